Source: an optimization exercise on an open RTL-to-GDS flow (aim: small area, a short achievable clock period and few clock cycles per item). Production flows keep margins and buffers that such runs may drop. Where RTL was checked, it was by simulation tests only, not by an equivalence proof against the original. Order is by start time. A run may have started before the one above it ended, and the first run may already hold edits. Some runs may be left out. An edit can pass the tests and still lose a function that they never use. No functional check of the RTL was part of runs 12, 14 to 16 and 19.

==> design.v <==
module sd_classifier (
    input  wire        clk,
    input  wire        clear,       
    input  wire        bit_valid,
    input  wire        bit_in,
    input  wire        bit_first,   
    output reg         sym_we,
    output reg  [6:0]  sym_waddr,
    output reg  [1:0]  sym_wdata,
    output wire [7:0]  nsym,
    output wire        ovf,
    output wire        excl,
    output wire [1:0]  sym0
);
    localparam [1:0] S_ZERO = 2'd0, S_ONE = 2'd1, S_AMB = 2'd2;
    reg        prev;
    reg [10:0] runlen;
    reg [7:0]  count;       
    reg        ovf_r;
    reg        len0_is1;
    reg        sym1_amb;
    reg [1:0]  sym0_r;
    function [1:0] cls;
        input [10:0] len;
        begin
            if (len >= 11'd5)      cls = S_ZERO;
            else if (len <= 11'd3) cls = S_ONE;
            else                   cls = S_AMB;
        end
    endfunction
    wire        closes = bit_valid && !bit_first && (bit_in != prev);
    wire [1:0]  run_cls = cls(runlen);
    always @(posedge clk) begin
        sym_we <= 1'b0;
        if (clear) begin
            count    <= 8'd0;
            ovf_r    <= 1'b0;
            len0_is1 <= 1'b0;
            sym1_amb <= 1'b0;
            sym0_r   <= S_ZERO;
            runlen   <= 11'd0;
            prev     <= 1'b0;
        end else if (bit_valid) begin
            prev <= bit_in;
            if (bit_first) begin
                runlen <= 11'd1;
            end else if (closes) begin
                runlen <= 11'd1;
                if (count == 8'd128) begin
                    ovf_r <= 1'b1;
                end else begin
                    sym_we    <= 1'b1;
                    sym_waddr <= count[6:0];
                    sym_wdata <= run_cls;
                    count     <= count + 8'd1;
                    if (count == 8'd0) begin
                        len0_is1 <= (runlen == 11'd1);
                        sym0_r   <= run_cls;
                    end
                    if (count == 8'd1)
                        sym1_amb <= (run_cls == S_AMB);
                end
            end else begin
                runlen <= runlen + 11'd1;
            end
        end
    end
    assign ovf  = ovf_r;
    assign nsym = ovf_r ? 8'd0 : count;
    assign excl = !ovf_r && (count >= 8'd2) && len0_is1 && sym1_amb;
    assign sym0 = ovf_r ? S_ZERO : sym0_r;
endmodule
module sd_resolver (
    input  wire        clk,
    input  wire        rst,
    input  wire        sym_we,
    input  wire [6:0]  sym_waddr,
    input  wire [1:0]  sym_wdata,
    input  wire [7:0]  nsym,
    input  wire        excl,
    input  wire [1:0]  sym0,
    input  wire        start,
    output reg         done,        
    output reg  [63:0] chips,
    output reg         skip0
);
    localparam [1:0] S_ZERO = 2'd0, S_ONE = 2'd1, S_AMB = 2'd2;
    localparam [1:0] P_IDLE = 2'd0, P_FWD = 2'd1, P_CLEAN = 2'd2, P_PACK = 2'd3;
    reg [1:0] sym [0:127];
    reg [1:0] phase;
    reg [7:0] idx;       
    reg [7:0] kcnt;      
    wire [7:0] n    = nsym;
    wire [7:0] lo   = {7'd0, excl};
    wire       last = (idx + 8'd1 == n);
    wire [1:0] cur = sym[idx[6:0]];
    wire [1:0] nxt = sym[idx[6:0] + 7'd1];
    wire [1:0] prv = sym[idx[6:0] - 7'd1];
    reg [1:0] fwd_val;
    always @(*) begin
        fwd_val = cur;
        if (cur == S_AMB) begin
            if (last)
                fwd_val = S_ZERO;                                
            else if (nxt == S_AMB || (idx != 8'd0 && prv == S_AMB))
                fwd_val = S_AMB;                                 
            else if (kcnt[0] && nxt == S_ONE)
                fwd_val = S_ONE;                                 
            else if (!kcnt[0] && nxt == S_ZERO)
                fwd_val = S_ZERO;                                
            else
                fwd_val = S_AMB;                                 
        end
    end
    reg [1:0] cln_val;
    always @(*) begin
        cln_val = cur;
        if (cur == S_AMB)
            cln_val = kcnt[0] ? S_ONE : S_ZERO;                  
    end
    wire       c1_fire = (cur == S_ZERO) && kcnt[0] && (idx > kcnt);    
    wire [6:0] c1_addr = idx[6:0] - kcnt[6:0] - 7'd1;
    wire [1:0] new_val = (phase == P_FWD) ? fwd_val : cln_val;
    wire [7:0] k_next  = (new_val == S_ONE && idx >= lo) ? kcnt + 8'd1 : 8'd0;
    wire        skip = (n != 8'd0) && (sym0 != S_ZERO);
    reg  [63:0] packed_chips;
    integer j;
    always @(*) begin
        for (j = 0; j < 64; j = j + 1) begin
            if (skip)
                packed_chips[63-j] = (j + 1 < n) && (sym[j+1] == S_ONE);
            else
                packed_chips[63-j] = (j < n) && (sym[j] == S_ONE);
        end
    end
    always @(posedge clk) begin
        if (sym_we)
            sym[sym_waddr] <= sym_wdata;
        else if (phase == P_FWD)
            sym[idx[6:0]] <= fwd_val;
        else if (phase == P_CLEAN) begin
            if (c1_fire)
                sym[c1_addr] <= S_ONE;
            else
                sym[idx[6:0]] <= cln_val;
        end
    end
    always @(posedge clk) begin
        if (rst) begin
            phase <= P_IDLE;
            done  <= 1'b0;
            idx   <= 8'd0;
            kcnt  <= 8'd0;
        end else begin
            done <= 1'b0;
            case (phase)
                P_IDLE: if (start) begin
                    idx   <= 8'd0;
                    kcnt  <= 8'd0;
                    phase <= (n == 8'd0) ? P_PACK : P_FWD;
                end
                P_FWD: begin
                    if (last) begin
                        idx   <= 8'd0;
                        kcnt  <= 8'd0;
                        phase <= P_CLEAN;
                    end else begin
                        idx   <= idx + 8'd1;
                        kcnt  <= k_next;
                    end
                end
                P_CLEAN: begin
                    if (last) begin
                        phase <= P_PACK;
                    end else begin
                        idx   <= idx + 8'd1;
                        kcnt  <= k_next;
                    end
                end
                P_PACK: begin
                    chips <= packed_chips;
                    skip0 <= skip;
                    done  <= 1'b1;
                    phase <= P_IDLE;
                end
            endcase
        end
    end
endmodule
module sd_matcher (
    input  wire        clk,
    input  wire        rst,
    input  wire [16:0] tap0,
    input  wire [16:0] tap1,
    input  wire [63:0] chips,
    input  wire        start,
    output reg         done,        
    output reg         found,
    output reg         poly,
    output reg  [3:0]  offset,
    output reg  [5:0]  window,
    output reg  [2:0]  thr,
    output reg  [5:0]  dist0,
    output reg  [5:0]  dist1
);
    localparam [1:0] M_IDLE = 2'd0, M_INIT = 2'd1, M_STEP = 2'd2, M_DEC = 2'd3;
    reg [1:0]  state;
    reg [16:0] lf0, lf1;
    reg [46:0] act;         
    reg [5:0]  j;
    wire q0 = ^(lf0 & tap0);
    wire q1 = ^(lf1 & tap1);
    wire [63:0] sh_seed = chips >> (6'd47 - {2'd0, offset});
    wire [63:0] sh_act  = chips << (6'd17 + {2'd0, offset});
    wire [5:0] dmin = (dist0 < dist1) ? dist0 : dist1;
    always @(posedge clk) begin
        if (rst) begin
            state <= M_IDLE;
            done  <= 1'b0;
        end else begin
            done <= 1'b0;
            case (state)
                M_IDLE: if (start) begin
                    offset <= 4'd0;
                    window <= 6'd47;
                    thr    <= 3'd4;
                    dist0  <= 6'd0;
                    dist1  <= 6'd0;
                    found  <= 1'b0;
                    poly   <= 1'b0;
                    state  <= M_INIT;
                end
                M_INIT: begin
                    if (window < 6'd10) begin
                        done  <= 1'b1;
                        state <= M_IDLE;
                    end else begin
                        lf0   <= sh_seed[16:0];
                        lf1   <= sh_seed[16:0];
                        act   <= sh_act[63:17];
                        dist0 <= 6'd0;
                        dist1 <= 6'd0;
                        j     <= 6'd0;
                        state <= M_STEP;
                    end
                end
                M_STEP: begin
                    lf0   <= {lf0[15:0], q0};
                    lf1   <= {lf1[15:0], q1};
                    act   <= {act[45:0], 1'b0};
                    dist0 <= dist0 + {5'd0, q0 ^ act[46]};
                    dist1 <= dist1 + {5'd0, q1 ^ act[46]};
                    j     <= j + 6'd1;
                    if (j + 6'd1 == window)
                        state <= M_DEC;
                end
                M_DEC: begin
                    if (dmin <= {3'd0, thr} && dist0 != dist1) begin
                        found <= 1'b1;
                        poly  <= (dist1 < dist0);
                        done  <= 1'b1;
                        state <= M_IDLE;
                    end else begin
                        if (offset == 4'd8) begin
                            offset <= 4'd0;
                            if (thr != 3'd1)
                                thr <= thr - 3'd1;
                        end else begin
                            offset <= offset + 4'd1;
                        end
                        window <= window - 6'd1;
                        state  <= M_INIT;
                    end
                end
            endcase
        end
    end
endmodule
module sweep_decoder (
    input  wire        clk,
    input  wire        rst,
    input  wire [16:0] tap0,
    input  wire [16:0] tap1,
    input  wire        in_valid,
    output wire        in_ready,
    input  wire [7:0]  in_data,
    output wire        out_valid,
    input  wire        out_ready,
    output wire [63:0] out_chips,
    output wire [7:0]  out_nsym,
    output wire        out_ovf,
    output wire        out_excl,
    output wire        out_skip0,
    output wire        out_found,
    output wire        out_poly,
    output wire [3:0]  out_offset,
    output wire [5:0]  out_window,
    output wire [2:0]  out_thr,
    output wire [5:0]  out_dist0,
    output wire [5:0]  out_dist1
);
    localparam [2:0] T_LOAD = 3'd0, T_FLUSH = 3'd1, T_RESOLVE = 3'd2,
                     T_MATCH = 3'd3, T_OUT = 3'd4;
    reg [2:0] state;
    reg [7:0] byte_sr;
    reg       byte_full;
    reg [2:0] bit_idx;
    reg [6:0] byte_cnt;
    reg       first_bit;
    wire bit_valid = (state == T_LOAD) && byte_full;
    wire bit_last  = bit_valid && (bit_idx == 3'd7);
    wire cap_last  = bit_last && (byte_cnt == 7'd127);
    assign in_ready = (state == T_LOAD) && (!byte_full || (bit_last && !cap_last));
    wire   in_fire  = in_valid && in_ready;
    always @(posedge clk) begin
        if (rst) begin
            byte_full <= 1'b0;
            bit_idx   <= 3'd0;
            byte_cnt  <= 7'd0;
            first_bit <= 1'b1;
        end else begin
            if (bit_valid) begin
                byte_sr   <= {byte_sr[6:0], 1'b0};
                bit_idx   <= bit_idx + 3'd1;
                first_bit <= 1'b0;
                if (bit_last) begin
                    byte_full <= 1'b0;
                    byte_cnt  <= byte_cnt + 7'd1;
                end
            end
            if (in_fire) begin
                byte_sr   <= in_data;
                byte_full <= 1'b1;
            end
            if (state == T_OUT && out_ready)
                first_bit <= 1'b1;
        end
    end
    wire       sym_we;
    wire [6:0] sym_waddr;
    wire [1:0] sym_wdata;
    wire [7:0] nsym;
    wire       ovf, excl;
    wire [1:0] sym0;
    sd_classifier u_cls (
        .clk       (clk),
        .clear     (rst || (state == T_OUT && out_ready)),
        .bit_valid (bit_valid),
        .bit_in    (byte_sr[7]),
        .bit_first (first_bit),
        .sym_we    (sym_we),
        .sym_waddr (sym_waddr),
        .sym_wdata (sym_wdata),
        .nsym      (nsym),
        .ovf       (ovf),
        .excl      (excl),
        .sym0      (sym0)
    );
    wire        res_done;
    wire [63:0] chips;
    wire        skip0;
    sd_resolver u_res (
        .clk       (clk),
        .rst       (rst),
        .sym_we    (sym_we),
        .sym_waddr (sym_waddr),
        .sym_wdata (sym_wdata),
        .nsym      (nsym),
        .excl      (excl),
        .sym0      (sym0),
        .start     (state == T_FLUSH),
        .done      (res_done),
        .chips     (chips),
        .skip0     (skip0)
    );
    wire match_done;
    sd_matcher u_mat (
        .clk    (clk),
        .rst    (rst),
        .tap0   (tap0),
        .tap1   (tap1),
        .chips  (chips),
        .start  (res_done),
        .done   (match_done),
        .found  (out_found),
        .poly   (out_poly),
        .offset (out_offset),
        .window (out_window),
        .thr    (out_thr),
        .dist0  (out_dist0),
        .dist1  (out_dist1)
    );
    always @(posedge clk) begin
        if (rst) begin
            state <= T_LOAD;
        end else begin
            case (state)
                T_LOAD:    if (cap_last)   state <= T_FLUSH;    
                T_FLUSH:                   state <= T_RESOLVE;
                T_RESOLVE: if (res_done)   state <= T_MATCH;
                T_MATCH:   if (match_done) state <= T_OUT;
                T_OUT:     if (out_ready)  state <= T_LOAD;
                default:                   state <= T_LOAD;
            endcase
        end
    end
    assign out_valid = (state == T_OUT);
    assign out_chips = chips;
    assign out_nsym  = nsym;
    assign out_ovf   = ovf;
    assign out_excl  = excl;
    assign out_skip0 = skip0;
endmodule
==> run.sh <==
#!/bin/bash
# synth_recipe.tcl (not shown) runs the flow's synth.tcl, then flattens the netlist and writes it again
# the make line also repeats each setting of config.mk as NAME=value (left out here)
make -C /OpenROAD-flow-scripts/flow DESIGN_CONFIG=/design/flow/config.mk WORK_HOME=/design/flow/orfs CLKGATE_MAP_FILE= SYNTH_SCRIPT=/design/flow/synth_recipe.tcl finish
==> config.mk <==
export PLATFORM = sky130hd
export DESIGN_NAME = sweep_decoder
export DESIGN_NICKNAME = sweep_decoder
export VERILOG_FILES = /design/flow/design.v
export SDC_FILE = /design/flow/constraint.sdc
export NUM_CORES = 4
export LEC_CHECK = 0
export CAP_MARGIN = 20
export CORE_MARGIN = 2
export CORE_UTILIZATION = 40
export SLEW_MARGIN = 20
==> constraint.sdc <==
create_clock -name core_clock -period 10.0 [get_ports {clk}]
set_input_delay 2.0000 -clock core_clock [delete_from_list [all_inputs] [get_ports {clk}]]
set_output_delay 2.0000 -clock core_clock [all_outputs]
set_load 0.01 [all_outputs]
==> impl_metrics.toml, run 1 <==
[placed_design]
placedCellCount = 4263
post-place-ws_ps = 3310
place_area_mm2 = 0.0356
gp_congestion = 0.990
dp_hpwl_mm = 77.4
port-buffer-count = 149

[timing]
postLayoutSetupSlackWorst_ps = 3230
rsz0062_at_grt = "false"
relSlewSlack = 0.186
max_freq_mhz = 148
min_period_ps = 6770
finalCritPeriodShare = 0.677
tightest_slew_ps = 1220
setup_violations = 0
finClkSkew_ps = 41.4
slew_viol_final = 0
tns_ps = 0
report.final.hold_viol_count = 0

[grt]
overflow = 0
grt_pass1_wl_mm = 164
grt_max_degree = 94
grt_usage = 0.249
antenna_found_initial = 0
first_global_vias = 25900

[route]
ant_nets = 0
drt-initial-drc-count = 3119
vias = 27300
viasPerCell = 6.25
drt_pass1_iterations = 7
wl_per_cell_um = 24.8
drc = 0
wl_mm = 109

[floorplanning]
io_pins = 150
num_rows = 105
coreArea_mm2 = 0.0820
initial_utilization = 0.403
die_h_um = 291
die_area_mm2 = 0.0849
fp.dieW_um = 291

[synthesis]
synth.distinct_cells = 82
yosysWarnings = 4
ys_seq_area_frac = 0.453
postSynthRegisterBits = 522
synth_area_mm2 = 0.0330
syn_nets = 3301
ys_async_sr_fraction = 0
synthFlopType = "edfxtp_1"
synth-edff-count = 452
netlist_instances = 3209
avgSynthCellArea_um2 = 10.3

[setup_path]
r2r_cells = 13
r2r_slack_ps = 3230
startpoint_type = "register"
worstPathArrival_ps = 7100
timing.rr.start = "u_res.idx[0]"
required_ps = 10320
cp_max_fo = 80
crit_path_end_kind = "register"
timing.rr.end = "u_res.sym[55][0]"
crit_type = "register to register"

[cells_and_area]
final_nets = 3344
seqCellArea_mm2 = 0.0150
post-route-cell-area_mm2 = 0.0375
area_growth_syn_to_layout_pct = 13.5
multiInputGateArea_mm2 = 0.0169
fin_cells = 4370
n_antenna_cell = 0
n_fill_cell = 7758
drive_above_1_share = 0.118

[outcome]
status = "timing/DRC/antenna clean"

[clock_network]
cts_root_buf = "clkbuf_16"
cts_num_sinks = 522
clock_latency_ps = 650
cts_tree = "done"
htree_levels = 2
post_cts_resize_count = 0
post_cts_buffers = 0
cts_made_buffers = 57
hold_buffers = 0
path_clk_slew_ps = 60
clockBufferDepth = 3

[flow_run]
drv_cap = 0

[min_path]
hold_path_startpoint = "u_cls.sym1_amb"
hold_path.class = "register to register"
whs_path_depth = 2
min_to = "u_cls.sym1_amb"
area by class of cell:
cell class	count	area share
clock buffers	71	0.0410
clock inverters	36	0.00910
inverters	124	0.0124
multi-input cells	2335	0.450
flip-flops and latches	522	0.399
well taps	1070	0.0357
repair buffers	212	0.0524
placed cells by master, fill, tap and decap left out, drive strengths merged, types with 11 or more instances in the layout:
cell type / Yosys / routed
a211oi: 40 / 40
nand3b: 14 / 14
or3: 18 / 18
xnor2: 81 / 81
nor3: 31 / 31
a31oi: 29 / 29
o21ai: 144 / 144
a2111oi: 18 / 18
clkinv: 3 / 29
mux2: 37 / 37
inv: 121 / 123
nand4: 21 / 21
nor2: 376 / 376
dfxtp: 70 / 70
mux4: 149 / 149
clkbuf: 177 / 71
nor3b: 14 / 14
nor4: 13 / 13
o211ai: 23 / 23
edfxtp: 452 / 452
o2111ai: 50 / 50
buf: 51 / 63
nor2b: 49 / 49
a22oi: 17 / 17
a21oi: 120 / 120
nand2: 492 / 492
a221oi: 28 / 28
ha: 45 / 45
a22o: 14 / 14
nand3: 80 / 80
and2: 16 / 16
nand4b: 11 / 11
xor2: 29 / 29
a21o: 13 / 13
a32oi: 41 / 41
clkdlybuf4s50: 0 / 149
and3: 24 / 24
a311oi: 13 / 13
mux2i: 165 / 165
routing by layer:
metal,track usage,wire length (µm),vias to the layer above
li1,-,-,12200
met5,0,0,-
met3,0.0438,9370,309
met1,0.333,43800,13400
met4,0.110,5260,0
met2,0.398,50100,1461
how the worst max path moves through the flow:
stage | depth (start not counted) | start | endpoint | slack, ps
after detailed placement | 13 | u_res.idx[0] | u_res.sym[83][0] | 3310
after CTS | 13 | u_res.idx[0] | u_res.sym[9][0] | 3310
after floorplan | 3 | rst | u_mat.act[0] | 1020
final | 13 | u_res.idx[0] | u_res.sym[55][0] | 3230
after global routing | 13 | u_res.idx[0] | u_res.sym[8][0] | 2860
after global placement | 13 | u_res.idx[0] | u_res.sym[82][0] | 3400
flip-flops by register name (all words and copies together) (netlist names), 3 cells and up, named ones only:
register / count
bit_idx: 3
byte_cnt: 7
byte_sr: 8
state: 3
u_cls.count: 8
u_cls.runlen: 11
u_cls.sym_waddr: 7
u_mat.act: 47
u_mat.dist0: 6
u_mat.dist1: 6
u_mat.j: 6
u_mat.lf0: 17
u_mat.lf1: 17
u_mat.offset: 4
u_mat.thr: 3
u_mat.window: 6
u_res.chips: 64
u_res.idx: 8
u_res.kcnt: 8
u_res.sym: 256
worst max-delay path, stage by stage (launching register included):
cell and delay (ps):
dfxtp_4 890, inv_1 600, ha_2 510, buf_4 470
and2_1 830, a311oi_1 190, nand4_1 150, nand3_1 90
or4_1 510, o21ai_0 130, nand4_1 250, o21ai_0 220
o31a_2 740, buf_4 790
logic make-up (layout without fill, tap and decap cells):
kind of cell | count (synthesis) | in the layout | synth area share
AO/OA/AOI/OAI | 639 | 639 | 0.134
XOR/XNOR | 110 | 110 | 0.0292
adder cells (fa/ha/maj) | 46 | 46 | 0.0176
buffers and inverters | 352 | 443 | 0.0423
flip-flops | 522 | 522 | 0.453
multiplexers | 351 | 351 | 0.164
AND/OR/NAND/NOR | 1189 | 1189 | 0.160
synthesized netlist by cell type (16+ instances only):
cell         n  share of area
nand2_1    492          0.056
edfxtp_1   452           0.41
nor2_1     376          0.043
clkbuf_1   177          0.020
mux2i_1    165          0.050
mux4_2     149           0.10
o21ai_0    142          0.022
a21oi_1    120          0.018
inv_1      120          0.014
xnor2_1     81          0.021
nand3_1     80          0.012
dfxtp_1     70          0.042
o2111ai_1   50          0.013
nor2b_1     49         0.0093
ha_1        45          0.017
a32oi_1     41          0.011
a211oi_1    40         0.0091
mux2_2      36          0.012
nor3_1      31         0.0047
a31oi_1     29         0.0055
xor2_1      29         0.0077
a221oi_1    27         0.0072
and3_1      24         0.0045
buf_2       24         0.0036
o211ai_1    23         0.0052
buf_1       20         0.0023
nand4_1     20         0.0038
a2111oi_0   18         0.0048
or3_1       18         0.0034
a22oi_1     17         0.0039
and2_1      16         0.0030
stage by stage:
step	hold WS, ps	util
final	454	0.458
after global routing	481	0.458
after CTS	455	0.458
after detailed placement	446	0.435
after global placement	441	0.434
after floorplan	406	-
Testbench counts, summed over its fixed seeds: cycles 220,702, items 96.
Power of run 1 is not shown: the default activity estimate is doubtful for this run.
==> run 2: changes to the inputs <==
==> design.v (replaced) <==
module sd_classifier (
    input  wire        clk,
    input  wire        rst,
    input  wire [7:0]  byte_in,
    input  wire        byte_vld,
    output wire        byte_pop,
    input  wire        hold,        
    input  wire        restart,     
    input  wire        fast,        
    output reg         sym_v,
    output reg  [1:0]  sym,
    output reg         sym_is1,     
    output reg  [7:0]  count,       
    output reg         ovf,
    output wire        last_pop     
);
    localparam [1:0] S_ZERO = 2'd0, S_ONE = 2'd1, S_AMB = 2'd2;
    reg        prevbit;
    reg        first;       
    reg  [2:0] pos;         
    reg        mid;         
    reg  [2:0] rl;          
    reg  [6:0] bcnt;
    wire [7:0] b = {byte_in[0], byte_in[1], byte_in[2], byte_in[3],
                    byte_in[4], byte_in[5], byte_in[6], byte_in[7]};
    wire [7:0] tr = b ^ {b[6:0], prevbit};
    wire [7:0] avail = mid ? ~((8'd2 << pos) - 8'd1) : {7'h7f, ~first};
    wire [7:0] rem = tr & avail;
    wire [7:0] hot   = rem & (~rem + 8'd1);
    wire       more  = |(rem & ~hot);
    wire       any   = |rem;
    reg  [2:0] j1;
    always @(*) begin
        casez (rem)
            8'b???????1: j1 = 3'd0;
            8'b??????10: j1 = 3'd1;
            8'b?????100: j1 = 3'd2;
            8'b????1000: j1 = 3'd3;
            8'b???10000: j1 = 3'd4;
            8'b??100000: j1 = 3'd5;
            8'b?1000000: j1 = 3'd6;
            default:     j1 = 3'd7;
        endcase
    end
    wire [2:0] rs   = mid ? pos : 3'd0;
    wire [4:0] len  = {2'd0, rl} + {2'd0, j1} - {2'd0, rs};
    wire [1:0] lcls = (len >= 5'd5) ? S_ZERO : (len <= 5'd3) ? S_ONE : S_AMB;
    wire [4:0] rest = {2'd0, rl} + 5'd8 - {2'd0, rs};
    wire [3:0] tail = 4'd8 - {1'b0, j1};
    wire [3:0] pc = rem[0] + rem[1] + rem[2] + rem[3] + rem[4] + rem[5] + rem[6] + rem[7];
    wire [8:0] csum = {1'b0, count} + {5'd0, pc};
    wire go     = byte_vld && !hold;
    wire counting = fast || ovf;
    wire detail_step = go && !counting && any;
    assign byte_pop = go && (counting || !any || !more);
    assign last_pop = byte_pop && (bcnt == 7'd127);
    always @(posedge clk) begin
        sym_v <= 1'b0;
        if (rst || restart) begin
            first <= 1'b1;
            mid   <= 1'b0;
            rl    <= 3'd0;
            bcnt  <= 7'd0;
            count <= 8'd0;
            ovf   <= 1'b0;
        end else begin
            if (detail_step) begin
                if (count == 8'd128) begin
                    ovf <= 1'b1;
                end else begin
                    sym_v   <= 1'b1;
                    sym     <= lcls;
                    sym_is1 <= (len == 5'd1);
                    count   <= count + 8'd1;
                end
            end else if (go && counting) begin
                if (csum > 9'd128) ovf <= 1'b1;
                else count <= csum[7:0];
            end
            if (byte_pop) begin
                prevbit <= b[7];
                first   <= 1'b0;
                mid     <= 1'b0;
                bcnt    <= bcnt + 7'd1;
                if (any) rl <= (tail >= 4'd5) ? 3'd5 : tail[2:0];
                else     rl <= (rest >= 5'd5) ? 3'd5 : rest[2:0];
            end else if (detail_step) begin
                mid <= 1'b1;
                pos <= j1;
                rl  <= 3'd0;
            end
        end
    end
endmodule
module sd_resolver (
    input  wire        clk,
    input  wire        rst,
    input  wire        restart,     
    input  wire        sym_v,
    input  wire [1:0]  sym,
    input  wire        sym_is1,
    input  wire        flush,       
    output wire        idle,        
    output reg         fast,        
    output reg  [63:0] chips,
    output reg         excl,
    output reg         skip0
);
    localparam [1:0] S_ZERO = 2'd0, S_ONE = 2'd1, S_AMB = 2'd2;
    reg       pend_v, pend_is0, len0_is1;
    reg [1:0] pend, prevf;
    reg       kfp;
    reg       f_v, f_is0;
    reg [1:0] f;
    reg       kcp;
    reg [6:0] ci;           
    reg [7:0] tgt;          
    wire       fwd_go  = pend_v && (sym_v || flush);
    wire       is_last = !sym_v;
    wire       excl_now = pend_is0 ? (sym_v && len0_is1 && sym == S_AMB) : excl;
    reg [1:0] fval;
    always @(*) begin
        fval = pend;
        if (pend == S_AMB) begin
            if (is_last)
                fval = S_ZERO;
            else if (sym == S_AMB || (!pend_is0 && prevf == S_AMB))
                fval = S_AMB;
            else if (kfp && sym == S_ONE)
                fval = S_ONE;
            else if (!kfp && sym == S_ZERO)
                fval = S_ZERO;
            else
                fval = S_AMB;
        end
    end
    always @(posedge clk) begin
        f_v <= 1'b0;
        if (rst || restart) begin
            pend_v <= 1'b0;
            excl   <= 1'b0;
            skip0  <= 1'b0;
            prevf  <= S_ZERO;
            kfp    <= 1'b0;
        end else begin
            if (fwd_go) begin
                f_v   <= 1'b1;
                f     <= fval;
                f_is0 <= pend_is0;
                prevf <= fval;
                kfp   <= (fval == S_ONE && !(pend_is0 && excl_now)) ? !kfp : 1'b0;
                if (pend_is0) excl <= excl_now;
            end
            if (sym_v) begin
                pend     <= sym;
                pend_v   <= 1'b1;
                pend_is0 <= !pend_v;
                if (!pend_v) begin
                    len0_is1 <= sym_is1;
                    skip0    <= (sym != S_ZERO);
                end
            end else if (fwd_go) begin
                pend_v <= 1'b0;
            end
        end
    end
    wire       c1   = f_v && f == S_ZERO && kcp && tgt != 8'd0;
    wire [1:0] cv   = (f == S_AMB) ? (kcp ? S_ONE : S_ZERO) : f;
    wire       cone = f_v && cv == S_ONE;
    wire [7:0] pj   = {1'b0, ci} - {7'd0, skip0};           
    wire [7:0] tj   = tgt - 8'd1 - {7'd0, skip0};           
    wire       keep = cone && !(f_is0 && excl);
    wire [7:0] tgt_n = keep ? tgt : {1'b0, ci} + 8'd1;
    integer k;
    always @(posedge clk) begin
        if (rst || restart) begin
            kcp   <= 1'b0;
            ci    <= 7'd0;
            tgt   <= 8'd0;
            fast  <= 1'b0;
            chips <= 64'd0;
        end else if (f_v) begin
            kcp <= keep ? !kcp : 1'b0;
            tgt <= tgt_n;
            ci  <= ci + 7'd1;
            if (tgt_n > 8'd64 + {7'd0, skip0}) fast <= 1'b1;
            for (k = 0; k < 64; k = k + 1)
                if ((cone && pj == k) || (c1 && tj == k))
                    chips[63-k] <= 1'b1;
        end
    end
    assign idle = !sym_v && !pend_v && !f_v;
endmodule
module sd_matcher (
    input  wire        clk,
    input  wire        rst,
    input  wire [16:0] tap0,
    input  wire [16:0] tap1,
    input  wire [63:0] chips_in,
    input  wire        start,
    output reg         busy,
    output reg         done,        
    output reg  [63:0] chips,
    output reg         found,
    output reg         poly,
    output reg  [3:0]  offset,
    output reg  [5:0]  window,
    output reg  [2:0]  thr,
    output reg  [5:0]  dist0,
    output reg  [5:0]  dist1
);
    reg [5:0]  tau;
    reg [16:0] l0, l1, z0, z1;
    reg [7:0]  e0, e1;
    reg [5:0]  d0 [0:8];
    reg [5:0]  d1 [0:8];
    wire act = chips[46];                  
    wire y0  = ^(l0 & tap0);
    wire y1  = ^(l1 & tap1);
    wire stepping = busy && tau < 6'd47;
    reg [8:0] x0, x1;
    integer o, m;
    always @(*) begin
        for (o = 0; o < 9; o = o + 1) begin
            x0[o] = y0 ^ act;
            x1[o] = y1 ^ act;
            for (m = 0; m < o; m = m + 1) begin
                x0[o] = x0[o] ^ (e0[m] & z0[m]);
                x1[o] = x1[o] ^ (e1[m] & z1[m]);
            end
        end
    end
    wire chk = busy && (tau == 6'd11 || tau == 6'd20 || tau == 6'd29 ||
                        tau == 6'd38 || tau == 6'd47);
    reg [2:0] h;
    always @(*) begin
        case (tau)
            6'd11:   h = 3'd1;
            6'd20:   h = 3'd1;
            6'd29:   h = 3'd2;
            6'd38:   h = 3'd3;
            default: h = 3'd4;
        endcase
    end
    reg [8:0] mt;
    always @(*) begin
        for (o = 0; o < 9; o = o + 1)
            mt[o] = (d0[o] != d1[o]) &&
                    (((d0[o] < d1[o]) ? d0[o] : d1[o]) <= {3'd0, h}) &&
                    (tau != 6'd11 || o < 2);
    end
    reg       hit;
    reg [3:0] ho;
    reg [5:0] hd0, hd1;
    always @(*) begin
        hit = 1'b0; ho = 4'd0; hd0 = d0[1]; hd1 = d1[1];
        for (o = 8; o >= 0; o = o - 1)
            if (mt[o]) begin
                hit = 1'b1; ho = o; hd0 = d0[o]; hd1 = d1[o];
            end
    end
    always @(posedge clk) begin
        done <= 1'b0;
        if (rst) begin
            busy <= 1'b0;
        end else if (start) begin
            busy  <= 1'b1;
            tau   <= 6'd0;
            chips <= chips_in;
            l0    <= chips_in[63:47];
            l1    <= chips_in[63:47];
            z0    <= 17'd1;
            z1    <= 17'd1;
            for (o = 0; o < 9; o = o + 1) begin
                d0[o] <= 6'd0;
                d1[o] <= 6'd0;
            end
        end else if (busy) begin
            tau   <= tau + 6'd1;
            chips <= {chips[62:0], chips[63]};
            if (tau == 6'd63) begin
                busy <= 1'b0;
                done <= 1'b1;
            end
            if (stepping) begin
                l0 <= {l0[15:0], y0};
                l1 <= {l1[15:0], y1};
                z0 <= {z0[15:0], ^(z0 & tap0)};
                z1 <= {z1[15:0], ^(z1 & tap1)};
                for (o = 0; o < 9; o = o + 1) begin
                    if (tau >= o) begin
                        d0[o] <= d0[o] + {5'd0, x0[o]};
                        d1[o] <= d1[o] + {5'd0, x1[o]};
                    end
                    if (o < 8 && tau == o) begin
                        e0[o] <= x0[o];
                        e1[o] <= x1[o];
                    end
                end
            end
            if (chk) begin
                if (hit) begin
                    found  <= 1'b1;
                    poly   <= (hd1 < hd0);
                    offset <= ho;
                    window <= tau - {2'd0, ho};
                    thr    <= h;
                    dist0  <= hd0;
                    dist1  <= hd1;
                end else if (tau == 6'd11) begin
                    found  <= 1'b0;
                    poly   <= 1'b0;
                    offset <= 4'd2;
                    window <= 6'd9;
                    thr    <= 3'd1;
                    dist0  <= hd0;
                    dist1  <= hd1;
                end
            end
        end
    end
endmodule
module sweep_decoder (
    input  wire        clk,
    input  wire        rst,
    input  wire [16:0] tap0,
    input  wire [16:0] tap1,
    input  wire        in_valid,
    output wire        in_ready,
    input  wire [7:0]  in_data,
    output wire        out_valid,
    input  wire        out_ready,
    output wire [63:0] out_chips,
    output reg  [7:0]  out_nsym,
    output reg         out_ovf,
    output reg         out_excl,
    output reg         out_skip0,
    output wire        out_found,
    output wire        out_poly,
    output wire [3:0]  out_offset,
    output wire [5:0]  out_window,
    output wire [2:0]  out_thr,
    output wire [5:0]  out_dist0,
    output wire [5:0]  out_dist1
);
    reg [7:0] q0, q1;
    reg       q0v, q1v, rdy;
    wire      push = in_valid && rdy;
    wire      pop;
    always @(posedge clk) begin
        if (rst) begin
            q0v <= 1'b0;
            q1v <= 1'b0;
            rdy <= 1'b1;
        end else begin
            if (pop) begin
                if (q1v) begin
                    q0 <= q1;
                    q1 <= in_data;
                    q1v <= push;
                end else begin
                    q0 <= in_data;
                    q0v <= push;
                end
            end else if (push) begin
                if (q0v) begin
                    q1  <= in_data;
                    q1v <= 1'b1;
                end else begin
                    q0  <= in_data;
                    q0v <= 1'b1;
                end
            end
            rdy <= !(q0v && q1v && !pop) && !(q0v && !q1v && push && !pop) && !(q0v && q1v && push);
        end
    end
    assign in_ready = rdy;
    reg  held;                  
    reg  ovalid;
    wire mat_busy, mat_done;
    wire res_idle;
    wire handoff = held && res_idle && !mat_busy && !ovalid;
    wire last_pop;
    always @(posedge clk) begin
        if (rst || handoff) held <= 1'b0;
        else if (last_pop)  held <= 1'b1;
    end
    wire       sym_v, sym_is1;
    wire [1:0] sym;
    wire [7:0] count;
    wire       ovf, fast;
    sd_classifier u_cls (
        .clk      (clk),
        .rst      (rst),
        .byte_in  (q0),
        .byte_vld (q0v),
        .byte_pop (pop),
        .hold     (held),
        .restart  (handoff),
        .fast     (fast),
        .sym_v    (sym_v),
        .sym      (sym),
        .sym_is1  (sym_is1),
        .count    (count),
        .ovf      (ovf),
        .last_pop (last_pop)
    );
    wire [63:0] chips;
    wire        excl, skip0;
    sd_resolver u_res (
        .clk     (clk),
        .rst     (rst),
        .restart (handoff),
        .sym_v   (sym_v),
        .sym     (sym),
        .sym_is1 (sym_is1),
        .flush   (held),
        .idle    (res_idle),
        .fast    (fast),
        .chips   (chips),
        .excl    (excl),
        .skip0   (skip0)
    );
    sd_matcher u_mat (
        .clk      (clk),
        .rst      (rst),
        .tap0     (tap0),
        .tap1     (tap1),
        .chips_in (ovf ? 64'd0 : chips),
        .start    (handoff),
        .busy     (mat_busy),
        .done     (mat_done),
        .chips    (out_chips),
        .found    (out_found),
        .poly     (out_poly),
        .offset   (out_offset),
        .window   (out_window),
        .thr      (out_thr),
        .dist0    (out_dist0),
        .dist1    (out_dist1)
    );
    always @(posedge clk) begin
        if (handoff) begin
            out_nsym  <= ovf ? 8'd0 : count;
            out_ovf   <= ovf;
            out_excl  <= excl && !ovf;
            out_skip0 <= skip0 && !ovf;
        end
    end
    always @(posedge clk) begin
        if (rst)                      ovalid <= 1'b0;
        else if (mat_done)            ovalid <= 1'b1;
        else if (ovalid && out_ready) ovalid <= 1'b0;
    end
    assign out_valid = ovalid;
endmodule
==> run 2 against run 1 <==
Design area is 20% lower. Core utilization up 0.99 points. Sequential share of layout area increased by 0.86 points. Clock skew increased by 1.2 ps. Routed wire length shrank 35%. Register-to-register slack better by 260 ps. Highest routed layer unchanged. Critical path depth rose by 5. Via count down 27%. Flip-flop and latch count down 75. Synthesized area decreased by 22%.
==> impl_metrics.toml, run 2 <==
[grt]
antenna_found_initial = 0
overflow = 0
first_global_vias = 19600
grt_usage = 0.209
grt_pass1_wl_mm = 111
grt_max_degree = 89

[synthesis]
synth.distinct_cells = 83
ys_top_cells_by_count = "edfxtp_1, nor2_1, nand2_1"
synth_area_mm2 = 0.0259
yosysTopAreaCell = "edfxtp_1"
netlist_instances = 2552
avgSynthCellArea_um2 = 10.1
synthFlopType = "edfxtp_1"
synth_area_leaders = "edfxtp_1, dfxtp_1, ha_1, xnor2_1, nor2_1"
synth-edff-count = 330
synth_top_area_share = 0.383
yosysMostFrequentCell = "edfxtp_1"
syn_nets = 2769
postSynthRegisterBits = 447
ys_seq_area_frac = 0.474
yosysWarnings = 10
ys_async_sr_fraction = 0

[min_path]
min_to = "u_res.len0_is1"
hold_path.class = "register to register"
whs_path_depth = 0
hold_path_startpoint = "u_cls.sym_is1"

[route]
drt_pass1_iterations = 5
ant_nets = 0
wl_per_cell_um = 19.8
vias = 19900
wl_mm = 70.7
viasPerCell = 5.57
drc = 0
drt-initial-drc-count = 1448

[setup_path]
worstPathArrival_ps = 7040
timing.rr.end = "u_cls.count[2]"
crit_path_end_kind = "register"
crit_type = "register to register"
cp_max_fo = 13
timing.rr.start = "u_cls.pos[2]"
startpoint_type = "register"
required_ps = 10520
r2r_slack_ps = 3490
r2r_cells = 18

[timing]
rsz0062_at_grt = "false"
max_freq_mhz = 154
postLayoutSetupSlackWorst_ps = 3490
finalCritPeriodShare = 0.651
min_period_ps = 6510
setup_violations = 0
tightest_slew_ps = 1160
report.final.hold_viol_count = 0
finClkSkew_ps = 42.7
relSlewSlack = 0.229
fin_hold_ws_ps = 439
tns_ps = 0
slew_viol_final = 0

[cells_and_area]
n_antenna_cell = 0
final_common_cell = "edfxtp_1"
n_fill_cell = 5999
final_nets = 2893
area_growth_syn_to_layout_pct = 16.1
mostFrequentLayoutCells = "edfxtp_1, nor2_1, nand2_1, ha_1, clkdlybuf4s50_1"
drive_above_1_share = 0.0663
largestRegisters = "u_mat.chips x64, u_res.chips x64"

[clock_network]
hold_buffers = 0
cts_tree = "done"
post_cts_buffers = 0
cts_root_buf = "clkbuf_16"
clock_latency_ps = 630
path_clk_slew_ps = 60
clockBufferDepth = 3
cts_num_sinks = 447
post_cts_resize_count = 0
cts_made_buffers = 50
htree_levels = 2

[outcome]
status = "timing/DRC/antenna clean"

[floorplanning]
num_rows = 93
initial_utilization = 0.403
die_area_mm2 = 0.0667
fp.dieW_um = 258
io_pins = 150
coreArea_mm2 = 0.0642
die_h_um = 258

[placed_design]
gp_congestion = 0.939
post-place-ws_ps = 3490
dp_hpwl_mm = 51.5
port-buffer-count = 149

[flow_run]
drv_cap = 0
run 2: cell types whose count changed after synthesis, sizes merged, moves of 60 or more:
cell	delta
mux4	-149
edfxtp	-122
o21ai	-79
clkbuf	-76
mux2i	-137
ha	+117
nor2	-72
xnor2	+60
nand2	-202
and2	+77
run 2: metrics by stage:
| step | util | std cells | instance area [µm²] |
|---|---|---|---|
| after floorplan | - | 2552 | 25900 |
| after global placement | 0.441 | 3477 | 28300 |
| after detailed placement | 0.441 | 3478 | 28400 |
| after CTS | 0.467 | 3569 | 30000 |
| after global routing | 0.468 | 3570 | 30000 |
| final | 0.468 | 3570 | 30000 |
run 2: layout make-up:
class / count / area (µm²) / area share
timing repair buffer: 180 / 1760 / 0.0587
multi-input combinational: 1873 / 12800 / 0.427
sequential: 447 / 12300 / 0.408
tap: 855 / 1070 / 0.0356
clock inverter: 24 / 272 / 0.00904
inverter: 124 / 468 / 0.0156
clock buffer: 67 / 1380 / 0.0458
run 2: routing by layer:
layer	vias up	part of all wire	GRT usage
met3	119	0.050	0.0279
met4	0	0.033	0.0713
met1	9747	0.45	0.286
met5	-	0	0
li1	9436	-	-
met2	570	0.46	0.342
run 2: worst max-delay path: stages (launching register included):
cell      delay (ps)
edfxtp_1         510
or3_1            440
ha_1             310
o21ai_0          490
fa_1             520
fa_1             450
fa_1             410
fa_1             500
inv_1             70
ha_1             270
a21o_1           160
a21o_1           190
a21oi_1          310
mux2i_1          240
a31oi_1          120
o221a_2          320
o41a_1           540
or3_1            430
a21oi_1          150
run 2: worst max-delay path by stage:
stage | depth (start not counted) | start | slack, ps | end
floorplan | 3 | rst | 3230 | u_mat.d0[7][0]
CTS | 18 | u_cls.pos[2] | 3450 | u_cls.count[2]
detailed placement | 18 | u_cls.pos[2] | 3490 | u_cls.count[2]
global placement | 17 | u_cls.pos[2] | 3670 | u_cls.count[2]
finish | 18 | u_cls.pos[2] | 3490 | u_cls.count[2]
global route | 18 | u_cls.pos[2] | 3070 | u_cls.count[2]
run 2: cell families (layout without fill, tap and decap cells):
kind of cell | count (synthesis) | after routing | synth area share
simple gates | 988 | 988 | 0.181
compound gates | 445 | 445 | 0.125
fa+ha+maj | 171 | 171 | 0.0853
buf+inv | 232 | 395 | 0.0339
flops | 447 | 447 | 0.474
mux | 58 | 58 | 0.0239
xor+xnor | 211 | 211 | 0.0772
Testbench counts for the RTL of run 2, summed over its fixed seeds: cycles 16,285, items 96.
Power of run 2 is not shown: the default activity estimate is doubtful for this run.
==> run 3: changes to the inputs <==
==> design.v (replaced) <==
module sd_classifier (
    input  wire        clk,
    input  wire        rst,
    input  wire [7:0]  tr,
    input  wire        tr_last,     
    input  wire        tr_vld,
    output wire        byte_pop,
    input  wire        hold,        
    input  wire        restart,     
    input  wire        fast,        
    output reg         sym_v,
    output reg  [1:0]  sym,
    output reg         sym_is1,     
    output reg         sym2_v,      
    output reg  [1:0]  sym2,
    output wire        busy,        
    output wire [7:0]  nsym,
    output wire        ovf,
    output wire        last_pop     
);
    localparam [1:0] S_ZERO = 2'd0, S_ONE = 2'd1, S_AMB = 2'd2;
    reg  [7:0] used;        
    reg  [4:0] base;        
    reg  [9:0] count;       
    reg  [3:0] pcr;         
    reg        pcv;
    wire [7:0] rem   = tr & ~used;
    wire [7:0] hot   = rem & (~rem + 8'd1);
    wire [7:0] rem2  = rem & ~hot;
    wire [7:0] hot2  = rem2 & (~rem2 + 8'd1);
    wire       any   = |rem;
    wire       more  = |rem2;
    wire       more2 = |(rem2 & ~hot2);
    function [2:0] enc;
        input [7:0] x;
        begin
            casez (x)
                8'b???????1: enc = 3'd0;
                8'b??????10: enc = 3'd1;
                8'b?????100: enc = 3'd2;
                8'b????1000: enc = 3'd3;
                8'b???10000: enc = 3'd4;
                8'b??100000: enc = 3'd5;
                8'b?1000000: enc = 3'd6;
                default:     enc = 3'd7;
            endcase
        end
    endfunction
    function [1:0] cls;
        input [4:0] len;
        begin
            if (len >= 5'd5)      cls = S_ZERO;
            else if (len <= 5'd3) cls = S_ONE;
            else                  cls = S_AMB;
        end
    endfunction
    function [4:0] sat5;
        input [4:0] x;      
        begin
            sat5 = (!x[4] && x >= 5'd5) ? 5'd5 : x;
        end
    endfunction
    wire [2:0] j1   = enc(rem);
    wire [2:0] j2   = enc(rem2);
    wire [4:0] len  = base + {2'd0, j1};
    wire [4:0] len2 = {2'd0, j2} - {2'd0, j1};
    wire [3:0] pc = rem[0] + rem[1] + rem[2] + rem[3] + rem[4] + rem[5] + rem[6] + rem[7];
    wire go          = tr_vld && !hold;
    wire counting    = fast || count[7] || count[8] || count[9];
    wire detail_step = go && !counting && any;
    wire two = detail_step && more && count[6:0] != 7'd0 && count[6:0] != 7'd127;
    assign byte_pop = go && (counting || !any || !more || (two && !more2));
    assign last_pop = byte_pop && tr_last;
    always @(posedge clk) begin
        sym_v  <= 1'b0;
        sym2_v <= 1'b0;
        pcv    <= 1'b0;
        if (rst || restart) begin
            used  <= 8'd0;
            base  <= 5'd0;
            count <= 10'd0;
        end else begin
            if (pcv)
                count <= count + {6'd0, pcr};
            if (detail_step) begin
                sym_v   <= 1'b1;
                sym     <= cls(len);
                sym_is1 <= (len == 5'd1);
                sym2_v  <= two;
                sym2    <= cls(len2);
                count   <= count + (two ? 10'd2 : 10'd1);
            end else if (go && counting) begin
                pcr <= pc;
                pcv <= 1'b1;
            end
            if (byte_pop) begin
                used <= 8'd0;
                if (two)      base <= sat5(5'd8 - {2'd0, j2});
                else if (any) base <= sat5(5'd8 - {2'd0, j1});
                else          base <= sat5(base + 5'd8);
            end else if (detail_step) begin
                used <= two ? (hot2 | (hot2 - 8'd1)) : (hot | (hot - 8'd1));
                base <= 5'd0 - {2'd0, (two ? j2 : j1)};
            end
        end
    end
    assign busy = pcv;
    assign ovf  = (count > 10'd128);
    assign nsym = ovf ? 8'd0 : count[7:0];
endmodule
module sd_resolver (
    input  wire        clk,
    input  wire        rst,
    input  wire        restart,     
    input  wire        sym_v,
    input  wire [1:0]  sym,
    input  wire        sym_is1,
    input  wire        sym2_v,      
    input  wire [1:0]  sym2,
    input  wire        flush,       
    output wire        idle,        
    output reg         fast,        
    output reg  [63:0] chips,
    output reg         excl,
    output reg         skip0
);
    localparam [1:0] S_ZERO = 2'd0, S_ONE = 2'd1, S_AMB = 2'd2;
    function [1:0] fwd;
        input [1:0] cur, nxt, prv;
        input       last, first, kodd;
        begin
            fwd = cur;
            if (cur == S_AMB) begin
                if (last)
                    fwd = S_ZERO;
                else if (nxt == S_AMB || (!first && prv == S_AMB))
                    fwd = S_AMB;
                else if (kodd && nxt == S_ONE)
                    fwd = S_ONE;
                else if (!kodd && nxt == S_ZERO)
                    fwd = S_ZERO;
                else
                    fwd = S_AMB;
            end
        end
    endfunction
    reg       pend_v, pend_is0, len0_is1;
    reg [1:0] pend, prevf;
    reg       kfp;
    reg       fa_v, fb_v, fa_is0;
    reg [1:0] fa, fb;
    reg       kcp;
    reg [6:0] ci;           
    reg [7:0] tgt;          
    wire       fwd_go   = pend_v && (sym_v || flush);
    wire       excl_now = pend_is0 ? (sym_v && len0_is1 && sym == S_AMB) : excl;
    wire [1:0] fva  = fwd(pend, sym, prevf, !sym_v, pend_is0, kfp);
    wire       kfa  = (fva == S_ONE && !(pend_is0 && excl_now)) ? !kfp : 1'b0;
    wire [1:0] fvb  = fwd(sym, sym2, fva, 1'b0, 1'b0, kfa);
    wire       kfb  = (fvb == S_ONE) ? !kfa : 1'b0;
    wire       do_b = fwd_go && sym2_v;
    always @(posedge clk) begin
        fa_v <= 1'b0;
        fb_v <= 1'b0;
        if (rst || restart) begin
            pend_v <= 1'b0;
            excl   <= 1'b0;
            skip0  <= 1'b0;
            prevf  <= S_ZERO;
            kfp    <= 1'b0;
        end else begin
            if (fwd_go) begin
                fa_v   <= 1'b1;
                fa     <= fva;
                fb_v   <= sym2_v;
                fb     <= fvb;
                fa_is0 <= pend_is0;
                prevf  <= do_b ? fvb : fva;
                kfp    <= do_b ? kfb : kfa;
                if (pend_is0) excl <= excl_now;
            end
            if (sym_v) begin
                pend     <= sym2_v ? sym2 : sym;
                pend_v   <= 1'b1;
                pend_is0 <= !pend_v;
                if (!pend_v) begin
                    len0_is1 <= sym_is1;
                    skip0    <= (sym != S_ZERO);
                end
            end else if (fwd_go) begin
                pend_v <= 1'b0;
            end
        end
    end
    wire [1:0] cva   = (fa == S_AMB) ? (kcp ? S_ONE : S_ZERO) : fa;
    wire       onea  = fa_v && cva == S_ONE;
    wire       keepa = onea && !(fa_is0 && excl);
    wire       kca   = keepa ? !kcp : 1'b0;
    wire [7:0] tgta  = keepa ? tgt : {1'b0, ci} + 8'd1;
    wire [1:0] cvb   = (fb == S_AMB) ? (kca ? S_ONE : S_ZERO) : fb;
    wire       oneb  = fb_v && cvb == S_ONE;
    wire       kcb   = oneb ? !kca : 1'b0;
    wire [7:0] tgtb  = oneb ? tgta : {1'b0, ci} + 8'd2;
    wire       c1    = tgt != 8'd0 && ((fa_v && fa == S_ZERO && kcp) ||
                                       (fb_v && fb == S_ZERO && kca));
    wire [7:0] pj    = {1'b0, ci} - {7'd0, skip0};           
    wire [7:0] pj1   = pj + 8'd1;
    wire [7:0] tj    = tgt - 8'd1 - {7'd0, skip0};           
    wire [7:0] tgt_n = fb_v ? tgtb : tgta;
    integer k;
    always @(posedge clk) begin
        if (rst || restart) begin
            kcp   <= 1'b0;
            ci    <= 7'd0;
            tgt   <= 8'd0;
            fast  <= 1'b0;
            chips <= 64'd0;
        end else if (fa_v) begin
            kcp <= fb_v ? kcb : kca;
            tgt <= tgt_n;
            ci  <= ci + (fb_v ? 7'd2 : 7'd1);
            if (tgt_n > 8'd64 + {7'd0, skip0}) fast <= 1'b1;
            for (k = 0; k < 64; k = k + 1)
                if ((onea && pj == k) || (oneb && pj1 == k) || (c1 && tj == k))
                    chips[63-k] <= 1'b1;
        end
    end
    assign idle = !sym_v && !pend_v && !fa_v;
endmodule
module sd_matcher (
    input  wire        clk,
    input  wire        rst,
    input  wire [16:0] tap0,
    input  wire [16:0] tap1,
    input  wire [63:0] chips_in,
    input  wire        start,
    output reg         busy,
    output reg         done,        
    output reg  [63:0] chips,
    output reg         found,
    output reg         poly,
    output reg  [3:0]  offset,
    output reg  [5:0]  window,
    output reg  [2:0]  thr,
    output reg  [5:0]  dist0,
    output reg  [5:0]  dist1
);
    reg        pass2;
    reg [5:0]  tau;
    reg [16:0] l0, l1, z0, z1;
    reg [7:0]  e0, e1;
    reg [2:0]  d0 [0:8];
    reg [2:0]  d1 [0:8];
    reg [3:0]  so;          
    reg [5:0]  send;        
    wire act = chips[6'd46 - tau];         
    wire y0  = ^(l0 & tap0);
    wire y1  = ^(l1 & tap1);
    reg [8:0] x0, x1;
    integer o, m;
    always @(*) begin
        for (o = 0; o < 9; o = o + 1) begin
            x0[o] = y0 ^ act;
            x1[o] = y1 ^ act;
            for (m = 0; m < o; m = m + 1) begin
                x0[o] = x0[o] ^ (e0[m] & z0[m]);
                x1[o] = x1[o] ^ (e1[m] & z1[m]);
            end
        end
    end
    wire sx0 = x0[so];
    wire sx1 = x1[so];
    wire chk = !pass2 && (tau == 6'd11 || tau == 6'd20 || tau == 6'd29 ||
                          tau == 6'd38 || tau == 6'd47);
    reg [2:0] h;
    always @(*) begin
        case (tau)
            6'd11:   h = 3'd1;
            6'd20:   h = 3'd1;
            6'd29:   h = 3'd2;
            6'd38:   h = 3'd3;
            default: h = 3'd4;
        endcase
    end
    reg [8:0] mt;
    always @(*) begin
        for (o = 0; o < 9; o = o + 1)
            mt[o] = (d0[o] != d1[o]) &&
                    (((d0[o] < d1[o]) ? d0[o] : d1[o]) <= h) &&
                    (tau != 6'd11 || o < 2);
    end
    reg       hit, hp;
    reg [3:0] ho;
    always @(*) begin
        hit = 1'b0; ho = 4'd1; hp = 1'b0;
        for (o = 8; o >= 0; o = o - 1)
            if (mt[o]) begin
                hit = 1'b1; ho = o; hp = (d1[o] < d0[o]);
            end
    end
    always @(posedge clk) begin
        done <= 1'b0;
        if (rst) begin
            busy <= 1'b0;
        end else if (start) begin
            busy  <= 1'b1;
            pass2 <= 1'b0;
            tau   <= 6'd0;
            chips <= chips_in;
            l0    <= chips_in[63:47];
            l1    <= chips_in[63:47];
            z0    <= 17'd1;
            z1    <= 17'd1;
            for (o = 0; o < 9; o = o + 1) begin
                d0[o] <= 3'd0;
                d1[o] <= 3'd0;
            end
        end else if (busy) begin
            tau <= tau + 6'd1;
            l0  <= {l0[15:0], y0};
            l1  <= {l1[15:0], y1};
            z0  <= {z0[15:0], ^(z0 & tap0)};
            z1  <= {z1[15:0], ^(z1 & tap1)};
            for (o = 0; o < 9; o = o + 1) begin
                if (tau >= o) begin
                    if (d0[o] != 3'd7) d0[o] <= d0[o] + {2'd0, x0[o]};
                    if (d1[o] != 3'd7) d1[o] <= d1[o] + {2'd0, x1[o]};
                end
                if (o < 8 && tau == o) begin
                    e0[o] <= x0[o];
                    e1[o] <= x1[o];
                end
            end
            if (chk) begin
                if (hit) begin
                    found  <= 1'b1;
                    poly   <= hp;
                    offset <= ho;
                    window <= tau - {2'd0, ho};
                    thr    <= h;
                    so     <= ho;
                    send   <= tau;
                end else if (tau == 6'd11) begin
                    found  <= 1'b0;
                    poly   <= 1'b0;
                    offset <= 4'd2;
                    window <= 6'd9;
                    thr    <= 3'd1;
                    so     <= 4'd1;
                    send   <= 6'd11;
                end
                if (tau == 6'd47) begin
                    pass2 <= 1'b1;
                    tau   <= 6'd0;
                    l0    <= chips[63:47];
                    l1    <= chips[63:47];
                    z0    <= 17'd1;
                    z1    <= 17'd1;
                    dist0 <= 6'd0;
                    dist1 <= 6'd0;
                end
            end
            if (pass2) begin
                if (tau >= {2'd0, so}) begin
                    dist0 <= dist0 + {5'd0, sx0};
                    dist1 <= dist1 + {5'd0, sx1};
                end
                if (tau + 6'd1 == send) begin
                    busy <= 1'b0;
                    done <= 1'b1;
                end
            end
        end
    end
endmodule
module sweep_decoder (
    input  wire        clk,
    input  wire        rst,
    input  wire [16:0] tap0,
    input  wire [16:0] tap1,
    input  wire        in_valid,
    output wire        in_ready,
    input  wire [7:0]  in_data,
    output wire        out_valid,
    input  wire        out_ready,
    output wire [63:0] out_chips,
    output reg  [7:0]  out_nsym,
    output reg         out_ovf,
    output reg         out_excl,
    output reg         out_skip0,
    output wire        out_found,
    output wire        out_poly,
    output wire [3:0]  out_offset,
    output wire [5:0]  out_window,
    output wire [2:0]  out_thr,
    output wire [5:0]  out_dist0,
    output wire [5:0]  out_dist1
);
    reg [6:0] pcnt;             
    reg       pprev;            
    wire [7:0] pb = {in_data[0], in_data[1], in_data[2], in_data[3],
                     in_data[4], in_data[5], in_data[6], in_data[7]};
    wire [8:0] pin = {pcnt == 7'd127,
                      (pb ^ {pb[6:0], pprev}) & {7'h7f, pcnt != 7'd0}};
    reg [8:0] q0, q1;
    reg       q0v, q1v, rdy;
    wire      push = in_valid && rdy;
    wire      pop;
    always @(posedge clk) begin
        if (rst) begin
            q0v  <= 1'b0;
            q1v  <= 1'b0;
            rdy  <= 1'b1;
            pcnt <= 7'd0;
        end else begin
            if (push) begin
                pcnt  <= pcnt + 7'd1;
                pprev <= in_data[0];
            end
            if (pop) begin
                if (q1v) begin
                    q0 <= q1;
                    q1 <= pin;
                    q1v <= push;
                end else begin
                    q0 <= pin;
                    q0v <= push;
                end
            end else if (push) begin
                if (q0v) begin
                    q1  <= pin;
                    q1v <= 1'b1;
                end else begin
                    q0  <= pin;
                    q0v <= 1'b1;
                end
            end
            rdy <= !(q0v && q1v && !pop) && !(q0v && !q1v && push && !pop) && !(q0v && q1v && push);
        end
    end
    assign in_ready = rdy;
    reg  held;                  
    reg  ovalid;
    wire mat_busy, mat_done;
    wire res_idle;
    wire cls_busy;
    wire handoff = held && res_idle && !cls_busy && !mat_busy && !ovalid;
    wire last_pop;
    always @(posedge clk) begin
        if (rst || handoff) held <= 1'b0;
        else if (last_pop)  held <= 1'b1;
    end
    wire       sym_v, sym_is1, sym2_v;
    wire [1:0] sym, sym2;
    wire [7:0] nsym;
    wire       ovf, fast;
    sd_classifier u_cls (
        .clk      (clk),
        .rst      (rst),
        .tr       (q0[7:0]),
        .tr_last  (q0[8]),
        .tr_vld   (q0v),
        .byte_pop (pop),
        .hold     (held),
        .restart  (handoff),
        .fast     (fast),
        .sym_v    (sym_v),
        .sym      (sym),
        .sym_is1  (sym_is1),
        .sym2_v   (sym2_v),
        .sym2     (sym2),
        .busy     (cls_busy),
        .nsym     (nsym),
        .ovf      (ovf),
        .last_pop (last_pop)
    );
    wire [63:0] chips;
    wire        excl, skip0;
    sd_resolver u_res (
        .clk     (clk),
        .rst     (rst),
        .restart (handoff),
        .sym_v   (sym_v),
        .sym     (sym),
        .sym_is1 (sym_is1),
        .sym2_v  (sym2_v),
        .sym2    (sym2),
        .flush   (held),
        .idle    (res_idle),
        .fast    (fast),
        .chips   (chips),
        .excl    (excl),
        .skip0   (skip0)
    );
    sd_matcher u_mat (
        .clk      (clk),
        .rst      (rst),
        .tap0     (tap0),
        .tap1     (tap1),
        .chips_in (ovf ? 64'd0 : chips),
        .start    (handoff),
        .busy     (mat_busy),
        .done     (mat_done),
        .chips    (out_chips),
        .found    (out_found),
        .poly     (out_poly),
        .offset   (out_offset),
        .window   (out_window),
        .thr      (out_thr),
        .dist0    (out_dist0),
        .dist1    (out_dist1)
    );
    always @(posedge clk) begin
        if (handoff) begin
            out_nsym  <= nsym;
            out_ovf   <= ovf;
            out_excl  <= excl && !ovf;
            out_skip0 <= skip0 && !ovf;
        end
    end
    always @(posedge clk) begin
        if (rst)                      ovalid <= 1'b0;
        else if (mat_done)            ovalid <= 1'b1;
        else if (ovalid && out_ready) ovalid <= 1'b0;
    end
    assign out_valid = ovalid;
endmodule
==> run 3 against run 2 <==
Critical endpoint is now u_mat.window[4]. Setup slack gained 660 ps. Flip-flop and latch count shrank 26. Global-route usage grew 0.82 points. Clock-buffer cell count shrank 4. Synthesized cell count grew 1.6%. Sequential share of layout area shrank 0.99 points. Largest cell class unchanged. Fmax grew 11%. Design area shrank 5.0%. Synthesized area shrank 4.0%.
==> impl_metrics.toml, run 3 <==
[outcome]
status = "timing/DRC/antenna clean"

[min_path]
hold_path.class = "register to register"

[floorplanning]
fp.dieW_um = 253
die_h_um = 253
initial_utilization = 0.404
io_pins = 150
coreArea_mm2 = 0.0615
die_area_mm2 = 0.0641
num_rows = 91

[flow_run]
drv_cap = 0

[synthesis]
avgSynthCellArea_um2 = 9.58
postSynthRegisterBits = 421
yosysTopAreaCell = "edfxtp_1"
synth_area_mm2 = 0.0248
synth-edff-count = 292
ys_top_cells_by_count = "nor2_1, edfxtp_1, nand2_1"
synth.distinct_cells = 88
synth_area_leaders = "edfxtp_1, dfxtp_1, ha_1, nor2_1, nand2_1"
syn_nets = 2798
netlist_instances = 2592
yosysWarnings = 10
ys_seq_area_frac = 0.457
synthFlopType = "edfxtp_1"
synth_top_area_share = 0.353
ys_async_sr_fraction = 0
yosysMostFrequentCell = "nor2_1"

[route]
viasPerCell = 5.57
ant_nets = 0
vias = 19600
drc = 0
wl_mm = 70.5
drt-initial-drc-count = 1463
drt_pass1_iterations = 5
wl_per_cell_um = 20.0

[cells_and_area]
largestRegisters = "u_mat.chips x64, u_res.chips x64"
n_fill_cell = 5817
mostFrequentLayoutCells = "nor2_1, edfxtp_1, nand2_1, a21oi_1, inv_1"
final_nets = 2897
n_antenna_cell = 0
final_common_cell = "nor2_1"
drive_above_1_share = 0.0612
area_growth_syn_to_layout_pct = 14.9

[setup_path]
cp_max_fo = 25
crit_type = "register to register"
startpoint_type = "register"
required_ps = 10330
timing.rr.start = "u_mat.tau[0]"
crit_path_end_kind = "register"
crit_start = "u_mat.tau[0]"
timing.rr.end = "u_mat.window[4]"
r2r_cells = 22
r2r_slack_ps = 4150
endpoint = "u_mat.window[4]"
worstPathArrival_ps = 6190

[clock_network]
hold_buffers = 0
cts_made_buffers = 46
post_cts_resize_count = 0
clock_latency_ps = 590
clockBufferDepth = 3
path_clk_slew_ps = 60
htree_levels = 2
post_cts_buffers = 0
cts_root_buf = "clkbuf_16"
cts_num_sinks = 421
cts_tree = "done"

[timing]
tightest_slew_ps = 1060
min_period_ps = 5850
slew_viol_final = 0
rsz0062_at_grt = "false"
max_freq_mhz = 171
finClkSkew_ps = 16.7
relSlewSlack = 0.293
report.final.hold_viol_count = 0
setup_violations = 0
finalCritPeriodShare = 0.585
tns_ps = 0

[grt]
antenna_found_initial = 0
grt_usage = 0.218
overflow = 0
grt_pass1_wl_mm = 109
first_global_vias = 19000
grt_max_degree = 95

[placed_design]
port-buffer-count = 149
dp_hpwl_mm = 51.4
gp_congestion = 0.917
run 3: per-layer routing:
layer | routed length, µm | GRT usage | share of wire | up-vias
met5 | 0 | 0 | 0 | -
met4 | 1280 | 0.0441 | 0.018 | 0
met3 | 4120 | 0.0325 | 0.058 | 93
met2 | 32400 | 0.354 | 0.46 | 583
met1 | 32700 | 0.308 | 0.46 | 9524
li1 | - | - | - | 9389
run 3: cell type report:
type | count | area (µm²) | share of cell area
multi-input combinational | 1890 | 12400 | 0.436
timing repair buffer | 169 | 1640 | 0.0575
clock inverter | 22 | 263 | 0.00921
tap | 790 | 988 | 0.0347
clock buffer | 63 | 1240 | 0.0437
sequential | 421 | 11400 | 0.398
inverter | 163 | 612 | 0.0215
run 3: logic make-up (layout without fill, tap and decap cells):
logic type	count (synthesis)	in the layout	synth area share
buffers and inverters	281	417	0.0441
adders and majority gates	160	160	0.0837
AOI/OAI and AO/OA	568	568	0.139
and+or+nand+nor	914	914	0.169
muxes	61	61	0.0344
DFF	421	421	0.457
xor gates and xnor gates	187	187	0.0725
run 3: how the worst min path moves through the flow:
| stage | from | to | cells past startpoint |
|---|---|---|---|
| 5_1_grt | u_cls.sym_is1 | u_res.len0_is1 | 0 |
| 6_report | u_cls.sym_is1 | u_res.len0_is1 | 0 |
| 4_1_cts | u_cls.sym_is1 | u_res.len0_is1 | 0 |
| 3_5_place_dp | u_cls.sym_is1 | u_res.len0_is1 | 0 |
| 2_1_floorplan | u_cls.sym_is1 | u_res.len0_is1 | 0 |
| 3_3_place_gp | u_cls.sym_is1 | u_res.len0_is1 | 0 |
run 3: through the flow:
step           hold WS (ps)  std cells  worst slack, ps  area (µm²)  utilization
5_1_grt                 460       3518             3720       28500        0.464
6_report                443       3518             4150       28500        0.464
4_1_cts                 447       3517             4210       28500        0.464
3_3_place_gp            424       3432             3850       27000        0.439
3_5_place_dp            432       3432             3830       27000        0.439
2_1_floorplan           400       2592             4760       24800            -
run 3: worst max-delay path: stages, from the launching register on:
cell and delay, ps:
edfxtp_1 380, buf_4 280, ha_1 380, nand2_1 130
nor4_2 50, buf_4 230, a31oi_1 330, nand2_1 510
ha_1 490, a21oi_1 140, a31oi_1 60, a311oi_1 530
o21ba_2 250, o21a_1 170, o21ai_0 240, a21oi_1 160
ha_1 270, fa_1 480, inv_1 70, a21o_1 110
a21oi_1 70, xnor2_1 180, nor2_1 80
Testbench counts for the RTL of run 3, summed over its fixed seeds: cycles 14,024, items 96.
Power of run 3 is not shown: the default activity estimate is doubtful for this run.
==> run 4: changes to the inputs <==
--- a/design.v
+++ b/design.v
@@ -234,6 +234,7 @@
     input  wire [16:0] tap1,
     input  wire [63:0] chips_in,
     input  wire        start,
+    input  wire        zap,         
     output reg         busy,
     output reg         done,        
     output reg  [63:0] chips,
@@ -270,24 +271,28 @@
     end
     wire sx0 = x0[so];
     wire sx1 = x1[so];
-    wire chk = !pass2 && (tau == 6'd11 || tau == 6'd20 || tau == 6'd29 ||
-                          tau == 6'd38 || tau == 6'd47);
+    reg       chk;
     reg [2:0] h;
+    wire [5:0] tau1 = tau + 6'd1;
+    wire chk_n = (tau1 == 6'd11 || tau1 == 6'd20 || tau1 == 6'd29 ||
+                  tau1 == 6'd38 || tau1 == 6'd47);
+    reg [2:0] h_n;
     always @(*) begin
-        case (tau)
-            6'd11:   h = 3'd1;
-            6'd20:   h = 3'd1;
-            6'd29:   h = 3'd2;
-            6'd38:   h = 3'd3;
-            default: h = 3'd4;
+        case (tau1)
+            6'd11:   h_n = 3'd1;
+            6'd20:   h_n = 3'd1;
+            6'd29:   h_n = 3'd2;
+            6'd38:   h_n = 3'd3;
+            default: h_n = 3'd4;
         endcase
     end
+    reg last_grp;           
     reg [8:0] mt;
     always @(*) begin
         for (o = 0; o < 9; o = o + 1)
             mt[o] = (d0[o] != d1[o]) &&
                     (((d0[o] < d1[o]) ? d0[o] : d1[o]) <= h) &&
-                    (tau != 6'd11 || o < 2);
+                    (!last_grp || o < 2);
     end
     reg       hit, hp;
     reg [3:0] ho;
@@ -302,10 +307,22 @@
         done <= 1'b0;
         if (rst) begin
             busy <= 1'b0;
+        end else if (zap) begin
+            busy   <= 1'b0;
+            chips  <= 64'd0;
+            found  <= 1'b0;
+            poly   <= 1'b0;
+            offset <= 4'd2;
+            window <= 6'd9;
+            thr    <= 3'd1;
+            dist0  <= 6'd0;
+            dist1  <= 6'd0;
         end else if (start) begin
             busy  <= 1'b1;
             pass2 <= 1'b0;
             tau   <= 6'd0;
+            chk   <= 1'b0;
+            last_grp <= 1'b0;
             chips <= chips_in;
             l0    <= chips_in[63:47];
             l1    <= chips_in[63:47];
@@ -316,7 +333,10 @@
                 d1[o] <= 3'd0;
             end
         end else if (busy) begin
-            tau <= tau + 6'd1;
+            tau <= tau1;
+            chk <= !pass2 && chk_n;
+            h   <= h_n;
+            last_grp <= (tau1 == 6'd11);
             l0  <= {l0[15:0], y0};
             l1  <= {l1[15:0], y1};
             z0  <= {z0[15:0], ^(z0 & tap0)};
@@ -336,7 +356,6 @@
                     found  <= 1'b1;
                     poly   <= hp;
                     offset <= ho;
-                    window <= tau - {2'd0, ho};
                     thr    <= h;
                     so     <= ho;
                     send   <= tau;
@@ -344,13 +363,13 @@
                     found  <= 1'b0;
                     poly   <= 1'b0;
                     offset <= 4'd2;
-                    window <= 6'd9;
                     thr    <= 3'd1;
                     so     <= 4'd1;
                     send   <= 6'd11;
                 end
                 if (tau == 6'd47) begin
                     pass2 <= 1'b1;
+                    chk   <= 1'b0;
                     tau   <= 6'd0;
                     l0    <= chips[63:47];
                     l1    <= chips[63:47];
@@ -361,6 +380,7 @@
                 end
             end
             if (pass2) begin
+                window <= found ? send - {2'd0, so} : 6'd9;
                 if (tau >= {2'd0, so}) begin
                     dist0 <= dist0 + {5'd0, sx0};
                     dist1 <= dist1 + {5'd0, sx1};
@@ -444,16 +464,33 @@
     wire mat_busy, mat_done;
     wire res_idle;
     wire cls_busy;
-    wire handoff = held && res_idle && !cls_busy && !mat_busy && !ovalid;
     wire last_pop;
+    wire fast, ovf;
+    reg  mcur;                  
+    reg  rel;                   
+    wire mfree   = !mat_busy && !ovalid && !rel;
+    wire handoff = held && res_idle && !cls_busy && !ovalid && !rel && (mcur || mfree);
+    wire early   = fast && !mcur && mfree && !held;
+    wire mstart  = early || (handoff && !mcur && !ovf);
+    wire mzap    = handoff && ovf;
     always @(posedge clk) begin
         if (rst || handoff) held <= 1'b0;
         else if (last_pop)  held <= 1'b1;
     end
+    always @(posedge clk) begin
+        if (rst) begin
+            mcur <= 1'b0;
+            rel  <= 1'b0;
+        end else begin
+            if (handoff)    mcur <= 1'b0;
+            else if (early) mcur <= 1'b1;
+            if (handoff)    rel <= 1'b1;
+            else if (rel && !mat_busy) rel <= 1'b0;
+        end
+    end
     wire       sym_v, sym_is1, sym2_v;
     wire [1:0] sym, sym2;
     wire [7:0] nsym;
-    wire       ovf, fast;
     sd_classifier u_cls (
         .clk      (clk),
         .rst      (rst),
@@ -497,8 +534,9 @@
         .rst      (rst),
         .tap0     (tap0),
         .tap1     (tap1),
-        .chips_in (ovf ? 64'd0 : chips),
-        .start    (handoff),
+        .chips_in (chips),
+        .start    (mstart),
+        .zap      (mzap),
         .busy     (mat_busy),
         .done     (mat_done),
         .chips    (out_chips),
@@ -520,7 +558,7 @@
     end
     always @(posedge clk) begin
         if (rst)                      ovalid <= 1'b0;
-        else if (mat_done)            ovalid <= 1'b1;
+        else if (rel && !mat_busy)    ovalid <= 1'b1;
         else if (ovalid && out_ready) ovalid <= 1'b0;
     end
     assign out_valid = ovalid;
==> run 4 against run 3 <==
Synthesized area rose by 1.1%. Die area rose by 1.0%. Routed wire length rose by 1.6%. Non-clock buffer count fell by 1. Fmax fell by 6.1%. Design area rose by 1.5%. Clock skew fell by 2.6 ps.
==> impl_metrics.toml, run 4 <==
[min_path]
hold_path_startpoint = "u_cls.sym_is1"
hold_path.class = "register to register"

[synthesis]
synth_area_mm2 = 0.0251
netlist_instances = 2538
synthFlopType = "edfxtp_1"
synth_top_area_share = 0.358
synth_xor_area_frac = 0.0664
synth.distinct_cells = 79
synth_comb_area_leader = "simple AND/OR/NAND/NOR gates"
synth_area_leaders = "edfxtp_1, dfxtp_1, ha_1, a21oi_1, nand2_1"
synth_compound_area_frac = 0.138
synthSimpleGateAreaFrac = 0.168
postSynthRegisterBits = 429
synthMuxAreaShare = 0.0480
ys_top_cells_by_count = "edfxtp_1, nand2_1, nor2_1"
synth-edff-count = 299
ys_async_sr_fraction = 0
ys_seq_area_frac = 0.462
synthAdderAreaFrac = 0.0808
syn_nets = 2740
yosysMostFrequentCell = "edfxtp_1"
avgSynthCellArea_um2 = 9.88
yosysWarnings = 10
yosysTopAreaCell = "edfxtp_1"

[setup_path]
timing.rr.start = "u_mat.tau[1]"
worstPathArrival_ps = 6680
startpoint_type = "register"
cp_top_family = "multiplexers"
path_cells = "inv_1, ha_1, mux4_2, mux4_1, mux2i_1, mux2i_4, xnor2_4, xnor2_2, xnor2_4, mux2_2, a221o_1, ha_1, and3_1, nand3_1, mux2_2, nor2_1"
crit_start = "u_mat.tau[1]"
cp_slowest_cell = "ha_1"
crit_path_end_kind = "register"
cp_max_fo = 18
critPathMaxStageDelay_ps = 1030
required_ps = 10450
crit_type = "register to register"
cp_num_buf_inv = 1

[timing]
setup_violations = 0
max_freq_mhz = 160
finalCritPeriodShare = 0.623
report.final.hold_viol_count = 0
min_period_ps = 6230
slew_viol_final = 0
tightest_slew_ps = 1060
tns_ps = 0
rsz0062_at_grt = "false"
finClkSkew_ps = 14.1
relSlewSlack = 0.296

[grt]
overflow = 0
grt_pass1_wl_mm = 112
first_global_vias = 19200
grt_usage = 0.221
grt_max_degree = 82
antenna_found_initial = 0

[cells_and_area]
final_common_cell = "edfxtp_1"
largestRegisters = "u_mat.chips x64, u_res.chips x64"
fin_cells = 3527
final_nets = 2851
drive_above_1_share = 0.0565
n_antenna_cell = 0
n_fill_cell = 5737
area_growth_syn_to_layout_pct = 15.4
mostFrequentLayoutCells = "edfxtp_1, nand2_1, nor2_1, a21oi_1, clkdlybuf4s50_1"

[placed_design]
port-buffer-count = 149
placedCellCount = 3435
dp_hpwl_mm = 52.7
gp_congestion = 0.934

[route]
wl_mm = 71.7
vias = 19500
drt_pass1_iterations = 6
viasPerCell = 5.53
drt-initial-drc-count = 1484
ant_nets = 0
wl_per_cell_um = 20.3
drc = 0

[floorplanning]
io_pins = 150
initial_utilization = 0.406
num_rows = 91
fp.dieW_um = 254
die_area_mm2 = 0.0647
die_h_um = 254
coreArea_mm2 = 0.0618

[clock_network]
post_cts_buffers = 0
clock_latency_ps = 600
clockBufferDepth = 3
path_clk_slew_ps = 60
post_cts_resize_count = 0
cts_tree = "done"
cts_root_buf = "clkbuf_16"
hold_buffers = 0
htree_levels = 2
cts_num_sinks = 429
cts_made_buffers = 49

[flow_run]
drv_cap = 0

[outcome]
status = "timing/DRC/antenna clean"
-- run 4: layout make-up --
| cell class | instances | area [µm²] | area share |
|---|---|---|---|
| well taps | 837 | 1050 | 0.0362 |
| clock inverters | 21 | 208 | 0.00717 |
| multi-input cells | 1865 | 12600 | 0.437 |
| repair buffers | 168 | 1630 | 0.0564 |
| inverters | 136 | 510 | 0.0176 |
| clock buffers | 71 | 1330 | 0.0459 |
| flip-flops and latches | 429 | 11600 | 0.400 |
-- run 4: cell families after synthesis --
group	Yosys count
multiplexers	84
adder cells (fa/ha/maj)	156
XOR/XNOR	176
flip-flops	429
AO/OA/AOI/OAI	557
AND/OR/NAND/NOR	892
buffers and inverters	244
-- run 4: final timing paths --
check,cells after the start,slack [ps],to
max reg2reg,16,3770,u_mat.dist1[5]
max,16,3770,u_mat.dist1[5]
min,0,420,u_res.len0_is1
min reg2reg,0,420,u_res.len0_is1
-- run 4: stage by stage --
| step | area (µm²) | utilization | hold WS [ps] | setup WS, ps |
|---|---|---|---|---|
| 4_1_cts | 28900 | 0.468 | 422 | 3800 |
| 2_1_floorplan | 25100 | - | 400 | 3630 |
| 6_report | 29000 | 0.468 | 418 | 3770 |
| 3_5_place_dp | 27400 | 0.443 | 409 | 3490 |
| 3_3_place_gp | 27400 | 0.443 | 412 | 3510 |
| 5_1_grt | 29000 | 0.468 | 431 | 3540 |
-- run 4: routing by layer --
metal  routed length (µm)  GRT usage
met5                    0          0
met4                 1840     0.0635
met3                 3550     0.0257
met2                34400      0.370
met1                31900      0.300
Testbench counts for the RTL of run 4, summed over its fixed seeds: cycles 13,611, items 96.
Power of run 4 is not shown: the default activity estimate is doubtful for this run.
==> run 5: changes to the inputs <==
--- a/config.mk
+++ b/config.mk
@@ -5,6 +5,7 @@
 export SDC_FILE = /design/flow/constraint.sdc
 export NUM_CORES = 4
 export LEC_CHECK = 0
+export ABC_AREA = 1
 export CAP_MARGIN = 20
 export CORE_MARGIN = 2
 export CORE_UTILIZATION = 40
==> run 5 against run 4 <==
Global-route usage is 0.33 points lower. Routed wire length is 3.2% higher. Setup slack better by 470 ps. Largest cell class unchanged. Cell count is 22% higher. Still clean on timing, DRC and antenna. Critical path type unchanged. Fmax is 8.1% higher. Sequential share of layout area is 1.3 points lower. Flip-flop and latch count stayed put. Die area is 3.6% higher. First-iteration DRC count is 25% higher. Hold slack better by 9.4 ps.
==> impl_metrics.toml, run 5 <==
[outcome]
status = "timing/DRC/antenna clean"

[clock_network]
clockBufferDepth = 3
cts_tree = "done"
post_cts_resize_count = 0
cts_made_buffers = 50
hold_buffers = 0
cts_num_sinks = 429
path_clk_slew_ps = 60
clock_latency_ps = 620
htree_levels = 2
cts_root_buf = "clkbuf_16"
post_cts_buffers = 0

[min_path]
whs_path_depth = 0
hold_path_startpoint = "u_cls.sym_is1"
min_to = "u_res.len0_is1"
hold_path.class = "register to register"

[synthesis]
synth_xor_area_frac = 0.0346
synthFlopType = "edfxtp_1"
synth_area_mm2 = 0.0260
synth_area_leaders = "edfxtp_1, nand2_1, dfxtp_1, inv_1, ha_1"
synth_top_area_share = 0.345
synth_compound_area_frac = 0.109
synthAdderAreaFrac = 0.0779
yosysWarnings = 10
synth.distinct_cells = 65
ys_async_sr_fraction = 0
avgSynthCellArea_um2 = 7.92
synth-edff-count = 299
ys_seq_area_frac = 0.445
yosysMostFrequentCell = "nand2_1"
yosysTopAreaCell = "edfxtp_1"
syn_nets = 3485
synthMuxAreaShare = 0.000385
ys_top_cells_by_count = "nand2_1, inv_1, nor2_1"
synthSimpleGateAreaFrac = 0.240
postSynthRegisterBits = 429
synth_comb_area_leader = "simple AND/OR/NAND/NOR gates"
netlist_instances = 3283

[timing]
rsz0062_at_grt = "false"
min_period_ps = 5760
finClkSkew_ps = 26.7
finalCritPeriodShare = 0.576
relSlewSlack = 0.307
tightest_slew_ps = 1040
tns_ps = 0
setup_violations = 0
max_freq_mhz = 174
slew_viol_final = 0
report.final.hold_viol_count = 0

[placed_design]
place_area_mm2 = 0.0283
dp_hpwl_mm = 54.4
gp_congestion = 0.951
port-buffer-count = 149

[grt]
antenna_found_initial = 0
overflow = 0
grt_usage = 0.217
first_global_vias = 20600
grt_max_degree = 84
grt_pass1_wl_mm = 115

[cells_and_area]
mostFrequentLayoutCells = "nand2_1, inv_1, nor2_1, edfxtp_1, nand3_1"
post-route-cell-area_mm2 = 0.0299
area_growth_syn_to_layout_pct = 15.1
drive_above_1_share = 0.0448
largestRegisters = "u_mat.chips x64, u_res.chips x64"
n_antenna_cell = 0
final_common_cell = "nand2_1"
final_nets = 3619

[route]
wl_per_cell_um = 17.2
ant_nets = 0
viasPerCell = 5.13
vias = 22100
wl_mm = 74.0
drt-initial-drc-count = 1856
drt_pass1_iterations = 6
drc = 0

[floorplanning]
fp.dieW_um = 259
die_area_mm2 = 0.0671
coreArea_mm2 = 0.0643
io_pins = 150
die_h_um = 259
num_rows = 93
initial_utilization = 0.404

[setup_path]
startpoint_type = "register"
r2r_cells = 34
timing.rr.end = "u_mat.dist0[5]"
critPathMaxStageDelay_ps = 470
cp_slowest_cell = "buf_4"
required_ps = 10460
worstPathArrival_ps = 6220
crit_type = "register to register"
r2r_slack_ps = 4240
cp_max_fo = 40
timing.rr.start = "u_mat.tau[0]"
crit_path_frequent_cell = "nand3_1"
crit_path_end_kind = "register"

[flow_run]
drv_cap = 0
==> run 5: cell count changes in the layout (fill, tap and decap cells not counted), sizes merged, moves of 39 or more <==
cell | previous run | this run
a21oi | 198 | 157
and3 | 43 | 4
and2 | 72 | 3
inv | 136 | 532
nand3 | 52 | 213
nor2 | 257 | 410
nand2 | 263 | 755
xnor2 | 116 | 58
o21ai | 126 | 168
nor2b | 92 | 0
o22a | 49 | 0
==> run 5: routing by layer <==
metal | vias to the layer above | routed length (µm) | global-route usage
met3 | 87 | 4680 | 0.0365
met5 | - | 0 | 0
met2 | 581 | 33600 | 0.352
li1 | 11100 | - | -
met4 | 0 | 1250 | 0.0470
met1 | 10400 | 34500 | 0.305
==> run 5: area by class of cell <==
type	count	area, µm²
fill	6322	34400
tap	855	1070
timing repair buffer	167	1630
inverter	539	2030
multi-input combinational	2230	12000
sequential	429	11600
clock inverter	19	194
clock buffer	74	1380
==> run 5: stage by stage <==
| step | hold slack [ps] | worst slack, ps | utilization | cells |
|---|---|---|---|---|
| 2_1_floorplan | 400 | 4720 | - | 3283 |
| 3_3_place_gp | 421 | 3880 | 0.440 | 4220 |
| 3_5_place_dp | 415 | 3820 | 0.440 | 4220 |
| 4_1_cts | 429 | 4270 | 0.465 | 4313 |
| 5_1_grt | 438 | 3640 | 0.465 | 4313 |
| 6_report | 428 | 4240 | 0.465 | 4313 |
==> run 5: worst max-delay path, delay by kind of cell (launching register included) <==
family,cells,cell delay [ps]
AND/OR/NAND/NOR,25,2860
buffers and inverters,5,1430
adder cells (fa/ha/maj),2,600
AO/OA/AOI/OAI,2,340
flip-flops,1,330
==> run 5: worst max-delay path by stage <==
stage	start	to	slack, ps	cells past startpoint
after detailed placement	tap0[0]	u_mat.dist0[4]	3820	37
final	u_mat.tau[0]	u_mat.dist0[5]	4240	34
after global routing	q0[1]	q1[4]	3640	23
after global placement	tap0[1]	u_mat.dist0[5]	3880	37
after floorplan	u_res.fa_v	u_mat.d0[7][0]	4720	12
after CTS	q0[1]	q1[3]	4270	23
==> run 5: kinds of logic after synthesis <==
group | count (synthesis)
xor gates and xnor gates | 101
AOI/OAI and AO/OA | 487
adders and majority gates | 156
DFF | 429
muxes | 1
buffers and inverters | 624
and+or+nand+nor | 1485
Power of run 5 is not shown: the default activity estimate is doubtful for this run.
==> run 6: changes to the inputs <==
==> design.v (replaced) <==
module sd_classifier (
    input  wire        clk,
    input  wire        rst,
    input  wire        in_valid,
    input  wire [7:0]  in_data,
    output wire        in_ready,
    input  wire        hold,        
    input  wire        restart,     
    input  wire        fast,        
    output reg         sym_v,
    output reg  [1:0]  sym,
    output reg         sym_is1,     
    output reg         sym2_v,      
    output reg  [1:0]  sym2,
    output wire [7:0]  nsym,
    output wire        ovf,
    output wire        last_pop     
);
    localparam [1:0] S_ZERO = 2'd0, S_ONE = 2'd1, S_AMB = 2'd2;
    reg  [6:0] pcnt;            
    reg        pprev;           
    wire [7:0] pb  = {in_data[0], in_data[1], in_data[2], in_data[3],
                      in_data[4], in_data[5], in_data[6], in_data[7]};
    wire [8:0] pin = {pcnt == 7'd127,
                      (pb ^ {pb[6:0], pprev}) & {7'h7f, pcnt != 7'd0}};
    reg  [8:0] hd, nx;          
    reg        hv, nv, rdy;
    wire       push = in_valid && rdy;
    assign in_ready = rdy;
    reg  [4:0] base;            
    reg  [9:0] count;           
    reg        c_ok;            
    reg  [3:0] pcr;             
    reg        pcv;
    wire [7:0] rem   = hd[7:0];
    wire [7:0] hot   = rem & (~rem + 8'd1);
    wire [7:0] rem2  = rem & ~hot;
    wire [7:0] hot2  = rem2 & (~rem2 + 8'd1);
    wire [7:0] rem3  = rem2 & ~hot2;
    wire       any   = |rem;
    wire       more  = |rem2;
    wire       more2 = |rem3;
    reg  [7:0] cz, co, c1;
    reg  [5:0] lj;              
    integer j;
    always @(*) begin
        for (j = 0; j < 8; j = j + 1) begin
            lj    = {base[4], base} + j;
            cz[j] = !lj[5] && lj >= 6'd5;
            co[j] = lj[5] || lj <= 6'd3;
            c1[j] = lj == 6'd1;
        end
    end
    wire [1:0] s1  = |(hot & cz) ? S_ZERO : |(hot & co) ? S_ONE : S_AMB;
    wire       i1  = |(hot & c1);
    wire [7:0] nr  = (hot << 1) | (hot << 2) | (hot << 3);
    wire [7:0] n4  = hot << 4;
    wire [1:0] s2  = |(hot2 & nr) ? S_ONE : |(hot2 & n4) ? S_AMB : S_ZERO;
    wire [3:0] pc = rem[0] + rem[1] + rem[2] + rem[3] + rem[4] + rem[5] + rem[6] + rem[7];
    wire go          = hv && !hold;
    wire counting    = fast || count[7] || count[8] || count[9];
    wire detail_step = go && !counting && any;
    wire two         = detail_step && more && c_ok;
    wire pop         = go && (counting || !more || (c_ok && !more2));
    assign last_pop  = pop && hd[8];
    wire [7:0] hl = two ? hot2 : hot;
    wire [2:0] jl = {|(hl & 8'hf0), |(hl & 8'hcc), |(hl & 8'haa)};
    wire [4:0] base_pop = (hl[3:0] != 4'd0) ? 5'd5 : hl[4] ? 5'd4 : hl[5] ? 5'd3 :
                          hl[6] ? 5'd2 : 5'd1;
    wire [5:0] base8    = {base[4], base} + 6'd8;
    wire [4:0] base_run = (!base8[5] && base8 >= 6'd5) ? 5'd5 : base8[4:0];
    wire [9:0] count_n = pcv ? count + {6'd0, pcr} :
                         detail_step ? count + (two ? 10'd2 : 10'd1) : count;
    always @(posedge clk) begin
        if (rst) begin
            hv   <= 1'b0;
            nv   <= 1'b0;
            rdy  <= 1'b1;
            pcnt <= 7'd0;
        end else begin
            if (push) begin
                pcnt  <= pcnt + 7'd1;
                pprev <= in_data[0];
            end
            if (pop) begin
                if (nv) begin
                    hd <= nx;
                    nx <= pin;
                    nv <= push;
                end else begin
                    hd <= pin;
                    hv <= push;
                end
            end else begin
                if (detail_step)
                    hd[7:0] <= two ? rem3 : rem2;
                if (push) begin
                    if (hv) begin
                        nx <= pin;
                        nv <= 1'b1;
                    end else begin
                        hd <= pin;
                        hv <= 1'b1;
                    end
                end
            end
            rdy <= !(hv && nv && !pop) && !(hv && !nv && push && !pop) && !(hv && nv && push);
        end
    end
    always @(posedge clk) begin
        sym_v  <= 1'b0;
        sym2_v <= 1'b0;
        pcv    <= 1'b0;
        if (rst || restart) begin
            base  <= 5'd0;
            count <= 10'd0;
            c_ok  <= 1'b0;
        end else begin
            count <= count_n;
            c_ok  <= count_n != 10'd0 && count_n < 10'd127;
            if (detail_step) begin
                sym_v   <= 1'b1;
                sym     <= s1;
                sym_is1 <= i1;
                sym2_v  <= two;
                sym2    <= s2;
            end else if (go && counting) begin
                pcr <= pc;
                pcv <= 1'b1;
            end
            if (pop) begin
                if (detail_step) base <= base_pop;
                else             base <= base_run;
            end else if (detail_step) begin
                base <= 5'd0 - {2'd0, jl};
            end
        end
    end
    reg       ovf_r;
    reg [7:0] nsym_r;
    always @(posedge clk) begin
        if (rst || restart) begin
            ovf_r  <= 1'b0;
            nsym_r <= 8'd0;
        end else begin
            ovf_r  <= count_n > 10'd128;
            nsym_r <= (count_n > 10'd128) ? 8'd0 : count_n[7:0];
        end
    end
    assign ovf  = ovf_r;
    assign nsym = nsym_r;
endmodule
module sd_resolver (
    input  wire        clk,
    input  wire        rst,
    input  wire        restart,     
    input  wire        sym_v,
    input  wire [1:0]  sym,
    input  wire        sym_is1,
    input  wire        sym2_v,      
    input  wire [1:0]  sym2,
    input  wire        flush,       
    output wire        idle,        
    output reg         fast,        
    output reg  [63:0] chips,
    output reg         excl,
    output reg         skip0
);
    localparam [1:0] S_ZERO = 2'd0, S_ONE = 2'd1, S_AMB = 2'd2;
    function [1:0] fwd;
        input [1:0] cur, nxt, prv;
        input       last, first, kodd;
        begin
            fwd = cur;
            if (cur == S_AMB) begin
                if (last)
                    fwd = S_ZERO;
                else if (nxt == S_AMB || (!first && prv == S_AMB))
                    fwd = S_AMB;
                else if (kodd && nxt == S_ONE)
                    fwd = S_ONE;
                else if (!kodd && nxt == S_ZERO)
                    fwd = S_ZERO;
                else
                    fwd = S_AMB;
            end
        end
    endfunction
    reg       pend_v, pend_is0, len0_is1;
    reg [1:0] pend, prevf;
    reg       kfp;
    reg       fa_v, fb_v, fa_is0;
    reg [1:0] fa, fb;
    reg       kcp;
    reg [7:0] pn;           
    reg [7:0] tq;           
    reg       tv;
    wire       fwd_go   = pend_v && (sym_v || flush);
    wire       excl_now = pend_is0 ? (sym_v && len0_is1 && sym == S_AMB) : excl;
    wire [1:0] fva  = fwd(pend, sym, prevf, !sym_v, pend_is0, kfp);
    wire       kfa  = (fva == S_ONE && !(pend_is0 && excl_now)) ? !kfp : 1'b0;
    wire [1:0] fvb  = fwd(sym, sym2, fva, 1'b0, 1'b0, kfa);
    wire       kfb  = (fvb == S_ONE) ? !kfa : 1'b0;
    wire       do_b = fwd_go && sym2_v;
    always @(posedge clk) begin
        fa_v <= 1'b0;
        fb_v <= 1'b0;
        if (rst || restart) begin
            pend_v <= 1'b0;
            excl   <= 1'b0;
            skip0  <= 1'b0;
            prevf  <= S_ZERO;
            kfp    <= 1'b0;
        end else begin
            if (fwd_go) begin
                fa_v   <= 1'b1;
                fa     <= fva;
                fb_v   <= sym2_v;
                fb     <= fvb;
                fa_is0 <= pend_is0;
                prevf  <= do_b ? fvb : fva;
                kfp    <= do_b ? kfb : kfa;
                if (pend_is0) excl <= excl_now;
            end
            if (sym_v) begin
                pend     <= sym2_v ? sym2 : sym;
                pend_v   <= 1'b1;
                pend_is0 <= !pend_v;
                if (!pend_v) begin
                    len0_is1 <= sym_is1;
                    skip0    <= (sym != S_ZERO);
                end
            end else if (fwd_go) begin
                pend_v <= 1'b0;
            end
        end
    end
    wire [7:0] pq    = fa_is0 ? {7'd0, !skip0} : pn;     
    wire [1:0] cva   = (fa == S_AMB) ? (kcp ? S_ONE : S_ZERO) : fa;
    wire       onea  = fa_v && cva == S_ONE;
    wire       keepa = onea && !(fa_is0 && excl);
    wire       kca   = keepa ? !kcp : 1'b0;
    wire [7:0] tgta  = keepa ? tq : pq;
    wire [1:0] cvb   = (fb == S_AMB) ? (kca ? S_ONE : S_ZERO) : fb;
    wire       oneb  = fb_v && cvb == S_ONE;
    wire       kcb   = oneb ? !kca : 1'b0;
    wire [7:0] tgtb  = oneb ? tgta : pq + 8'd1;
    wire       c1    = tv && ((fa_v && fa == S_ZERO && kcp) ||
                              (fb_v && fb == S_ZERO && kca));
    wire [7:0] tgt_n = fb_v ? tgtb : tgta;
    integer k;
    always @(posedge clk) begin
        if (rst || restart) begin
            kcp   <= 1'b0;
            tv    <= 1'b0;
            tq    <= 8'd0;
            fast  <= 1'b0;
            chips <= 64'd0;
        end else if (fa_v) begin
            kcp <= fb_v ? kcb : kca;
            tq  <= tgt_n;
            tv  <= tv || !(fb_v ? oneb && keepa : keepa);
            pn  <= pq + (fb_v ? 8'd2 : 8'd1);
            if (tgt_n > 8'd64) fast <= 1'b1;
            for (k = 0; k < 64; k = k + 1)
                if ((onea && pq == k + 1) || (oneb && pq == k) || (c1 && tq == k + 1))
                    chips[63-k] <= 1'b1;
        end
    end
    assign idle = fast || (!sym_v && !pend_v && !fa_v);
endmodule
module sd_matcher (
    input  wire        clk,
    input  wire        rst,
    input  wire [16:0] tap0,
    input  wire [16:0] tap1,
    input  wire [63:0] chips_in,
    input  wire        start,
    input  wire        zap,         
    output reg         busy,
    output reg  [63:0] chips,
    output reg         found,
    output reg         poly,
    output reg  [3:0]  offset,
    output reg  [5:0]  window,
    output reg  [2:0]  thr,
    output reg  [5:0]  dist0,
    output reg  [5:0]  dist1
);
    reg        pass2;
    reg        run1;        
    reg [5:0]  tau;         
    reg        act;         
    reg [16:0] l0, l1, z0, z1;
    reg        s2v;         
    reg [5:0]  t2;          
    reg        g0, g1;      
    reg [7:0]  e0, e1;
    reg [2:0]  d0 [0:8];
    reg [2:0]  d1 [0:8];
    reg [3:0]  so;          
    reg [5:0]  send;        
    wire y0 = ^(l0 & tap0);
    wire y1 = ^(l1 & tap1);
    wire [5:0] tau1 = tau + 6'd1;
    reg [8:0] x0, x1;
    integer o, m;
    always @(*) begin
        for (o = 0; o < 9; o = o + 1) begin
            x0[o] = g0;
            x1[o] = g1;
            for (m = 0; m < o; m = m + 1) begin
                x0[o] = x0[o] ^ (e0[m] & z0[m+1]);
                x1[o] = x1[o] ^ (e1[m] & z1[m+1]);
            end
        end
    end
    wire sx0 = x0[so];
    wire sx1 = x1[so];
    reg       chk, last_grp;
    reg [5:0] tend;         
    reg [2:0] h;
    wire [5:0] t21 = t2 + 6'd1;
    wire chk_n = (t21 == 6'd11 || t21 == 6'd20 || t21 == 6'd29 ||
                  t21 == 6'd38 || t21 == 6'd47);
    reg [2:0] h_n;
    always @(*) begin
        case (t21)
            6'd11:   h_n = 3'd1;
            6'd20:   h_n = 3'd1;
            6'd29:   h_n = 3'd2;
            6'd38:   h_n = 3'd3;
            default: h_n = 3'd4;
        endcase
    end
    reg [8:0] mt;
    always @(*) begin
        for (o = 0; o < 9; o = o + 1)
            mt[o] = (d0[o] != d1[o]) &&
                    (((d0[o] < d1[o]) ? d0[o] : d1[o]) <= h) &&
                    (!last_grp || o < 2);
    end
    reg       hit, hp;
    reg [3:0] ho;
    always @(*) begin
        hit = 1'b0; ho = 4'd1; hp = 1'b0;
        for (o = 8; o >= 0; o = o - 1)
            if (mt[o]) begin
                hit = 1'b1; ho = o; hp = (d1[o] < d0[o]);
            end
    end
    always @(posedge clk) begin
        if (rst) begin
            busy <= 1'b0;
            run1 <= 1'b0;
            s2v  <= 1'b0;
            chk  <= 1'b0;
        end else if (zap) begin
            busy   <= 1'b0;
            run1   <= 1'b0;
            s2v    <= 1'b0;
            chk    <= 1'b0;
            chips  <= 64'd0;
            found  <= 1'b0;
            poly   <= 1'b0;
            offset <= 4'd2;
            window <= 6'd9;
            thr    <= 3'd1;
            dist0  <= 6'd0;
            dist1  <= 6'd0;
        end else if (start) begin
            busy  <= 1'b1;
            pass2 <= 1'b0;
            run1  <= 1'b1;
            s2v   <= 1'b0;
            chk   <= 1'b0;
            tau   <= 6'd0;
            act   <= chips_in[46];
            chips <= chips_in;
            l0    <= chips_in[63:47];
            l1    <= chips_in[63:47];
            z0    <= 17'd1;
            z1    <= 17'd1;
            for (o = 0; o < 9; o = o + 1) begin
                d0[o] <= 3'd0;
                d1[o] <= 3'd0;
            end
        end else if (busy) begin
            if (run1) begin
                tau <= tau1;
                act <= chips[6'd45 - tau];
                l0  <= {l0[15:0], y0};
                l1  <= {l1[15:0], y1};
                z0  <= {z0[15:0], ^(z0 & tap0)};
                z1  <= {z1[15:0], ^(z1 & tap1)};
                g0  <= y0 ^ act;
                g1  <= y1 ^ act;
                t2  <= tau;
                s2v <= 1'b1;
                if (tau == 6'd46) run1 <= 1'b0;
            end else begin
                s2v <= 1'b0;
            end
            chk      <= !pass2 && s2v && chk_n;
            h        <= h_n;
            tend     <= t21;
            last_grp <= (t21 == 6'd11);
            if (s2v) begin
                for (o = 0; o < 9; o = o + 1) begin
                    if (t2 >= o) begin
                        if (d0[o] != 3'd7) d0[o] <= d0[o] + {2'd0, x0[o]};
                        if (d1[o] != 3'd7) d1[o] <= d1[o] + {2'd0, x1[o]};
                    end
                    if (o < 8 && t2 == o) begin
                        e0[o] <= x0[o];
                        e1[o] <= x1[o];
                    end
                end
                if (pass2 && t2 >= {2'd0, so}) begin
                    dist0 <= dist0 + {5'd0, sx0};
                    dist1 <= dist1 + {5'd0, sx1};
                end
                if (pass2 && t21 == send) begin
                    busy <= 1'b0;
                    run1 <= 1'b0;
                    s2v  <= 1'b0;
                end
            end
            if (pass2)
                window <= found ? send - {2'd0, so} : 6'd9;
            if (chk) begin
                if (hit) begin
                    found  <= 1'b1;
                    poly   <= hp;
                    offset <= ho;
                    thr    <= h;
                    so     <= ho;
                    send   <= tend;
                end else if (last_grp) begin
                    found  <= 1'b0;
                    poly   <= 1'b0;
                    offset <= 4'd2;
                    thr    <= 3'd1;
                    so     <= 4'd1;
                    send   <= 6'd11;
                end
                if (!run1 && !s2v) begin
                    pass2 <= 1'b1;
                    run1  <= 1'b1;
                    tau   <= 6'd0;
                    act   <= chips[46];
                    l0    <= chips[63:47];
                    l1    <= chips[63:47];
                    z0    <= 17'd1;
                    z1    <= 17'd1;
                    dist0 <= 6'd0;
                    dist1 <= 6'd0;
                end
            end
        end
    end
endmodule
module sweep_decoder (
    input  wire        clk,
    input  wire        rst,
    input  wire [16:0] tap0,
    input  wire [16:0] tap1,
    input  wire        in_valid,
    output wire        in_ready,
    input  wire [7:0]  in_data,
    output wire        out_valid,
    input  wire        out_ready,
    output wire [63:0] out_chips,
    output reg  [7:0]  out_nsym,
    output reg         out_ovf,
    output reg         out_excl,
    output reg         out_skip0,
    output wire        out_found,
    output wire        out_poly,
    output wire [3:0]  out_offset,
    output wire [5:0]  out_window,
    output wire [2:0]  out_thr,
    output wire [5:0]  out_dist0,
    output wire [5:0]  out_dist1
);
    reg  held;                  
    reg  ovalid;
    wire mat_busy;
    wire res_idle;
    wire last_pop;
    wire fast, ovf;
    reg  mcur;                  
    reg  rel;                   
    wire mfree   = !mat_busy && !ovalid && !rel;
    reg  handoff;
    always @(posedge clk)
        handoff <= !rst && !handoff && held && res_idle && !ovalid && !rel && (mcur || mfree);
    wire early   = fast && !mcur && mfree && !held;
    wire mstart  = early || (handoff && !mcur && !ovf);
    wire mzap    = handoff && ovf;
    always @(posedge clk) begin
        if (rst || handoff) held <= 1'b0;
        else if (last_pop)  held <= 1'b1;
    end
    always @(posedge clk) begin
        if (rst) begin
            mcur <= 1'b0;
            rel  <= 1'b0;
        end else begin
            if (handoff)    mcur <= 1'b0;
            else if (early) mcur <= 1'b1;
            if (handoff)    rel <= 1'b1;
            else if (rel && !mat_busy) rel <= 1'b0;
        end
    end
    wire       sym_v, sym_is1, sym2_v;
    wire [1:0] sym, sym2;
    wire [7:0] nsym;
    sd_classifier u_cls (
        .clk      (clk),
        .rst      (rst),
        .in_valid (in_valid),
        .in_data  (in_data),
        .in_ready (in_ready),
        .hold     (held),
        .restart  (handoff),
        .fast     (fast),
        .sym_v    (sym_v),
        .sym      (sym),
        .sym_is1  (sym_is1),
        .sym2_v   (sym2_v),
        .sym2     (sym2),
        .nsym     (nsym),
        .ovf      (ovf),
        .last_pop (last_pop)
    );
    wire [63:0] chips;
    wire        excl, skip0;
    sd_resolver u_res (
        .clk     (clk),
        .rst     (rst),
        .restart (handoff),
        .sym_v   (sym_v),
        .sym     (sym),
        .sym_is1 (sym_is1),
        .sym2_v  (sym2_v),
        .sym2    (sym2),
        .flush   (held),
        .idle    (res_idle),
        .fast    (fast),
        .chips   (chips),
        .excl    (excl),
        .skip0   (skip0)
    );
    sd_matcher u_mat (
        .clk      (clk),
        .rst      (rst),
        .tap0     (tap0),
        .tap1     (tap1),
        .chips_in (chips),
        .start    (mstart),
        .zap      (mzap),
        .busy     (mat_busy),
        .chips    (out_chips),
        .found    (out_found),
        .poly     (out_poly),
        .offset   (out_offset),
        .window   (out_window),
        .thr      (out_thr),
        .dist0    (out_dist0),
        .dist1    (out_dist1)
    );
    always @(posedge clk) begin
        if (handoff) begin
            out_nsym  <= nsym;
            out_ovf   <= ovf;
            out_excl  <= excl && !ovf;
            out_skip0 <= skip0 && !ovf;
        end
    end
    always @(posedge clk) begin
        if (rst)                      ovalid <= 1'b0;
        else if (rel && !mat_busy)    ovalid <= 1'b1;
        else if (ovalid && out_ready) ovalid <= 1'b0;
    end
    assign out_valid = ovalid;
endmodule
--- a/config.mk
+++ b/config.mk
@@ -5,7 +5,6 @@
 export SDC_FILE = /design/flow/constraint.sdc
 export NUM_CORES = 4
 export LEC_CHECK = 0
-export ABC_AREA = 1
 export CAP_MARGIN = 20
 export CORE_MARGIN = 2
 export CORE_UTILIZATION = 40
==> run 6 against run 5 <==
Hold slack lost 5.7 ps. Highest routed layer unchanged. Largest cell class unchanged. Sequential share of layout area rose by 0.95 points. Global-route usage up 1.4 points. Setup slack improved by 360 ps. Flip-flop and latch count grew 21. Synthesized area increased by 3.1%. Die area is 3.0% higher. Critical endpoint is now u_cls.nsym_r[0]. Synthesized cell count is 18% lower. Non-clock buffer count up 13. Via count is 1.6% lower. Still clean on timing, DRC and antenna. Clock-buffer cell count down 13.
==> impl_metrics.toml, run 6 <==
[outcome]
status = "timing/DRC/antenna clean"

[floorplanning]
coreArea_mm2 = 0.0661
initial_utilization = 0.405
fp.dieW_um = 263
die_h_um = 263
num_rows = 94
die_area_mm2 = 0.0691
io_pins = 150

[clock_network]
path_clk_slew_ps = 60
hold_buffers = 0
cts_made_buffers = 51
cts_root_buf = "clkbuf_16"
clock_latency_ps = 620
clockBufferDepth = 3
post_cts_buffers = 0
htree_levels = 2
cts_tree = "done"
cts_num_sinks = 450
post_cts_resize_count = 0

[route]
vias = 21800
drc = 0
drt_pass1_iterations = 8
viasPerCell = 5.92
drt-initial-drc-count = 2315
wl_mm = 81.5
wl_per_cell_um = 22.2
ant_nets = 0

[synthesis]
ys_seq_area_frac = 0.456
synth_area_leaders = "edfxtp_1, dfxtp_1, ha_1, xnor2_1, nand2_1"
yosysWarnings = 10
synth-edff-count = 321
yosysTopAreaCell = "edfxtp_1"
syn_nets = 2884
synth_top_area_share = 0.360
synthFlopType = "edfxtp_1"
avgSynthCellArea_um2 = 10.0
ys_async_sr_fraction = 0
yosysMostFrequentCell = "edfxtp_1"
netlist_instances = 2680
postSynthRegisterBits = 450
synth.distinct_cells = 95
synth_area_mm2 = 0.0268
ys_top_cells_by_count = "edfxtp_1, nand2_1, nor2_1"

[timing]
relSlewSlack = 0.239
max_freq_mhz = 185
tns_ps = 0
tightest_slew_ps = 1140
report.final.hold_viol_count = 0
finClkSkew_ps = 27.7
finalCritPeriodShare = 0.540
min_period_ps = 5400
slew_viol_final = 0
setup_violations = 0
rsz0062_at_grt = "false"

[cells_and_area]
post-route-cell-area_mm2 = 0.0308
largestRegisters = "u_mat.chips x64, u_res.chips x64"
n_antenna_cell = 0
n_fill_cell = 6163
drive_above_1_share = 0.0736
final_nets = 2977
mostFrequentLayoutCells = "edfxtp_1, nand2_1, nor2_1, o21ai_0"
area_growth_syn_to_layout_pct = 15.0
final_common_cell = "edfxtp_1"

[setup_path]
timing.rr.start = "u_cls.hd[0]"
r2r_slack_ps = 4600
crit_path_end_kind = "register"
crit_type = "register to register"
required_ps = 10510
timing.rr.end = "u_cls.nsym_r[0]"
startpoint_type = "register"
cp_max_fo = 11
worstPathArrival_ps = 5910
r2r_cells = 15

[flow_run]
drv_cap = 0

[grt]
overflow = 0
grt_usage = 0.231
first_global_vias = 21500
grt_max_degree = 82
grt_pass1_wl_mm = 127
antenna_found_initial = 1

[min_path]
hold_path.class = "register to register"
min_to = "out_nsym[6]"
whs_path_depth = 0
hold_path_startpoint = "u_cls.nsym_r[6]"

[placed_design]
dp_hpwl_mm = 58.9
port-buffer-count = 149
place_area_mm2 = 0.0291
gp_congestion = 0.886
## run 6: how the worst max path moves through the flow
| stage | cells after the start | to | from | slack (ps) |
|---|---|---|---|---|
| after global routing | 15 | u_cls.nsym_r[0] | u_cls.hd[0] | 4300 |
| after floorplan | 5 | u_mat.pass2 | rst | 2980 |
| after CTS | 15 | u_cls.ovf_r | u_cls.hd[0] | 4600 |
| final | 15 | u_cls.nsym_r[0] | u_cls.hd[0] | 4600 |
| after detailed placement | 7 | u_mat.d1[3][0] | rst | 4570 |
| after global placement | 7 | u_mat.d0[1][0] | rst | 4630 |
## run 6: per-stage QoR
stage / worst slack [ps] / hold slack (ps) / util / std cells
finish: 4600 / 422 / 0.466 / 3677
global route: 4300 / 436 / 0.466 / 3677
CTS: 4600 / 422 / 0.466 / 3676
detailed placement: 4570 / 389 / 0.440 / 3583
global placement: 4630 / 406 / 0.440 / 3583
floorplan: 2980 / 386 / - / 2680
## run 6: logic make-up after synthesis
group,share of synthesized area
adders and majority gates,0.0763
buffers and inverters,0.0372
DFF,0.456
and+or+nand+nor,0.165
AOI/OAI and AO/OA,0.162
muxes,0.0457
xor gates and xnor gates,0.0580
## run 6: area by class of cell
type,count,area (µm²),share of cell area
clock buffers,61,1330,0.0433
clock inverters,32,369,0.0120
inverters,121,454,0.0147
multi-input cells,1969,13600,0.442
flip-flops and latches,450,12200,0.397
well taps,864,1080,0.0351
repair buffers,180,1720,0.0559
## run 6: critical path: stages, from the launching register on
cell	delay, ps
edfxtp_1	520
inv_1	200
ha_1	450
or3b_2	520
a211o_1	350
a211oi_2	370
nor2_2	140
inv_1	270
ha_1	230
inv_1	60
fa_1	420
nor4b_2	460
o21ai_0	230
xnor2_1	180
or4b_1	590
a211oi_1	300
## run 6: routing by layer
layer,routed length (µm),vias up,share of wire,track usage
met2,38300,876,0.47,0.381
met1,35400,10700,0.43,0.316
met3,5440,139,0.067,0.0317
met4,2370,0,0.029,0.0723
li1,-,10000,-,-
met5,0,-,0,0
Testbench counts for the RTL of run 6, summed over its fixed seeds: cycles 13,543, items 96.
Power of run 6 is not shown: the default activity estimate is doubtful for this run.
==> run 7: changes to the inputs <==
--- a/config.mk
+++ b/config.mk
@@ -8,4 +8,5 @@
 export CAP_MARGIN = 20
 export CORE_MARGIN = 2
 export CORE_UTILIZATION = 40
+export SETUP_SLACK_MARGIN = 5
 export SLEW_MARGIN = 20
==> run 7 against run 6 <==
Still clean. Clock skew up 1.7 ps. Non-clock buffer count up 1. Routed wire length down 1.4%. Synthesized area unchanged. Design area up 0.25%. Sequential share of layout area down 0.098 points. Cell count up 0.16%. Die area unchanged. Register-to-register slack better by 670 ps. Critical path depth unchanged. Fmax up 14%. Core utilization up 0.12 points. Highest routed layer unchanged.
==> impl_metrics.toml, run 7 <==
[floorplanning]
io_pins = 150
die_h_um = 263
die_area_mm2 = 0.0691
initial_utilization = 0.405
num_rows = 94
fp.dieW_um = 263
coreArea_mm2 = 0.0661

[clock_network]
cts_made_buffers = 52
hold_buffers = 0
clock_latency_ps = 630
cts_num_sinks = 450
clockBufferDepth = 3
cts_root_buf = "clkbuf_16"
htree_levels = 2
path_clk_slew_ps = 60
cts_tree = "done"

[placed_design]
gp_congestion = 0.924
dp_hpwl_mm = 58.4
port-buffer-count = 149

[setup_path]
startpoint_type = "register"
cp_max_fo = 11
crit_type = "register to register"
worstPathArrival_ps = 5250
required_ps = 10520
crit_path_end_kind = "register"

[flow_run]
drv_cap = 0

[cells_and_area]
multiInputGateArea_mm2 = 0.0137
seqCellArea_mm2 = 0.0122
drive_above_1_share = 0.0763
area_growth_syn_to_layout_pct = 15.3
mostFrequentLayoutCells = "edfxtp_1, nand2_1, nor2_1, o21ai_0, clkdlybuf4s50_1"
final_common_cell = "edfxtp_1"
n_fill_cell = 6150
n_antenna_cell = 0
largestRegisters = "u_mat.chips x64, u_res.chips x64"
final_nets = 2979

[route]
wl_per_cell_um = 21.8
vias = 21600
ant_nets = 0
drc = 0
viasPerCell = 5.86
drt-initial-drc-count = 2027
wl_mm = 80.4
drt_pass1_iterations = 7

[synthesis]
yosysTopAreaCell = "edfxtp_1"
synthFlopType = "edfxtp_1"
avgSynthCellArea_um2 = 10.0
yosysWarnings = 10
synth_area_mm2 = 0.0268
postSynthRegisterBits = 450
netlist_instances = 2680
synth.distinct_cells = 95
synth_top_area_share = 0.360
ys_seq_area_frac = 0.456
ys_top_cells_by_count = "edfxtp_1, nand2_1, nor2_1"
syn_nets = 2884
ys_async_sr_fraction = 0
synth_area_leaders = "edfxtp_1, dfxtp_1, ha_1, xnor2_1, nand2_1"
yosysMostFrequentCell = "edfxtp_1"
synth-edff-count = 321

[timing]
finalCritPeriodShare = 0.473
rsz0062_at_grt = "false"
relSlewSlack = 0.315
setup_violations = 0
tightest_slew_ps = 1020
tns_ps = 0
max_freq_mhz = 211
report.final.hold_viol_count = 0
min_period_ps = 4730
slew_viol_final = 0
finClkSkew_ps = 29.4

[grt]
grt_max_degree = 84
grt_usage = 0.228
overflow = 0
grt_pass1_wl_mm = 125
first_global_vias = 21500
antenna_found_initial = 0

[outcome]
status = "timing/DRC/antenna clean"

[min_path]
hold_path.class = "register to register"
==> run 7: area by class of cell <==
type | instances | area share
inverter | 121 | 0.0147
multi-input combinational | 1969 | 0.443
timing repair buffer | 181 | 0.0560
sequential | 450 | 0.396
tap | 864 | 0.0350
clock inverter | 24 | 0.00842
clock buffer | 74 | 0.0474
==> run 7: path summary, 6_finish.rpt <==
path                                     from  depth (start not counted)  slack (ps)             end
worst max-delay path              u_cls.hd[1]                         15        5270     u_cls.ovf_r
worst min-delay path            u_cls.sym_is1                          0         420  u_res.len0_is1
worst max register to register    u_cls.hd[1]                         15        5270     u_cls.ovf_r
worst min register to register  u_cls.sym_is1                          0         420  u_res.len0_is1
==> run 7: routing by layer <==
layer,share of wire,GRT usage
met5,0,0
met4,0.033,0.0792
met3,0.074,0.0465
met2,0.47,0.378
met1,0.42,0.297
==> run 7: cells by family after synthesis <==
group                      after synthesis  share of synthesized area
DFF                                    450                      0.456
AOI/OAI and AO/OA                      654                      0.162
buffers and inverters                  261                     0.0372
and+or+nand+nor                        897                      0.165
muxes                                   93                     0.0457
xor gates and xnor gates               167                     0.0580
adders and majority gates              158                     0.0763
==> run 7: worst max-delay path: stages (launching register included) <==
cell and delay, ps:
edfxtp_1 480, inv_1 180, ha_4 230, or3b_2 490, a211o_1 370, a211oi_4 340, nor2_2 140, inv_2 160
ha_1 200, inv_1 60, fa_1 450, nor4b_4 330, o21ai_1 150, xnor2_1 180, or4b_1 580, a31o_2 280
==> run 7: metrics by stage <==
stage / cells / hold WS [ps] / worst slack [ps] / instance area (µm²) / utilization
global route: 3683 / 437 / 5070 / 30900 / 0.467
finish: 3683 / 422 / 5270 / 30900 / 0.467
floorplan: 2680 / 386 / 5210 / 26800 / -
CTS: 3681 / 425 / 5010 / 30900 / 0.467
global placement: 3582 / 407 / 4640 / 29100 / 0.440
detailed placement: 3582 / 390 / 4460 / 29100 / 0.440
==> run 7: repair_timing <==
action,in CTS,in global routing
setup endpoints to repair,10,10
gates resized for setup,5,4
endpoints found under the hold margin,0,0
pin swaps,1,1
setup buffers,1,2
Power of run 7 is not shown: the default activity estimate is doubtful for this run.
==> run 8: changes to the inputs <==
--- a/design.v
+++ b/design.v
@@ -117,7 +117,8 @@
             c_ok  <= 1'b0;
         end else begin
             count <= count_n;
-            c_ok  <= count_n != 10'd0 && count_n < 10'd127;
+            c_ok  <= (detail_step ? (two ? count < 10'd125 : count < 10'd126)
+                                  : (count != 10'd0 && count < 10'd127));
             if (detail_step) begin
                 sym_v   <= 1'b1;
                 sym     <= s1;
@@ -136,19 +137,13 @@
             end
         end
     end
-    reg       ovf_r;
-    reg [7:0] nsym_r;
+    reg ovf_r;
     always @(posedge clk) begin
-        if (rst || restart) begin
-            ovf_r  <= 1'b0;
-            nsym_r <= 8'd0;
-        end else begin
-            ovf_r  <= count_n > 10'd128;
-            nsym_r <= (count_n > 10'd128) ? 8'd0 : count_n[7:0];
-        end
+        if (rst || restart) ovf_r <= 1'b0;
+        else if (pcv && count + {6'd0, pcr} > 10'd128) ovf_r <= 1'b1;
     end
     assign ovf  = ovf_r;
-    assign nsym = nsym_r;
+    assign nsym = count[7:0];
 endmodule
 module sd_resolver (
     input  wire        clk,
@@ -349,115 +344,117 @@
                 hit = 1'b1; ho = o; hp = (d1[o] < d0[o]);
             end
     end
+    reg  fin;               
+    wire done2 = s2v && pass2 && t21 == send;
+    wire ld    = start || fin;
     always @(posedge clk) begin
-        if (rst) begin
+        if (rst || zap) begin
             busy <= 1'b0;
             run1 <= 1'b0;
             s2v  <= 1'b0;
             chk  <= 1'b0;
-        end else if (zap) begin
-            busy   <= 1'b0;
-            run1   <= 1'b0;
-            s2v    <= 1'b0;
-            chk    <= 1'b0;
-            chips  <= 64'd0;
-            found  <= 1'b0;
-            poly   <= 1'b0;
-            offset <= 4'd2;
-            window <= 6'd9;
-            thr    <= 3'd1;
-            dist0  <= 6'd0;
-            dist1  <= 6'd0;
+            fin  <= 1'b0;
         end else if (start) begin
             busy  <= 1'b1;
             pass2 <= 1'b0;
             run1  <= 1'b1;
             s2v   <= 1'b0;
             chk   <= 1'b0;
-            tau   <= 6'd0;
-            act   <= chips_in[46];
-            chips <= chips_in;
-            l0    <= chips_in[63:47];
-            l1    <= chips_in[63:47];
-            z0    <= 17'd1;
-            z1    <= 17'd1;
+            fin   <= 1'b0;
+        end else begin
+            chk <= !pass2 && s2v && chk_n;
+            fin <= !pass2 && s2v && t21 == 6'd47;
+            if (fin) begin
+                pass2 <= 1'b1;
+                run1  <= 1'b1;
+            end else if (run1 && tau == 6'd46) begin
+                run1 <= 1'b0;
+            end
+            s2v <= run1;
+            if (done2) begin
+                busy <= 1'b0;
+                run1 <= 1'b0;
+                s2v  <= 1'b0;
+            end
+        end
+    end
+    always @(posedge clk) begin
+        if (ld) begin
+            tau <= 6'd0;
+            act <= start ? chips_in[46] : chips[46];
+            l0  <= start ? chips_in[63:47] : chips[63:47];
+            l1  <= start ? chips_in[63:47] : chips[63:47];
+            z0  <= 17'd1;
+            z1  <= 17'd1;
+        end else if (run1) begin
+            tau <= tau1;
+            act <= chips[6'd45 - tau];
+            l0  <= {l0[15:0], y0};
+            l1  <= {l1[15:0], y1};
+            z0  <= {z0[15:0], ^(z0 & tap0)};
+            z1  <= {z1[15:0], ^(z1 & tap1)};
+        end
+        g0 <= y0 ^ act;
+        g1 <= y1 ^ act;
+        t2 <= tau;
+    end
+    always @(posedge clk) begin
+        h        <= h_n;
+        tend     <= t21;
+        last_grp <= (t21 == 6'd11);
+        if (start) begin
             for (o = 0; o < 9; o = o + 1) begin
                 d0[o] <= 3'd0;
                 d1[o] <= 3'd0;
             end
-        end else if (busy) begin
-            if (run1) begin
-                tau <= tau1;
-                act <= chips[6'd45 - tau];
-                l0  <= {l0[15:0], y0};
-                l1  <= {l1[15:0], y1};
-                z0  <= {z0[15:0], ^(z0 & tap0)};
-                z1  <= {z1[15:0], ^(z1 & tap1)};
-                g0  <= y0 ^ act;
-                g1  <= y1 ^ act;
-                t2  <= tau;
-                s2v <= 1'b1;
-                if (tau == 6'd46) run1 <= 1'b0;
-            end else begin
-                s2v <= 1'b0;
-            end
-            chk      <= !pass2 && s2v && chk_n;
-            h        <= h_n;
-            tend     <= t21;
-            last_grp <= (t21 == 6'd11);
-            if (s2v) begin
-                for (o = 0; o < 9; o = o + 1) begin
-                    if (t2 >= o) begin
-                        if (d0[o] != 3'd7) d0[o] <= d0[o] + {2'd0, x0[o]};
-                        if (d1[o] != 3'd7) d1[o] <= d1[o] + {2'd0, x1[o]};
-                    end
-                    if (o < 8 && t2 == o) begin
-                        e0[o] <= x0[o];
-                        e1[o] <= x1[o];
-                    end
-                end
-                if (pass2 && t2 >= {2'd0, so}) begin
-                    dist0 <= dist0 + {5'd0, sx0};
-                    dist1 <= dist1 + {5'd0, sx1};
+        end else if (s2v) begin
+            for (o = 0; o < 9; o = o + 1) begin
+                if (t2 >= o) begin
+                    if (d0[o] != 3'd7) d0[o] <= d0[o] + {2'd0, x0[o]};
+                    if (d1[o] != 3'd7) d1[o] <= d1[o] + {2'd0, x1[o]};
                 end
-                if (pass2 && t21 == send) begin
-                    busy <= 1'b0;
-                    run1 <= 1'b0;
-                    s2v  <= 1'b0;
+                if (o < 8 && t2 == o) begin
+                    e0[o] <= x0[o];
+                    e1[o] <= x1[o];
                 end
             end
+        end
+        if (zap || fin) begin
+            dist0 <= 6'd0;
+            dist1 <= 6'd0;
+        end else if (s2v && pass2 && t2 >= {2'd0, so}) begin
+            dist0 <= dist0 + {5'd0, sx0};
+            dist1 <= dist1 + {5'd0, sx1};
+        end
+    end
+    always @(posedge clk) begin
+        if (zap) begin
+            found  <= 1'b0;
+            poly   <= 1'b0;
+            offset <= 4'd2;
+            thr    <= 3'd1;
+            window <= 6'd9;
+        end else begin
+            if (chk && hit) begin
+                found  <= 1'b1;
+                poly   <= hp;
+                offset <= ho;
+                thr    <= h;
+                so     <= ho;
+                send   <= tend;
+            end else if (chk && last_grp) begin
+                found  <= 1'b0;
+                poly   <= 1'b0;
+                offset <= 4'd2;
+                thr    <= 3'd1;
+                so     <= 4'd1;
+                send   <= 6'd11;
+            end
             if (pass2)
                 window <= found ? send - {2'd0, so} : 6'd9;
-            if (chk) begin
-                if (hit) begin
-                    found  <= 1'b1;
-                    poly   <= hp;
-                    offset <= ho;
-                    thr    <= h;
-                    so     <= ho;
-                    send   <= tend;
-                end else if (last_grp) begin
-                    found  <= 1'b0;
-                    poly   <= 1'b0;
-                    offset <= 4'd2;
-                    thr    <= 3'd1;
-                    so     <= 4'd1;
-                    send   <= 6'd11;
-                end
-                if (!run1 && !s2v) begin
-                    pass2 <= 1'b1;
-                    run1  <= 1'b1;
-                    tau   <= 6'd0;
-                    act   <= chips[46];
-                    l0    <= chips[63:47];
-                    l1    <= chips[63:47];
-                    z0    <= 17'd1;
-                    z1    <= 17'd1;
-                    dist0 <= 6'd0;
-                    dist1 <= 6'd0;
-                end
-            end
         end
+        if (zap)        chips <= 64'd0;
+        else if (start) chips <= chips_in;
     end
 endmodule
 module sweep_decoder (
@@ -572,7 +569,7 @@
     );
     always @(posedge clk) begin
         if (handoff) begin
-            out_nsym  <= nsym;
+            out_nsym  <= ovf ? 8'd0 : nsym;
             out_ovf   <= ovf;
             out_excl  <= excl && !ovf;
             out_skip0 <= skip0 && !ovf;
--- a/config.mk
+++ b/config.mk
@@ -8,5 +8,4 @@
 export CAP_MARGIN = 20
 export CORE_MARGIN = 2
 export CORE_UTILIZATION = 40
-export SETUP_SLACK_MARGIN = 5
 export SLEW_MARGIN = 20
==> run 8 against run 7 <==
Hold slack improved by 14 ps. Flip-flop and latch count decreased by 7. Critical path depth decreased by 1. Register-to-register slack got worse by 20 ps. Critical path type unchanged.
==> impl_metrics.toml, run 8 <==
[synthesis]
yosysMostFrequentCell = "nand2_1"
syn_nets = 3129
synthFlopType = "dfxtp_1"
synth_area_leaders = "dfxtp_1, edfxtp_1, ha_1, a21oi_1, nand2_1"
yosysTopAreaCell = "dfxtp_1"
ys_async_sr_fraction = 0
netlist_instances = 2918
yosysWarnings = 10
synth_top_area_share = 0.257
synth-edff-count = 118
synth_area_mm2 = 0.0253
avgSynthCellArea_um2 = 8.68
ys_top_cells_by_count = "nand2_1, a21oi_1, dfxtp_1"
synth.distinct_cells = 97
ys_seq_area_frac = 0.397
postSynthRegisterBits = 443

[timing]
setup_violations = 0
tightest_slew_ps = 1130
finClkSkew_ps = 27.2
tns_ps = 0
relSlewSlack = 0.245
postLayoutSetupSlackWorst_ps = 5250
min_period_ps = 4750
max_freq_mhz = 211
rsz0062_at_grt = "false"
finalCritPeriodShare = 0.475
slew_viol_final = 0
report.final.hold_viol_count = 0

[cells_and_area]
final_common_cell = "nand2_1"
fin_cells = 3868
final_nets = 3192
area_growth_syn_to_layout_pct = 15.3
n_antenna_cell = 0
post-route-cell-area_mm2 = 0.0292
mostFrequentLayoutCells = "nand2_1, a21oi_1, dfxtp_1, nor2_1, ha_1"
drive_above_1_share = 0.0665
largestRegisters = "u_mat.chips x64, u_res.chips x64"

[placed_design]
post-place-ws_ps = 5360
dp_hpwl_mm = 55.3
port-buffer-count = 149
place_area_mm2 = 0.0275
gp_congestion = 0.905
placedCellCount = 3775

[route]
wl_per_cell_um = 19.6
drt-initial-drc-count = 1698
drt_pass1_iterations = 7
wl_mm = 75.7
ant_nets = 0
drc = 0
vias = 21800
viasPerCell = 5.63

[setup_path]
crit_path_end_kind = "register"
cp_max_fo = 15
required_ps = 10460
cp_slowest_cell = "edfxtp_1"
critPathMaxStageDelay_ps = 610
worstPathArrival_ps = 5210
startpoint_type = "register"
crit_type = "register to register"
path_cells = "inv_1, ha_1, or3b_2, o211a_1, and2_1, nand2_1, clkinv_1, ha_1, a21oi_1, nor2_1, a31oi_1, a211oi_1, xnor2_1, nor2_1"

[clock_network]
post_cts_resize_count = 0
cts_made_buffers = 49
clockBufferDepth = 3
cts_root_buf = "clkbuf_16"
cts_num_sinks = 443
hold_buffers = 0
clock_latency_ps = 610
post_cts_buffers = 0
cts_tree = "done"
htree_levels = 2
path_clk_slew_ps = 60

[grt]
grt_max_degree = 86
antenna_found_initial = 1
first_global_vias = 21100
overflow = 0
grt_pass1_wl_mm = 120
grt_usage = 0.226

[outcome]
status = "timing/DRC/antenna clean"

[floorplanning]
coreArea_mm2 = 0.0629
die_area_mm2 = 0.0654
initial_utilization = 0.403
num_rows = 92
die_h_um = 256
fp.dieW_um = 256
io_pins = 150

[flow_run]
drv_cap = 0

[min_path]
hold_path.class = "register to register"
-- run 8: worst max-delay path: cells and delay by family, from the launching register on --
| family | cells | cell delay (ps) |
|---|---|---|
| buf+inv | 2 | 680 |
| simple gates | 5 | 1330 |
| flops | 1 | 610 |
| xor+xnor | 1 | 150 |
| fa+ha+maj | 2 | 970 |
| compound gates | 4 | 850 |
-- run 8: per-stage QoR --
step,hold WS [ps],util
floorplan,329,-
global placement,404,0.436
detailed placement,409,0.437
CTS,441,0.464
global route,445,0.465
finish,436,0.465
-- run 8: cell families (layout without fill, tap and decap cells) --
kind of cell	count (synthesis)	after routing	share of synthesized area
adder cells (fa/ha/maj)	165	165	0.0842
multiplexers	86	86	0.0448
AND/OR/NAND/NOR	1037	1037	0.189
AO/OA/AOI/OAI	753	753	0.185
buffers and inverters	273	377	0.0422
XOR/XNOR	161	161	0.0581
flip-flops	443	443	0.397
-- run 8: cell type report --
type,instances,area (µm²)
Inverter,107,402
Timing Repair Buffer,178,1710
Clock inverter,33,394
Sequential cell,443,10100
Tap cell,846,1060
Multi-Input combinational cell,2202,14200
Fill cell,6093,33600
Clock buffer,59,1340
-- run 8: final timing paths --
path         cells after the start     startpoint              to  slack [ps]
min reg2reg                      0  u_cls.sym_is1  u_res.len0_is1         440
max reg2reg                     14    u_cls.hd[0]  u_cls.count[5]        5250
max                             14    u_cls.hd[0]  u_cls.count[5]        5250
min                              0  u_cls.sym_is1  u_res.len0_is1         440
-- run 8: per-layer routing --
layer	GRT usage	wire [µm]	up-vias
li1	-	-	10500
met1	0.315	34900	10500
met2	0.369	34800	617
met3	0.0303	4210	116
met4	0.0619	1840	0
met5	0	0	-
Testbench counts for the RTL of run 8, summed over its fixed seeds: cycles 13,543, items 96.
Power of run 8 is not shown: the default activity estimate is doubtful for this run.
==> run 9: changes to the inputs <==
--- a/config.mk
+++ b/config.mk
@@ -8,4 +8,5 @@
 export CAP_MARGIN = 20
 export CORE_MARGIN = 2
 export CORE_UTILIZATION = 40
+export SETUP_SLACK_MARGIN = 5
 export SLEW_MARGIN = 20
==> run 9 against run 8 <==
First-iteration DRC count down 4.4%. Fmax is 3.1% higher. Register-to-register slack better by 140 ps. Design area hardly changed. Critical path type unchanged. Setup slack better by 140 ps. Global-route usage unchanged. Largest cell class unchanged.
==> impl_metrics.toml, run 9 <==
[cells_and_area]
n_antenna_cell = 0
final_nets = 3192
post-route-cell-area_mm2 = 0.0292
drive_above_1_share = 0.0668
final_common_cell = "nand2_1"
largestRegisters = "u_mat.chips x64, u_res.chips x64"
area_growth_syn_to_layout_pct = 15.3
fin_cells = 3868
mostFrequentLayoutCells = "nand2_1, a21oi_1, dfxtp_1, nor2_1, ha_1"

[synthesis]
ys_top_cells_by_count = "nand2_1, a21oi_1, dfxtp_1"
postSynthRegisterBits = 443
ys_seq_area_frac = 0.397
avgSynthCellArea_um2 = 8.68
netlist_instances = 2918
yosysTopAreaCell = "dfxtp_1"
yosysWarnings = 10
synth-edff-count = 118
yosysMostFrequentCell = "nand2_1"
synth_area_leaders = "dfxtp_1, edfxtp_1, ha_1, a21oi_1, nand2_1"
ys_async_sr_fraction = 0
synthFlopType = "dfxtp_1"
syn_nets = 3129
synth_top_area_share = 0.257
synth_area_mm2 = 0.0253
synth.distinct_cells = 97

[floorplanning]
coreArea_mm2 = 0.0629
die_h_um = 256
num_rows = 92
fp.dieW_um = 256
initial_utilization = 0.403
die_area_mm2 = 0.0654
io_pins = 150

[grt]
grt_max_degree = 86
first_global_vias = 21100
grt_pass1_wl_mm = 120
use_met2 = 0.369
antenna_found_initial = 1
grt-busiest-layer = "met2"
globalRouteMet3Util = 0.0303
overflow = 0
grt_usage = 0.226
grt_use_met1 = 0.315

[clock_network]
cts_made_buffers = 49
clockBufferDepth = 3
cts_tree = "done"
htree_levels = 2
clock_latency_ps = 610
path_clk_slew_ps = 60
cts_num_sinks = 443
post_cts_buffers = 0
cts_root_buf = "clkbuf_16"

[setup_path]
crit_path_end_kind = "register"
r2r_slack_ps = 5390
cp_max_fo = 15
r2r_cells = 14
startpoint_type = "register"
worstPathArrival_ps = 5070
timing.rr.end = "u_cls.count[5]"
crit_type = "register to register"
required_ps = 10470
timing.rr.start = "u_cls.hd[0]"

[route]
drt_pass1_iterations = 7
drt-initial-drc-count = 1624
drc = 0
viasPerCell = 5.64
ant_nets = 0
wl_per_cell_um = 19.6
vias = 21800
wl_mm = 75.7

[placed_design]
place_area_mm2 = 0.0275
gp_congestion = 0.905
port-buffer-count = 149
dp_hpwl_mm = 55.3
post-place-ws_ps = 5360
placedCellCount = 3775

[timing]
setup_violations = 0
relSlewSlack = 0.221
tightest_slew_ps = 1160
tns_ps = 0
max_freq_mhz = 217
rsz0062_at_grt = "false"
finClkSkew_ps = 26.2
report.final.hold_viol_count = 0
finalCritPeriodShare = 0.461
postLayoutSetupSlackWorst_ps = 5390
slew_viol_final = 0
min_period_ps = 4610

[min_path]
min_to = "u_res.len0_is1"
hold_path.class = "register to register"
whs_path_depth = 0
hold_path_startpoint = "u_cls.sym_is1"

[outcome]
status = "timing/DRC/antenna clean"

[flow_run]
drv_cap = 0
-- run 9: cell types whose count changed in the layout (fill, tap and decap cells not counted) --
cell,change
ha_2,+1
ha_1,-1
-- run 9: worst max-delay path, cell delays in order (launching register included) --
cell,delay [ps]
edfxtp_1,620
inv_1,240
ha_2,400
or3b_2,490
o211a_1,400
and2_1,260
nand2_1,390
clkinv_1,450
ha_1,420
a21oi_1,60
nor2_1,130
a31oi_1,130
a211oi_1,290
xnor2_1,150
nor2_1,50
-- run 9: how the worst max path moves through the flow --
stage / from / endpoint / slack [ps] / cells after the start
6_report: u_cls.hd[0] / u_cls.count[5] / 5390 / 14
5_1_grt: u_cls.hd[0] / u_cls.count[5] / 5080 / 14
4_1_cts: u_cls.hd[0] / u_cls.count[5] / 5340 / 14
3_5_place_dp: u_cls.hd[0] / u_cls.count[5] / 5360 / 14
3_3_place_gp: u_cls.hd[0] / u_cls.count[5] / 5350 / 14
2_1_floorplan: u_mat.d1[6][1] / u_mat.send[0] / 6140 / 15
-- run 9: what timing repair did --
item	CTS	global route
hold buffers	0	0
hold endpoints to repair	0	0
resized for setup	0	1
endpoints found under the setup margin	0	1
-- run 9: stage by stage --
step | hold slack, ps | utilization
CTS | 441 | 0.464
finish | 437 | 0.465
floorplan | 329 | -
global placement | 404 | 0.436
global route | 445 | 0.465
detailed placement | 409 | 0.437
-- run 9: layer usage --
metal | vias to the layer above | part of all wire
li1 | 10500 | -
met1 | 10500 | 0.46
met2 | 676 | 0.46
met3 | 114 | 0.060
met4 | 0 | 0.024
met5 | - | 0
-- run 9: cell type report --
type,instances,area (µm²)
tap,846,1060
clock buffer,59,1340
sequential,443,10100
timing repair buffer,178,1710
multi-input combinational,2202,14200
fill,6092,33600
inverter,107,402
clock inverter,33,394
-- run 9: cell families (layout without fill, tap and decap cells) --
logic type,Yosys count,in the layout,synth area share
compound gates,753,753,0.185
mux,86,86,0.0448
simple gates,1037,1037,0.189
xor+xnor,161,161,0.0581
flops,443,443,0.397
buf+inv,273,377,0.0422
fa+ha+maj,165,165,0.0842
Power of run 9 is not shown: the default activity estimate is doubtful for this run.
==> run 10: changes to the inputs <==
--- a/design.v
+++ b/design.v
@@ -27,22 +27,33 @@
     reg        hv, nv, rdy;
     wire       push = in_valid && rdy;
     assign in_ready = rdy;
+    integer j;
     reg  [4:0] base;            
-    reg  [9:0] count;           
+    reg  [7:0] count;           
+    reg        ovf_r;
     reg        c_ok;            
     reg  [3:0] pcr;             
     reg        pcv;
     wire [7:0] rem   = hd[7:0];
-    wire [7:0] hot   = rem & (~rem + 8'd1);
-    wire [7:0] rem2  = rem & ~hot;
-    wire [7:0] hot2  = rem2 & (~rem2 + 8'd1);
-    wire [7:0] rem3  = rem2 & ~hot2;
+    reg  [7:0] a, b;
+    integer k;
+    always @(*) begin
+        for (k = 0; k < 8; k = k + 1) begin
+            a[k] = |(rem & ((8'd1 << k) - 8'd1));
+            b[k] = 1'b0;
+            for (j = 0; j < k; j = j + 1)
+                b[k] = b[k] | (rem[j] & |(rem & ((8'd1 << j) - 8'd1)));
+        end
+    end
+    wire [7:0] hot   = rem & ~a;            
+    wire [7:0] rem2  = rem & a;
+    wire [7:0] hot2  = rem & a & ~b;        
+    wire [7:0] rem3  = rem & b;
     wire       any   = |rem;
     wire       more  = |rem2;
     wire       more2 = |rem3;
     reg  [7:0] cz, co, c1;
     reg  [5:0] lj;              
-    integer j;
     always @(*) begin
         for (j = 0; j < 8; j = j + 1) begin
             lj    = {base[4], base} + j;
@@ -58,7 +69,7 @@
     wire [1:0] s2  = |(hot2 & nr) ? S_ONE : |(hot2 & n4) ? S_AMB : S_ZERO;
     wire [3:0] pc = rem[0] + rem[1] + rem[2] + rem[3] + rem[4] + rem[5] + rem[6] + rem[7];
     wire go          = hv && !hold;
-    wire counting    = fast || count[7] || count[8] || count[9];
+    wire counting    = fast || count[7] || ovf_r;
     wire detail_step = go && !counting && any;
     wire two         = detail_step && more && c_ok;
     wire pop         = go && (counting || !more || (c_ok && !more2));
@@ -69,8 +80,10 @@
                           hl[6] ? 5'd2 : 5'd1;
     wire [5:0] base8    = {base[4], base} + 6'd8;
     wire [4:0] base_run = (!base8[5] && base8 >= 6'd5) ? 5'd5 : base8[4:0];
-    wire [9:0] count_n = pcv ? count + {6'd0, pcr} :
-                         detail_step ? count + (two ? 10'd2 : 10'd1) : count;
+    wire [8:0] csum    = {1'b0, count} + {5'd0, pcr};
+    wire [7:0] cnt1    = count + 8'd1;
+    wire [7:0] cnt2    = count + 8'd2;
+    wire [7:0] count_n = pcv ? csum[7:0] : !detail_step ? count : two ? cnt2 : cnt1;
     always @(posedge clk) begin
         if (rst) begin
             hv   <= 1'b0;
@@ -113,12 +126,12 @@
         pcv    <= 1'b0;
         if (rst || restart) begin
             base  <= 5'd0;
-            count <= 10'd0;
+            count <= 8'd0;
             c_ok  <= 1'b0;
         end else begin
             count <= count_n;
-            c_ok  <= (detail_step ? (two ? count < 10'd125 : count < 10'd126)
-                                  : (count != 10'd0 && count < 10'd127));
+            c_ok  <= (detail_step ? (two ? count < 8'd125 : count < 8'd126)
+                                  : (count != 8'd0 && count < 8'd127));
             if (detail_step) begin
                 sym_v   <= 1'b1;
                 sym     <= s1;
@@ -137,10 +150,9 @@
             end
         end
     end
-    reg ovf_r;
     always @(posedge clk) begin
         if (rst || restart) ovf_r <= 1'b0;
-        else if (pcv && count + {6'd0, pcr} > 10'd128) ovf_r <= 1'b1;
+        else if (pcv && csum > 9'd128) ovf_r <= 1'b1;
     end
     assign ovf  = ovf_r;
     assign nsym = count[7:0];
@@ -278,7 +290,7 @@
     output reg         poly,
     output reg  [3:0]  offset,
     output reg  [5:0]  window,
-    output reg  [2:0]  thr,
+    output wire [2:0]  thr,
     output reg  [5:0]  dist0,
     output reg  [5:0]  dist1
 );
@@ -288,16 +300,39 @@
     reg        act;         
     reg [16:0] l0, l1, z0, z1;
     reg        s2v;         
-    reg [5:0]  t2;          
     reg        g0, g1;      
     reg [7:0]  e0, e1;
     reg [2:0]  d0 [0:8];
     reg [2:0]  d1 [0:8];
-    reg [3:0]  so;          
-    reg [5:0]  send;        
+    reg [2:0]  rq;          
+    function [2:0] hq;      
+        input [2:0] q;
+        begin
+            case (q)
+                3'd0:    hq = 3'd4;
+                3'd1:    hq = 3'd3;
+                3'd2:    hq = 3'd2;
+                default: hq = 3'd1;
+            endcase
+        end
+    endfunction
+    function [5:0] endq;    
+        input [2:0] q;
+        begin
+            case (q)
+                3'd0:    endq = 6'd47;
+                3'd1:    endq = 6'd38;
+                3'd2:    endq = 6'd29;
+                3'd3:    endq = 6'd20;
+                default: endq = 6'd11;
+            endcase
+        end
+    endfunction
+    assign thr = hq(rq);
+    wire [3:0] so   = found ? offset : 4'd1;      
+    wire [5:0] send = endq(rq);                   
     wire y0 = ^(l0 & tap0);
     wire y1 = ^(l1 & tap1);
-    wire [5:0] tau1 = tau + 6'd1;
     reg [8:0] x0, x1;
     integer o, m;
     always @(*) begin
@@ -312,28 +347,28 @@
     end
     wire sx0 = x0[so];
     wire sx1 = x1[so];
-    reg       chk, last_grp;
-    reg [5:0] tend;         
-    reg [2:0] h;
-    wire [5:0] t21 = t2 + 6'd1;
-    wire chk_n = (t21 == 6'd11 || t21 == 6'd20 || t21 == 6'd29 ||
-                  t21 == 6'd38 || t21 == 6'd47);
-    reg [2:0] h_n;
+    reg       chk;
+    reg [2:0] grp;
+    reg [2:0] grp_n;
+    reg       chk_n;
     always @(*) begin
-        case (t21)
-            6'd11:   h_n = 3'd1;
-            6'd20:   h_n = 3'd1;
-            6'd29:   h_n = 3'd2;
-            6'd38:   h_n = 3'd3;
-            default: h_n = 3'd4;
+        chk_n = 1'b1;
+        case (tau)
+            6'd47:   grp_n = 3'd0;
+            6'd38:   grp_n = 3'd1;
+            6'd29:   grp_n = 3'd2;
+            6'd20:   grp_n = 3'd3;
+            6'd11:   grp_n = 3'd4;
+            default: begin grp_n = 3'd4; chk_n = 1'b0; end
         endcase
     end
+    wire [2:0] h = hq(grp);
     reg [8:0] mt;
     always @(*) begin
         for (o = 0; o < 9; o = o + 1)
             mt[o] = (d0[o] != d1[o]) &&
                     (((d0[o] < d1[o]) ? d0[o] : d1[o]) <= h) &&
-                    (!last_grp || o < 2);
+                    (grp != 3'd4 || o < 2);
     end
     reg       hit, hp;
     reg [3:0] ho;
@@ -345,7 +380,7 @@
             end
     end
     reg  fin;               
-    wire done2 = s2v && pass2 && t21 == send;
+    wire done2 = s2v && pass2 && tau == send;
     wire ld    = start || fin;
     always @(posedge clk) begin
         if (rst || zap) begin
@@ -363,7 +398,7 @@
             fin   <= 1'b0;
         end else begin
             chk <= !pass2 && s2v && chk_n;
-            fin <= !pass2 && s2v && t21 == 6'd47;
+            fin <= !pass2 && s2v && tau == 6'd47;
             if (fin) begin
                 pass2 <= 1'b1;
                 run1  <= 1'b1;
@@ -387,7 +422,7 @@
             z0  <= 17'd1;
             z1  <= 17'd1;
         end else if (run1) begin
-            tau <= tau1;
+            tau <= tau + 6'd1;
             act <= chips[6'd45 - tau];
             l0  <= {l0[15:0], y0};
             l1  <= {l1[15:0], y1};
@@ -396,12 +431,9 @@
         end
         g0 <= y0 ^ act;
         g1 <= y1 ^ act;
-        t2 <= tau;
     end
     always @(posedge clk) begin
-        h        <= h_n;
-        tend     <= t21;
-        last_grp <= (t21 == 6'd11);
+        grp <= grp_n;
         if (start) begin
             for (o = 0; o < 9; o = o + 1) begin
                 d0[o] <= 3'd0;
@@ -409,11 +441,11 @@
             end
         end else if (s2v) begin
             for (o = 0; o < 9; o = o + 1) begin
-                if (t2 >= o) begin
+                if (tau > o) begin
                     if (d0[o] != 3'd7) d0[o] <= d0[o] + {2'd0, x0[o]};
                     if (d1[o] != 3'd7) d1[o] <= d1[o] + {2'd0, x1[o]};
                 end
-                if (o < 8 && t2 == o) begin
+                if (o < 8 && tau == o + 1) begin
                     e0[o] <= x0[o];
                     e1[o] <= x1[o];
                 end
@@ -422,37 +454,25 @@
         if (zap || fin) begin
             dist0 <= 6'd0;
             dist1 <= 6'd0;
-        end else if (s2v && pass2 && t2 >= {2'd0, so}) begin
+        end else if (s2v && pass2 && tau > {2'd0, so}) begin
             dist0 <= dist0 + {5'd0, sx0};
             dist1 <= dist1 + {5'd0, sx1};
         end
     end
     always @(posedge clk) begin
-        if (zap) begin
+        if (zap || (chk && !hit && grp == 3'd4)) begin
             found  <= 1'b0;
             poly   <= 1'b0;
             offset <= 4'd2;
-            thr    <= 3'd1;
-            window <= 6'd9;
-        end else begin
-            if (chk && hit) begin
-                found  <= 1'b1;
-                poly   <= hp;
-                offset <= ho;
-                thr    <= h;
-                so     <= ho;
-                send   <= tend;
-            end else if (chk && last_grp) begin
-                found  <= 1'b0;
-                poly   <= 1'b0;
-                offset <= 4'd2;
-                thr    <= 3'd1;
-                so     <= 4'd1;
-                send   <= 6'd11;
-            end
-            if (pass2)
-                window <= found ? send - {2'd0, so} : 6'd9;
+            rq     <= 3'd4;
+        end else if (chk && hit) begin
+            found  <= 1'b1;
+            poly   <= hp;
+            offset <= ho;
+            rq     <= grp;
         end
+        if (zap)        window <= 6'd9;
+        else if (pass2) window <= found ? send - {2'd0, offset} : 6'd9;
         if (zap)        chips <= 64'd0;
         else if (start) chips <= chips_in;
     end
==> run 10 against run 9 <==
Via count fell by 3.9%. Synthesized cell count fell by 3.1%. First-iteration DRC count rose by 21%. Routed wire length fell by 5.9%. Cell count fell by 4.2%. Core utilization fell by 0.22 points. Fmax rose by 7.0%. Die area fell by 4.0%.
==> impl_metrics.toml, run 10 <==
[outcome]
status = "timing/DRC/antenna clean"

[setup_path]
worstPathArrival_ps = 4510
critPathMaxStageDelay_ps = 860
crit_type = "register to register"
startpoint_type = "register"
path_cells = "inv_1, ha_1, nor2b_1, o21ai_1, a221oi_1, a22o_1, and3_1, nand2_1, a21oi_1"
cp_top_family = "compound AO/OA/AOI/OAI gates"
required_ps = 10210
cp_max_fo = 14
crit_path_end_kind = "register"
cp_num_buf_inv = 1
cp_slowest_cell = "nor2b_1"

[timing]
report.final.hold_viol_count = 0
tightest_slew_ps = 1100
relSlewSlack = 0.262
min_period_ps = 4300
finalCritPeriodShare = 0.430
setup_violations = 0
finClkSkew_ps = 17.9
tns_ps = 0
max_freq_mhz = 232
rsz0062_at_grt = "false"
slew_viol_final = 0
fin_hold_ws_ps = 447

[route]
viasPerCell = 5.65
wl_per_cell_um = 19.2
ant_nets = 0
drt-initial-drc-count = 1970
drt_pass1_iterations = 12
drc = 0
vias = 21000
wl_mm = 71.2

[floorplanning]
die_area_mm2 = 0.0627
num_rows = 90
fp.dieW_um = 250
coreArea_mm2 = 0.0602
die_h_um = 250
initial_utilization = 0.403
io_pins = 150

[cells_and_area]
final_util = 0.462
n_antenna_cell = 0
seqCellArea_mm2 = 0.00945
final_common_cell = "nand2_1"
area_growth_syn_to_layout_pct = 14.7
n_fill_cell = 5749
fin_cells = 3707
largestRegisters = "u_mat.chips x64, u_res.chips x64"
multiInputGateArea_mm2 = 0.0138
final_nets = 3091
drive_above_1_share = 0.0578
mostFrequentLayoutCells = "nand2_1, dfxtp_1, a21oi_1, nor2_1, clkdlybuf4s50_1"

[grt]
antenna_found_initial = 0
overflow = 0
grt_pass1_wl_mm = 112
grt_max_degree = 74
first_global_vias = 20000
grt_usage = 0.221

[clock_network]
cts_tree = "done"
htree_levels = 2
cts_root_buf = "clkbuf_16"
clockBufferDepth = 3
clock_latency_ps = 600
cts_made_buffers = 46
path_clk_slew_ps = 60
post_cts_resize_count = 0
post_cts_buffers = 0
cts_num_sinks = 418
hold_buffers = 0

[synthesis]
yosysTopAreaCell = "dfxtp_1"
synth_top_area_share = 0.255
synth_area_leaders = "dfxtp_1, edfxtp_1, ha_1, nand2_1, a21oi_1"
synthFlopType = "dfxtp_1"
postSynthRegisterBits = 418
netlist_instances = 2829
yosysWarnings = 10
ys_seq_area_frac = 0.389
synth-edff-count = 108
synth.distinct_cells = 88
yosysMostFrequentCell = "nand2_1"
ys_top_cells_by_count = "nand2_1, dfxtp_1, a21oi_1, nor2_1, ha_1"
synth_area_mm2 = 0.0243
syn_nets = 3031
ys_async_sr_fraction = 0
avgSynthCellArea_um2 = 8.59

[min_path]
hold_path.class = "register to register"

[placed_design]
gp_congestion = 0.948
dp_hpwl_mm = 52.7
port-buffer-count = 149
placedCellCount = 3620

[flow_run]
drv_cap = 0
run 10: worst paths after layout:
path	start	end	slack, ps	cells past startpoint
max	u_cls.hd[0]	u_cls.nx[6]	5700	9
min reg2reg	u_res.chips[33]	u_res.chips[33]	450	2
max reg2reg	u_cls.hd[0]	u_cls.nx[6]	5700	9
min	u_res.chips[33]	u_res.chips[33]	450	2
run 10: metal layers:
| metal | wire length (µm) | track usage | share of wire |
|---|---|---|---|
| met5 | 0 | 0 | 0 |
| met3 | 4390 | 0.0352 | 0.062 |
| met4 | 2200 | 0.0746 | 0.031 |
| met1 | 32400 | 0.306 | 0.46 |
| met2 | 32200 | 0.352 | 0.45 |
run 10: cell families after synthesis:
family | after synthesis | synth area share
and+or+nand+nor | 1005 | 0.185
muxes | 111 | 0.0582
buffers and inverters | 276 | 0.0429
adders and majority gates | 158 | 0.0836
AOI/OAI and AO/OA | 709 | 0.183
DFF | 418 | 0.389
xor gates and xnor gates | 152 | 0.0580
run 10: worst min-delay path: cells and delay by family (launching register included):
kind / cells / cell delay, ps
compound gates: 1 / 50
simple gates: 1 / 50
flops: 1 / 310
run 10: area by class of cell:
cell class / instances / area share
inverters: 118 / 0.0159
clock inverters: 14 / 0.00525
repair buffers: 170 / 0.0591
well taps: 782 / 0.0351
multi-input cells: 2135 / 0.496
clock buffers: 70 / 0.0493
flip-flops and latches: 418 / 0.339
run 10: through the flow:
step	setup slack [ps]	instance area, µm²
global route	5290	27900
finish	5700	27900
floorplan	6430	24300
global placement	5670	26300
CTS	5710	27800
detailed placement	5580	26300
Testbench counts for the RTL of run 10, summed over its fixed seeds: cycles 13,543, items 96.
Power of run 10 is not shown: the default activity estimate is doubtful for this run.
==> run 11: changes to the inputs <==
--- a/config.mk
+++ b/config.mk
@@ -7,6 +7,6 @@
 export LEC_CHECK = 0
 export CAP_MARGIN = 20
 export CORE_MARGIN = 2
-export CORE_UTILIZATION = 40
+export CORE_UTILIZATION = 60
 export SETUP_SLACK_MARGIN = 5
 export SLEW_MARGIN = 20
==> run 11 against run 10 <==
Still clean. Flip-flop and latch count stayed put. Sequential share of layout area is 0.40 points higher. Hold slack worse by 20 ps. First-iteration DRC count is 13% higher. Critical path depth is 1 lower. Clock-buffer cell count is 9 lower. Synthesized cell count stayed put. Cell count is 7.0% lower. Largest cell class unchanged.
==> impl_metrics.toml, run 11 <==
[outcome]
status = "timing/DRC/antenna clean"

[timing]
setup_violations = 0
tightest_slew_ps = 1160
report.final.hold_viol_count = 0
min_period_ps = 4300
relSlewSlack = 0.222
slew_viol_final = 0
max_freq_mhz = 233
rsz0062_at_grt = "false"
finClkSkew_ps = 21.8
finalCritPeriodShare = 0.430
tns_ps = 0

[placed_design]
port-buffer-count = 149
dp_hpwl_mm = 49.7
gp_congestion = 0.963

[synthesis]
synth.distinct_cells = 88
synthFlopType = "dfxtp_1"
ys_async_sr_fraction = 0
postSynthRegisterBits = 418
yosysMostFrequentCell = "nand2_1"
syn_nets = 3031
yosysTopAreaCell = "dfxtp_1"
ys_seq_area_frac = 0.389
synth_area_leaders = "dfxtp_1, edfxtp_1, ha_1, nand2_1, a21oi_1"
synth_top_area_share = 0.255
synth_area_mm2 = 0.0243
ys_top_cells_by_count = "nand2_1, dfxtp_1, a21oi_1, nor2_1, ha_1"
synth-edff-count = 108
avgSynthCellArea_um2 = 8.59
yosysWarnings = 10
netlist_instances = 2829

[setup_path]
crit_path_end_kind = "register"
timing.rr.end = "u_res.chips[20]"
path_cells = "or3b_1, o41ai_1, nand2_1, nor2_1, a22oi_1, o21ai_1, a21oi_1, nor2_1"
cp_num_buf_inv = 0
startpoint_type = "register"
cp_max_fo = 53
crit_type = "register to register"
required_ps = 10530
timing.rr.start = "u_res.fa_v"
worstPathArrival_ps = 4830
cp_top_family = "simple AND/OR/NAND/NOR gates"
r2r_slack_ps = 5700
r2r_cells = 8
critPathMaxStageDelay_ps = 1000
cp_slowest_cell = "dfxtp_2"
crit_path_frequent_cell = "nor2_1"

[cells_and_area]
n_antenna_cell = 0
mostFrequentLayoutCells = "nand2_1, dfxtp_1, nor2_1, a21oi_1, clkdlybuf4s50_1"
n_fill_cell = 3271
area_growth_syn_to_layout_pct = 13.3
drive_above_1_share = 0.0568
final_common_cell = "nand2_1"
final_nets = 3088
largestRegisters = "u_mat.chips x64, u_res.chips x64"

[floorplanning]
coreArea_mm2 = 0.0398
die_area_mm2 = 0.0421
num_rows = 73
die_h_um = 205
initial_utilization = 0.610
fp.dieW_um = 205
io_pins = 150

[clock_network]
hold_buffers = 0
clockBufferDepth = 3
htree_levels = 2
post_cts_buffers = 0
cts_made_buffers = 45
cts_num_sinks = 418
cts_root_buf = "clkbuf_16"
cts_tree = "done"
clock_latency_ps = 590
path_clk_slew_ps = 60
post_cts_resize_count = 0

[route]
wl_mm = 68.8
ant_nets = 0
drt-initial-drc-count = 2226
drc = 0
drt_pass1_iterations = 9
wl_per_cell_um = 19.9
viasPerCell = 6.19
vias = 21300

[flow_run]
drv_cap = 0

[grt]
antenna_found_initial = 0
grt_max_degree = 77
grt_pass1_wl_mm = 108
first_global_vias = 20100
grt_usage = 0.321
overflow = 0

[min_path]
hold_path_startpoint = "u_cls.sym_is1"
min_to = "u_res.len0_is1"
whs_path_depth = 0
hold_path.class = "register to register"
[run 11: cell count changes in the layout (fill, tap and decap cells not counted), sizes merged]
cell    previous run  this run
inv              119       120
clkbuf            71        61
bufinv             2         4
clkinv            10        16
buf               20        19
[run 11: worst register-to-register path: stages, from the launching register on]
cell and delay (ps):
dfxtp_2 1000, or3b_1 490, o41ai_1 760, nand2_1 340
nor2_1 970, a22oi_1 210, o21ai_1 240, a21oi_1 120
nor2_1 130
[run 11: worst max path at each step]
stage                            to           start  slack (ps)  cells past startpoint
finish              u_res.chips[20]      u_res.fa_v        5700                      8
global route        u_res.chips[20]      u_res.fa_v        5530                      8
detailed placement          handoff             rst        5240                      5
global placement            handoff             rst        5260                      5
floorplan               u_mat.rq[2]  u_mat.d1[7][0]        6430                     15
CTS                  u_mat.d1[1][0]    u_mat.tau[1]        5790                      7
[run 11: layout make-up]
cell class                      instances  area, µm²  area share
Clock buffer                           61       1290      0.0468
Multi-Input combinational cell       2135      13800       0.502
Tap cell                              525        657      0.0239
Sequential cell                       418       9450       0.343
Inverter                              118        443      0.0161
Clock inverter                         23        241     0.00877
Timing Repair Buffer                  168       1630      0.0593
[run 11: metal layers]
layer  track usage  up-vias  part of all wire
li1              -    10200                 -
met1         0.433    10200              0.43
met2         0.529      855              0.46
met3        0.0561      121             0.074
met4        0.0925        0             0.027
met5             0        -                 0
[run 11: cells by family (layout without fill, tap and decap cells)]
family,after synthesis,after routing,synth area share
xor gates and xnor gates,152,152,0.0580
and+or+nand+nor,1005,1005,0.185
muxes,111,111,0.0582
DFF,418,418,0.389
AOI/OAI and AO/OA,709,709,0.183
buffers and inverters,276,370,0.0429
adders and majority gates,158,158,0.0836
[run 11: per-stage QoR]
stage | utilization | setup slack, ps | hold slack [ps] | area (µm²) | std cells
3_3_place_gp | 0.653 | 5260 | 416 | 26000 | 3364
4_1_cts | 0.691 | 5790 | 429 | 27500 | 3448
2_1_floorplan | - | 6430 | 400 | 24300 | 2829
5_1_grt | 0.691 | 5530 | 458 | 27500 | 3448
6_report | 0.691 | 5700 | 428 | 27500 | 3448
3_5_place_dp | 0.653 | 5240 | 415 | 26000 | 3364
Power of run 11 is not shown: the default activity estimate is doubtful for this run.
==> run 12: changes to the inputs <==
--- a/design.v
+++ b/design.v
@@ -85,37 +85,32 @@
     wire [7:0] cnt2    = count + 8'd2;
     wire [7:0] count_n = pcv ? csum[7:0] : !detail_step ? count : two ? cnt2 : cnt1;
     always @(posedge clk) begin
+        if (push) begin
+            nx    <= pin;
+            pprev <= in_data[0];
+        end
+        if (pop)
+            hd <= nv ? nx : pin;
+        else if (detail_step)
+            hd[7:0] <= two ? rem3 : rem2;
+        else if (!hv)
+            hd <= pin;
+    end
+    always @(posedge clk) begin
         if (rst) begin
             hv   <= 1'b0;
             nv   <= 1'b0;
             rdy  <= 1'b1;
             pcnt <= 7'd0;
         end else begin
-            if (push) begin
-                pcnt  <= pcnt + 7'd1;
-                pprev <= in_data[0];
-            end
+            if (push)
+                pcnt <= pcnt + 7'd1;
             if (pop) begin
-                if (nv) begin
-                    hd <= nx;
-                    nx <= pin;
-                    nv <= push;
-                end else begin
-                    hd <= pin;
-                    hv <= push;
-                end
-            end else begin
-                if (detail_step)
-                    hd[7:0] <= two ? rem3 : rem2;
-                if (push) begin
-                    if (hv) begin
-                        nx <= pin;
-                        nv <= 1'b1;
-                    end else begin
-                        hd <= pin;
-                        hv <= 1'b1;
-                    end
-                end
+                hv <= nv || push;
+                nv <= nv && push;
+            end else if (push) begin
+                hv <= 1'b1;
+                nv <= hv;
             end
             rdy <= !(hv && nv && !pop) && !(hv && !nv && push && !pop) && !(hv && nv && push);
         end
--- a/config.mk
+++ b/config.mk
@@ -7,6 +7,6 @@
 export LEC_CHECK = 0
 export CAP_MARGIN = 20
 export CORE_MARGIN = 2
-export CORE_UTILIZATION = 60
+export CORE_UTILIZATION = 70
 export SETUP_SLACK_MARGIN = 5
 export SLEW_MARGIN = 20
==> run 12 against run 11 <==
Highest routed layer is now met5. Setup slack gained 70 ps. Clock skew shrank 7.4 ps. Fmax grew 1.7%. First-iteration DRC count grew 5.9%. Still clean. Critical path type is now input pin to register.
==> impl_metrics.toml, run 12 <==
[placed_design]
place_area_mm2 = 0.0261
dp_hpwl_mm = 48.6
placedCellCount = 3319
port-buffer-count = 149
gp_congestion = 0.982

[cells_and_area]
mostFrequentLayoutCells = "nand2_1, dfxtp_1, nor2_1, a21oi_1, clkdlybuf4s50_1"
fin_cells = 3401
post-route-cell-area_mm2 = 0.0275
final_common_cell = "nand2_1"
n_antenna_cell = 0
area_growth_syn_to_layout_pct = 12.3
drive_above_1_share = 0.0570
final_nets = 3112
largestRegisters = "u_mat.chips x64, u_res.chips x64"

[route]
vias = 22100
wl_mm = 68.0
viasPerCell = 6.51
wl_per_cell_um = 20.0
drt_pass1_iterations = 7
ant_nets = 0
drt-initial-drc-count = 2358
drc = 0

[setup_path]
cp_max_fo = 29
crit_type = "input pin to register"
startpoint_type = "input pin"
path_cells = "clkdlybuf4s50_1, nor2_2, buf_4, nand2_1, inv_1"
crit_path_end_kind = "register"
cp_slowest_cell = "clkdlybuf4s50_1"
worstPathArrival_ps = 4460
critPathMaxStageDelay_ps = 770
required_ps = 10230

[floorplanning]
fp.dieW_um = 191
die_h_um = 191
io_pins = 150
coreArea_mm2 = 0.0345
initial_utilization = 0.710
num_rows = 68
die_area_mm2 = 0.0365

[synthesis]
synth-edff-count = 108
yosysMostFrequentCell = "nand2_1"
synthFlopType = "dfxtp_1"
syn_nets = 3058
ys_async_sr_fraction = 0
synth.distinct_cells = 94
synth_area_leaders = "dfxtp_1, edfxtp_1, ha_1, nand2_1, a21oi_1"
synth_top_area_share = 0.254
yosysWarnings = 10
avgSynthCellArea_um2 = 8.57
ys_seq_area_frac = 0.386
netlist_instances = 2856
yosysTopAreaCell = "dfxtp_1"
ys_top_cells_by_count = "nand2_1, dfxtp_1, nor2_1"
synth_area_mm2 = 0.0245
postSynthRegisterBits = 418

[grt]
grt_max_degree = 81
grt-busiest-layer = "met2"
grt_usage = 0.370
use_met2 = 0.595
first_global_vias = 21000
globalRouteMet3Util = 0.0756
antenna_found_initial = 2
overflow = 0
grt_pass1_wl_mm = 109
grt_use_met1 = 0.487

[clock_network]
path_clk_slew_ps = 60
cts_made_buffers = 44
cts_num_sinks = 418
clock_latency_ps = 590
post_cts_resize_count = 0
hold_buffers = 0
post_cts_buffers = 0
cts_tree = "done"
clockBufferDepth = 3
htree_levels = 2
cts_root_buf = "clkbuf_16"

[timing]
fin_hold_ws_ps = 436
finClkSkew_ps = 14.3
tns_ps = 0
slew_viol_final = 0
relSlewSlack = 0.241
setup_violations = 0
tightest_slew_ps = 1130
rsz0062_at_grt = "false"
min_period_ps = 4230
report.final.hold_viol_count = 0
finalCritPeriodShare = 0.423
max_freq_mhz = 236

[flow_run]
drv_cap = 0

[min_path]
hold_path.class = "register to register"

[outcome]
status = "timing/DRC/antenna clean"
[run 12: cell count changes after synthesis, sizes merged, moves of 11 or more]
cell	delta
nand3	+20
xor2	+11
a22oi	-20
nand2	+14
o221ai	+35
o21ai	-33
[run 12: cells by family (layout without fill, tap and decap cells)]
family | after synthesis | after routing | share of synthesized area
fa+ha+maj | 158 | 158 | 0.0830
compound gates | 662 | 662 | 0.173
buf+inv | 277 | 367 | 0.0431
xor+xnor | 158 | 158 | 0.0593
simple gates | 1076 | 1076 | 0.201
mux | 107 | 107 | 0.0550
flops | 418 | 418 | 0.386
[run 12: final timing paths]
kind / end / from / depth (start not counted) / slack [ps]
worst min-delay path: u_res.len0_is1 / u_cls.sym_is1 / 0 / 440
worst max-delay path: u_res.pn[3] / rst / 5 / 5770
worst max register to register: u_cls.base[2] / u_cls.hd[0] / 11 / 6020
worst min register to register: u_res.len0_is1 / u_cls.sym_is1 / 0 / 440
[run 12: worst max-delay path: cells and delay by family]
kind | cells | cell delay [ps]
buffers and inverters | 3 | 1690
AND/OR/NAND/NOR | 2 | 750
[run 12: metrics by stage]
step | worst slack [ps] | utilization
after floorplan | 6570 | -
after global routing | 5590 | 0.797
after detailed placement | 5230 | 0.757
final | 5770 | 0.797
after CTS | 5840 | 0.797
after global placement | 5340 | 0.757
[run 12: final cells by class]
type	instances	area, µm²
multi-input cells	2161	14000
flip-flops and latches	418	9450
fillers	2338	6980
repair buffers	170	1650
clock buffers	68	1290
well taps	455	569
inverters	115	432
clock inverters	14	108
[run 12: layer usage]
layer / routed length, µm / vias up
li1: - / 10300
met5: 13 / -
met1: 27600 / 10600
met4: 2930 / 2
met2: 31300 / 1109
met3: 6200 / 206
Power of run 12 is not shown: the default activity estimate is doubtful for this run.
==> run 13: changes to the inputs <==
--- a/design.v
+++ b/design.v
@@ -116,6 +116,11 @@
         end
     end
     always @(posedge clk) begin
+        sym     <= s1;
+        sym_is1 <= i1;
+        sym2    <= s2;
+    end
+    always @(posedge clk) begin
         sym_v  <= 1'b0;
         sym2_v <= 1'b0;
         pcv    <= 1'b0;
@@ -129,10 +134,7 @@
                                   : (count != 8'd0 && count < 8'd127));
             if (detail_step) begin
                 sym_v   <= 1'b1;
-                sym     <= s1;
-                sym_is1 <= i1;
                 sym2_v  <= two;
-                sym2    <= s2;
             end else if (go && counting) begin
                 pcr <= pc;
                 pcv <= 1'b1;
@@ -168,7 +170,7 @@
     output reg         excl,
     output reg         skip0
 );
-    localparam [1:0] S_ZERO = 2'd0, S_ONE = 2'd1, S_AMB = 2'd2;
+    localparam [1:0] S_ZERO = 2'd0, S_ONE = 2'd1, S_AMB = 2'd2, S_NONE = 2'd3;
     function [1:0] fwd;
         input [1:0] cur, nxt, prv;
         input       last, first, kodd;
@@ -205,8 +207,11 @@
     wire       kfb  = (fvb == S_ONE) ? !kfa : 1'b0;
     wire       do_b = fwd_go && sym2_v;
     always @(posedge clk) begin
-        fa_v <= 1'b0;
-        fb_v <= 1'b0;
+        fa_v   <= 1'b0;
+        fb_v   <= 1'b0;
+        fa     <= (fwd_go && !rst && !restart) ? fva : S_NONE;
+        fb     <= (fwd_go && sym2_v && !rst && !restart) ? fvb : S_NONE;
+        fa_is0 <= pend_is0;
         if (rst || restart) begin
             pend_v <= 1'b0;
             excl   <= 1'b0;
@@ -216,10 +221,7 @@
         end else begin
             if (fwd_go) begin
                 fa_v   <= 1'b1;
-                fa     <= fva;
                 fb_v   <= sym2_v;
-                fb     <= fvb;
-                fa_is0 <= pend_is0;
                 prevf  <= do_b ? fvb : fva;
                 kfp    <= do_b ? kfb : kfa;
                 if (pend_is0) excl <= excl_now;
@@ -239,16 +241,15 @@
     end
     wire [7:0] pq    = fa_is0 ? {7'd0, !skip0} : pn;     
     wire [1:0] cva   = (fa == S_AMB) ? (kcp ? S_ONE : S_ZERO) : fa;
-    wire       onea  = fa_v && cva == S_ONE;
+    wire       onea  = cva == S_ONE;
     wire       keepa = onea && !(fa_is0 && excl);
     wire       kca   = keepa ? !kcp : 1'b0;
     wire [7:0] tgta  = keepa ? tq : pq;
     wire [1:0] cvb   = (fb == S_AMB) ? (kca ? S_ONE : S_ZERO) : fb;
-    wire       oneb  = fb_v && cvb == S_ONE;
+    wire       oneb  = cvb == S_ONE;
     wire       kcb   = oneb ? !kca : 1'b0;
     wire [7:0] tgtb  = oneb ? tgta : pq + 8'd1;
-    wire       c1    = tv && ((fa_v && fa == S_ZERO && kcp) ||
-                              (fb_v && fb == S_ZERO && kca));
+    wire       c1    = tv && ((fa == S_ZERO && kcp) || (fb == S_ZERO && kca));
     wire [7:0] tgt_n = fb_v ? tgtb : tgta;
     integer k;
     always @(posedge clk) begin
@@ -257,18 +258,21 @@
             tv    <= 1'b0;
             tq    <= 8'd0;
             fast  <= 1'b0;
-            chips <= 64'd0;
         end else if (fa_v) begin
             kcp <= fb_v ? kcb : kca;
             tq  <= tgt_n;
             tv  <= tv || !(fb_v ? oneb && keepa : keepa);
             pn  <= pq + (fb_v ? 8'd2 : 8'd1);
             if (tgt_n > 8'd64) fast <= 1'b1;
-            for (k = 0; k < 64; k = k + 1)
-                if ((onea && pq == k + 1) || (oneb && pq == k) || (c1 && tq == k + 1))
-                    chips[63-k] <= 1'b1;
         end
     end
+    always @(posedge clk) begin
+        for (k = 0; k < 64; k = k + 1)
+            if (rst || restart)
+                chips[63-k] <= 1'b0;
+            else if ((onea && pq == k + 1) || (oneb && pq == k) || (c1 && tq == k + 1))
+                chips[63-k] <= 1'b1;
+    end
     assign idle = fast || (!sym_v && !pend_v && !fa_v);
 endmodule
 module sd_matcher (
--- a/config.mk
+++ b/config.mk
@@ -7,6 +7,6 @@
 export LEC_CHECK = 0
 export CAP_MARGIN = 20
 export CORE_MARGIN = 2
-export CORE_UTILIZATION = 70
+export CORE_UTILIZATION = 40
 export SETUP_SLACK_MARGIN = 5
 export SLEW_MARGIN = 20
==> run 13 against run 12 <==
Die area increased by 70%. Cell count increased by 7.3%. Synthesized cell count decreased by 3.0%. Hold slack got worse by 28 ps. Routed wire length increased by 6.2%. Clock skew increased by 11 ps. First-iteration DRC count decreased by 17%. Flip-flop and latch count unchanged. Synthesized area decreased by 1.7%. Global-route usage decreased by 14 points. Sequential share of layout area decreased by 0.75 points. Register-to-register slack got worse by 150 ps. Largest cell class unchanged. Highest routed layer is now met4.
==> impl_metrics.toml, run 13 <==
[cells_and_area]
final_nets = 3047
final_common_cell = "nand2_1"
area_growth_syn_to_layout_pct = 15.5
largestRegisters = "u_mat.chips x64, u_res.chips x64"
drive_above_1_share = 0.0667
final_util = 0.469
mostFrequentLayoutCells = "nand2_1, dfxtp_1, a21oi_1, nor2_1, ha_1"
fin_cells = 3650
n_antenna_cell = 0

[setup_path]
worstPathArrival_ps = 4450
cp_slowest_cell = "edfxtp_1"
r2r_cells = 9
required_ps = 10320
cp_max_fo = 13
timing.rr.end = "u_cls.hd[5]"
startpoint_type = "register"
cp_num_buf_inv = 1
critPathMaxStageDelay_ps = 570
cp_top_family = "compound AO/OA/AOI/OAI gates"
timing.rr.start = "u_cls.hd[0]"
r2r_slack_ps = 5870
crit_type = "register to register"
path_cells = "inv_1, ha_1, and2b_1, a211oi_1, nor4_1, o22ai_1, o21ai_2, nand2_1, a311o_1"
crit_path_end_kind = "register"

[timing]
max_freq_mhz = 242
finClkSkew_ps = 25.7
fin_hold_ws_ps = 408
report.final.hold_viol_count = 0
setup_violations = 0
min_period_ps = 4130
rsz0062_at_grt = "false"
slew_viol_final = 0
finalCritPeriodShare = 0.413
relSlewSlack = 0.322
tightest_slew_ps = 1010
tns_ps = 0

[synthesis]
ys_async_sr_fraction = 0
yosysMostFrequentCell = "nand2_1"
synth.distinct_cells = 95
synth_top_area_share = 0.266
yosysTopAreaCell = "dfxtp_1"
syn_nets = 2978
ys_seq_area_frac = 0.389
synth_area_mm2 = 0.0241
postSynthRegisterBits = 418
avgSynthCellArea_um2 = 8.68
ys_top_cells_by_count = "nand2_1, dfxtp_1, a21oi_1"
synth-edff-count = 98
netlist_instances = 2770
synthFlopType = "dfxtp_1"
yosysWarnings = 10
synth_area_leaders = "dfxtp_1, edfxtp_1, ha_1, nand2_1, a21oi_1"

[clock_network]
clockBufferDepth = 3
hold_buffers = 0
cts_root_buf = "clkbuf_16"
clock_latency_ps = 600
cts_made_buffers = 48
cts_tree = "done"
cts_num_sinks = 418
htree_levels = 2
post_cts_buffers = 0
post_cts_resize_count = 0
path_clk_slew_ps = 60

[grt]
grt_max_degree = 86
grt_pass1_wl_mm = 113
first_global_vias = 19900
grt_usage = 0.226
antenna_found_initial = 0
overflow = 0

[route]
drt-initial-drc-count = 1958
viasPerCell = 5.70
top_layer = "met4"
drc = 0
drt-met1-wl_mm = 33.2
wl_met2_mm = 33.3
vias = 20800
drt_pass1_iterations = 6
ant_nets = 0
wl_per_cell_um = 19.8
wl_met3_mm = 4.31
wl_mm = 72.2

[flow_run]
drv_cap = 0

[floorplanning]
die_area_mm2 = 0.0621
io_pins = 150
initial_utilization = 0.406
die_h_um = 249
coreArea_mm2 = 0.0592
fp.dieW_um = 249
num_rows = 89

[placed_design]
placedCellCount = 3561
dp_hpwl_mm = 53.0
port-buffer-count = 149
gp_congestion = 0.910

[min_path]
whs_path_depth = 0
hold_path.class = "register to register"
min_to = "u_res.len0_is1"
hold_path_startpoint = "u_cls.sym_is1"

[outcome]
status = "timing/DRC/antenna clean"
-- run 13: stage by stage --
stage	instance area, µm²	setup slack (ps)
floorplan	24100	6210
global placement	26100	5480
detailed placement	26100	5410
CTS	27800	5860
global route	27800	5560
finish	27800	5870
-- run 13: per-layer routing --
layer,global-route usage,up-vias
met5,0,-
met3,0.0327,89
li1,-,9972
met4,0.0554,0
met2,0.365,658
met1,0.317,10100
-- run 13: how the worst max path moves through the flow --
| stage | end | cells past startpoint | slack [ps] | startpoint |
|---|---|---|---|---|
| 4_1_cts | out_thr[2] | 2 | 5860 | u_mat.rq[2] |
| 3_3_place_gp | u_res.pn[4] | 5 | 5480 | rst |
| 5_1_grt | u_mat.poly | 15 | 5560 | u_mat.d1[2][1] |
| 3_5_place_dp | u_res.pn[0] | 5 | 5410 | rst |
| 2_1_floorplan | u_res.pn[0] | 6 | 6210 | rst |
| 6_report | u_cls.hd[5] | 9 | 5870 | u_cls.hd[0] |
-- run 13: logic make-up after synthesis --
group	share of synthesized area
compound gates	0.175
buf+inv	0.0436
simple gates	0.194
mux	0.0533
flops	0.389
xor+xnor	0.0578
fa+ha+maj	0.0872
-- run 13: area by class of cell --
type | count | area (µm²)
Fill cell | 5637 | 31500
Multi-Input combinational cell | 2083 | 13700
Sequential cell | 418 | 9350
Timing Repair Buffer | 172 | 1660
Clock buffer | 74 | 1470
Tap cell | 773 | 967
Inverter | 116 | 435
Clock inverter | 14 | 186
-- run 13: worst register-to-register path, cell delays in order, from the launching register on --
cell	delay, ps
edfxtp_1	570
inv_1	240
ha_1	440
and2b_1	350
a211oi_1	140
nor4_1	500
o22ai_1	260
o21ai_2	460
nand2_1	450
a311o_1	470
Testbench counts for the RTL of run 13, summed over its fixed seeds: cycles 13,543, items 96.
Power of run 13 is not shown: the default activity estimate is doubtful for this run.
==> run 14: changes to the inputs <==
--- a/design.v
+++ b/design.v
@@ -1,6 +1,7 @@
 module sd_classifier (
     input  wire        clk,
-    input  wire        rst,
+    input  wire        rst,         
+    input  wire        rst_in,      
     input  wire        in_valid,
     input  wire [7:0]  in_data,
     output wire        in_ready,
@@ -97,12 +98,15 @@
             hd <= pin;
     end
     always @(posedge clk) begin
+        if (rst_in) begin
+            rdy  <= 1'b0;
+        end
         if (rst) begin
             hv   <= 1'b0;
             nv   <= 1'b0;
-            rdy  <= 1'b1;
+            if (!rst_in) rdy <= 1'b1;
             pcnt <= 7'd0;
-        end else begin
+        end else if (!rst_in) begin
             if (push)
                 pcnt <= pcnt + 7'd1;
             if (pop) begin
@@ -346,6 +350,7 @@
     end
     wire sx0 = x0[so];
     wire sx1 = x1[so];
+    reg  sb0, sb1;
     reg       chk;
     reg [2:0] grp;
     reg [2:0] grp_n;
@@ -369,17 +374,28 @@
                     (((d0[o] < d1[o]) ? d0[o] : d1[o]) <= h) &&
                     (grp != 3'd4 || o < 2);
     end
+    reg [8:0] mtr, hpr;
+    reg       chk2;
+    reg [2:0] grp2;
+    always @(posedge clk) begin
+        for (o = 0; o < 9; o = o + 1) begin
+            mtr[o] <= mt[o];
+            hpr[o] <= (d1[o] < d0[o]);
+        end
+        grp2 <= grp;
+    end
     reg       hit, hp;
     reg [3:0] ho;
     always @(*) begin
         hit = 1'b0; ho = 4'd1; hp = 1'b0;
         for (o = 8; o >= 0; o = o - 1)
-            if (mt[o]) begin
-                hit = 1'b1; ho = o; hp = (d1[o] < d0[o]);
+            if (mtr[o]) begin
+                hit = 1'b1; ho = o; hp = hpr[o];
             end
     end
-    reg  fin;               
+    reg  fin, fin0;         
     wire done2 = s2v && pass2 && tau == send;
+    reg  done3;             
     wire ld    = start || fin;
     always @(posedge clk) begin
         if (rst || zap) begin
@@ -387,17 +403,27 @@
             run1 <= 1'b0;
             s2v  <= 1'b0;
             chk  <= 1'b0;
+            chk2 <= 1'b0;
+            fin0 <= 1'b0;
             fin  <= 1'b0;
+            done3 <= 1'b0;
         end else if (start) begin
             busy  <= 1'b1;
             pass2 <= 1'b0;
             run1  <= 1'b1;
             s2v   <= 1'b0;
             chk   <= 1'b0;
+            chk2  <= 1'b0;
+            fin0  <= 1'b0;
             fin   <= 1'b0;
+            done3 <= 1'b0;
         end else begin
-            chk <= !pass2 && s2v && chk_n;
-            fin <= !pass2 && s2v && tau == 6'd47;
+            chk  <= !pass2 && s2v && chk_n;
+            chk2 <= chk;
+            fin0 <= !pass2 && s2v && tau == 6'd47;
+            fin  <= fin0;
+            done3 <= done2;
+            if (done3) busy <= 1'b0;
             if (fin) begin
                 pass2 <= 1'b1;
                 run1  <= 1'b1;
@@ -406,7 +432,6 @@
             end
             s2v <= run1;
             if (done2) begin
-                busy <= 1'b0;
                 run1 <= 1'b0;
                 s2v  <= 1'b0;
             end
@@ -450,25 +475,27 @@
                 end
             end
         end
+        sb0 <= !zap && s2v && pass2 && tau > {2'd0, so} && sx0;
+        sb1 <= !zap && s2v && pass2 && tau > {2'd0, so} && sx1;
         if (zap || fin) begin
             dist0 <= 6'd0;
             dist1 <= 6'd0;
-        end else if (s2v && pass2 && tau > {2'd0, so}) begin
-            dist0 <= dist0 + {5'd0, sx0};
-            dist1 <= dist1 + {5'd0, sx1};
+        end else begin
+            dist0 <= dist0 + {5'd0, sb0};
+            dist1 <= dist1 + {5'd0, sb1};
         end
     end
     always @(posedge clk) begin
-        if (zap || (chk && !hit && grp == 3'd4)) begin
+        if (zap || (chk2 && !hit && grp2 == 3'd4)) begin
             found  <= 1'b0;
             poly   <= 1'b0;
             offset <= 4'd2;
             rq     <= 3'd4;
-        end else if (chk && hit) begin
+        end else if (chk2 && hit) begin
             found  <= 1'b1;
             poly   <= hp;
             offset <= ho;
-            rq     <= grp;
+            rq     <= grp2;
         end
         if (zap)        window <= 6'd9;
         else if (pass2) window <= found ? send - {2'd0, offset} : 6'd9;
@@ -499,6 +526,8 @@
     output wire [5:0]  out_dist0,
     output wire [5:0]  out_dist1
 );
+    reg  rs;
+    always @(posedge clk) rs <= rst;
     reg  held;                  
     reg  ovalid;
     wire mat_busy;
@@ -510,16 +539,16 @@
     wire mfree   = !mat_busy && !ovalid && !rel;
     reg  handoff;
     always @(posedge clk)
-        handoff <= !rst && !handoff && held && res_idle && !ovalid && !rel && (mcur || mfree);
+        handoff <= !rs && !handoff && held && res_idle && !ovalid && !rel && (mcur || mfree);
     wire early   = fast && !mcur && mfree && !held;
     wire mstart  = early || (handoff && !mcur && !ovf);
     wire mzap    = handoff && ovf;
     always @(posedge clk) begin
-        if (rst || handoff) held <= 1'b0;
+        if (rs || handoff) held <= 1'b0;
         else if (last_pop)  held <= 1'b1;
     end
     always @(posedge clk) begin
-        if (rst) begin
+        if (rs) begin
             mcur <= 1'b0;
             rel  <= 1'b0;
         end else begin
@@ -534,7 +563,8 @@
     wire [7:0] nsym;
     sd_classifier u_cls (
         .clk      (clk),
-        .rst      (rst),
+        .rst      (rs),
+        .rst_in   (rst),
         .in_valid (in_valid),
         .in_data  (in_data),
         .in_ready (in_ready),
@@ -554,7 +584,7 @@
     wire        excl, skip0;
     sd_resolver u_res (
         .clk     (clk),
-        .rst     (rst),
+        .rst     (rs),
         .restart (handoff),
         .sym_v   (sym_v),
         .sym     (sym),
@@ -570,7 +600,7 @@
     );
     sd_matcher u_mat (
         .clk      (clk),
-        .rst      (rst),
+        .rst      (rs),
         .tap0     (tap0),
         .tap1     (tap1),
         .chips_in (chips),
@@ -595,7 +625,7 @@
         end
     end
     always @(posedge clk) begin
-        if (rst)                      ovalid <= 1'b0;
+        if (rst || rs)                ovalid <= 1'b0;
         else if (rel && !mat_busy)    ovalid <= 1'b1;
         else if (ovalid && out_ready) ovalid <= 1'b0;
     end
--- a/config.mk
+++ b/config.mk
@@ -7,6 +7,6 @@
 export LEC_CHECK = 0
 export CAP_MARGIN = 20
 export CORE_MARGIN = 2
-export CORE_UTILIZATION = 40
+export CORE_UTILIZATION = 60
 export SETUP_SLACK_MARGIN = 5
 export SLEW_MARGIN = 20
==> run 14 against run 13 <==
First-iteration DRC count is 5.2% higher. Critical endpoint is now out_thr[2]. Hold slack worse by 25 ps. Clock skew decreased by 0.57 ps.
==> impl_metrics.toml, run 14 <==
[outcome]
status = "timing/DRC/antenna clean"

[synthesis]
avgSynthCellArea_um2 = 8.66
yosysMostFrequentCell = "nand2_1"
ys_async_sr_fraction = 0
synth_area_mm2 = 0.0245
synthFlopType = "dfxtp_1"
netlist_instances = 2830
syn_nets = 3037
ys_top_cells_by_count = "nand2_1, dfxtp_1, a21oi_1"
synth_area_leaders = "dfxtp_1, edfxtp_1, ha_1, nand2_1, a21oi_1"
ys_seq_area_frac = 0.403
synth.distinct_cells = 90
synth-edff-count = 98
yosysWarnings = 10
synth_top_area_share = 0.283
postSynthRegisterBits = 445
yosysTopAreaCell = "dfxtp_1"

[route]
vias = 21300
wl_met3_mm = 4.68
top_layer = "met5"
ant_nets = 0
wl_per_cell_um = 19.5
drc = 0
drt_pass1_iterations = 6
drt-initial-drc-count = 2059
wl_met2_mm = 31.8
viasPerCell = 6.17
drt-met1-wl_mm = 29.0
wl_mm = 67.3

[timing]
min_period_ps = 4020
finClkSkew_ps = 25.1
slew_viol_final = 0
postLayoutSetupSlackWorst_ps = 5980
setup_violations = 0
report.final.hold_viol_count = 0
fin_hold_ws_ps = 383
max_freq_mhz = 249
relSlewSlack = 0.262
finalCritPeriodShare = 0.402
rsz0062_at_grt = "false"
tns_ps = 0
tightest_slew_ps = 1100

[floorplanning]
die_area_mm2 = 0.0425
fp.dieW_um = 206
initial_utilization = 0.604
coreArea_mm2 = 0.0406
die_h_um = 206
num_rows = 74
io_pins = 150

[cells_and_area]
final_nets = 3095
seqCellArea_mm2 = 0.00989
n_fill_cell = 3318
drive_above_1_share = 0.0554
largestRegisters = "u_mat.chips x64, u_res.chips x64"
fin_cells = 3458
mostFrequentLayoutCells = "nand2_1, dfxtp_1, a21oi_1, nor2_1, ha_1"
final_common_cell = "nand2_1"
multiInputGateArea_mm2 = 0.0136
n_antenna_cell = 0
area_growth_syn_to_layout_pct = 13.5

[setup_path]
timing.rr.start = "u_cls.hd[0]"
cp_top_family = "buffers and inverters"
r2r_slack_ps = 6060
r2r_cells = 12
cp_slowest_cell = "clkdlybuf4s50_1"
worstPathArrival_ps = 2020
path_cells = "or2_2, nor2_1, clkdlybuf4s50_1"
startpoint_type = "register"
cp_max_fo = 10
critPathMaxStageDelay_ps = 540
required_ps = 8000
crit_start = "u_mat.rq[2]"
cp_num_buf_inv = 1
crit_type = "register to primary output"
timing.rr.end = "u_cls.base[1]"
crit_path_end_kind = "primary output"

[clock_network]
cts_num_sinks = 445
cts_tree = "done"
post_cts_resize_count = 0
hold_buffers = 0
clock_latency_ps = 590
cts_root_buf = "clkbuf_16"
cts_made_buffers = 48
path_clk_slew_ps = 60
post_cts_buffers = 0
clockBufferDepth = 3
htree_levels = 2

[grt]
grt_usage = 0.313
first_global_vias = 20100
grt_max_degree = 99
overflow = 0
antenna_found_initial = 1
grt_pass1_wl_mm = 106

[min_path]
whs_path_depth = 0
hold_path_startpoint = "u_mat.grp[2]"
hold_path.class = "register to register"
min_to = "u_mat.grp2[2]"

[placed_design]
post-place-ws_ps = 5770
placedCellCount = 3370
port-buffer-count = 149
dp_hpwl_mm = 48.2
gp_congestion = 0.917

[flow_run]
drv_cap = 0
[run 14: cell types whose count changed after synthesis, sizes merged, moves of 10 or more]
| cell | before | now |
|---|---|---|
| dfxtp | 320 | 347 |
| a31oi | 11 | 36 |
| nand2 | 419 | 449 |
| mux2 | 14 | 4 |
| mux2i | 65 | 55 |
| a21boi | 16 | 6 |
| a21oi | 301 | 327 |
| nor2 | 256 | 236 |
| a21o | 5 | 15 |
| nor3 | 26 | 39 |
[run 14: layout make-up]
class	instances	share of cell area
Tap cell	532	0.0239
Multi-Input combinational cell	2099	0.489
Clock inverter	10	0.00216
Clock buffer	78	0.0534
Timing Repair Buffer	171	0.0596
Sequential cell	445	0.356
Inverter	123	0.0166
[run 14: worst max-delay path by stage]
stage               endpoint  depth (start not counted)
2_1_floorplan  u_cls.pcnt[5]                          7
3_3_place_gp   u_cls.pcnt[5]                          6
3_5_place_dp   u_cls.pcnt[5]                          6
4_1_cts           out_thr[2]                          3
5_1_grt        u_cls.base[1]                         12
6_report          out_thr[2]                          3
[run 14: cell families (layout without fill, tap and decap cells)]
group / after synthesis / count (layout) / share of synthesized area
AND/OR/NAND/NOR: 1008 / 1008 / 0.187
AO/OA/AOI/OAI: 700 / 700 / 0.179
flip-flops: 445 / 445 / 0.403
buffers and inverters: 286 / 382 / 0.0452
adder cells (fa/ha/maj): 162 / 162 / 0.0850
XOR/XNOR: 148 / 148 / 0.0561
multiplexers: 81 / 81 / 0.0445
[run 14: layer usage]
layer | track usage | vias up
li1 | - | 10100
met5 | 0 | -
met1 | 0.419 | 10300
met3 | 0.0473 | 117
met2 | 0.520 | 784
met4 | 0.100 | 2
[run 14: metrics by stage]
step           utilization  instance area, µm²
2_1_floorplan            -               24500
3_3_place_gp         0.647               26200
3_5_place_dp         0.647               26300
4_1_cts              0.685               27800
5_1_grt              0.686               27800
6_report             0.686               27800
Power of run 14 is not shown: the default activity estimate is doubtful for this run.
==> run 15: changes to the inputs <==
--- a/design.v
+++ b/design.v
@@ -350,7 +350,6 @@
     end
     wire sx0 = x0[so];
     wire sx1 = x1[so];
-    reg  sb0, sb1;
     reg       chk;
     reg [2:0] grp;
     reg [2:0] grp_n;
@@ -374,28 +373,17 @@
                     (((d0[o] < d1[o]) ? d0[o] : d1[o]) <= h) &&
                     (grp != 3'd4 || o < 2);
     end
-    reg [8:0] mtr, hpr;
-    reg       chk2;
-    reg [2:0] grp2;
-    always @(posedge clk) begin
-        for (o = 0; o < 9; o = o + 1) begin
-            mtr[o] <= mt[o];
-            hpr[o] <= (d1[o] < d0[o]);
-        end
-        grp2 <= grp;
-    end
     reg       hit, hp;
     reg [3:0] ho;
     always @(*) begin
         hit = 1'b0; ho = 4'd1; hp = 1'b0;
         for (o = 8; o >= 0; o = o - 1)
-            if (mtr[o]) begin
-                hit = 1'b1; ho = o; hp = hpr[o];
+            if (mt[o]) begin
+                hit = 1'b1; ho = o; hp = (d1[o] < d0[o]);
             end
     end
-    reg  fin, fin0;         
+    reg  fin;               
     wire done2 = s2v && pass2 && tau == send;
-    reg  done3;             
     wire ld    = start || fin;
     always @(posedge clk) begin
         if (rst || zap) begin
@@ -403,27 +391,17 @@
             run1 <= 1'b0;
             s2v  <= 1'b0;
             chk  <= 1'b0;
-            chk2 <= 1'b0;
-            fin0 <= 1'b0;
             fin  <= 1'b0;
-            done3 <= 1'b0;
         end else if (start) begin
             busy  <= 1'b1;
             pass2 <= 1'b0;
             run1  <= 1'b1;
             s2v   <= 1'b0;
             chk   <= 1'b0;
-            chk2  <= 1'b0;
-            fin0  <= 1'b0;
             fin   <= 1'b0;
-            done3 <= 1'b0;
         end else begin
-            chk  <= !pass2 && s2v && chk_n;
-            chk2 <= chk;
-            fin0 <= !pass2 && s2v && tau == 6'd47;
-            fin  <= fin0;
-            done3 <= done2;
-            if (done3) busy <= 1'b0;
+            chk <= !pass2 && s2v && chk_n;
+            fin <= !pass2 && s2v && tau == 6'd47;
             if (fin) begin
                 pass2 <= 1'b1;
                 run1  <= 1'b1;
@@ -432,6 +410,7 @@
             end
             s2v <= run1;
             if (done2) begin
+                busy <= 1'b0;
                 run1 <= 1'b0;
                 s2v  <= 1'b0;
             end
@@ -475,27 +454,25 @@
                 end
             end
         end
-        sb0 <= !zap && s2v && pass2 && tau > {2'd0, so} && sx0;
-        sb1 <= !zap && s2v && pass2 && tau > {2'd0, so} && sx1;
         if (zap || fin) begin
             dist0 <= 6'd0;
             dist1 <= 6'd0;
-        end else begin
-            dist0 <= dist0 + {5'd0, sb0};
-            dist1 <= dist1 + {5'd0, sb1};
+        end else if (s2v && pass2 && tau > {2'd0, so}) begin
+            dist0 <= dist0 + {5'd0, sx0};
+            dist1 <= dist1 + {5'd0, sx1};
         end
     end
     always @(posedge clk) begin
-        if (zap || (chk2 && !hit && grp2 == 3'd4)) begin
+        if (zap || (chk && !hit && grp == 3'd4)) begin
             found  <= 1'b0;
             poly   <= 1'b0;
             offset <= 4'd2;
             rq     <= 3'd4;
-        end else if (chk2 && hit) begin
+        end else if (chk && hit) begin
             found  <= 1'b1;
             poly   <= hp;
             offset <= ho;
-            rq     <= grp2;
+            rq     <= grp;
         end
         if (zap)        window <= 6'd9;
         else if (pass2) window <= found ? send - {2'd0, offset} : 6'd9;
==> run 15 against run 14 <==
Design area fell by 1.9%. Synthesized cell count fell by 2.7%. Core utilization rose by 0.22 points. Critical endpoint is now u_mat.offset[1]. Via count fell by 2.1%. Cell count fell by 2.5%. First-iteration DRC count rose by 6.1%. Setup slack got worse by 180 ps. Fmax fell by 4.2%. Still clean.
==> impl_metrics.toml, run 15 <==
[outcome]
status = "timing/DRC/antenna clean"

[synthesis]
synth_area_mm2 = 0.0240
ys_async_sr_fraction = 0
netlist_instances = 2753
synth_area_leaders = "dfxtp_1, edfxtp_1, ha_1, nand2_1, a21oi_1"
synthFlopType = "dfxtp_1"
ys_top_cells_by_count = "nand2_1, dfxtp_1, a21oi_1"
avgSynthCellArea_um2 = 8.73
yosysTopAreaCell = "dfxtp_1"
synth.distinct_cells = 92
ys_seq_area_frac = 0.390
syn_nets = 2963
synth-edff-count = 98
yosysWarnings = 10
synth_top_area_share = 0.268
yosysMostFrequentCell = "nand2_1"
postSynthRegisterBits = 419

[clock_network]
post_cts_resize_count = 0
clockBufferDepth = 3
cts_num_sinks = 419
cts_made_buffers = 45
cts_tree = "done"
htree_levels = 2
path_clk_slew_ps = 60
post_cts_buffers = 0
clock_latency_ps = 580
hold_buffers = 0
cts_root_buf = "clkbuf_16"

[setup_path]
startpoint_type = "register"
crit_type = "register to register"
crit_path_end_kind = "register"
required_ps = 10480
worstPathArrival_ps = 4680
cp_max_fo = 11

[route]
wl_per_cell_um = 20.0
ant_nets = 0
viasPerCell = 6.20
wl_mm = 67.3
drt-initial-drc-count = 2184
drc = 0
vias = 20900
drt_pass1_iterations = 6

[cells_and_area]
n_fill_cell = 3169
seqCellArea_mm2 = 0.00937
final_common_cell = "nand2_1"
multiInputGateArea_mm2 = 0.0136
final_util = 0.688
mostFrequentLayoutCells = "nand2_1, dfxtp_1, a21oi_1, nor2_1, ha_1"
final_nets = 3019
drive_above_1_share = 0.0608
area_growth_syn_to_layout_pct = 13.6
largestRegisters = "u_mat.chips x64, u_res.chips x64"

[grt]
grt_pass1_wl_mm = 107
first_global_vias = 19900
grt_max_degree = 99
antenna_found_initial = 0
grt_usage = 0.320
overflow = 0

[timing]
min_period_ps = 4200
relSlewSlack = 0.271
rsz0062_at_grt = "false"
setup_violations = 0
slew_viol_final = 0
tightest_slew_ps = 1090
max_freq_mhz = 238
tns_ps = 0
report.final.hold_viol_count = 0
finalCritPeriodShare = 0.420
finClkSkew_ps = 20.6

[floorplanning]
die_area_mm2 = 0.0417
fp.dieW_um = 204
coreArea_mm2 = 0.0396
num_rows = 73
io_pins = 150
initial_utilization = 0.606
die_h_um = 204

[placed_design]
dp_hpwl_mm = 48.6
gp_congestion = 0.932
port-buffer-count = 149

[min_path]
hold_path.class = "register to register"

[flow_run]
drv_cap = 0
## run 15: final timing paths
kind,startpoint,endpoint,slack [ps],depth (start not counted)
worst min register to register,u_cls.sym_is1,u_res.len0_is1,410,0
worst max-delay path,u_mat.d1[2][1],u_mat.offset[1],5800,15
worst max register to register,u_mat.d1[2][1],u_mat.offset[1],5800,15
worst min-delay path,u_cls.sym_is1,u_res.len0_is1,410,0
## run 15: critical path, cell delays in order, from the launching register on
cell and delay (ps):
dfxtp_1 380, inv_1 80, ha_1 310, nor2b_1 130, o21ai_0 130, nand2b_1 160, mux2_2 310, ha_1 290
nor2b_1 140, o21ai_0 150, a32oi_1 70, a311oi_1 550, nor3_1 230, a31oi_1 740, o311ai_0 280, o211ai_1 160
## run 15: layout make-up
type                            instances  share of cell area
Timing Repair Buffer                  171              0.0607
Clock inverter                         16             0.00523
Sequential cell                       419               0.344
Clock buffer                           67              0.0516
Tap cell                              525              0.0241
Antenna cell                            1           0.0000917
Multi-Input combinational cell       2064               0.500
Inverter                              108              0.0149
## run 15: cells by family after synthesis
group | synth area share
and+or+nand+nor | 0.187
AOI/OAI and AO/OA | 0.174
DFF | 0.390
buffers and inverters | 0.0443
adders and majority gates | 0.0896
xor gates and xnor gates | 0.0586
muxes | 0.0564
## run 15: routing by layer
layer / up-vias / routed length, µm / track usage
met1: 9990 / 29500 / 0.448
met2: 852 / 30700 / 0.508
met4: 0 / 2080 / 0.110
met5: - / 0 / 0
met3: 133 / 5060 / 0.0445
li1: 9913 / - / -
## run 15: metrics by stage
step | setup slack (ps) | cells | cell area [µm²] | hold slack (ps)
2_1_floorplan | 6460 | 2753 | 24000 | 386
3_3_place_gp | 5870 | 3287 | 25700 | 394
3_5_place_dp | 5850 | 3287 | 25700 | 391
4_1_cts | 5840 | 3370 | 27300 | 418
5_1_grt | 5410 | 3370 | 27300 | 419
6_report | 5800 | 3371 | 27300 | 412
Power of run 15 is not shown: the default activity estimate is doubtful for this run.
==> run 16: changes to the inputs <==
--- a/design.v
+++ b/design.v
@@ -29,7 +29,9 @@
     wire       push = in_valid && rdy;
     assign in_ready = rdy;
     integer j;
-    reg  [4:0] base;            
+    reg        mid;             
+    reg  [2:0] pos;
+    reg  [2:0] base;            
     reg  [7:0] count;           
     reg        ovf_r;
     reg        c_ok;            
@@ -54,13 +56,13 @@
     wire       more  = |rem2;
     wire       more2 = |rem3;
     reg  [7:0] cz, co, c1;
-    reg  [5:0] lj;              
+    reg  [3:0] lj;              
     always @(*) begin
         for (j = 0; j < 8; j = j + 1) begin
-            lj    = {base[4], base} + j;
-            cz[j] = !lj[5] && lj >= 6'd5;
-            co[j] = lj[5] || lj <= 6'd3;
-            c1[j] = lj == 6'd1;
+            lj    = mid ? j - pos : base + j;
+            cz[j] = lj >= 4'd5;
+            co[j] = lj <= 4'd3;
+            c1[j] = lj == 4'd1;
         end
     end
     wire [1:0] s1  = |(hot & cz) ? S_ZERO : |(hot & co) ? S_ONE : S_AMB;
@@ -77,10 +79,8 @@
     assign last_pop  = pop && hd[8];
     wire [7:0] hl = two ? hot2 : hot;
     wire [2:0] jl = {|(hl & 8'hf0), |(hl & 8'hcc), |(hl & 8'haa)};
-    wire [4:0] base_pop = (hl[3:0] != 4'd0) ? 5'd5 : hl[4] ? 5'd4 : hl[5] ? 5'd3 :
-                          hl[6] ? 5'd2 : 5'd1;
-    wire [5:0] base8    = {base[4], base} + 6'd8;
-    wire [4:0] base_run = (!base8[5] && base8 >= 6'd5) ? 5'd5 : base8[4:0];
+    wire [2:0] base_pop = (hl[3:0] != 4'd0) ? 3'd5 : hl[4] ? 3'd4 : hl[5] ? 3'd3 :
+                          hl[6] ? 3'd2 : 3'd1;
     wire [8:0] csum    = {1'b0, count} + {5'd0, pcr};
     wire [7:0] cnt1    = count + 8'd1;
     wire [7:0] cnt2    = count + 8'd2;
@@ -129,7 +129,8 @@
         sym2_v <= 1'b0;
         pcv    <= 1'b0;
         if (rst || restart) begin
-            base  <= 5'd0;
+            base  <= 3'd0;
+            mid   <= 1'b0;
             count <= 8'd0;
             c_ok  <= 1'b0;
         end else begin
@@ -144,10 +145,11 @@
                 pcv <= 1'b1;
             end
             if (pop) begin
-                if (detail_step) base <= base_pop;
-                else             base <= base_run;
+                mid <= 1'b0;
+                base <= detail_step ? base_pop : 3'd5;
             end else if (detail_step) begin
-                base <= 5'd0 - {2'd0, jl};
+                mid <= 1'b1;
+                pos <= jl;
             end
         end
     end
@@ -350,6 +352,7 @@
     end
     wire sx0 = x0[so];
     wire sx1 = x1[so];
+    reg  sb0, sb1;
     reg       chk;
     reg [2:0] grp;
     reg [2:0] grp_n;
@@ -373,17 +376,28 @@
                     (((d0[o] < d1[o]) ? d0[o] : d1[o]) <= h) &&
                     (grp != 3'd4 || o < 2);
     end
+    reg [8:0] mtr, hpr;
+    reg       chk2;
+    reg [2:0] grp2;
+    always @(posedge clk) begin
+        for (o = 0; o < 9; o = o + 1) begin
+            mtr[o] <= mt[o];
+            hpr[o] <= (d1[o] < d0[o]);
+        end
+        grp2 <= grp;
+    end
     reg       hit, hp;
     reg [3:0] ho;
     always @(*) begin
         hit = 1'b0; ho = 4'd1; hp = 1'b0;
         for (o = 8; o >= 0; o = o - 1)
-            if (mt[o]) begin
-                hit = 1'b1; ho = o; hp = (d1[o] < d0[o]);
+            if (mtr[o]) begin
+                hit = 1'b1; ho = o; hp = hpr[o];
             end
     end
-    reg  fin;               
+    reg  fin, fin0;         
     wire done2 = s2v && pass2 && tau == send;
+    reg  done3;             
     wire ld    = start || fin;
     always @(posedge clk) begin
         if (rst || zap) begin
@@ -391,17 +405,27 @@
             run1 <= 1'b0;
             s2v  <= 1'b0;
             chk  <= 1'b0;
+            chk2 <= 1'b0;
+            fin0 <= 1'b0;
             fin  <= 1'b0;
+            done3 <= 1'b0;
         end else if (start) begin
             busy  <= 1'b1;
             pass2 <= 1'b0;
             run1  <= 1'b1;
             s2v   <= 1'b0;
             chk   <= 1'b0;
+            chk2  <= 1'b0;
+            fin0  <= 1'b0;
             fin   <= 1'b0;
+            done3 <= 1'b0;
         end else begin
-            chk <= !pass2 && s2v && chk_n;
-            fin <= !pass2 && s2v && tau == 6'd47;
+            chk  <= !pass2 && s2v && chk_n;
+            chk2 <= chk;
+            fin0 <= !pass2 && s2v && tau == 6'd47;
+            fin  <= fin0;
+            done3 <= done2;
+            if (done3) busy <= 1'b0;
             if (fin) begin
                 pass2 <= 1'b1;
                 run1  <= 1'b1;
@@ -410,7 +434,6 @@
             end
             s2v <= run1;
             if (done2) begin
-                busy <= 1'b0;
                 run1 <= 1'b0;
                 s2v  <= 1'b0;
             end
@@ -454,25 +477,27 @@
                 end
             end
         end
+        sb0 <= !zap && s2v && pass2 && tau > {2'd0, so} && sx0;
+        sb1 <= !zap && s2v && pass2 && tau > {2'd0, so} && sx1;
         if (zap || fin) begin
             dist0 <= 6'd0;
             dist1 <= 6'd0;
-        end else if (s2v && pass2 && tau > {2'd0, so}) begin
-            dist0 <= dist0 + {5'd0, sx0};
-            dist1 <= dist1 + {5'd0, sx1};
+        end else begin
+            dist0 <= dist0 + {5'd0, sb0};
+            dist1 <= dist1 + {5'd0, sb1};
         end
     end
     always @(posedge clk) begin
-        if (zap || (chk && !hit && grp == 3'd4)) begin
+        if (zap || (chk2 && !hit && grp2 == 3'd4)) begin
             found  <= 1'b0;
             poly   <= 1'b0;
             offset <= 4'd2;
             rq     <= 3'd4;
-        end else if (chk && hit) begin
+        end else if (chk2 && hit) begin
             found  <= 1'b1;
             poly   <= hp;
             offset <= ho;
-            rq     <= grp;
+            rq     <= grp2;
         end
         if (zap)        window <= 6'd9;
         else if (pass2) window <= found ? send - {2'd0, offset} : 6'd9;
==> run 16 against run 15 <==
Cell count rose by 2.4%. Register-to-register slack improved by 230 ps. Routed wire length fell by 0.42%. Fmax fell by 1.6%. Design area rose by 1.9%. Non-clock buffer count rose by 2. Critical path depth fell by 12. Setup slack got worse by 68 ps. Synthesized area rose by 2.1%. Core utilization fell by 0.24 points. Critical path type is now register to primary output.
==> impl_metrics.toml, run 16 <==
[setup_path]
endpoint = "out_thr[2]"
cp_max_fo = 10
r2r_slack_ps = 6030
worstPathArrival_ps = 2270
crit_type = "register to primary output"
crit_start = "u_mat.rq[2]"
critPathMaxStageDelay_ps = 600
timing.rr.end = "u_cls.hd[1]"
startpoint_type = "register"
r2r_cells = 9
required_ps = 8000
cp_slowest_cell = "clkdlybuf4s50_1"
path_cells = "or2_2, nor2_1, clkdlybuf4s50_1"
crit_path_end_kind = "primary output"
timing.rr.start = "u_cls.hd[0]"

[clock_network]
post_cts_buffers = 0
cts_root_buf = "clkbuf_16"
path_clk_slew_ps = 60
htree_levels = 2
post_cts_resize_count = 0
cts_tree = "done"
cts_made_buffers = 49
cts_num_sinks = 448
clock_latency_ps = 590
hold_buffers = 0
clockBufferDepth = 3

[synthesis]
avgSynthCellArea_um2 = 8.70
synth_xor_area_frac = 0.0566
synthMuxAreaShare = 0.0464
yosysMostFrequentCell = "nand2_1"
yosysTopAreaCell = "dfxtp_1"
synth.distinct_cells = 92
syn_nets = 3024
synth_area_leaders = "dfxtp_1, edfxtp_1, ha_1, a21oi_1, nand2_1"
ys_seq_area_frac = 0.407
synthAdderAreaFrac = 0.0844
synth_area_mm2 = 0.0245
synth_top_area_share = 0.283
synthSimpleGateAreaFrac = 0.184
yosysWarnings = 10
synth_compound_area_frac = 0.176
ys_top_cells_by_count = "nand2_1, dfxtp_1, a21oi_1"
synth-edff-count = 101
ys_async_sr_fraction = 0
netlist_instances = 2819
synthFlopType = "dfxtp_1"
synth_comb_area_leader = "simple AND/OR/NAND/NOR gates"
postSynthRegisterBits = 448

[flow_run]
drv_cap = 0

[timing]
finalCritPeriodShare = 0.427
min_period_ps = 4270
rsz0062_at_grt = "false"
tightest_slew_ps = 1110
finClkSkew_ps = 18.1
relSlewSlack = 0.260
report.final.hold_viol_count = 0
max_freq_mhz = 234
setup_violations = 0
tns_ps = 0
slew_viol_final = 0

[cells_and_area]
final_nets = 3086
largestRegisters = "u_mat.chips x64, u_res.chips x64"
area_growth_syn_to_layout_pct = 13.3
drive_above_1_share = 0.0586
final_common_cell = "nand2_1"
mostFrequentLayoutCells = "nand2_1, dfxtp_1, a21oi_1, nor2_1, ha_1"
n_fill_cell = 3304
n_antenna_cell = 0

[placed_design]
gp_congestion = 0.940
port-buffer-count = 149
dp_hpwl_mm = 48.4

[route]
wl_per_cell_um = 19.4
ant_nets = 0
viasPerCell = 6.10
wl_mm = 67.0
drc = 0
vias = 21000
drt_pass1_iterations = 6
drt-initial-drc-count = 1983

[floorplanning]
coreArea_mm2 = 0.0406
num_rows = 74
fp.dieW_um = 206
die_area_mm2 = 0.0425
initial_utilization = 0.605
die_h_um = 206
io_pins = 150

[grt]
antenna_found_initial = 2
grt_max_degree = 84
grt_usage = 0.311
first_global_vias = 19700
grt_pass1_wl_mm = 105
overflow = 0

[outcome]
status = "timing/DRC/antenna clean"

[min_path]
hold_path.class = "register to register"
[run 16: cell count changes in the layout (fill, tap and decap cells not counted), sizes merged, moves of 8 or more]
cell   previous run  this run
inv             111       127
xor2             59        49
a31oi            21        39
nand3            40        51
o21ai            77        88
o31ai             3        14
nor2b            44        36
nor2            257       246
dfxtp           321       347
nand2           406       436
a21oi           297       330
nor3             48        34
mux2             15         6
[run 16: worst min-delay path by stage]
stage / to / depth (start not counted) / from
4_1_cts: u_mat.grp2[2] / 0 / u_mat.grp[2]
3_3_place_gp: u_mat.grp2[2] / 0 / u_mat.grp[2]
3_5_place_dp: u_mat.grp2[2] / 0 / u_mat.grp[2]
6_report: u_mat.grp2[2] / 0 / u_mat.grp[2]
5_1_grt: u_mat.grp2[2] / 0 / u_mat.grp[2]
2_1_floorplan: u_mat.grp2[2] / 0 / u_mat.grp[2]
[run 16: area by class of cell]
type                    count  area, µm²  share of cell area
repair buffers            173       1670              0.0601
clock buffers              63       1320              0.0475
flip-flops and latches    448       9980               0.359
inverters                 122        458              0.0165
well taps                 532        666              0.0239
multi-input cells        2087      13500               0.485
clock inverters            26        231             0.00832
[run 16: kinds of logic after synthesis]
logic type,Yosys count
buffers and inverters,284
multiplexers,88
flip-flops,448
adder cells (fa/ha/maj),161
AO/OA/AOI/OAI,693
AND/OR/NAND/NOR,996
XOR/XNOR,149
[run 16: stage by stage]
step                worst slack (ps)  hold WS [ps]  instance area [µm²]  instances  utilization
global route                    5650           393                27800       3451        0.686
floorplan                       6820           358                24500       2819            -
CTS                             5760           383                27800       3451        0.686
finish                          5730           385                27800       3451        0.686
detailed placement              6090           372                26300       3362        0.647
global placement                6160           375                26300       3362        0.647
[run 16: worst max-delay path, delay by kind of cell, from the launching register on]
kind	cells	cell delay [ps]
buffers and inverters	1	600
AND/OR/NAND/NOR	2	650
flip-flops	1	450
[run 16: routing by layer]
metal,wire length [µm],vias to the layer above,track usage
met1,29600,10100,0.428
met3,4710,143,0.0467
met5,11,-,0
met2,30200,774,0.493
li1,-,10100,-
met4,2520,2,0.124
Power of run 16 is not shown: the default activity estimate is doubtful for this run.
==> run 17: changes to the inputs <==
--- a/design.v
+++ b/design.v
@@ -295,7 +295,7 @@
     output reg         poly,
     output reg  [3:0]  offset,
     output reg  [5:0]  window,
-    output wire [2:0]  thr,
+    output reg  [2:0]  thr,
     output reg  [5:0]  dist0,
     output reg  [5:0]  dist1
 );
@@ -333,7 +333,6 @@
             endcase
         end
     endfunction
-    assign thr = hq(rq);
     wire [3:0] so   = found ? offset : 4'd1;      
     wire [5:0] send = endq(rq);                   
     wire y0 = ^(l0 & tap0);
@@ -493,11 +492,13 @@
             poly   <= 1'b0;
             offset <= 4'd2;
             rq     <= 3'd4;
+            thr    <= 3'd1;
         end else if (chk2 && hit) begin
             found  <= 1'b1;
             poly   <= hp;
             offset <= ho;
             rq     <= grp2;
+            thr    <= hq(grp2);
         end
         if (zap)        window <= 6'd9;
         else if (pass2) window <= found ? send - {2'd0, offset} : 6'd9;
==> run 17 against run 16 <==
Critical path type is now register to register. Via count rose by 2.0%. Register-to-register slack worse by 260 ps. Die area rose by 0.95%. Fmax is 0.94% higher. Critical endpoint is now u_cls.hd[5]. Design area rose by 1.2%. Global-route usage is 0.097 points higher. Still clean. Clock-buffer cell count increased by 10. Hold slack improved by 3.2 ps. Synthesized cell count increased by 1.5%. Routed wire length grew 2.0%.
==> impl_metrics.toml, run 17 <==
[outcome]
status = "timing/DRC/antenna clean"

[clock_network]
clockBufferDepth = 3
clock_latency_ps = 610
cts_root_buf = "clkbuf_16"
cts_tree = "done"
post_cts_buffers = 0
path_clk_slew_ps = 60
cts_num_sinks = 451
cts_made_buffers = 48
post_cts_resize_count = 0
hold_buffers = 0
htree_levels = 2

[synthesis]
synth.distinct_cells = 86
yosysTopAreaCell = "dfxtp_1"
syn_nets = 3065
netlist_instances = 2860
yosysMostFrequentCell = "nand2_1"
ys_async_sr_fraction = 0
synth_top_area_share = 0.283
postSynthRegisterBits = 451
ys_top_cells_by_count = "nand2_1, dfxtp_1, a21oi_1"
synth-edff-count = 101
synthFlopType = "dfxtp_1"
synth_area_mm2 = 0.0248
ys_seq_area_frac = 0.405
yosysWarnings = 10
avgSynthCellArea_um2 = 8.66
synth_area_leaders = "dfxtp_1, edfxtp_1, ha_1, a21oi_1, nand2_1"

[placed_design]
port-buffer-count = 149
dp_hpwl_mm = 48.9
gp_congestion = 0.923

[setup_path]
cp_top_family = "simple AND/OR/NAND/NOR gates"
worstPathArrival_ps = 4560
cp_slowest_cell = "nor2b_1"
path_cells = "inv_1, ha_1, nor2b_1, o221ai_1, nand3_1, a2bb2oi_1, a311oi_4, buf_4, and2_1, nor2b_2, a221o_1"
crit_type = "register to register"
cp_max_fo = 15
crit_path_end_kind = "register"
startpoint_type = "register"
critPathMaxStageDelay_ps = 870
required_ps = 10330
cp_num_buf_inv = 2

[timing]
finClkSkew_ps = 23.0
setup_violations = 0
report.final.hold_viol_count = 0
rsz0062_at_grt = "false"
slew_viol_final = 0
min_period_ps = 4230
max_freq_mhz = 237
finalCritPeriodShare = 0.423
relSlewSlack = 0.230
tightest_slew_ps = 1150
tns_ps = 0

[floorplanning]
die_area_mm2 = 0.0429
die_h_um = 207
coreArea_mm2 = 0.0408
io_pins = 150
fp.dieW_um = 207
initial_utilization = 0.607
num_rows = 74

[route]
wl_per_cell_um = 19.6
wl_mm = 68.4
viasPerCell = 6.15
drt-initial-drc-count = 1845
drt_pass1_iterations = 6
ant_nets = 0
vias = 21500
drc = 0

[cells_and_area]
mostFrequentLayoutCells = "nand2_1, dfxtp_1, a21oi_1, nor2_1, ha_1"
area_growth_syn_to_layout_pct = 13.6
largestRegisters = "u_mat.chips x64, u_res.chips x64"
n_antenna_cell = 0
final_common_cell = "nand2_1"
final_nets = 3122
drive_above_1_share = 0.0545

[grt]
grt_pass1_wl_mm = 110
grt_max_degree = 89
grt_usage = 0.312
first_global_vias = 20600
overflow = 0
antenna_found_initial = 0

[flow_run]
drv_cap = 0

[min_path]
hold_path.class = "register to register"
run 17: changes by cell type after synthesis, sizes merged, moves of 6 or more:
cell,previous run,this run
o31ai,14,8
nor3,34,44
nor2,246,258
buf,42,29
a31oi,39,46
a22oi,25,31
clkbuf,120,134
o21ai,88,78
run 17: final cells by class:
type,count,area (µm²)
sequential,451,10000
inverter,124,465
clock buffer,73,1430
fill,3318,12700
multi-input combinational,2122,13700
clock inverter,15,218
timing repair buffer,170,1650
tap,532,666
run 17: routing by layer:
metal | wire length, µm | up-vias | track usage
met4 | 2130 | 0 | 0.104
met3 | 4850 | 135 | 0.0532
met2 | 31800 | 799 | 0.510
met5 | 0 | - | 0
met1 | 29600 | 10300 | 0.421
li1 | - | 10200 | -
run 17: metrics by stage:
| step | instances | utilization | cell area (µm²) | hold slack (ps) | worst slack, ps |
|---|---|---|---|---|---|
| 5_1_grt | 3487 | 0.689 | 28100 | 408 | 5620 |
| 3_5_place_dp | 3399 | 0.649 | 26500 | 376 | 5700 |
| 3_3_place_gp | 3399 | 0.649 | 26500 | 372 | 5760 |
| 2_1_floorplan | 2860 | - | 24800 | 356 | 6350 |
| 4_1_cts | 3487 | 0.689 | 28100 | 385 | 5820 |
| 6_report | 3487 | 0.689 | 28100 | 388 | 5770 |
run 17: kinds of logic after synthesis:
logic type               synth area share
flip-flops                          0.405
multiplexers                       0.0457
adder cells (fa/ha/maj)            0.0835
AO/OA/AOI/OAI                       0.179
XOR/XNOR                           0.0561
AND/OR/NAND/NOR                     0.186
buffers and inverters              0.0450
run 17: worst paths after layout:
check	from	end	slack (ps)	cells after the start
worst max register to register	u_cls.hd[0]	u_cls.hd[5]	5770	11
worst min register to register	u_mat.grp[2]	u_mat.grp2[2]	390	0
worst min-delay path	u_mat.grp[2]	u_mat.grp2[2]	390	0
worst max-delay path	u_cls.hd[0]	u_cls.hd[5]	5770	11
Testbench counts for the RTL of run 17, summed over its fixed seeds: cycles 13,553, items 96.
Power of run 17 is not shown: the default activity estimate is doubtful for this run.
==> run 18: changes to the inputs <==
--- a/config.mk
+++ b/config.mk
@@ -8,5 +8,7 @@
 export CAP_MARGIN = 20
 export CORE_MARGIN = 2
 export CORE_UTILIZATION = 60
+export CTS_BUF_LIST = sky130_fd_sc_hd__clkbuf_4 sky130_fd_sc_hd__clkbuf_8
+export CTS_CLUSTER_SIZE = 30
 export SETUP_SLACK_MARGIN = 5
 export SLEW_MARGIN = 20
==> run 18 against run 17 <==
Register-to-register slack got worse by 50 ps. Cell count is 1.5% higher. Setup slack worse by 48 ps. Still clean on timing, DRC and antenna. Critical path depth is the same. Synthesized area unchanged. Hold slack lost 2.5 ps. Clock-buffer cell count rose by 43. Design area is 0.21% higher. Non-clock buffer count is the same. Via count grew 0.87%. Critical endpoint is now u_cls.hd[6]. Routed wire length is 0.17% higher. Synthesized cell count is the same.
==> impl_metrics.toml, run 18 <==
[outcome]
status = "timing/DRC/antenna clean"

[timing]
min_period_ps = 4270
max_freq_mhz = 234
finClkSkew_ps = 36.6
tns_ps = 0
slew_viol_final = 0
relSlewSlack = 0.274
finalCritPeriodShare = 0.427
rsz0062_at_grt = "false"
tightest_slew_ps = 1080
report.final.hold_viol_count = 0
setup_violations = 0

[synthesis]
yosysMostFrequentCell = "nand2_1"
postSynthRegisterBits = 451
yosysWarnings = 10
ys_async_sr_fraction = 0
netlist_instances = 2860
avgSynthCellArea_um2 = 8.66
synth_area_mm2 = 0.0248
ys_top_cells_by_count = "nand2_1, dfxtp_1, a21oi_1"
synth_area_leaders = "dfxtp_1, edfxtp_1, ha_1, a21oi_1, nand2_1"
synth-edff-count = 101
synth_top_area_share = 0.283
synthFlopType = "dfxtp_1"
yosysTopAreaCell = "dfxtp_1"
ys_seq_area_frac = 0.405
synth.distinct_cells = 86
syn_nets = 3065

[clock_network]
cts_root_buf = "clkbuf_8"
cts_tree = "done"
cts_made_buffers = 76
post_cts_resize_count = 0
post_cts_buffers = 0
hold_buffers = 0
path_clk_slew_ps = 60
cts_num_sinks = 451
clockBufferDepth = 3
clock_latency_ps = 650
htree_levels = 3

[cells_and_area]
final_common_cell = "nand2_1"
final_nets = 3150
final_util = 0.691
post-route-cell-area_mm2 = 0.0282
mostFrequentLayoutCells = "nand2_1, dfxtp_1, a21oi_1, nor2_1, ha_1"
n_antenna_cell = 0
area_growth_syn_to_layout_pct = 13.9
largestRegisters = "u_mat.chips x64, u_res.chips x64"
fin_cells = 3538
drive_above_1_share = 0.0742
n_fill_cell = 3333

[route]
drc = 0
ant_nets = 0
viasPerCell = 6.12
vias = 21600
wl_mm = 68.5
drt-initial-drc-count = 1808
drt_pass1_iterations = 6
wl_per_cell_um = 19.4

[floorplanning]
num_rows = 74
fp.dieW_um = 207
die_area_mm2 = 0.0429
die_h_um = 207
initial_utilization = 0.607
io_pins = 150
coreArea_mm2 = 0.0408

[placed_design]
place_area_mm2 = 0.0265
placedCellCount = 3399
gp_congestion = 0.923
dp_hpwl_mm = 48.9
port-buffer-count = 149

[grt]
grt_pass1_wl_mm = 110
overflow = 0
antenna_found_initial = 0
first_global_vias = 20800
grt_usage = 0.313
grt_max_degree = 89

[setup_path]
path_cells = "inv_1, ha_1, nor2b_1, o221ai_1, nand3_1, a2bb2oi_1, a311oi_4, buf_4, and2_1, nor2b_2, a221o_1"
cp_slowest_cell = "nor2b_1"
cp_top_family = "simple AND/OR/NAND/NOR gates"
required_ps = 10380
cp_num_buf_inv = 2
cp_max_fo = 15
startpoint_type = "register"
worstPathArrival_ps = 4650
crit_path_end_kind = "register"
crit_type = "register to register"
critPathMaxStageDelay_ps = 890

[min_path]
hold_path.class = "register to register"

[flow_run]
drv_cap = 0
## run 18: cell count changes in the layout (fill, tap and decap cells not counted), sizes merged
cell,delta
clkbuf,+43
inv,-1
clkinvlp,+2
bufinv,+1
clkinv,+6
## run 18: stage by stage
step / hold slack (ps) / setup WS (ps)
after floorplan: 356 / 6350
after global placement: 372 / 5760
after detailed placement: 376 / 5700
after CTS: 385 / 5810
after global routing: 402 / 5610
final: 386 / 5730
## run 18: cell type report
cell class | count | area (µm²) | share of cell area
Clock buffer | 116 | 1450 | 0.0515
Clock inverter | 23 | 250 | 0.00887
Inverter | 124 | 465 | 0.0165
Multi-Input combinational cell | 2122 | 13700 | 0.485
Sequential cell | 451 | 10000 | 0.356
Tap cell | 532 | 666 | 0.0236
Timing Repair Buffer | 170 | 1650 | 0.0585
## run 18: layer usage
layer / GRT usage / part of all wire / vias to the layer above
met5: 0 / 0 / -
met4: 0.125 / 0.036 / 0
met3: 0.0562 / 0.071 / 158
met2: 0.509 / 0.46 / 828
met1: 0.414 / 0.43 / 10400
li1: - / - / 10300
## run 18: final timing paths
path                startpoint            end  slack, ps  cells after the start
hold reg to reg   u_mat.grp[2]  u_mat.grp2[2]        390                      0
setup / recovery   u_cls.hd[0]    u_cls.hd[6]       5730                     11
hold / removal    u_mat.grp[2]  u_mat.grp2[2]        390                      0
setup reg to reg   u_cls.hd[0]    u_cls.hd[6]       5730                     11
## run 18: logic make-up (layout without fill, tap and decap cells)
family,after synthesis,after routing,share of synthesized area
simple gates,1019,1019,0.186
compound gates,708,708,0.179
flops,451,451,0.405
buf+inv,287,433,0.0450
fa+ha+maj,161,161,0.0835
xor+xnor,148,148,0.0561
mux,86,86,0.0457
Power of run 18 is not shown: the default activity estimate is doubtful for this run.
==> run 19: changes to the inputs <==
--- a/design.v
+++ b/design.v
@@ -20,14 +20,21 @@
     localparam [1:0] S_ZERO = 2'd0, S_ONE = 2'd1, S_AMB = 2'd2;
     reg  [6:0] pcnt;            
     reg        pprev;           
-    wire [7:0] pb  = {in_data[0], in_data[1], in_data[2], in_data[3],
-                      in_data[4], in_data[5], in_data[6], in_data[7]};
-    wire [8:0] pin = {pcnt == 7'd127,
-                      (pb ^ {pb[6:0], pprev}) & {7'h7f, pcnt != 7'd0}};
+    reg  [7:0] s0;
+    reg        s0p, s0f, s0l, s0v;
+    wire [7:0] pb  = {s0[0], s0[1], s0[2], s0[3], s0[4], s0[5], s0[6], s0[7]};
+    wire [8:0] pin = {s0l, (pb ^ {pb[6:0], s0p}) & {7'h7f, !s0f}};
     reg  [8:0] hd, nx;          
+    reg  [3:0] hc;              
     reg        hv, nv, rdy;
     wire       push = in_valid && rdy;
     assign in_ready = rdy;
+    function [3:0] popc;
+        input [7:0] x;
+        begin
+            popc = x[0] + x[1] + x[2] + x[3] + x[4] + x[5] + x[6] + x[7];
+        end
+    endfunction
     integer j;
     reg        mid;             
     reg  [2:0] pos;
@@ -70,12 +77,12 @@
     wire [7:0] nr  = (hot << 1) | (hot << 2) | (hot << 3);
     wire [7:0] n4  = hot << 4;
     wire [1:0] s2  = |(hot2 & nr) ? S_ONE : |(hot2 & n4) ? S_AMB : S_ZERO;
-    wire [3:0] pc = rem[0] + rem[1] + rem[2] + rem[3] + rem[4] + rem[5] + rem[6] + rem[7];
+    wire [3:0] pc = hc;
     wire go          = hv && !hold;
     wire counting    = fast || count[7] || ovf_r;
-    wire detail_step = go && !counting && any;
-    wire two         = detail_step && more && c_ok;
-    wire pop         = go && (counting || !more || (c_ok && !more2));
+    wire detail_step = go && !counting && hc != 4'd0;
+    wire two         = detail_step && hc[3:1] != 3'd0 && c_ok;
+    wire pop         = go && (counting || hc[3:1] == 3'd0 || (c_ok && hc <= 4'd2));
     assign last_pop  = pop && hd[8];
     wire [7:0] hl = two ? hot2 : hot;
     wire [2:0] jl = {|(hl & 8'hf0), |(hl & 8'hcc), |(hl & 8'haa)};
@@ -85,17 +92,31 @@
     wire [7:0] cnt1    = count + 8'd1;
     wire [7:0] cnt2    = count + 8'd2;
     wire [7:0] count_n = pcv ? csum[7:0] : !detail_step ? count : two ? cnt2 : cnt1;
+    wire       hd_take = !hv || pop;
+    wire       m1      = hd_take && nv;             
+    wire       m0h     = hd_take && !nv && s0v;     
+    wire       m0n     = s0v && !nv && !hd_take || s0v && m1;    
+    wire       s0used  = m0h || m0n;
+    wire       hv_n    = hv && !pop || m1 || m0h;
+    wire       nv_n    = nv && !m1 || m0n;
+    wire       s0v_n   = s0v && !s0used || push;
     always @(posedge clk) begin
         if (push) begin
-            nx    <= pin;
+            s0    <= in_data;
+            s0p   <= pprev;
+            s0f   <= pcnt == 7'd0;
+            s0l   <= pcnt == 7'd127;
             pprev <= in_data[0];
         end
-        if (pop)
+        if (m0n)
+            nx <= pin;
+        if (hd_take) begin
             hd <= nv ? nx : pin;
-        else if (detail_step)
+            hc <= nv ? popc(nx[7:0]) : popc(pin[7:0]);
+        end else if (detail_step) begin
             hd[7:0] <= two ? rem3 : rem2;
-        else if (!hv)
-            hd <= pin;
+            hc      <= hc - (two ? 4'd2 : 4'd1);
+        end
     end
     always @(posedge clk) begin
         if (rst_in) begin
@@ -104,19 +125,16 @@
         if (rst) begin
             hv   <= 1'b0;
             nv   <= 1'b0;
+            s0v  <= 1'b0;
             if (!rst_in) rdy <= 1'b1;
             pcnt <= 7'd0;
         end else if (!rst_in) begin
             if (push)
                 pcnt <= pcnt + 7'd1;
-            if (pop) begin
-                hv <= nv || push;
-                nv <= nv && push;
-            end else if (push) begin
-                hv <= 1'b1;
-                nv <= hv;
-            end
-            rdy <= !(hv && nv && !pop) && !(hv && !nv && push && !pop) && !(hv && nv && push);
+            hv  <= hv_n;
+            nv  <= nv_n;
+            s0v <= s0v_n;
+            rdy <= ({1'b0, hv_n} + {1'b0, nv_n} + {1'b0, s0v_n}) < 2'd3;
         end
     end
     always @(posedge clk) begin
--- a/config.mk
+++ b/config.mk
@@ -8,7 +8,5 @@
 export CAP_MARGIN = 20
 export CORE_MARGIN = 2
 export CORE_UTILIZATION = 60
-export CTS_BUF_LIST = sky130_fd_sc_hd__clkbuf_4 sky130_fd_sc_hd__clkbuf_8
-export CTS_CLUSTER_SIZE = 30
 export SETUP_SLACK_MARGIN = 5
 export SLEW_MARGIN = 20
==> run 19 against run 18 <==
Critical path type is now register to primary output. Sequential share of layout area is 1.1 points higher. Flip-flop and latch count rose by 15. Hold slack improved by 13 ps. Core utilization decreased by 0.54 points. Die area rose by 1.6%. Synthesized area is 1.6% higher. Critical path depth down 10. Clock-buffer cell count decreased by 49. Highest routed layer unchanged. Synthesized cell count increased by 0.45%. Fmax increased by 9.8%.
==> impl_metrics.toml, run 19 <==
[setup_path]
timing.rr.start = "u_res.fa_is0"
cp_max_fo = 11
r2r_cells = 11
critPathMaxStageDelay_ps = 660
crit_type = "register to primary output"
cp_num_buf_inv = 1
path_cells = "clkdlybuf4s50_1"
startpoint_type = "register"
r2r_slack_ps = 6560
crit_path_end_kind = "primary output"
cp_slowest_cell = "dfxtp_1"
timing.rr.end = "u_res.fast"
cp_top_family = "flip-flops"
required_ps = 8000
worstPathArrival_ps = 1890

[cells_and_area]
drive_above_1_share = 0.0550
area_growth_syn_to_layout_pct = 13.4
final_common_cell = "nand2_1"
final_nets = 3154
mostFrequentLayoutCells = "nand2_1, dfxtp_1, a21oi_1, nor2_1, ha_1"
final_util = 0.685
n_antenna_cell = 0
largestRegisters = "u_mat.chips x64, u_res.chips x64"

[flow_run]
drv_cap = 0

[clock_network]
cts_num_sinks = 466
post_cts_resize_count = 0
post_cts_buffers = 0
hold_buffers = 0
clock_latency_ps = 590
cts_made_buffers = 50
htree_levels = 2
cts_root_buf = "clkbuf_16"
path_clk_slew_ps = 60
cts_tree = "done"
clockBufferDepth = 3

[grt]
grt-busiest-layer = "met2"
grt_use_met1 = 0.417
grt_max_degree = 95
antenna_found_initial = 0
first_global_vias = 20400
overflow = 0
grt_pass1_wl_mm = 108
use_met2 = 0.488
globalRouteMet3Util = 0.0544
grt_usage = 0.305

[route]
wl_mm = 67.2
vias = 21400
drt_pass1_iterations = 6
ant_nets = 0
drt-initial-drc-count = 1719
viasPerCell = 6.07
wl_per_cell_um = 19.1
drc = 0

[min_path]
whs_path_depth = 0
hold_path.class = "register to register"
min_to = "u_mat.grp2[2]"
hold_path_startpoint = "u_mat.grp[2]"

[timing]
tightest_slew_ps = 1150
slew_viol_final = 0
tns_ps = 0
min_period_ps = 3890
setup_violations = 0
rsz0062_at_grt = "false"
max_freq_mhz = 257
report.final.hold_viol_count = 0
finalCritPeriodShare = 0.389
finClkSkew_ps = 21.3
relSlewSlack = 0.230

[floorplanning]
die_h_um = 209
io_pins = 150
die_area_mm2 = 0.0436
coreArea_mm2 = 0.0417
num_rows = 75
initial_utilization = 0.604
fp.dieW_um = 209

[synthesis]
synthFlopType = "dfxtp_1"
yosysMostFrequentCell = "nand2_1"
ys_top_cells_by_count = "nand2_1, dfxtp_1, a21oi_1"
yosysTopAreaCell = "dfxtp_1"
postSynthRegisterBits = 466
synth_top_area_share = 0.279
syn_nets = 3086
synth-edff-count = 115
yosysWarnings = 10
synth_area_leaders = "dfxtp_1, edfxtp_1, ha_1, a21oi_1, nand2_1"
synth_area_mm2 = 0.0252
ys_seq_area_frac = 0.416
synth.distinct_cells = 80
avgSynthCellArea_um2 = 8.76
netlist_instances = 2873
ys_async_sr_fraction = 0

[outcome]
status = "timing/DRC/antenna clean"

[placed_design]
dp_hpwl_mm = 48.7
port-buffer-count = 149
gp_congestion = 0.927
-- run 19: cell families (layout without fill, tap and decap cells) --
logic type               count (synthesis)  in the layout  share of synthesized area
multiplexers                            80             80                     0.0402
AO/OA/AOI/OAI                          715            715                      0.176
AND/OR/NAND/NOR                       1005           1005                      0.178
XOR/XNOR                               155            155                     0.0582
adder cells (fa/ha/maj)                171            171                     0.0885
buffers and inverters                  281            389                     0.0432
flip-flops                             466            466                      0.416
-- run 19: worst max-delay path by stage --
stage	startpoint	endpoint	slack, ps	cells past startpoint
after floorplan	in_valid	u_cls.pcnt[5]	6500	8
after global placement	in_valid	u_cls.pcnt[5]	5770	8
after detailed placement	in_valid	u_cls.pcnt[5]	5670	8
after CTS	u_mat.offset[1]	out_offset[1]	6080	1
after global routing	u_mat.offset[1]	out_offset[1]	6040	1
final	u_mat.offset[1]	out_offset[1]	6110	1
-- run 19: area by class of cell --
| type | instances | area, µm² |
|---|---|---|
| Multi-Input combinational cell | 2126 | 13600 |
| Fill cell | 3395 | 13100 |
| Sequential cell | 466 | 10500 |
| Timing Repair Buffer | 173 | 1670 |
| Clock buffer | 67 | 1450 |
| Tap cell | 539 | 674 |
| Inverter | 124 | 465 |
| Clock inverter | 25 | 185 |
-- run 19: per-layer routing --
layer / up-vias / part of all wire
met3: 146 / 0.072
li1: 10300 / -
met2: 752 / 0.46
met4: 0 / 0.033
met1: 10200 / 0.44
met5: - / 0
-- run 19: through the flow --
stage / instance area [µm²] / std cells / setup WS (ps) / hold WS [ps]
floorplan: 25200 / 2873 / 6500 / 358
global placement: 26900 / 3425 / 5770 / 382
detailed placement: 26900 / 3426 / 5670 / 383
CTS: 28500 / 3518 / 6080 / 398
global route: 28600 / 3520 / 6040 / 412
finish: 28600 / 3520 / 6110 / 398
-- run 19: worst reg2reg max path, delay by kind of cell, from the launching register on --
| kind | cells | cell delay (ps) |
|---|---|---|
| multiplexers | 1 | 220 |
| adder cells (fa/ha/maj) | 1 | 320 |
| buffers and inverters | 2 | 520 |
| AO/OA/AOI/OAI | 5 | 810 |
| AND/OR/NAND/NOR | 2 | 740 |
| flip-flops | 1 | 720 |
Power of run 19 is not shown: the default activity estimate is doubtful for this run.
==> run 20: changes to the inputs <==
--- a/design.v
+++ b/design.v
@@ -14,7 +14,9 @@
     output reg         sym2_v,      
     output reg  [1:0]  sym2,
     output wire [7:0]  nsym,
-    output wire        ovf,
+    output wire        ovf,         
+    output wire [7:0]  nsym_now,    
+    output wire        ovf_now,
     output wire        last_pop     
 );
     localparam [1:0] S_ZERO = 2'd0, S_ONE = 2'd1, S_AMB = 2'd2;
@@ -176,6 +178,8 @@
         else if (pcv && csum > 9'd128) ovf_r <= 1'b1;
     end
     assign ovf  = ovf_r;
+    assign ovf_now  = ovf_r || (pcv && csum > 9'd128);
+    assign nsym_now = pcv ? csum[7:0] : count;
     assign nsym = count[7:0];
 endmodule
 module sd_resolver (
@@ -560,10 +564,13 @@
     wire mfree   = !mat_busy && !ovalid && !rel;
     reg  handoff;
     always @(posedge clk)
-        handoff <= !rs && !handoff && held && res_idle && !ovalid && !rel && (mcur || mfree);
+        handoff <= !rs && !handoff && !ovalid && !rel &&
+                   ((held && res_idle && (mcur || mfree)) ||
+                    (last_pop && fast && mcur));
     wire early   = fast && !mcur && mfree && !held;
     wire mstart  = early || (handoff && !mcur && !ovf);
-    wire mzap    = handoff && ovf;
+    reg  mzap;
+    always @(posedge clk) mzap <= !rs && handoff && ovf_now;
     always @(posedge clk) begin
         if (rs || handoff) held <= 1'b0;
         else if (last_pop)  held <= 1'b1;
@@ -581,7 +588,8 @@
     end
     wire       sym_v, sym_is1, sym2_v;
     wire [1:0] sym, sym2;
-    wire [7:0] nsym;
+    wire [7:0] nsym, nsym_now;
+    wire       ovf_now;
     sd_classifier u_cls (
         .clk      (clk),
         .rst      (rs),
@@ -599,6 +607,8 @@
         .sym2     (sym2),
         .nsym     (nsym),
         .ovf      (ovf),
+        .nsym_now (nsym_now),
+        .ovf_now  (ovf_now),
         .last_pop (last_pop)
     );
     wire [63:0] chips;
@@ -639,10 +649,10 @@
     );
     always @(posedge clk) begin
         if (handoff) begin
-            out_nsym  <= ovf ? 8'd0 : nsym;
-            out_ovf   <= ovf;
-            out_excl  <= excl && !ovf;
-            out_skip0 <= skip0 && !ovf;
+            out_nsym  <= ovf_now ? 8'd0 : nsym_now;
+            out_ovf   <= ovf_now;
+            out_excl  <= excl && !ovf_now;
+            out_skip0 <= skip0 && !ovf_now;
         end
     end
     always @(posedge clk) begin
==> run 20 against run 19 <==
First-iteration DRC count rose by 14%. Synthesized cell count rose by 0.80%. Die area rose by 1.0%. Fmax rose by 2.5%. Critical path type unchanged. Largest cell class unchanged. Highest routed layer unchanged.
==> impl_metrics.toml, run 20 <==
[outcome]
status = "timing/DRC/antenna clean"

[setup_path]
path_cells = "clkdlybuf4s50_1"
timing.rr.start = "u_cls.s0[7]"
path_depth = 1
cp_max_fo = 9
crit_start = "u_mat.offset[0]"
endpoint = "out_offset[0]"
crit_type = "register to primary output"
crit_path_end_kind = "primary output"
cp_num_buf_inv = 1
cp_top_family = "buffers and inverters"
timing.rr.end = "u_cls.hc[2]"
startpoint_type = "register"
cp_slowest_cell = "clkdlybuf4s50_1"
required_ps = 8000
r2r_cells = 12
critPathMaxStageDelay_ps = 620
worstPathArrival_ps = 1800
r2r_slack_ps = 6570

[clock_network]
cts_root_buf = "clkbuf_16"
htree_levels = 2
hold_buffers = 0
cts_made_buffers = 49
post_cts_buffers = 0
cts_tree = "done"
path_clk_slew_ps = 60
cts_num_sinks = 467
post_cts_resize_count = 0
clockBufferDepth = 3
clock_latency_ps = 600

[placed_design]
gp_congestion = 0.895
port-buffer-count = 149
placedCellCount = 3442
dp_hpwl_mm = 48.8

[synthesis]
synth_top_area_share = 0.277
synthFlopType = "dfxtp_1"
synth_area_leaders = "dfxtp_1, edfxtp_1, ha_1, nand2_1, a21oi_1"
ys_seq_area_frac = 0.413
syn_nets = 3109
netlist_instances = 2896
synth_area_mm2 = 0.0254
postSynthRegisterBits = 467
ys_top_cells_by_count = "nand2_1, dfxtp_1, a21oi_1"
synth-edff-count = 115
yosysTopAreaCell = "dfxtp_1"
yosysMostFrequentCell = "nand2_1"
avgSynthCellArea_um2 = 8.78
yosysWarnings = 10
ys_async_sr_fraction = 0
synth.distinct_cells = 97

[timing]
relSlewSlack = 0.273
setup_violations = 0
min_period_ps = 3800
report.final.hold_viol_count = 0
finClkSkew_ps = 19.7
tns_ps = 0
rsz0062_at_grt = "false"
max_freq_mhz = 263
slew_viol_final = 0
finalCritPeriodShare = 0.380
tightest_slew_ps = 1090

[cells_and_area]
largestRegisters = "u_mat.chips x64, u_res.chips x64"
area_growth_syn_to_layout_pct = 13.1
final_common_cell = "nand2_1"
mostFrequentLayoutCells = "nand2_1, dfxtp_1, a21oi_1, nor2_1, ha_1"
final_nets = 3167
final_util = 0.687
fin_cells = 3533
n_fill_cell = 3447
drive_above_1_share = 0.0531

[grt]
overflow = 0
first_global_vias = 20200
grt-busiest-layer = "met2"
grt_pass1_wl_mm = 109
grt_max_degree = 98
globalRouteMet3Util = 0.0468
use_met2 = 0.506
grt_use_met1 = 0.417
antenna_found_initial = 1
grt_usage = 0.306

[floorplanning]
coreArea_mm2 = 0.0419
num_rows = 75
io_pins = 150
die_h_um = 210
fp.dieW_um = 210
die_area_mm2 = 0.0440
initial_utilization = 0.608

[route]
wl_per_cell_um = 19.2
drt_pass1_iterations = 5
drc = 0
viasPerCell = 6.07
drt-initial-drc-count = 1959
ant_nets = 0
vias = 21400
wl_mm = 67.8

[flow_run]
drv_cap = 0

[min_path]
whs_path_depth = 0
hold_path.class = "register to register"
[run 20: cell types whose count changed after synthesis, moves of 13 or more]
cell     previous run  this run
nand3_1            40        53
nor3_1             46        33
o21ai_1             0        14
o21ai_0            91        71
nand2_1           449       430
a21oi_1           340       314
nor2_1            250       267
[run 20: logic make-up after synthesis]
| group | after synthesis | synth area share |
|---|---|---|
| AND/OR/NAND/NOR | 1016 | 0.180 |
| AO/OA/AOI/OAI | 703 | 0.174 |
| flip-flops | 467 | 0.413 |
| buffers and inverters | 294 | 0.0453 |
| adder cells (fa/ha/maj) | 170 | 0.0872 |
| XOR/XNOR | 163 | 0.0590 |
| multiplexers | 83 | 0.0418 |
[run 20: area by class of cell]
cell class              instances  area (µm²)  share of cell area
multi-input cells            2135       13800               0.480
inverters                     128         485              0.0169
well taps                     539         674              0.0234
repair buffers                173        1670              0.0581
clock inverters                15         199             0.00691
flip-flops and latches        467       10500               0.365
clock buffers                  75        1430              0.0496
diodes                          1        2.50           0.0000870
[run 20: worst reg2reg max path, cell delays in order, from the launching register on]
cell and delay [ps]:
edfxtp_1 410, xnor2_1 220, nor2_1 90, ha_1 320, fa_1 460, fa_1 530, fa_1 190, inv_1 60
fa_1 370, xor2_1 140, nor2_1 60, a211oi_1 240, a21oi_1 60
[run 20: metrics by stage]
stage / hold WS (ps) / worst slack, ps / area, µm²
CTS: 382 / 6180 / 28700
finish: 381 / 6200 / 28800
global route: 406 / 6150 / 28800
floorplan: 356 / 6590 / 25400
global placement: 369 / 5910 / 27100
detailed placement: 374 / 5870 / 27100
[run 20: worst min-delay path by stage]
| stage | slack [ps] | start | to |
|---|---|---|---|
| 2_1_floorplan | 360 | u_mat.grp[2] | u_mat.grp2[2] |
| 3_3_place_gp | 370 | u_mat.grp[2] | u_mat.grp2[2] |
| 3_5_place_dp | 370 | u_mat.grp[2] | u_mat.grp2[2] |
| 4_1_cts | 380 | u_mat.grp[2] | u_mat.grp2[2] |
| 5_1_grt | 410 | u_mat.grp[2] | u_mat.grp2[2] |
| 6_report | 380 | u_mat.grp[2] | u_mat.grp2[2] |
[run 20: metal layers]
metal,part of all wire,routed length [µm]
met3,0.064,4330
met2,0.47,32000
met5,0,0
met1,0.44,29800
met4,0.024,1640
Testbench counts for the RTL of run 20, summed over its fixed seeds: cycles 13,478, items 96.
Power of run 20 is not shown: the default activity estimate is doubtful for this run.
==> run 21: changes to the inputs <==
--- a/design.v
+++ b/design.v
@@ -524,8 +524,7 @@
         end
         if (zap)        window <= 6'd9;
         else if (pass2) window <= found ? send - {2'd0, offset} : 6'd9;
-        if (zap)        chips <= 64'd0;
-        else if (start) chips <= chips_in;
+        if (zap || start) chips <= chips_in;
     end
 endmodule
 module sweep_decoder (
==> run 21 against run 20 <==
Sequential share of layout area grew 2.3 points. Still clean on timing, DRC and antenna. Synthesized cell count decreased by 7.2%. Setup slack worse by 8.0 ps. Critical path type unchanged. Global-route usage decreased by 0.55 points. Largest cell class unchanged. Design area fell by 0.21%.
==> impl_metrics.toml, run 21 <==
[route]
drt_pass1_iterations = 6
drt-initial-drc-count = 2311
ant_nets = 0
wl_per_cell_um = 19.9
vias = 20400
viasPerCell = 6.10
wl_mm = 66.4
drc = 0

[cells_and_area]
final_util = 0.698
fin_cells = 3338
final_nets = 2978
n_fill_cell = 3205
largestRegisters = "u_mat.chips x64, u_res.chips x64"
area_growth_syn_to_layout_pct = 14.3
mostFrequentLayoutCells = "nand2_1, dfxtp_1, a21oi_1, nor2_1, edfxtp_1"
final_common_cell = "nand2_1"
drive_above_1_share = 0.0538
n_antenna_cell = 0

[floorplanning]
initial_utilization = 0.611
fp.dieW_um = 209
io_pins = 150
coreArea_mm2 = 0.0411
die_area_mm2 = 0.0435
num_rows = 74
die_h_um = 209

[clock_network]
clock_latency_ps = 600
post_cts_resize_count = 0
cts_root_buf = "clkbuf_16"
path_clk_slew_ps = 60
hold_buffers = 0
cts_made_buffers = 49
post_cts_buffers = 0
cts_tree = "done"
cts_num_sinks = 467
clockBufferDepth = 3
htree_levels = 2

[timing]
max_freq_mhz = 263
relSlewSlack = 0.238
tns_ps = 0
setup_violations = 0
finClkSkew_ps = 12.6
rsz0062_at_grt = "false"
tightest_slew_ps = 1140
finalCritPeriodShare = 0.381
report.final.hold_viol_count = 0
min_period_ps = 3810
slew_viol_final = 0

[synthesis]
postSynthRegisterBits = 467
netlist_instances = 2687
synthFlopType = "dfxtp_1"
ys_async_sr_fraction = 0
synth-edff-count = 179
synth_top_area_share = 0.229
yosysWarnings = 10
yosysTopAreaCell = "dfxtp_1"
ys_top_cells_by_count = "nand2_1, dfxtp_1, a21oi_1"
synth_area_mm2 = 0.0251
syn_nets = 2900
synth_area_leaders = "dfxtp_1, edfxtp_1, ha_1, a21oi_1, nand2_1"
synth.distinct_cells = 79
ys_seq_area_frac = 0.443
yosysMostFrequentCell = "nand2_1"
avgSynthCellArea_um2 = 9.35

[setup_path]
crit_path_end_kind = "primary output"
r2r_slack_ps = 6470
critPathMaxStageDelay_ps = 630
timing.rr.start = "u_mat.g0"
path_cells = "clkdlybuf4s50_1"
startpoint_type = "register"
cp_max_fo = 8
r2r_cells = 8
timing.rr.end = "u_mat.d0[8][1]"
cp_num_buf_inv = 1
cp_top_family = "buffers and inverters"
crit_type = "register to primary output"
worstPathArrival_ps = 1810
cp_slowest_cell = "clkdlybuf4s50_1"
required_ps = 8000

[min_path]
min_to = "u_mat.grp2[2]"
whs_path_depth = 0
hold_path_startpoint = "u_mat.grp[2]"
hold_path.class = "register to register"

[flow_run]
drv_cap = 0

[grt]
overflow = 0
grt_max_degree = 100
first_global_vias = 19300
grt_pass1_wl_mm = 105
grt_usage = 0.301
antenna_found_initial = 0

[placed_design]
gp_congestion = 0.902
dp_hpwl_mm = 47.7
port-buffer-count = 149
placedCellCount = 3246

[outcome]
status = "timing/DRC/antenna clean"
## run 21: changes by cell type in the layout (fill, tap and decap cells not counted), sizes merged, moves of 12 or more
| cell | before | now |
|---|---|---|
| a221oi | 52 | 64 |
| a21oi | 315 | 275 |
| o22ai | 19 | 4 |
| dfxtp | 352 | 288 |
| edfxtp | 115 | 179 |
| clkbuf | 75 | 60 |
| nand2 | 431 | 304 |
## run 21: per-layer routing
metal | vias up | track usage | share of wire
li1 | 9741 | - | -
met1 | 9703 | 0.408 | 0.43
met2 | 795 | 0.490 | 0.47
met3 | 137 | 0.0503 | 0.072
met4 | 0 | 0.109 | 0.034
met5 | - | 0 | 0
## run 21: final cells by class
| type | instances | area [µm²] | share of cell area |
|---|---|---|---|
| clock inverters | 32 | 443 | 0.0154 |
| inverters | 133 | 500 | 0.0174 |
| repair buffers | 168 | 1630 | 0.0569 |
| multi-input cells | 1946 | 13000 | 0.451 |
| well taps | 532 | 666 | 0.0232 |
| clock buffers | 60 | 1370 | 0.0477 |
| flip-flops and latches | 467 | 11100 | 0.388 |
## run 21: worst max path at each step
stage / cells past startpoint / from / endpoint
6_report: 1 / u_mat.offset[0] / out_offset[0]
5_1_grt: 1 / u_mat.offset[0] / out_offset[0]
4_1_cts: 1 / u_mat.offset[0] / out_offset[0]
3_5_place_dp: 7 / in_valid / u_cls.pcnt[5]
3_3_place_gp: 7 / in_valid / u_cls.pcnt[5]
2_1_floorplan: 7 / in_valid / u_cls.pcnt[5]
## run 21: logic make-up (layout without fill, tap and decap cells)
| family | after synthesis | count (layout) | synth area share |
|---|---|---|---|
| buffers and inverters | 274 | 393 | 0.0418 |
| muxes | 84 | 84 | 0.0438 |
| DFF | 467 | 467 | 0.443 |
| AOI/OAI and AO/OA | 633 | 633 | 0.158 |
| xor gates and xnor gates | 160 | 160 | 0.0585 |
| and+or+nand+nor | 897 | 897 | 0.165 |
| adders and majority gates | 172 | 172 | 0.0890 |
## run 21: through the flow
step	hold slack [ps]	worst slack [ps]	instance area, µm²
after floorplan	358	6590	25100
after global placement	375	5920	26900
after detailed placement	377	5820	26900
after CTS	380	6180	28700
after global routing	387	6150	28700
final	379	6190	28700
Testbench counts for the RTL of run 21, summed over its fixed seeds: cycles 13,478, items 96.
Power of run 21 is not shown: the default activity estimate is doubtful for this run.
==> run 22: changes to the inputs <==
--- a/design.v
+++ b/design.v
@@ -355,7 +355,7 @@
             endcase
         end
     endfunction
-    wire [3:0] so   = found ? offset : 4'd1;      
+    reg  [3:0] so;                                
     wire [5:0] send = endq(rq);                   
     wire y0 = ^(l0 & tap0);
     wire y1 = ^(l1 & tap1);
@@ -514,16 +514,18 @@
             poly   <= 1'b0;
             offset <= 4'd2;
             rq     <= 3'd4;
+            so     <= 4'd1;
             thr    <= 3'd1;
+            window <= 6'd9;
         end else if (chk2 && hit) begin
             found  <= 1'b1;
             poly   <= hp;
             offset <= ho;
             rq     <= grp2;
+            so     <= ho;
             thr    <= hq(grp2);
+            window <= endq(grp2) - {2'd0, ho};
         end
-        if (zap)        window <= 6'd9;
-        else if (pass2) window <= found ? send - {2'd0, offset} : 6'd9;
         if (zap || start) chips <= chips_in;
     end
 endmodule
==> run 22 against run 21 <==
Flip-flop and latch count grew 2. Design area shrank 0.37%. Routed wire length shrank 0.33%. Sequential share of layout area grew 0.28 points. Critical path depth grew 7. Cell count grew 0.57%. Synthesized cell count grew 0.78%. Fmax shrank 20%. Setup slack lost 960 ps.
==> impl_metrics.toml, run 22 <==
[placed_design]
port-buffer-count = 149
dp_hpwl_mm = 47.2
gp_congestion = 0.932
post-place-ws_ps = 5360

[synthesis]
yosysTopAreaCell = "dfxtp_1"
synthAdderAreaFrac = 0.0886
postSynthRegisterBits = 469
yosysMostFrequentCell = "nand2_1"
avgSynthCellArea_um2 = 9.32
synthSimpleGateAreaFrac = 0.163
synth-edff-count = 179
synth.distinct_cells = 79
ys_top_cells_by_count = "nand2_1, dfxtp_1, a21oi_1"
yosysWarnings = 10
synth_comb_area_leader = "simple AND/OR/NAND/NOR gates"
ys_seq_area_frac = 0.443
synthFlopType = "dfxtp_1"
synth_compound_area_frac = 0.161
netlist_instances = 2708
synth_area_leaders = "dfxtp_1, edfxtp_1, ha_1, a21oi_1, nand2_1"
synth_top_area_share = 0.230
synth_xor_area_frac = 0.0613
synthMuxAreaShare = 0.0424
syn_nets = 2921
synth_area_mm2 = 0.0253
ys_async_sr_fraction = 0

[setup_path]
timing.rr.end = "u_mat.act"
crit_path_end_kind = "register"
r2r_cells = 8
critPathMaxStageDelay_ps = 1110
worstPathArrival_ps = 5220
path_cells = "clkinv_1, ha_1, mux2i_1, mux4_2, and3_1, a2111oi_0, o21ai_0, nand4_1"
crit_type = "register to register"
cp_max_fo = 16
timing.rr.start = "u_mat.tau[1]"
r2r_slack_ps = 5240
startpoint_type = "register"
required_ps = 10460
crit_start = "u_mat.tau[1]"
cp_slowest_cell = "ha_1"

[flow_run]
drv_cap = 0

[timing]
postLayoutSetupSlackWorst_ps = 5240
report.final.hold_viol_count = 0
relSlewSlack = 0.196
setup_violations = 0
tns_ps = 0
rsz0062_at_grt = "false"
tightest_slew_ps = 1200
slew_viol_final = 0
min_period_ps = 4760
finClkSkew_ps = 19.0
max_freq_mhz = 210
finalCritPeriodShare = 0.476

[cells_and_area]
n_fill_cell = 3330
seqCellArea_mm2 = 0.0112
largestRegisters = "u_mat.chips x64, u_res.chips x64"
area_growth_syn_to_layout_pct = 13.3
final_common_cell = "nand2_1"
mostFrequentLayoutCells = "nand2_1, dfxtp_1, a21oi_1, nor2_1, edfxtp_1"
drive_above_1_share = 0.0522
n_antenna_cell = 0
final_nets = 2991
multiInputGateArea_mm2 = 0.0130

[clock_network]
post_cts_resize_count = 0
post_cts_buffers = 0
cts_root_buf = "clkbuf_16"
clockBufferDepth = 3
clock_latency_ps = 610
hold_buffers = 0
path_clk_slew_ps = 60
cts_made_buffers = 49
cts_num_sinks = 469
cts_tree = "done"
htree_levels = 2

[route]
ant_nets = 0
drc = 0
wl_mm = 66.2
wl_per_cell_um = 19.7
viasPerCell = 6.06
drt-initial-drc-count = 1739
drt_pass1_iterations = 5
vias = 20300

[floorplanning]
fp.dieW_um = 209
coreArea_mm2 = 0.0418
initial_utilization = 0.605
io_pins = 150
num_rows = 75
die_h_um = 209
die_area_mm2 = 0.0437

[grt]
overflow = 0
grt_usage = 0.299
grt_pass1_wl_mm = 105
antenna_found_initial = 0
grt_max_degree = 86
first_global_vias = 19200

[min_path]
hold_path.class = "register to register"
hold_path_startpoint = "u_mat.grp[2]"
min_to = "u_mat.grp2[2]"
whs_path_depth = 0

[outcome]
status = "timing/DRC/antenna clean"
run 22: metrics by stage:
stage	utilization	cell area [µm²]	hold slack, ps	std cells
floorplan	-	25300	358	2708
finish	0.685	28600	414	3357
detailed placement	0.646	27000	401	3266
global route	0.685	28600	425	3357
global placement	0.646	27000	397	3266
CTS	0.685	28600	406	3357
run 22: area by class of cell:
class / count / share of cell area
well taps: 539 / 0.0236
multi-input cells: 1967 / 0.456
repair buffers: 166 / 0.0566
inverters: 125 / 0.0164
clock buffers: 72 / 0.0486
clock inverters: 19 / 0.00779
flip-flops and latches: 469 / 0.391
run 22: worst max-delay path, delay by kind of cell (launching register included):
kind                     cells  cell delay, ps
AO/OA/AOI/OAI                2             610
adder cells (fa/ha/maj)      1            1110
flip-flops                   1             950
AND/OR/NAND/NOR              2             340
buffers and inverters        1             850
multiplexers                 2             730
run 22: cells by family after synthesis:
family          count (synthesis)
compound gates                640
xor+xnor                      167
fa+ha+maj                     172
buf+inv                       272
flops                         469
mux                            86
simple gates                  902
run 22: per-layer routing:
layer / GRT usage / vias up / routed length, µm
li1: - / 9773 / -
met1: 0.417 / 9717 / 29000
met2: 0.488 / 742 / 31100
met3: 0.0374 / 114 / 4250
met4: 0.0966 / 0 / 1880
met5: 0 / - / 0
run 22: how the worst max path moves through the flow:
stage                        to  cells past startpoint
floorplan           u_mat.l0[0]                      7
global placement      u_mat.act                      8
detailed placement    u_mat.act                      8
CTS                   u_mat.act                      8
global route          u_mat.act                      8
finish                u_mat.act                      8
Testbench counts for the RTL of run 22, summed over its fixed seeds: cycles 13,478, items 96.
Power of run 22 is not shown: the default activity estimate is doubtful for this run.
==> run 23: changes to the inputs <==
--- a/design.v
+++ b/design.v
@@ -20,10 +20,12 @@
     output wire        last_pop     
 );
     localparam [1:0] S_ZERO = 2'd0, S_ONE = 2'd1, S_AMB = 2'd2;
-    reg  [6:0] pcnt;            
+    reg  [6:0] qcnt;            
     reg        pprev;           
     reg  [7:0] s0;
-    reg        s0p, s0f, s0l, s0v;
+    reg        s0p, s0v;
+    wire       s0f = qcnt == 7'd0;
+    wire       s0l = qcnt == 7'd127;
     wire [7:0] pb  = {s0[0], s0[1], s0[2], s0[3], s0[4], s0[5], s0[6], s0[7]};
     wire [8:0] pin = {s0l, (pb ^ {pb[6:0], s0p}) & {7'h7f, !s0f}};
     reg  [8:0] hd, nx;          
@@ -103,13 +105,12 @@
     wire       nv_n    = nv && !m1 || m0n;
     wire       s0v_n   = s0v && !s0used || push;
     always @(posedge clk) begin
-        if (push) begin
-            s0    <= in_data;
-            s0p   <= pprev;
-            s0f   <= pcnt == 7'd0;
-            s0l   <= pcnt == 7'd127;
-            pprev <= in_data[0];
+        if (!s0v || s0used) begin
+            s0  <= in_data;
+            s0p <= pprev;
         end
+        if (push)
+            pprev <= in_data[0];
         if (m0n)
             nx <= pin;
         if (hd_take) begin
@@ -129,10 +130,10 @@
             nv   <= 1'b0;
             s0v  <= 1'b0;
             if (!rst_in) rdy <= 1'b1;
-            pcnt <= 7'd0;
+            qcnt <= 7'd0;
         end else if (!rst_in) begin
-            if (push)
-                pcnt <= pcnt + 7'd1;
+            if (s0used)
+                qcnt <= qcnt + 7'd1;
             hv  <= hv_n;
             nv  <= nv_n;
             s0v <= s0v_n;
@@ -324,7 +325,12 @@
     reg        pass2;
     reg        run1;        
     reg [5:0]  tau;         
-    reg        act;         
+    reg  [46:0] cr;         
+    integer ci;
+    always @(*)
+        for (ci = 0; ci < 47; ci = ci + 1)
+            cr[ci] = chips[46 - ci];
+    wire       act = cr[tau];
     reg [16:0] l0, l1, z0, z1;
     reg        s2v;         
     reg        g0, g1;      
@@ -463,14 +469,12 @@
     always @(posedge clk) begin
         if (ld) begin
             tau <= 6'd0;
-            act <= start ? chips_in[46] : chips[46];
             l0  <= start ? chips_in[63:47] : chips[63:47];
             l1  <= start ? chips_in[63:47] : chips[63:47];
             z0  <= 17'd1;
             z1  <= 17'd1;
         end else if (run1) begin
             tau <= tau + 6'd1;
-            act <= chips[6'd45 - tau];
             l0  <= {l0[15:0], y0};
             l1  <= {l1[15:0], y1};
             z0  <= {z0[15:0], ^(z0 & tap0)};
==> run 23 against run 22 <==
Core utilization rose by 0.74 points. Flip-flop and latch count fell by 2. Sequential share of layout area increased by 0.16 points. Synthesized cell count fell by 1.2%. Highest routed layer unchanged. Register-to-register slack improved by 910 ps. First-iteration DRC count down 4.1%. Critical path depth is 5 higher. Still clean. Synthesized area shrank 1.1%. Via count about the same. Cell count is 0.83% lower.
==> impl_metrics.toml, run 23 <==
[outcome]
status = "timing/DRC/antenna clean"

[synthesis]
synthFlopType = "dfxtp_1"
yosysTopAreaCell = "dfxtp_1"
ys_seq_area_frac = 0.445
avgSynthCellArea_um2 = 9.34
postSynthRegisterBits = 467
synth.distinct_cells = 86
yosysMostFrequentCell = "nand2_1"
netlist_instances = 2675
synth_area_mm2 = 0.0250
synth_area_leaders = "dfxtp_1, edfxtp_1, ha_1, a21oi_1, nand2_1"
syn_nets = 2886
synth-edff-count = 177
ys_top_cells_by_count = "nand2_1, dfxtp_1, nor2_1"
ys_async_sr_fraction = 0
synth_top_area_share = 0.232
yosysWarnings = 10

[clock_network]
post_cts_resize_count = 0
htree_levels = 2
post_cts_buffers = 0
hold_buffers = 0
clockBufferDepth = 3
cts_tree = "done"
cts_made_buffers = 49
cts_root_buf = "clkbuf_16"
path_clk_slew_ps = 60
clock_latency_ps = 590
cts_num_sinks = 467

[timing]
setup_violations = 0
tightest_slew_ps = 1040
max_freq_mhz = 260
report.final.hold_viol_count = 0
finalCritPeriodShare = 0.385
min_period_ps = 3850
relSlewSlack = 0.305
rsz0062_at_grt = "false"
tns_ps = 0
slew_viol_final = 0
fin_hold_ws_ps = 426
finClkSkew_ps = 17.8

[cells_and_area]
area_growth_syn_to_layout_pct = 13.4
drive_above_1_share = 0.0561
final_nets = 2968
final_util = 0.692
final_common_cell = "nand2_1"
largestRegisters = "u_mat.chips x64, u_res.chips x64"
mostFrequentLayoutCells = "nand2_1, dfxtp_1, nor2_1, a21oi_1, edfxtp_1"
n_antenna_cell = 0

[route]
vias = 20300
ant_nets = 0
drt_pass1_iterations = 6
drc = 0
wl_mm = 65.7
wl_per_cell_um = 19.7
drt-initial-drc-count = 1668
viasPerCell = 6.11

[grt]
first_global_vias = 19800
overflow = 0
grt_usage = 0.301
grt_pass1_wl_mm = 106
antenna_found_initial = 0
grt_max_degree = 94

[setup_path]
crit_type = "register to register"
cp_max_fo = 4
required_ps = 10300
startpoint_type = "register"
crit_path_end_kind = "register"
worstPathArrival_ps = 4150

[placed_design]
port-buffer-count = 149
gp_congestion = 0.906
dp_hpwl_mm = 47.9

[floorplanning]
coreArea_mm2 = 0.0409
initial_utilization = 0.611
die_area_mm2 = 0.0433
io_pins = 150
num_rows = 74
die_h_um = 208
fp.dieW_um = 208

[min_path]
hold_path.class = "register to register"

[flow_run]
drv_cap = 0
[run 23: final timing paths]
path                      start          end  slack [ps]  cells past startpoint
hold reg to reg     u_cls.pprev    u_cls.s0p         430                      0
setup reg to reg  u_cls.qcnt[0]  u_cls.hc[2]        6150                     13
setup / recovery  u_cls.qcnt[0]  u_cls.hc[2]        6150                     13
hold / removal      u_cls.pprev    u_cls.s0p         430                      0
[run 23: kinds of logic (layout without fill, tap and decap cells)]
kind of cell,count (synthesis),after routing,share of synthesized area
fa+ha+maj,171,171,0.0890
xor+xnor,155,155,0.0578
compound gates,644,644,0.164
flops,467,467,0.445
simple gates,896,896,0.165
mux,73,73,0.0367
buf+inv,269,391,0.0429
[run 23: per-layer routing]
metal	GRT usage	vias up	part of all wire
li1	-	9689	-
met2	0.510	682	0.48
met4	0.0988	0	0.031
met5	0	-	0
met1	0.395	9832	0.43
met3	0.0459	128	0.059
[run 23: per-stage QoR]
stage | setup slack, ps | instance area, µm² | std cells
final | 6150 | 28300 | 3329
after CTS | 6110 | 28300 | 3328
after floorplan | 6480 | 25000 | 2675
after detailed placement | 5970 | 26700 | 3237
after global routing | 5870 | 28300 | 3329
after global placement | 6050 | 26700 | 3237
[run 23: area by class of cell]
cell class | instances | area, µm²
clock buffers | 67 | 1400
clock inverters | 24 | 186
fillers | 3235 | 12600
inverters | 126 | 473
multi-input cells | 1939 | 12800
flip-flops and latches | 467 | 11100
well taps | 532 | 666
repair buffers | 174 | 1680
[run 23: critical path, cell delays in order (launching register included)]
cell and delay, ps:
dfxtp_1 380, inv_1 60, ha_1 200, a31oi_1 320, ha_1 310, fa_1 460
fa_1 490, inv_1 50, fa_1 390, fa_1 400, xor2_1 140, nor2_1 60
a211oi_1 240, a21oi_1 60
Testbench counts for the RTL of run 23, summed over its fixed seeds: cycles 13,478, items 96.
Power of run 23 is not shown: the default activity estimate is doubtful for this run.
==> run 24: changes to the inputs <==
--- a/design.v
+++ b/design.v
@@ -24,8 +24,7 @@
     reg        pprev;           
     reg  [7:0] s0;
     reg        s0p, s0v;
-    wire       s0f = qcnt == 7'd0;
-    wire       s0l = qcnt == 7'd127;
+    reg        s0f, s0l;        
     wire [7:0] pb  = {s0[0], s0[1], s0[2], s0[3], s0[4], s0[5], s0[6], s0[7]};
     wire [8:0] pin = {s0l, (pb ^ {pb[6:0], s0p}) & {7'h7f, !s0f}};
     reg  [8:0] hd, nx;          
@@ -36,7 +35,8 @@
     function [3:0] popc;
         input [7:0] x;
         begin
-            popc = x[0] + x[1] + x[2] + x[3] + x[4] + x[5] + x[6] + x[7];
+            popc = (({3'd0, x[0]} + {3'd0, x[1]}) + ({3'd0, x[2]} + {3'd0, x[3]})) +
+                   (({3'd0, x[4]} + {3'd0, x[5]}) + ({3'd0, x[6]} + {3'd0, x[7]}));
         end
     endfunction
     integer j;
@@ -131,9 +131,14 @@
             s0v  <= 1'b0;
             if (!rst_in) rdy <= 1'b1;
             qcnt <= 7'd0;
+            s0f  <= 1'b1;
+            s0l  <= 1'b0;
         end else if (!rst_in) begin
-            if (s0used)
+            if (s0used) begin
                 qcnt <= qcnt + 7'd1;
+                s0f  <= qcnt == 7'd127;
+                s0l  <= qcnt == 7'd126;
+            end
             hv  <= hv_n;
             nv  <= nv_n;
             s0v <= s0v_n;
==> run 24 against run 23 <==
Core utilization is 0.56 points higher. Cell count decreased by 0.24%. Register-to-register slack improved by 310 ps. Global-route usage is 0.30 points higher. Setup slack gained 180 ps. Design area is 1.0% higher. Synthesized area rose by 0.36%. Hold slack lost 39 ps. Critical path type is now register to primary output. Largest cell class unchanged.
==> impl_metrics.toml, run 24 <==
[outcome]
status = "timing/DRC/antenna clean"

[timing]
setup_violations = 0
rsz0062_at_grt = "false"
tns_ps = 0
finalCritPeriodShare = 0.367
tightest_slew_ps = 1130
max_freq_mhz = 273
min_period_ps = 3670
postLayoutSetupSlackWorst_ps = 6330
relSlewSlack = 0.241
finClkSkew_ps = 21.4
report.final.hold_viol_count = 0
slew_viol_final = 0

[synthesis]
synth.distinct_cells = 85
syn_nets = 2885
ys_async_sr_fraction = 0
yosysWarnings = 10
synthSimpleGateAreaFrac = 0.165
synth_compound_area_frac = 0.165
yosysMostFrequentCell = "nand2_1"
synthAdderAreaFrac = 0.0900
synth-edff-count = 177
synth_top_area_share = 0.233
synthMuxAreaShare = 0.0355
avgSynthCellArea_um2 = 9.40
synth_comb_area_leader = "compound AO/OA/AOI/OAI gates"
ys_top_cells_by_count = "nand2_1, dfxtp_1, nor2_1"
synthFlopType = "dfxtp_1"
ys_seq_area_frac = 0.445
yosysTopAreaCell = "dfxtp_1"
synth_area_leaders = "dfxtp_1, edfxtp_1, ha_1, a21oi_1, nand2_1"
netlist_instances = 2668
postSynthRegisterBits = 469
synth_area_mm2 = 0.0251
synth_xor_area_frac = 0.0607

[setup_path]
cp_slowest_cell = "clkdlybuf4s50_1"
worstPathArrival_ps = 1670
path_cells = "clkdlybuf4s50_1"
cp_top_family = "buffers and inverters"
crit_type = "register to primary output"
required_ps = 8000
cp_num_buf_inv = 1
crit_path_end_kind = "primary output"
critPathMaxStageDelay_ps = 600
cp_max_fo = 7
startpoint_type = "register"

[route]
viasPerCell = 6.14
wl_mm = 66.4
ant_nets = 0
drt_pass1_iterations = 5
drt-initial-drc-count = 1905
vias = 20400
drc = 0
wl_per_cell_um = 20.0

[cells_and_area]
n_antenna_cell = 0
largestRegisters = "u_mat.chips x64, u_res.chips x64"
area_growth_syn_to_layout_pct = 14.2
n_fill_cell = 3201
post-route-cell-area_mm2 = 0.0286
drive_above_1_share = 0.0563
final_common_cell = "nand2_1"
final_nets = 2964
mostFrequentLayoutCells = "nand2_1, dfxtp_1, nor2_1, a21oi_1, edfxtp_1"

[grt]
antenna_found_initial = 0
grt_pass1_wl_mm = 106
first_global_vias = 19600
overflow = 0
grt_max_degree = 78
grt_usage = 0.304

[clock_network]
htree_levels = 2
cts_made_buffers = 50
post_cts_resize_count = 0
hold_buffers = 0
clock_latency_ps = 610
cts_num_sinks = 469
cts_tree = "done"
path_clk_slew_ps = 60
clockBufferDepth = 3
cts_root_buf = "clkbuf_16"
post_cts_buffers = 0

[placed_design]
post-place-ws_ps = 6000
place_area_mm2 = 0.0268
port-buffer-count = 149
gp_congestion = 0.887
dp_hpwl_mm = 47.9

[floorplanning]
fp.dieW_um = 208
die_h_um = 208
num_rows = 74
coreArea_mm2 = 0.0410
initial_utilization = 0.611
die_area_mm2 = 0.0434
io_pins = 150

[flow_run]
drv_cap = 0

[min_path]
hold_path.class = "register to register"
[run 24: path summary, 6_finish.rpt]
kind,from,end,slack (ps),cells after the start
worst max-delay path,u_mat.so[2],out_offset[2],6330,1
worst min-delay path,u_mat.grp[2],u_mat.grp2[2],390,0
worst max register to register,u_cls.count[7],u_cls.pos[2],6460,8
worst min register to register,u_mat.grp[2],u_mat.grp2[2],390,0
[run 24: cell type report]
type | instances | area, µm² | area share
multi-input cells | 1950 | 13000 | 0.454
flip-flops and latches | 469 | 11200 | 0.390
repair buffers | 168 | 1630 | 0.0571
clock buffers | 70 | 1500 | 0.0524
well taps | 532 | 666 | 0.0233
inverters | 108 | 405 | 0.0142
clock inverters | 24 | 274 | 0.00957
[run 24: through the flow]
stage | hold WS, ps | util | instances
finish | 386 | 0.698 | 3321
CTS | 384 | 0.698 | 3321
global route | 403 | 0.698 | 3321
global placement | 373 | 0.654 | 3227
detailed placement | 375 | 0.654 | 3227
floorplan | 358 | - | 2668
[run 24: cell families after synthesis]
family,Yosys count
AOI/OAI and AO/OA,647
xor gates and xnor gates,155
adders and majority gates,173
buffers and inverters,249
DFF,469
muxes,72
and+or+nand+nor,903
[run 24: per-layer routing]
metal / up-vias / wire (µm) / global-route usage
met5: - / 0 / 0
met4: 0 / 1820 / 0.103
met3: 98 / 4320 / 0.0421
met2: 742 / 31600 / 0.505
met1: 9862 / 28600 / 0.409
li1: 9691 / - / -
Testbench counts for the RTL of run 24, summed over its fixed seeds: cycles 13,478, items 96.
Power of run 24 is not shown: the default activity estimate is doubtful for this run.

==> static timing again, ports no longer ideal <==
Ports are ideal in the flow. The routed layouts listed here were re-timed in OpenROAD. Step 1 sets driving cells, clkbuf_16 on the clock port and buf_2 on the other inputs (assumed; they add their load-dependent delay and slew). Step 2, shift: input delay + t, output delay - t, t = (earliest + latest rising clock arrival at the registers) / 2. This alone moves slack from input paths to output paths. a / b / c = no drivers / after step 1 / after step 2; a / b = the first two.
| run | t (ns) | setup WS [ns] | latest minus earliest clock arrival (ns) | worst register clock-pin slew, ns |
|---|---|---|---|---|
| run 1 | 0.697 | 3.225 / 3.225 / 3.225 | 0.042 / 0.041 | 0.07 / 0.07 |
| run 2 | 0.674 | 3.488 / 3.488 / 3.488 | 0.045 / 0.045 | 0.07 / 0.07 |
| run 3 | 0.647 | 4.149 / 4.149 / 3.858 | 0.018 / 0.018 | 0.06 / 0.06 |
| run 4 | 0.651 | 3.767 / 3.767 / 3.456 | 0.015 / 0.015 | 0.06 / 0.06 |
| run 5 | 0.665 | 4.237 / 4.237 / 3.780 | 0.027 / 0.027 | 0.06 / 0.06 |
| run 6 | 0.669 | 4.597 / 4.597 / 4.510 | 0.032 / 0.031 | 0.07 / 0.07 |
| run 7 | 0.679 | 5.270 / 5.270 / 5.078 | 0.034 / 0.034 | 0.07 / 0.07 |
| run 8 | 0.654 | 5.253 / 5.253 / 5.253 | 0.028 / 0.028 | 0.07 / 0.07 |
| run 9 | 0.655 | 5.395 / 5.395 / 5.395 | 0.027 / 0.028 | 0.07 / 0.07 |
| run 10 | 0.643 | 5.696 / 5.696 / 5.577 | 0.018 / 0.019 | 0.07 / 0.07 |
| run 11 | 0.639 | 5.699 / 5.699 / 5.178 | 0.027 / 0.027 | 0.06 / 0.06 |
| run 12 | 0.637 | 5.770 / 5.802 / 5.166 | 0.015 / 0.015 | 0.06 / 0.06 |
| run 13 | 0.649 | 5.874 / 5.874 / 5.408 | 0.026 / 0.026 | 0.07 / 0.07 |
| run 14 | 0.638 | 5.979 / 5.919 / 5.774 | 0.027 / 0.026 | 0.07 / 0.07 |
| run 15 | 0.633 | 5.802 / 5.802 / 5.802 | 0.023 / 0.022 | 0.07 / 0.07 |
| run 16 | 0.640 | 5.734 / 5.674 / 6.025 | 0.024 / 0.024 | 0.06 / 0.06 |
| run 17 | 0.653 | 5.773 / 5.773 / 5.697 | 0.024 / 0.023 | 0.07 / 0.07 |
| run 18 | 0.690 | 5.726 / 5.726 / 5.656 | 0.043 / 0.042 | 0.07 / 0.07 |
| run 19 | 0.639 | 6.106 / 6.051 / 5.702 | 0.023 / 0.023 | 0.07 / 0.07 |
| run 20 | 0.651 | 6.199 / 6.142 / 5.883 | 0.021 / 0.022 | 0.06 / 0.06 |
| run 21 | 0.654 | 6.191 / 6.134 / 5.818 | 0.019 / 0.018 | 0.07 / 0.07 |
| run 22 | 0.654 | 5.236 / 5.236 / 5.236 | 0.020 / 0.020 | 0.07 / 0.07 |
| run 23 | 0.643 | 6.149 / 6.149 / 5.899 | 0.019 / 0.020 | 0.06 / 0.06 |
| run 24 | 0.659 | 6.332 / 6.268 / 5.967 | 0.023 / 0.023 | 0.07 / 0.07 |
After both steps setup and hold are still met in every run listed. For run 12, which loses most, drivers alone change the setup slack by +0.032 ns; drivers and shift together by -0.604 ns.
